What follows belongs to an exercise in optimizing a design on an open flow for small area, a short achievable clock period and few clock cycles; a production flow would make more cautious choices.
RTL that was checked went through simulation tests only; none was proved equivalent to the original.
Runs are listed by start time; runs that overlapped did not see each other's results, and the first one shown may already differ from the original design.
Not every run is shown, and edits may drop behaviour that the tests do not exercise.
No functional check of the RTL was part of runs 1, 4 and 5.

**run.sh**
```bash
#!/bin/bash
# synth_recipe.tcl (not shown) runs the flow's synth.tcl, then flattens the netlist and writes it again
# the make line also repeats each setting of config.mk as NAME=value (left out here)
make -C /OpenROAD-flow-scripts/flow DESIGN_CONFIG=/design/flow/config.mk WORK_HOME=/design/flow/orfs CLKGATE_MAP_FILE= SYNTH_SCRIPT=/design/flow/synth_recipe.tcl finish
```
**config.mk**
```make
export PLATFORM = sky130hd
export DESIGN_NAME = fm_demod
export DESIGN_NICKNAME = fm_demod
export VERILOG_FILES = /design/flow/design.v
export SDC_FILE = /design/flow/constraint.sdc
export NUM_CORES = 4
export LEC_CHECK = 0
export CAP_MARGIN = 20
export CORE_MARGIN = 2
export CORE_UTILIZATION = 40
export SLEW_MARGIN = 20
```
**constraint.sdc**
```tcl
create_clock -name core_clock -period 12.0 [get_ports {clk}]
set_input_delay 2.4000 -clock core_clock [delete_from_list [all_inputs] [get_ports {clk}]]
set_output_delay 2.4000 -clock core_clock [all_outputs]
set_load 0.01 [all_outputs]
```
**design.v**
```verilog
module fm_demod (
    input  wire        clk,
    input  wire        rst,
    input  wire        cfg_valid,
    output wire        cfg_ready,
    input  wire [15:0] cfg_d,       
    input  wire [15:0] cfg_alpha,   
    input  wire        in_valid,
    output wire        in_ready,
    input  wire [7:0]  in_i,
    input  wire [7:0]  in_q,
    output reg         out_valid,
    output reg  [15:0] out_pcm
);
    localparam [2:0] S_IDLE   = 3'd0,
                     S_LOAD   = 3'd1,
                     S_CORDIC = 3'd2,
                     S_ACC    = 3'd3,
                     S_DIV    = 3'd4,
                     S_FILT   = 3'd5,
                     S_OUT    = 3'd6;
    localparam signed [19:0] HALF_PI = 20'sd102944;   
    localparam signed [15:0] PI_Q13  = 16'sd25736;    
    reg [2:0] state;
    reg [15:0] d_reg;
    reg [16:0] alpha;   
    reg signed [8:0]  prev_c, prev_d;
    reg signed [31:0] sum;
    reg [15:0]        count;
    reg signed [23:0] yprev;
    reg signed [8:0] cur_a, cur_b;
    reg signed [23:0] cx, cy;
    reg signed [19:0] cz;
    reg [3:0]         iter;
    reg               axis;       
    reg               axis_neg;   
    reg [31:0] div_rem;
    reg [31:0] div_quo;
    reg [5:0]  div_cnt;
    reg        div_neg;
    wire signed [15:0] avg = div_neg ? -div_quo[15:0] : div_quo[15:0];
    assign in_ready  = (state == S_IDLE);
    assign cfg_ready = (state == S_IDLE);
    wire signed [9:0] a_in = $signed({1'b0, in_i, 1'b0}) - 10'sd255;
    wire signed [9:0] b_in = $signed({1'b0, in_q, 1'b0}) - 10'sd255;
    wire signed [17:0] re = cur_a * prev_c + cur_b * prev_d;
    wire signed [17:0] im = cur_b * prev_c - cur_a * prev_d;
    wire signed [23:0] re_x = {{2{re[17]}}, re, 4'b0};
    wire signed [23:0] im_x = {{2{im[17]}}, im, 4'b0};
    function [19:0] atan_tab;
        input [3:0] i;
        case (i)
            4'd0:  atan_tab = 20'd51472;
            4'd1:  atan_tab = 20'd30386;
            4'd2:  atan_tab = 20'd16055;
            4'd3:  atan_tab = 20'd8150;
            4'd4:  atan_tab = 20'd4091;
            4'd5:  atan_tab = 20'd2047;
            4'd6:  atan_tab = 20'd1024;
            4'd7:  atan_tab = 20'd512;
            4'd8:  atan_tab = 20'd256;
            4'd9:  atan_tab = 20'd128;
            4'd10: atan_tab = 20'd64;
            4'd11: atan_tab = 20'd32;
            4'd12: atan_tab = 20'd16;
            4'd13: atan_tab = 20'd8;
            4'd14: atan_tab = 20'd4;
            default: atan_tab = 20'd2;
        endcase
    endfunction
    wire signed [23:0] cx_sh = cx >>> iter;
    wire signed [23:0] cy_sh = cy >>> iter;
    wire signed [19:0] ang   = atan_tab(iter);
    wire signed [19:0] cz_rnd = (cz + 20'sd4) >>> 3;
    wire signed [15:0] phi = axis ? (axis_neg ? PI_Q13 : 16'sd0) : cz_rnd[15:0];
    wire signed [23:0] avg_x = {avg, 8'b0};
    wire signed [17:0] alpha_s = {1'b0, alpha};
    wire signed [17:0] beta_s  = 18'sd65536 - alpha_s;
    wire signed [41:0] filt_sum = alpha_s * avg_x + beta_s * yprev;
    wire signed [41:0] filt_shr = filt_sum >>> 16;
    wire signed [23:0] y_new = filt_shr[23:0];
    wire signed [39:0] gained = yprev * 40'sd16000;
    wire signed [39:0] gained_t = gained[39] ? ((gained + 40'sd2097151) >>> 21)
                                             : (gained >>> 21);
    wire signed [15:0] pcm_clamped = (gained_t > 40'sd32767)  ? 16'sh7fff :
                                     (gained_t < -40'sd32768) ? 16'sh8000 :
                                     gained_t[15:0];
    wire signed [31:0] sum_next = sum + {{16{phi[15]}}, phi};
    wire [32:0] div_trial = {div_rem[30:0], div_quo[31]} - {17'b0, d_reg};
    always @(posedge clk) begin
        if (rst) begin
            state     <= S_IDLE;
            d_reg     <= 16'd1;
            alpha     <= 17'd65536;
            prev_c    <= 9'sd255;
            prev_d    <= 9'sd0;
            sum       <= 32'sd0;
            count     <= 16'd0;
            yprev     <= 24'sd0;
            cur_a     <= 9'sd0;
            cur_b     <= 9'sd0;
            cx        <= 24'sd0;
            cy        <= 24'sd0;
            cz        <= 20'sd0;
            iter      <= 4'd0;
            axis      <= 1'b0;
            axis_neg  <= 1'b0;
            div_rem   <= 32'd0;
            div_quo   <= 32'd0;
            div_cnt   <= 6'd0;
            div_neg   <= 1'b0;
            out_valid <= 1'b0;
            out_pcm   <= 16'd0;
        end else begin
            out_valid <= 1'b0;
            case (state)
                S_IDLE: begin
                    if (cfg_valid) begin
                        d_reg  <= (cfg_d == 16'd0) ? 16'd1 : cfg_d;
                        alpha  <= {1'b0, cfg_alpha} + 17'd1;
                        prev_c <= 9'sd255;
                        prev_d <= 9'sd0;
                        sum    <= 32'sd0;
                        count  <= 16'd0;
                        yprev  <= 24'sd0;
                    end else if (in_valid) begin
                        cur_a <= a_in[8:0];
                        cur_b <= b_in[8:0];
                        state <= S_LOAD;
                    end
                end
                S_LOAD: begin
                    if (re < 0) begin
                        if (im >= 0) begin
                            cx <= im_x;
                            cy <= -re_x;
                            cz <= HALF_PI;
                        end else begin
                            cx <= -im_x;
                            cy <= re_x;
                            cz <= -HALF_PI;
                        end
                    end else begin
                        cx <= re_x;
                        cy <= im_x;
                        cz <= 20'sd0;
                    end
                    axis     <= (im == 0);
                    axis_neg <= (re < 0);
                    iter     <= 4'd0;
                    prev_c   <= cur_a;
                    prev_d   <= cur_b;
                    state    <= S_CORDIC;
                end
                S_CORDIC: begin
                    if (cy >= 0) begin
                        cx <= cx + cy_sh;
                        cy <= cy - cx_sh;
                        cz <= cz + ang;
                    end else begin
                        cx <= cx - cy_sh;
                        cy <= cy + cx_sh;
                        cz <= cz - ang;
                    end
                    iter <= iter + 4'd1;
                    if (iter == 4'd15)
                        state <= S_ACC;
                end
                S_ACC: begin
                    if (count + 16'd1 == d_reg) begin
                        sum     <= 32'sd0;
                        count   <= 16'd0;
                        div_neg <= sum_next < 0;
                        div_rem <= 32'd0;
                        div_quo <= (sum_next < 0) ? -sum_next : sum_next;
                        div_cnt <= 6'd0;
                        state   <= S_DIV;
                    end else begin
                        sum   <= sum_next;
                        count <= count + 16'd1;
                        state <= S_IDLE;
                    end
                end
                S_DIV: begin
                    if (!div_trial[32]) begin
                        div_rem <= div_trial[31:0];
                        div_quo <= {div_quo[30:0], 1'b1};
                    end else begin
                        div_rem <= {div_rem[30:0], div_quo[31]};
                        div_quo <= {div_quo[30:0], 1'b0};
                    end
                    div_cnt <= div_cnt + 6'd1;
                    if (div_cnt == 6'd31)
                        state <= S_FILT;
                end
                S_FILT: begin
                    yprev <= y_new;
                    state <= S_OUT;
                end
                S_OUT: begin
                    out_valid <= 1'b1;
                    out_pcm   <= pcm_clamped;
                    state     <= S_IDLE;
                end
                default: state <= S_IDLE;
            endcase
        end
    end
endmodule
```
==> results.sh, run 1 <==
export IMPL_grt_max_degree=151
export IMPL_arrival_ps=11850
export IMPL_cts_buffers=45
export IMPL_yosys_area_top_type_share=0.333
export IMPL_port_buffers=70
export IMPL_viasPerCell=5.38
export IMPL_ys_seq_elements=319
export IMPL_seqCellArea_um2=6390
export IMPL_reg_largest_list="div_quo (32), sum (32), div_rem (31)"
export IMPL_synthFlopType="dfxtp_1"
export IMPL_finalHoldWorstSlack_ps=461
export IMPL_synth_simple_area_share=0.172
export IMPL_slowest_stage="fa_1"
export IMPL_reg2reg_from="div_quo[1]"
export IMPL_critPathMaxStageDelay_ps=530
export IMPL_clkTransAtPathRegs_ps=60
export IMPL_ys_seq_area_frac=0.0982
export IMPL_cp_end_kind="register"
export IMPL_overflow=0
export IMPL_setup_viol=0
export IMPL_dp_final_hpwl_mm=140
export IMPL_start_kind="register"
export IMPL_drive_gt1_frac=0.0508
export IMPL_ant_nets=0
export IMPL_grt_pass1_wl_mm=290
export IMPL_rows=147
export IMPL_fmaxAchievable_ghz=0.0883
export IMPL_finalCritPeriodShare=0.944
export IMPL_startpoint="div_quo[1]"
export IMPL_synthAdderAreaFrac=0.445
export IMPL_path_max_fanout=11
export IMPL_p_total_w=0.0137
export IMPL_synthXorXnorAreaFrac=0.0571
export IMPL_yosysMostFrequentCell="inv_1"
export IMPL_synthArstFlopShare=0
export IMPL_reg2reg_setup_slack_ps=680
export IMPL_synth_compound_area_frac=0.113
export IMPL_rsz0062_at_grt="no"
export IMPL_synth_edf_count=0
export IMPL_drv_cap=0
export IMPL_r2r_cells=41
export IMPL_crit_type="register to register"
export IMPL_cts_sinks=319
export IMPL_cts_hold_buf=0
export IMPL_drt_iter0_drc=3442
export IMPL_first_global_vias=53200
export IMPL_die_area_um2=166000
export IMPL_die_h_um=407
export IMPL_synth_comb_area_leader="adder cells"
export IMPL_min_path_type="register to register"
export IMPL_htree_levels=2
export IMPL_grtUsageTotal=0.216
export IMPL_syn_inst=7512
export IMPL_route_detailed_drc=0
export IMPL_final_util=0.434
export IMPL_core_area_um2=161000
export IMPL_io_pins=71
export IMPL_synthDistinctLibCells=92
export IMPL_vias=51500
export IMPL_syn_avg_cell_area_um2=8.66
export IMPL_multi_input_area_um2=53300
export IMPL_gp_congestion=0.899
export IMPL_die_x_um=407
export IMPL_clock_path_buffers=3
export IMPL_wirelength_mm=177
export IMPL_min_from="axis_neg"
export IMPL_p_per_area_nw_per_um2=197
export IMPL_nets=9102
export IMPL_cts_root_buf="clkbuf_16"
export IMPL_antenna_found_initial=1
export IMPL_synthTopCellsByArea="fa_1 33%, ha_1 11%, dfxtp_1 9.8%"
export IMPL_tightestPinTransition_ps=1130
export IMPL_peakVddDrop_v=0.000646
export IMPL_synth_largest_area_cell="fa_1"
export IMPL_clkLatencyLatePin_ps=640
export IMPL_cp_data_required_time_ps=12530
export IMPL_hold_path_end="axis_neg"
export IMPL_initial_core_util=0.404
export IMPL_min_path_cells=2
export IMPL_yosysWarnings=1
export IMPL_cts_tree="built"
export IMPL_area_growth_pct=7.41
export IMPL_placed_cell_area_um2=68200
export IMPL_crit_top_cell="fa_1"
export IMPL_wl_per_cell_um=18.5
export IMPL_fill_cells=15800
export IMPL_hold_viol_final=0
export IMPL_fin_worst_skew_ps=31.3
export IMPL_total_leakage_power_nw=32.2
export IMPL_muxShareOfSynthArea=0.0273
export IMPL_slew_viol_final=0
export IMPL_synthesis_area_um2=65000
export IMPL_max_slew_margin=0.248
export IMPL_synthTopCellsByCount="1,120 x inv_1, 1,081 x fa_1, 927 x nand2_1, 585 x ha_1, 410 x nor2_1"
export IMPL_setup_tns_ps=0
export IMPL_firstDrtPassIters=5
export IMPL_stdcell_area_um2=69800
export IMPL_status="complete, no violations"
export IMPL_period_needed_ps=11320
export IMPL_rr_endpoint="yprev[23]"
report_power, final:
| part | total (W) | internal [W] | switching, W |
|---|---|---|---|
| sequential | 0.00134 | 0.00115 | 0.000192 |
| combinational | 0.0110 | 0.00441 | 0.00655 |
| clock | 0.00144 | 0.000866 | 0.000572 |
layer usage:
metal	global-route usage	vias up	share of wire
met5	0	-	0
met4	0.0554	0	0.026
met3	0.0244	230	0.055
met2	0.365	1309	0.48
met1	0.293	26000	0.44
li1	-	24000	-
worst max path at each step:
stage | endpoint | slack (ps) | depth (start not counted)
6_report | yprev[23] | 680 | 41
5_1_grt | yprev[23] | 50 | 44
4_1_cts | yprev[23] | 330 | 40
3_5_place_dp | yprev[23] | 350 | 40
3_3_place_gp | yprev[23] | 350 | 44
2_1_floorplan | yprev[23] | 870 | 45
kinds of logic after synthesis:
logic type / count (synthesis)
xor gates and xnor gates: 422
DFF: 319
buffers and inverters: 1500
AOI/OAI and AO/OA: 1152
and+or+nand+nor: 2335
muxes: 118
adders and majority gates: 1666
worst max-delay path: cells and delay by family (launching register included):
family          cells  cell delay [ps]
xor+xnor            3              530
compound gates     14             3400
fa+ha+maj          13             5850
buf+inv             7              420
flops               1              330
simple gates        4              710
layout by cell type (no fill, tap or decap), types with 66 or more instances in the layout:
cell             count
nand2_1            926
fa_1              1081
a21o_1              66
dfxtp_1            314
nor3_1             114
and2_1             388
o21ai_0            208
nor2_1             403
clkdlybuf4s50_1     69
buf_4              130
a22oi_1             79
nand3_1            103
ha_1               585
xnor2_1            272
nand2b_1            72
a21oi_1            352
inv_1             1120
xor2_1             130
layout make-up:
class | count | share of cell area
inverter | 1124 | 0.0604
timing repair buffer | 201 | 0.0243
sequential | 319 | 0.0915
tap | 2160 | 0.0387
clock buffer | 65 | 0.0188
multi-input combinational | 5693 | 0.763
clock inverter | 14 | 0.00328
antenna | 1 | 0.0000358
what timing repair did:
action	in CTS	in global routing
endpoints found under the setup margin	0	6
gates resized for setup	0	13
setup buffers	0	0
stage by stage:
stage | setup WS (ps) | std cells
finish | 677 | 9577
detailed placement | 353 | 9497
CTS | 332 | 9576
global placement | 353 | 9497
floorplan | 872 | 7512
global route | 46.3 | 9577
==> run 2: changes to the inputs <==
==> design.v (replaced) <==
module fm_demod (
    input  wire        clk,
    input  wire        rst,
    input  wire        cfg_valid,
    output wire        cfg_ready,
    input  wire [15:0] cfg_d,
    input  wire [15:0] cfg_alpha,
    input  wire        in_valid,
    output wire        in_ready,
    input  wire [7:0]  in_i,
    input  wire [7:0]  in_q,
    output reg         out_valid,
    output reg  [15:0] out_pcm
);
    localparam [15:0] REGMASK = 16'b1001010101010100;
    localparam integer NSTG = 7;        
    localparam integer DB   = 3;        
    localparam integer DCYC = 5;        
    localparam integer FB   = 4;        
    localparam integer FCYC = 4;        
    localparam integer WGAP = FCYC + 2;
    localparam integer PIPE = 4 + NSTG;             
    localparam integer BUSY = PIPE + 2 + DCYC + FCYC + 4;
    reg [15:0] dm1;         
    reg [15:0] alpha_c;     
    reg [15:0] rc;          
    reg [3:0]  gap;         
    reg        in_rdy, cfg_rdy, cfg1;
    reg [5:0]  bc;          
    assign in_ready  = in_rdy;
    assign cfg_ready = cfg_rdy;
    wire acc_in  = in_valid & in_rdy;
    wire acc_cfg = cfg_valid & cfg_rdy;
    wire        last_now  = (rc == 16'd0);
    wire        first_now = (rc == dm1);
    wire [15:0] dm1_dec   = (dm1 == 16'd0) ? 16'd0 : dm1 - 16'd1;
    wire [3:0]  gap_inc   = (gap == 4'd15) ? 4'd15 : gap + 4'd1;
    wire nl_acc  = last_now ? (dm1 == 16'd0) : (rc == 16'd1);
    wire rdy_idle = !last_now || (gap_inc >= WGAP);
    wire rdy_acc2 = last_now ? (!nl_acc || (1 >= WGAP))
                             : (!nl_acc || (gap_inc >= WGAP));
    wire rdy_cfg1 = (dm1_dec != 16'd0) || (gap_inc >= WGAP);
    wire [5:0] bc_dec = (bc == 6'd0) ? 6'd0 : bc - 6'd1;
    always @(posedge clk) begin
        if (rst) begin
            dm1     <= 16'd0;
            alpha_c <= 16'hffff;
            rc      <= 16'd0;
            gap     <= 4'd15;
            in_rdy  <= 1'b0;
            cfg_rdy <= 1'b0;
            cfg1    <= 1'b0;
            bc      <= 6'd0;
        end else begin
            cfg1 <= acc_cfg;
            if (acc_cfg) begin
                dm1     <= cfg_d;
                alpha_c <= cfg_alpha;
            end else if (cfg1) begin
                dm1 <= dm1_dec;
                rc  <= dm1_dec;
            end else if (acc_in) begin
                rc  <= last_now ? dm1 : rc - 16'd1;
            end
            if (acc_in && last_now)
                gap <= 4'd1;
            else
                gap <= gap_inc;
            if (acc_in && last_now)
                bc <= BUSY;
            else
                bc <= bc_dec;
            if (acc_cfg)
                in_rdy <= 1'b0;
            else if (cfg1)
                in_rdy <= rdy_cfg1;
            else if (acc_in)
                in_rdy <= rdy_acc2;
            else
                in_rdy <= rdy_idle;
            cfg_rdy <= (acc_in && last_now) ? 1'b0 : (bc_dec == 6'd0) && !acc_cfg;
        end
    end
    reg [7:0] r1_i, r1_q;
    reg       v1, f1, l1;
    reg signed [8:0] prev_c, prev_d;
    always @(posedge clk) begin
        r1_i <= in_i;
        r1_q <= in_q;
        f1   <= first_now;
        l1   <= last_now;
        if (rst) v1 <= 1'b0;
        else     v1 <= acc_in;
    end
    wire signed [8:0] a1 = {~r1_i[7], r1_i[6:0], 1'b1};
    wire signed [8:0] b1 = {~r1_q[7], r1_q[6:0], 1'b1};
    always @(posedge clk) begin
        if (rst || cfg1) begin
            prev_c <= 9'sd255;
            prev_d <= 9'sd0;
        end else if (v1) begin
            prev_c <= a1;
            prev_d <= b1;
        end
    end
    wire signed [17:0] re1 = a1 * prev_c + b1 * prev_d;
    wire signed [17:0] im1 = b1 * prev_c - a1 * prev_d;
    reg signed [17:0] re2, im2;
    reg v2, f2, l2;
    always @(posedge clk) begin
        re2 <= re1;
        im2 <= im1;
        f2  <= f1;
        l2  <= l1;
        if (rst) v2 <= 1'b0;
        else     v2 <= v1;
    end
    wire sr2 = re2[17];
    wire si2 = im2[17];
    wire [17:0] x1c = (re2 ^ {18{sr2}}) + (im2 ^ {18{si2}}) + {17'd0, sr2} + {17'd0, si2};
    wire [17:0] y1c = (re2 ^ {18{~si2}}) + (im2 ^ {18{sr2}}) + {17'd0, ~si2} + {17'd0, sr2};
    reg [17:0] x3;
    reg [17:0] y3;
    reg sr3, si3, ax3, v3, f3, l3;
    always @(posedge clk) begin
        x3  <= x1c;
        y3  <= y1c;
        sr3 <= sr2;
        si3 <= si2;
        ax3 <= (im2 == 18'sd0);
        f3  <= f2;
        l3  <= l2;
        if (rst) v3 <= 1'b0;
        else     v3 <= v2;
    end
    function integer WY;
        input integer i;
        begin
            if (i <= 1)       WY = 23;
            else if (i >= 14) WY = 11;
            else              WY = 25 - i;
        end
    endfunction
    wire [22*17-1:0] xs;
    wire [23*17-1:0] ys;
    wire [16*17-1:0] bs;      
    wire [6*17-1:0]  fl;      
    assign xs[22*1 +: 22] = {x3, 4'b0};
    assign ys[23*1 +: 23] = {y3[17], y3, 4'b0};
    assign bs[16*1 +: 16] = 16'd0;
    assign fl[6*1 +: 6]   = {sr3, si3, ax3, v3, f3, l3};
    genvar gi;
    generate
        for (gi = 1; gi <= 15; gi = gi + 1) begin : it
            localparam integer W  = WY(gi);
            localparam integer WN = WY(gi + 1);
            wire [21:0]         xi = xs[22*gi +: 22];
            wire [22:0]         yslot = ys[23*gi +: 23];
            wire signed [W-1:0] yi = yslot[W-1:0];
            wire                pos = ~yi[W-1];
            wire signed [21:0]  ysh = yi >>> gi;           
            wire [22:0]         xsh = {1'b0, xi} >> gi;
            wire [21:0]         xn  = pos ? xi + ysh : xi - ysh;
            wire [WN-1:0]       yn  = pos ? yi[WN-1:0] - xsh[WN-1:0]
                                          : yi[WN-1:0] + xsh[WN-1:0];
            wire [15:0]         bn  = bs[16*gi +: 16] | ({15'd0, pos} << gi);
            wire [22:0]         yne = {{(23-WN){yn[WN-1]}}, yn};
            if (REGMASK[gi]) begin : r
                reg [21:0] xr;
                reg [22:0] yr;
                reg [15:0] br;
                reg [5:0]  fr;
                always @(posedge clk) begin
                    xr <= xn;
                    yr <= yne;
                    br <= bn;
                    fr <= fl[6*gi +: 6];
                    if (rst) fr[2] <= 1'b0;
                end
                assign xs[22*(gi+1) +: 22] = xr;
                assign ys[23*(gi+1) +: 23] = yr;
                assign bs[16*(gi+1) +: 16] = br;
                assign fl[6*(gi+1) +: 6]   = fr;
            end else begin : c
                assign xs[22*(gi+1) +: 22] = xn;
                assign ys[23*(gi+1) +: 23] = yne;
                assign bs[16*(gi+1) +: 16] = bn;
                assign fl[6*(gi+1) +: 6]   = fl[6*gi +: 6];
            end
        end
    endgenerate
    wire [15:0] bz = bs[16*16 +: 16];
    wire [5:0]  flz = fl[6*16 +: 6];
    wire        srz = flz[5], siz = flz[4], axz = flz[3];
    wire signed [18:0] qk = srz ? (siz ? -19'sd217187 : 19'sd91645)
                                : (siz ? -19'sd114243 : -19'sd11299);
    wire [18:0] p1 = (bz[1] ? 19'd60772 : 19'd0) + (bz[2] ? 19'd32110 : 19'd0) +
                     (bz[3] ? 19'd16300 : 19'd0) + (bz[4] ? 19'd8182 : 19'd0) +
                     (bz[5] ? 19'd4094 : 19'd0);
    wire [18:0] fz = {7'd0, bz[6], bz[7], bz[8], bz[9], bz[10], bz[11], bz[12],
                      bz[13], bz[14], bz[15], 2'b00};
    wire [18:0] zz = qk + p1 + fz;
    wire signed [15:0] phic = axz ? (srz ? 16'sd25736 : 16'sd0) : zz[18:3];
    reg signed [15:0] phi;
    reg vp, fp, lp;
    always @(posedge clk) begin
        phi <= phic;
        fp  <= flz[1];
        lp  <= flz[0];
        if (rst) vp <= 1'b0;
        else     vp <= flz[2];
    end
    reg signed [31:0] sum;
    reg               dstart;
    always @(posedge clk) begin
        if (vp)
            sum <= fp ? {{16{phi[15]}}, phi} : sum + {{16{phi[15]}}, phi};
        if (rst) dstart <= 1'b0;
        else     dstart <= vp & lp;
    end
    localparam integer NQ = DB * DCYC;
    wire [31:0] mag = sum[31] ? -sum : sum;
    reg  [15:0] drem;
    reg  [NQ-1:0] dquo;
    reg         dneg;
    reg  [2:0]  dcnt;
    reg         ddone;
    reg [15:0] nrem;
    reg [NQ-1:0] nquo;
    reg [17:0] trial;
    integer k;
    always @(*) begin
        nrem = drem;
        nquo = dquo;
        for (k = 0; k < DB; k = k + 1) begin
            trial = {1'b0, nrem, nquo[NQ-1]} + {2'b01, ~dm1};    
            if (trial[17]) begin        
                nrem = trial[15:0];
                nquo = {nquo[NQ-2:0], 1'b1};
            end else begin
                nrem = {nrem[14:0], nquo[NQ-1]};
                nquo = {nquo[NQ-2:0], 1'b0};
            end
        end
    end
    always @(posedge clk) begin
        if (rst) begin
            dcnt  <= 3'd0;
            ddone <= 1'b0;
        end else begin
            ddone <= (dcnt == 3'd1);
            if (dstart) begin
                dcnt <= DCYC;
            end else if (dcnt != 3'd0) begin
                dcnt <= dcnt - 3'd1;
            end
        end
        if (dstart) begin
            dneg <= sum[31];
            drem <= mag[NQ+15:NQ];
            dquo <= mag[NQ-1:0];
        end else if (dcnt != 3'd0) begin
            drem <= nrem;
            dquo <= nquo;
        end
    end
    reg signed [23:0] yprev;
    reg signed [25:0] facc;
    reg signed [24:0] fdiff;
    reg [15:0]        fco;
    reg [2:0]         fcnt;
    reg               fdone, ovld;
    wire signed [15:0] avg = dneg ? -$signed({1'b0, dquo[14:0]}) : $signed({1'b0, dquo[14:0]});
    wire signed [24:0] diffc = {avg[15], avg, 8'd0} - {yprev[23], yprev};
    reg signed [29:0] fsum;
    integer j;
    always @(*) begin
        fsum = {{4{facc[25]}}, facc};
        for (j = 0; j < FB; j = j + 1)
            if (fco[j]) fsum = fsum + ($signed({{5{fdiff[24]}}, fdiff}) <<< j);
    end
    always @(posedge clk) begin
        if (rst) begin
            fcnt  <= 3'd0;
            fdone <= 1'b0;
        end else begin
            fdone <= (fcnt == 3'd1);
            if (ddone)
                fcnt <= FCYC;
            else if (fcnt != 3'd0)
                fcnt <= fcnt - 3'd1;
        end
        if (ddone) begin
            fdiff <= diffc;
            facc  <= {diffc[24], diffc};
            fco   <= alpha_c;
        end else if (fcnt != 3'd0) begin
            facc <= fsum[FB+25:FB];
            fco  <= fco >> FB;
        end
    end
    wire signed [30:0] y125 = ($signed(yprev) <<< 7) - ($signed(yprev) <<< 1) - $signed(yprev);
    wire signed [30:0] yr   = y125 + (yprev[23] ? 31'sd16383 : 31'sd0);
    wire signed [16:0] yq   = yr[30:14];
    wire [15:0] pcm = (yq > 17'sd32767) ? 16'h7fff :
                      (yq < -17'sd32768) ? 16'h8000 : yq[15:0];
    always @(posedge clk) begin
        if (rst || cfg1)
            yprev <= 24'sd0;
        else if (fdone)
            yprev <= yprev + facc[23:0];
        if (rst) begin
            ovld      <= 1'b0;
            out_valid <= 1'b0;
        end else begin
            ovld      <= fdone;
            out_valid <= ovld;
        end
        out_pcm <= pcm;
    end
endmodule
==> run 2 against run 1 <==
Compared with the run above:
- clock-buffer cell count is 36 higher
- cell count rose by 26%
- still clean on timing, DRC and antenna
- global-route usage fell by 1.8 points
- sequential cell count is 390 higher
- critical path depth is 6 lower
- fmax is 14% higher
- register-to-register slack better by 1400 ps
==> results.sh, run 2 <==
export IMPL_clkTransAtPathRegs_ps=60
export IMPL_die_x_um=450
export IMPL_firstDrtPassIters=8
export IMPL_first_global_vias=64600
export IMPL_ctsResizeCount=0
export IMPL_synth_largest_area_cell="ha_1"
export IMPL_synthesis_area_um2=79500
export IMPL_cts_hold_buf=0
export IMPL_grtUsageTotal=0.198
export IMPL_status="complete, no violations"
export IMPL_start_kind="register"
export IMPL_cts_buffers=87
export IMPL_cts_tree="built"
export IMPL_viasPerCell=5.38
export IMPL_dp_cells=11900
export IMPL_rsz0062_at_grt="no"
export IMPL_drive_gt1_frac=0.0392
export IMPL_hold_viol_final=0
export IMPL_finalCritPeriodShare=0.826
export IMPL_syn_inst=9370
export IMPL_grt_max_degree=62
export IMPL_yosysWarnings=1
export IMPL_vias=64900
export IMPL_die_h_um=450
export IMPL_wirelength_mm=204
export IMPL_critPathMaxStageDelay_ps=640
export IMPL_most_common_layout_cells="1,093 x ha_1, 881 x inv_1, 773 x nor2_1, 700 x xnor2_1, 660 x a21oi_1"
export IMPL_yosysMostFrequentCell="ha_1"
export IMPL_synthArstFlopShare=0
export IMPL_period_needed_ps=9910
export IMPL_rows=163
export IMPL_ys_seq_elements=709
export IMPL_clkLatencyLatePin_ps=730
export IMPL_route_detailed_drc=0
export IMPL_port_buffers=70
export IMPL_cp_data_required_time_ps=12450
export IMPL_layoutNonFillerInstCount=12100
export IMPL_antenna_found_initial=5
export IMPL_clock_path_buffers=3
export IMPL_fin_worst_skew_ps=60.7
export IMPL_gp_congestion=0.897
export IMPL_setup_viol=0
export IMPL_setup_tns_ps=0
export IMPL_synthTopCellsByCount="1,093 x ha_1, 881 x inv_1, 774 x nor2_1, 703 x xnor2_1, 660 x a21oi_1"
export IMPL_grt_pass1_wl_mm=333
export IMPL_slowest_stage="a2111oi_0"
export IMPL_cts_sinks=709
export IMPL_path_max_fanout=6
export IMPL_slew_viol_final=0
export IMPL_synthFlopType="dfxtp_1"
export IMPL_cts_root_buf="clkbuf_16"
export IMPL_arrival_ps=10360
export IMPL_cp_end_kind="register"
export IMPL_wl_per_cell_um=16.9
export IMPL_largest_reg_flops=131
export IMPL_drv_cap=0
export IMPL_initial_core_util=0.403
export IMPL_crit_top_cell="a21oi_1"
export IMPL_regMostFlops="it.r.xr"
export IMPL_synthTopCellsByArea="ha_1 17%, dfxtp_1 15%, fa_1 11%"
export IMPL_synth_edf_count=131
export IMPL_core_area_um2=197000
export IMPL_area_growth_pct=8.37
export IMPL_htree_levels=3
export IMPL_max_slew_margin=0.255
export IMPL_post_cts_setup_buffers=0
export IMPL_reg_largest_list="it.r.xr (131), it.r.yr (101), it.r.br (57)"
export IMPL_fmaxAchievable_ghz=0.101
export IMPL_io_pins=71
export IMPL_synthDistinctLibCells=98
export IMPL_final_common_cell="ha_1"
export IMPL_drt_iter0_drc=3684
export IMPL_min_path_type="register to register"
export IMPL_ys_seq_area_frac=0.195
export IMPL_die_area_um2=202000
export IMPL_yosys_area_top_type_share=0.172
export IMPL_overflow=0
export IMPL_syn_avg_cell_area_um2=8.49
export IMPL_nets=10900
export IMPL_tightestPinTransition_ps=1120
export IMPL_dp_final_hpwl_mm=164
export IMPL_crit_type="register to register"
export IMPL_ant_nets=0
## run 2: kinds of logic after synthesis
logic type | after synthesis | share of synthesized area
AOI/OAI and AO/OA | 2122 | 0.169
xor gates and xnor gates | 1078 | 0.119
DFF | 709 | 0.195
buffers and inverters | 1119 | 0.0530
adders and majority gates | 1525 | 0.281
muxes | 151 | 0.0202
and+or+nand+nor | 2666 | 0.162
## run 2: final timing paths
check,start,to,slack (ps),cells past startpoint
worst max-delay path,fdiff[1],facc[25],2090,35
worst min-delay path,it[6].r.br[1],it[8].r.br[1],290,0
worst max register to register,fdiff[1],facc[25],2090,35
worst min register to register,it[6].r.br[1],it[8].r.br[1],290,0
## run 2: stage by stage
| step | cell area, um2 | hold WS [ps] | util | setup WS (ps) |
|---|---|---|---|---|
| final | 86200 | 293 | 0.437 | 2090 |
| after global routing | 86200 | 303 | 0.437 | 1470 |
| after CTS | 86200 | 296 | 0.436 | 2140 |
| after detailed placement | 83100 | 312 | 0.421 | 2220 |
| after global placement | 83100 | 310 | 0.421 | 2260 |
| after floorplan | 79500 | 310 | - | 3520 |
## run 2: critical path, delay by kind of cell, from the launching register on
kind | cells | cell delay [ps]
fa+ha+maj | 4 | 1430
flops | 1 | 500
xor+xnor | 4 | 590
buf+inv | 1 | 190
mux | 1 | 300
simple gates | 6 | 1960
compound gates | 19 | 4660
## run 2: final cells by class
| class | count | area (um2) |
|---|---|---|
| fillers | 19600 | 111000 |
| multi-input cells | 7542 | 59900 |
| flip-flops and latches | 709 | 15500 |
| inverters | 892 | 3350 |
| well taps | 2640 | 3300 |
| clock buffers | 101 | 2280 |
| repair buffers | 123 | 1100 |
| clock inverters | 61 | 778 |
| diodes | 2 | 5.00 |
## run 2: metal layers
metal  wire (um)  track usage  part of all wire  vias to the layer above
li1            -            -                 -                    32500
met1       92400        0.253              0.45                    31000
met2      100000        0.356              0.49                     1058
met3        6500       0.0186             0.032                      254
met4        4270       0.0448             0.021                        0
met5           0            0                 0                        -
Testbench counts for the RTL of run 2, summed over its fixed seeds: cycles 39,195.
Power of run 2 is not shown: default switching activity piles up to over one toggle a cycle in this logic, so the estimate is an artifact.
==> run 3: changes to the inputs <==
--- a/design.v
+++ b/design.v
@@ -14,17 +14,19 @@
 );
-    localparam [15:0] REGMASK = 16'b1001010101010100;
-    localparam integer NSTG = 7;        
-    localparam integer DB   = 3;        
-    localparam integer DCYC = 5;        
-    localparam integer FB   = 4;        
-    localparam integer FCYC = 4;        
-    localparam integer WGAP = FCYC + 2;
-    localparam integer PIPE = 4 + NSTG;             
-    localparam integer BUSY = PIPE + 2 + DCYC + FCYC + 4;
+    localparam [15:0] REGMASK = 16'b1111111111111110;
+    localparam integer NSTG = 15;       
+    localparam integer DCYC = 8;        
+    localparam integer FB   = 2;        
+    localparam integer FCYC = 8;        
+    localparam integer WGAP = (DCYC + 1 > FCYC + 2) ? DCYC + 1 : FCYC + 2;
+    localparam integer PIPE = 5 + NSTG;             
+    localparam integer BUSY = PIPE + 3;    
+    localparam integer BCW  = (BUSY < 32) ? 5 : (BUSY < 64) ? 6 : 7;
     reg [15:0] dm1;         
     reg [15:0] alpha_c;     
+    reg [15:0] dv;          
+    reg [17:0] d3;          
     reg [15:0] rc;          
     reg [3:0]  gap;         
-    reg        in_rdy, cfg_rdy, cfg1;
-    reg [5:0]  bc;          
+    reg        in_rdy, cfg_rdy, cfg1, cfg2;
+    reg [BCW-1:0] bc;          
     assign in_ready  = in_rdy;
@@ -42,3 +44,3 @@
     wire rdy_cfg1 = (dm1_dec != 16'd0) || (gap_inc >= WGAP);
-    wire [5:0] bc_dec = (bc == 6'd0) ? 6'd0 : bc - 6'd1;
+    wire [BCW-1:0] bc_dec = (bc == 0) ? bc : bc - 1'b1;
     always @(posedge clk) begin
@@ -47,2 +49,4 @@
             alpha_c <= 16'hffff;
+            dv      <= 16'd1;
+            d3      <= 18'd3;
             rc      <= 16'd0;
@@ -52,5 +56,9 @@
             cfg1    <= 1'b0;
-            bc      <= 6'd0;
+            cfg2    <= 1'b0;
+            bc      <= 0;
         end else begin
             cfg1 <= acc_cfg;
+            cfg2 <= cfg1;
+            if (cfg2)
+                d3 <= {2'b0, dv} + {1'b0, dv, 1'b0};
             if (acc_cfg) begin
@@ -61,2 +69,3 @@
                 rc  <= dm1_dec;
+                dv  <= dm1_dec + 16'd1;
             end else if (acc_in) begin
@@ -80,3 +89,3 @@
                 in_rdy <= rdy_idle;
-            cfg_rdy <= (acc_in && last_now) ? 1'b0 : (bc_dec == 6'd0) && !acc_cfg;
+            cfg_rdy <= (acc_in && last_now) ? 1'b0 : (bc_dec == 0) && !acc_cfg;
         end
@@ -85,3 +94,3 @@
     reg       v1, f1, l1;
-    reg signed [8:0] prev_c, prev_d;
+    reg [14:0] pc_e, pd_e;    
     always @(posedge clk) begin
@@ -96,13 +105,37 @@
     wire signed [8:0] b1 = {~r1_q[7], r1_q[6:0], 1'b1};
+    wire       prst = rst | cfg1;      
+    wire [8:0] nc = prst ? 9'd255 : a1;
+    wire [8:0] nd = prst ? 9'd0   : b1;
+    wire [14:0] nc_e, nd_e;
+    fm_booth9 enc_c (.y(nc), .e(nc_e));
+    fm_booth9 enc_d (.y(nd), .e(nd_e));
     always @(posedge clk) begin
-        if (rst || cfg1) begin
-            prev_c <= 9'sd255;
-            prev_d <= 9'sd0;
-        end else if (v1) begin
-            prev_c <= a1;
-            prev_d <= b1;
+        if (prst || v1) begin
+            pc_e <= nc_e;
+            pd_e <= nd_e;
         end
     end
-    wire signed [17:0] re1 = a1 * prev_c + b1 * prev_d;
-    wire signed [17:0] im1 = b1 * prev_c - a1 * prev_d;
+    wire [8:0] na1 = {r1_i[7], ~r1_i[6:0], 1'b1};    
+    wire [8:0] nb1 = {r1_q[7], ~r1_q[6:0], 1'b1};    
+    wire [17:0] re_s1, re_c1, im_s1, im_c1;
+    wire [9:0]  re_t1, im_t1;
+    fm_mul2cs mre (.x0(a1), .x0n(na1), .e0(pc_e), .x1(b1),  .x1n(nb1), .e1(pd_e),
+                   .s(re_s1), .c(re_c1), .t(re_t1));
+    fm_mul2cs mim (.x0(b1), .x0n(nb1), .e0(pc_e), .x1(na1), .x1n(a1),  .e1(pd_e),
+                   .s(im_s1), .c(im_c1), .t(im_t1));
+    reg [17:0] re_s, re_c, im_s, im_c;
+    reg [9:0]  re_t, im_t;
+    reg v2p, f2p, l2p;
+    always @(posedge clk) begin
+        re_t <= re_t1;
+        im_t <= im_t1;
+        re_s <= re_s1;
+        re_c <= re_c1;
+        im_s <= im_s1;
+        im_c <= im_c1;
+        f2p <= f1;
+        l2p <= l1;
+        if (rst) v2p <= 1'b0;
+        else     v2p <= v1;
+    end
     reg signed [17:0] re2, im2;
@@ -110,8 +143,8 @@
     always @(posedge clk) begin
-        re2 <= re1;
-        im2 <= im1;
-        f2  <= f1;
-        l2  <= l1;
+        re2 <= re_s + re_c + {re_t, 8'd0};
+        im2 <= im_s + im_c + {im_t, 8'd0};
+        f2  <= f2p;
+        l2  <= l2p;
         if (rst) v2 <= 1'b0;
-        else     v2 <= v1;
+        else     v2 <= v2p;
     end
@@ -194,10 +227,140 @@
     wire        srz = flz[5], siz = flz[4], axz = flz[3];
-    wire signed [18:0] qk = srz ? (siz ? -19'sd217187 : 19'sd91645)
-                                : (siz ? -19'sd114243 : -19'sd11299);
-    wire [18:0] p1 = (bz[1] ? 19'd60772 : 19'd0) + (bz[2] ? 19'd32110 : 19'd0) +
-                     (bz[3] ? 19'd16300 : 19'd0) + (bz[4] ? 19'd8182 : 19'd0) +
-                     (bz[5] ? 19'd4094 : 19'd0);
+    function [18:0] ztab;
+        input [6:0] k;    
+        case (k)
+            7'd0: ztab = 19'h7d3dd;
+            7'd1: ztab = 19'h7e3db;
+            7'd2: ztab = 19'h7f3d3;
+            7'd3: ztab = 19'h003d1;
+            7'd4: ztab = 19'h01389;
+            7'd5: ztab = 19'h02387;
+            7'd6: ztab = 19'h0337f;
+            7'd7: ztab = 19'h0437d;
+            7'd8: ztab = 19'h0514b;
+            7'd9: ztab = 19'h06149;
+            7'd10: ztab = 19'h07141;
+            7'd11: ztab = 19'h0813f;
+            7'd12: ztab = 19'h090f7;
+            7'd13: ztab = 19'h0a0f5;
+            7'd14: ztab = 19'h0b0ed;
+            7'd15: ztab = 19'h0c0eb;
+            7'd16: ztab = 19'h0c141;
+            7'd17: ztab = 19'h0d13f;
+            7'd18: ztab = 19'h0e137;
+            7'd19: ztab = 19'h0f135;
+            7'd20: ztab = 19'h100ed;
+            7'd21: ztab = 19'h110eb;
+            7'd22: ztab = 19'h120e3;
+            7'd23: ztab = 19'h130e1;
+            7'd24: ztab = 19'h13eaf;
+            7'd25: ztab = 19'h14ead;
+            7'd26: ztab = 19'h15ea5;
+            7'd27: ztab = 19'h16ea3;
+            7'd28: ztab = 19'h17e5b;
+            7'd29: ztab = 19'h18e59;
+            7'd30: ztab = 19'h19e51;
+            7'd31: ztab = 19'h1ae4f;
+            7'd32: ztab = 19'h641bd;
+            7'd33: ztab = 19'h651bb;
+            7'd34: ztab = 19'h661b3;
+            7'd35: ztab = 19'h671b1;
+            7'd36: ztab = 19'h68169;
+            7'd37: ztab = 19'h69167;
+            7'd38: ztab = 19'h6a15f;
+            7'd39: ztab = 19'h6b15d;
+            7'd40: ztab = 19'h6bf2b;
+            7'd41: ztab = 19'h6cf29;
+            7'd42: ztab = 19'h6df21;
+            7'd43: ztab = 19'h6ef1f;
+            7'd44: ztab = 19'h6fed7;
+            7'd45: ztab = 19'h70ed5;
+            7'd46: ztab = 19'h71ecd;
+            7'd47: ztab = 19'h72ecb;
+            7'd48: ztab = 19'h72f21;
+            7'd49: ztab = 19'h73f1f;
+            7'd50: ztab = 19'h74f17;
+            7'd51: ztab = 19'h75f15;
+            7'd52: ztab = 19'h76ecd;
+            7'd53: ztab = 19'h77ecb;
+            7'd54: ztab = 19'h78ec3;
+            7'd55: ztab = 19'h79ec1;
+            7'd56: ztab = 19'h7ac8f;
+            7'd57: ztab = 19'h7bc8d;
+            7'd58: ztab = 19'h7cc85;
+            7'd59: ztab = 19'h7dc83;
+            7'd60: ztab = 19'h7ec3b;
+            7'd61: ztab = 19'h7fc39;
+            7'd62: ztab = 19'h00c31;
+            7'd63: ztab = 19'h01c2f;
+            7'd64: ztab = 19'h165fd;
+            7'd65: ztab = 19'h175fb;
+            7'd66: ztab = 19'h185f3;
+            7'd67: ztab = 19'h195f1;
+            7'd68: ztab = 19'h1a5a9;
+            7'd69: ztab = 19'h1b5a7;
+            7'd70: ztab = 19'h1c59f;
+            7'd71: ztab = 19'h1d59d;
+            7'd72: ztab = 19'h1e36b;
+            7'd73: ztab = 19'h1f369;
+            7'd74: ztab = 19'h20361;
+            7'd75: ztab = 19'h2135f;
+            7'd76: ztab = 19'h22317;
+            7'd77: ztab = 19'h23315;
+            7'd78: ztab = 19'h2430d;
+            7'd79: ztab = 19'h2530b;
+            7'd80: ztab = 19'h25361;
+            7'd81: ztab = 19'h2635f;
+            7'd82: ztab = 19'h27357;
+            7'd83: ztab = 19'h28355;
+            7'd84: ztab = 19'h2930d;
+            7'd85: ztab = 19'h2a30b;
+            7'd86: ztab = 19'h2b303;
+            7'd87: ztab = 19'h2c301;
+            7'd88: ztab = 19'h2d0cf;
+            7'd89: ztab = 19'h2e0cd;
+            7'd90: ztab = 19'h2f0c5;
+            7'd91: ztab = 19'h300c3;
+            7'd92: ztab = 19'h3107b;
+            7'd93: ztab = 19'h32079;
+            7'd94: ztab = 19'h33071;
+            7'd95: ztab = 19'h3406f;
+            7'd96: ztab = 19'h4af9d;
+            7'd97: ztab = 19'h4bf9b;
+            7'd98: ztab = 19'h4cf93;
+            7'd99: ztab = 19'h4df91;
+            7'd100: ztab = 19'h4ef49;
+            7'd101: ztab = 19'h4ff47;
+            7'd102: ztab = 19'h50f3f;
+            7'd103: ztab = 19'h51f3d;
+            7'd104: ztab = 19'h52d0b;
+            7'd105: ztab = 19'h53d09;
+            7'd106: ztab = 19'h54d01;
+            7'd107: ztab = 19'h55cff;
+            7'd108: ztab = 19'h56cb7;
+            7'd109: ztab = 19'h57cb5;
+            7'd110: ztab = 19'h58cad;
+            7'd111: ztab = 19'h59cab;
+            7'd112: ztab = 19'h59d01;
+            7'd113: ztab = 19'h5acff;
+            7'd114: ztab = 19'h5bcf7;
+            7'd115: ztab = 19'h5ccf5;
+            7'd116: ztab = 19'h5dcad;
+            7'd117: ztab = 19'h5ecab;
+            7'd118: ztab = 19'h5fca3;
+            7'd119: ztab = 19'h60ca1;
+            7'd120: ztab = 19'h61a6f;
+            7'd121: ztab = 19'h62a6d;
+            7'd122: ztab = 19'h63a65;
+            7'd123: ztab = 19'h64a63;
+            7'd124: ztab = 19'h65a1b;
+            7'd125: ztab = 19'h66a19;
+            7'd126: ztab = 19'h67a11;
+            7'd127: ztab = 19'h68a0f;
+            default: ztab = 19'h0;
+        endcase
+    endfunction
+    wire [18:0] p1 = ztab({srz, siz, bz[1], bz[2], bz[3], bz[4], bz[5]});
     wire [18:0] fz = {7'd0, bz[6], bz[7], bz[8], bz[9], bz[10], bz[11], bz[12],
                       bz[13], bz[14], bz[15], 2'b00};
-    wire [18:0] zz = qk + p1 + fz;
+    wire [18:0] zz = p1 + fz;
     wire signed [15:0] phic = axz ? (srz ? 16'sd25736 : 16'sd0) : zz[18:3];
@@ -220,3 +383,3 @@
     end
-    localparam integer NQ = DB * DCYC;
+    localparam integer NQ = 2 * DCYC;
     wire [31:0] mag = sum[31] ? -sum : sum;
@@ -225,35 +388,39 @@
     reg         dneg;
-    reg  [2:0]  dcnt;
+    reg  [3:0]  dcnt;
     reg         ddone;
-    reg [15:0] nrem;
-    reg [NQ-1:0] nquo;
-    reg [17:0] trial;
-    integer k;
-    always @(*) begin
-        nrem = drem;
-        nquo = dquo;
-        for (k = 0; k < DB; k = k + 1) begin
-            trial = {1'b0, nrem, nquo[NQ-1]} + {2'b01, ~dm1};    
-            if (trial[17]) begin        
-                nrem = trial[15:0];
-                nquo = {nquo[NQ-2:0], 1'b1};
-            end else begin
-                nrem = {nrem[14:0], nquo[NQ-1]};
-                nquo = {nquo[NQ-2:0], 1'b0};
-            end
-        end
-    end
+    wire [17:0] r4 = {drem, dquo[NQ-1:NQ-2]};
+    reg  [15:0] ddv;
+    reg  [17:0] dd3;
+    reg  [15:0] dal;
+    reg         dnew, ypend;
+    wire [18:0] t1 = {1'b0, r4} - {3'b0, ddv};
+    wire [18:0] t2 = {1'b0, r4} - {2'b0, ddv, 1'b0};
+    wire [18:0] t3 = {1'b0, r4} - {1'b0, dd3};
+    wire [15:0] nrem = !t3[18] ? t3[15:0] : !t2[18] ? t2[15:0] :
+                       !t1[18] ? t1[15:0] : r4[15:0];
+    wire [1:0]  qd   = !t3[18] ? 2'd3 : !t2[18] ? 2'd2 : !t1[18] ? 2'd1 : 2'd0;
+    wire [NQ-1:0] nquo = {dquo[NQ-3:0], qd};
     always @(posedge clk) begin
         if (rst) begin
-            dcnt  <= 3'd0;
+            dcnt  <= 4'd0;
             ddone <= 1'b0;
         end else begin
-            ddone <= (dcnt == 3'd1);
+            ddone <= (dcnt == 4'd1);
             if (dstart) begin
                 dcnt <= DCYC;
-            end else if (dcnt != 3'd0) begin
-                dcnt <= dcnt - 3'd1;
+            end else if (dcnt != 4'd0) begin
+                dcnt <= dcnt - 4'd1;
             end
         end
+        if (rst)
+            ypend <= 1'b0;
+        else if (cfg1)
+            ypend <= 1'b1;
+        else if (dstart)
+            ypend <= 1'b0;
         if (dstart) begin
+            ddv  <= dv;
+            dd3  <= d3;
+            dal  <= alpha_c;
+            dnew <= ypend;
             dneg <= sum[31];
@@ -261,3 +428,3 @@
             dquo <= mag[NQ-1:0];
-        end else if (dcnt != 3'd0) begin
+        end else if (dcnt != 4'd0) begin
             drem <= nrem;
@@ -270,12 +437,20 @@
     reg [15:0]        fco;
-    reg [2:0]         fcnt;
+    reg [3:0]         fcnt;
     reg               fdone, ovld;
     wire signed [15:0] avg = dneg ? -$signed({1'b0, dquo[14:0]}) : $signed({1'b0, dquo[14:0]});
-    wire signed [24:0] diffc = {avg[15], avg, 8'd0} - {yprev[23], yprev};
-    reg signed [29:0] fsum;
+    reg                fnew;
+    wire signed [23:0] yold  = dnew ? 24'sd0 : yprev;
+    wire signed [24:0] diffc = {avg[15], avg, 8'd0} - {yold[23], yold};
+    reg [29:0] cs_s, cs_c, pp;
+    reg [29:0] fsum;
     integer j;
     always @(*) begin
-        fsum = {{4{facc[25]}}, facc};
-        for (j = 0; j < FB; j = j + 1)
-            if (fco[j]) fsum = fsum + ($signed({{5{fdiff[24]}}, fdiff}) <<< j);
+        cs_s = {{4{facc[25]}}, facc};
+        cs_c = 30'd0;
+        for (j = 0; j < FB; j = j + 1) begin
+            pp   = fco[j] ? ({{5{fdiff[24]}}, fdiff} << j) : 30'd0;
+            {cs_s, cs_c} = {cs_s ^ cs_c ^ pp,
+                            ((cs_s & cs_c) | (cs_s & pp) | (cs_c & pp)) << 1};
+        end
+        fsum = cs_s + cs_c;
     end
@@ -283,10 +458,10 @@
         if (rst) begin
-            fcnt  <= 3'd0;
+            fcnt  <= 4'd0;
             fdone <= 1'b0;
         end else begin
-            fdone <= (fcnt == 3'd1);
+            fdone <= (fcnt == 4'd1);
             if (ddone)
                 fcnt <= FCYC;
-            else if (fcnt != 3'd0)
-                fcnt <= fcnt - 3'd1;
+            else if (fcnt != 4'd0)
+                fcnt <= fcnt - 4'd1;
         end
@@ -295,4 +470,5 @@
             facc  <= {diffc[24], diffc};
-            fco   <= alpha_c;
-        end else if (fcnt != 3'd0) begin
+            fco   <= dal;
+            fnew  <= dnew;
+        end else if (fcnt != 4'd0) begin
             facc <= fsum[FB+25:FB];
@@ -301,14 +477,15 @@
     end
-    wire signed [30:0] y125 = ($signed(yprev) <<< 7) - ($signed(yprev) <<< 1) - $signed(yprev);
-    wire signed [30:0] yr   = y125 + (yprev[23] ? 31'sd16383 : 31'sd0);
-    wire signed [16:0] yq   = yr[30:14];
-    wire [15:0] pcm = (yq > 17'sd32767) ? 16'h7fff :
-                      (yq < -17'sd32768) ? 16'h8000 : yq[15:0];
+    reg  [25:0] w;
+    wire [30:0] yr = {yprev, 7'd0} + ~{{5{w[25]}}, w} + 31'd1;
+    wire [16:0] yq = yr[30:14];
+    wire [15:0] pcm = (yq[16] != yq[15]) ? (yq[16] ? 16'h8000 : 16'h7fff) : yq[15:0];
+    reg         ovld2;
     always @(posedge clk) begin
-        if (rst || cfg1)
+        if (rst)
             yprev <= 24'sd0;
         else if (fdone)
-            yprev <= yprev + facc[23:0];
+            yprev <= (fnew ? 24'sd0 : yprev) + facc[23:0];
         if (rst) begin
             ovld      <= 1'b0;
+            ovld2     <= 1'b0;
             out_valid <= 1'b0;
@@ -316,4 +493,7 @@
             ovld      <= fdone;
-            out_valid <= ovld;
+            ovld2     <= ovld;
+            out_valid <= ovld2;
         end
+        w       <= {{2{yprev[23]}}, yprev} + {yprev[23], yprev, 1'b0}
+                   - (yprev[23] ? 26'd16383 : 26'd0);
         out_pcm <= pcm;
@@ -321 +501,90 @@
 endmodule
+module fm_mul2cs (
+    input  wire [8:0]  x0, x0n, x1, x1n,   
+    input  wire [14:0] e0, e1,    
+    output wire [17:0] s, c,
+    output wire [9:0]  t
+);
+    wire m0k0_one = e0[0], m0k0_two = e0[5], m0k0_neg = e0[10];
+    wire [9:0] m0k0_p = m0k0_neg ? {x0n[8], x0n} : {x0[8], x0};
+    wire [9:0] m0k0_pp = m0k0_one ? m0k0_p : m0k0_two ? {m0k0_p[8:0], 1'b0} : 10'd0;
+    wire [17:0] m0k0_row = {{8{m0k0_pp[9]}}, m0k0_pp};
+    wire m0k1_one = e0[1], m0k1_two = e0[6], m0k1_neg = e0[11];
+    wire [9:0] m0k1_p = m0k1_neg ? {x0n[8], x0n} : {x0[8], x0};
+    wire [9:0] m0k1_pp = m0k1_one ? m0k1_p : m0k1_two ? {m0k1_p[8:0], 1'b0} : 10'd0;
+    wire [17:0] m0k1_row = {{6{m0k1_pp[9]}}, m0k1_pp, 2'd0};
+    wire m0k2_one = e0[2], m0k2_two = e0[7], m0k2_neg = e0[12];
+    wire [9:0] m0k2_p = m0k2_neg ? {x0n[8], x0n} : {x0[8], x0};
+    wire [9:0] m0k2_pp = m0k2_one ? m0k2_p : m0k2_two ? {m0k2_p[8:0], 1'b0} : 10'd0;
+    wire [17:0] m0k2_row = {{4{m0k2_pp[9]}}, m0k2_pp, 4'd0};
+    wire m0k3_one = e0[3], m0k3_two = e0[8], m0k3_neg = e0[13];
+    wire [9:0] m0k3_p = m0k3_neg ? {x0n[8], x0n} : {x0[8], x0};
+    wire [9:0] m0k3_pp = m0k3_one ? m0k3_p : m0k3_two ? {m0k3_p[8:0], 1'b0} : 10'd0;
+    wire [17:0] m0k3_row = {{2{m0k3_pp[9]}}, m0k3_pp, 6'd0};
+    wire m0k4_one = e0[4], m0k4_two = e0[9], m0k4_neg = e0[14];
+    wire [9:0] m0k4_p = m0k4_neg ? {x0n[8], x0n} : {x0[8], x0};
+    wire [9:0] m0k4_pp = m0k4_one ? m0k4_p : m0k4_two ? {m0k4_p[8:0], 1'b0} : 10'd0;
+    wire [17:0] m0k4_row = {{0{m0k4_pp[9]}}, m0k4_pp, 8'd0};
+    wire m1k0_one = e1[0], m1k0_two = e1[5], m1k0_neg = e1[10];
+    wire [9:0] m1k0_p = m1k0_neg ? {x1n[8], x1n} : {x1[8], x1};
+    wire [9:0] m1k0_pp = m1k0_one ? m1k0_p : m1k0_two ? {m1k0_p[8:0], 1'b0} : 10'd0;
+    wire [17:0] m1k0_row = {{8{m1k0_pp[9]}}, m1k0_pp};
+    wire m1k1_one = e1[1], m1k1_two = e1[6], m1k1_neg = e1[11];
+    wire [9:0] m1k1_p = m1k1_neg ? {x1n[8], x1n} : {x1[8], x1};
+    wire [9:0] m1k1_pp = m1k1_one ? m1k1_p : m1k1_two ? {m1k1_p[8:0], 1'b0} : 10'd0;
+    wire [17:0] m1k1_row = {{6{m1k1_pp[9]}}, m1k1_pp, 2'd0};
+    wire m1k2_one = e1[2], m1k2_two = e1[7], m1k2_neg = e1[12];
+    wire [9:0] m1k2_p = m1k2_neg ? {x1n[8], x1n} : {x1[8], x1};
+    wire [9:0] m1k2_pp = m1k2_one ? m1k2_p : m1k2_two ? {m1k2_p[8:0], 1'b0} : 10'd0;
+    wire [17:0] m1k2_row = {{4{m1k2_pp[9]}}, m1k2_pp, 4'd0};
+    wire m1k3_one = e1[3], m1k3_two = e1[8], m1k3_neg = e1[13];
+    wire [9:0] m1k3_p = m1k3_neg ? {x1n[8], x1n} : {x1[8], x1};
+    wire [9:0] m1k3_pp = m1k3_one ? m1k3_p : m1k3_two ? {m1k3_p[8:0], 1'b0} : 10'd0;
+    wire [17:0] m1k3_row = {{2{m1k3_pp[9]}}, m1k3_pp, 6'd0};
+    wire m1k4_one = e1[4], m1k4_two = e1[9], m1k4_neg = e1[14];
+    wire [9:0] m1k4_p = m1k4_neg ? {x1n[8], x1n} : {x1[8], x1};
+    wire [9:0] m1k4_pp = m1k4_one ? m1k4_p : m1k4_two ? {m1k4_p[8:0], 1'b0} : 10'd0;
+    assign t = m1k4_pp;
+    wire [17:0] cs0s = m0k0_row ^ m0k1_row ^ m0k2_row;
+    wire [17:0] cs0c = ((m0k0_row & m0k1_row) | (m0k0_row & m0k2_row) | (m0k1_row & m0k2_row)) << 1;
+    wire [17:0] cs1s = m0k3_row ^ m0k4_row ^ m1k0_row;
+    wire [17:0] cs1c = ((m0k3_row & m0k4_row) | (m0k3_row & m1k0_row) | (m0k4_row & m1k0_row)) << 1;
+    wire [17:0] cs2s = m1k1_row ^ m1k2_row ^ m1k3_row;
+    wire [17:0] cs2c = ((m1k1_row & m1k2_row) | (m1k1_row & m1k3_row) | (m1k2_row & m1k3_row)) << 1;
+    wire [17:0] cs3s = cs0s ^ cs0c ^ cs1s;
+    wire [17:0] cs3c = ((cs0s & cs0c) | (cs0s & cs1s) | (cs0c & cs1s)) << 1;
+    wire [17:0] cs4s = cs1c ^ cs2s ^ cs2c;
+    wire [17:0] cs4c = ((cs1c & cs2s) | (cs1c & cs2c) | (cs2s & cs2c)) << 1;
+    wire [17:0] cs5s = cs3s ^ cs3c ^ cs4s;
+    wire [17:0] cs5c = ((cs3s & cs3c) | (cs3s & cs4s) | (cs3c & cs4s)) << 1;
+    wire [17:0] cs6s = cs5s ^ cs5c ^ cs4c;
+    wire [17:0] cs6c = ((cs5s & cs5c) | (cs5s & cs4c) | (cs5c & cs4c)) << 1;
+    assign s = cs6s;
+    assign c = cs6c;
+endmodule
+module fm_booth9 (
+    input  wire [8:0]  y,
+    output wire [14:0] e
+);
+    wire [9:0] ye = {y[8], y, 1'b0};
+    wire k0b2 = ye[2], k0b1 = ye[1], k0b0 = ye[0];
+    assign e[0] = k0b1 ^ k0b0;
+    assign e[5] = (k0b2 & ~k0b1 & ~k0b0) | (~k0b2 & k0b1 & k0b0);
+    assign e[10] = k0b2 & ~(k0b1 & k0b0);
+    wire k1b2 = ye[4], k1b1 = ye[3], k1b0 = ye[2];
+    assign e[1] = k1b1 ^ k1b0;
+    assign e[6] = (k1b2 & ~k1b1 & ~k1b0) | (~k1b2 & k1b1 & k1b0);
+    assign e[11] = k1b2 & ~(k1b1 & k1b0);
+    wire k2b2 = ye[6], k2b1 = ye[5], k2b0 = ye[4];
+    assign e[2] = k2b1 ^ k2b0;
+    assign e[7] = (k2b2 & ~k2b1 & ~k2b0) | (~k2b2 & k2b1 & k2b0);
+    assign e[12] = k2b2 & ~(k2b1 & k2b0);
+    wire k3b2 = ye[8], k3b1 = ye[7], k3b0 = ye[6];
+    assign e[3] = k3b1 ^ k3b0;
+    assign e[8] = (k3b2 & ~k3b1 & ~k3b0) | (~k3b2 & k3b1 & k3b0);
+    assign e[13] = k3b2 & ~(k3b1 & k3b0);
+    wire k4b2 = ye[9], k4b1 = ye[9], k4b0 = ye[8];
+    assign e[4] = k4b1 ^ k4b0;
+    assign e[9] = (k4b2 & ~k4b1 & ~k4b0) | (~k4b2 & k4b1 & k4b0);
+    assign e[14] = k4b2 & ~(k4b1 & k4b0);
+endmodule
==> run 3 against run 2 <==
Compared with the run above:
- via count increased by 1.3%
- worst hold slack improved by 14 ps
- cell area grew 10%
- highest routed layer unchanged
==> results.sh, run 3 <==
export IMPL_status="complete, no violations"
export IMPL_synthArstFlopShare=0
export IMPL_ant_nets=0
export IMPL_drv_cap=0
export IMPL_fmaxAchievable_ghz=0.199
export IMPL_overflow=0
export IMPL_r2r_cells=9
export IMPL_synthTopCellsByCount="1,086 x dfxtp_1, 964 x ha_1, 878 x nor2_1, 727 x xnor2_1"
export IMPL_clkTransAtPathRegs_ps=60
export IMPL_clock_path_buffers=3
export IMPL_ys_seq_elements=1296
export IMPL_crit_type="register to register"
export IMPL_min_path_cells=0
export IMPL_hold_path_end="it[5].r.fr[0]"
export IMPL_antenna_found_initial=2
export IMPL_synth_largest_area_cell="dfxtp_1"
export IMPL_port_buffers=70
export IMPL_first_global_vias=64500
export IMPL_grtUsageTotal=0.183
export IMPL_fin_worst_skew_ps=54.8
export IMPL_cts_sinks=1296
export IMPL_slew_viol_final=0
export IMPL_route_detailed_drc=0
export IMPL_cp_data_required_time_ps=12670
export IMPL_clkLatencyLatePin_ps=810
export IMPL_cts_root_buf="clkbuf_16"
export IMPL_yosysMostFrequentCell="dfxtp_1"
export IMPL_drive_gt1_frac=0.0466
export IMPL_cts_hold_buf=0
export IMPL_wl_per_cell_um=16.4
export IMPL_min_from="it[4].r.fr[0]"
export IMPL_core_area_um2=214000
export IMPL_setup_tns_ps=0
export IMPL_firstDrtPassIters=6
export IMPL_die_h_um=468
export IMPL_reg_largest_list="it.r.xr (268), it.r.yr (218), it.r.br (114)"
export IMPL_ys_seq_area_frac=0.326
export IMPL_regMostFlops="it.r.xr"
export IMPL_yosys_area_top_type_share=0.252
export IMPL_cp_end_kind="register"
export IMPL_yosysWarnings=1
export IMPL_rsz0062_at_grt="no"
export IMPL_reg2reg_from="pc_e[3]"
export IMPL_area_growth_pct=10.3
export IMPL_io_pins=71
export IMPL_htree_levels=4
export IMPL_syn_avg_cell_area_um2=9.07
export IMPL_dp_final_hpwl_mm=156
export IMPL_synthesis_area_um2=86100
export IMPL_ctsResizeCount=0
export IMPL_rows=170
export IMPL_synth_edf_count=210
export IMPL_final_common_cell="dfxtp_1"
export IMPL_initial_core_util=0.402
export IMPL_wirelength_mm=204
export IMPL_synthDistinctLibCells=105
export IMPL_min_path_type="register to register"
export IMPL_synthFlopType="dfxtp_1"
export IMPL_viasPerCell=5.27
export IMPL_path_max_fanout=21
export IMPL_post_cts_setup_buffers=0
export IMPL_most_common_layout_cells="1,082 x dfxtp_1, 964 x ha_1, 878 x nor2_1, 727 x xnor2_1"
export IMPL_die_area_um2=219000
export IMPL_cts_buffers=149
export IMPL_cts_tree="built"
export IMPL_largest_reg_flops=268
export IMPL_hold_viol_final=0
export IMPL_grt_max_degree=65
export IMPL_fill_cells=20400
export IMPL_drt_iter0_drc=3805
export IMPL_max_slew_margin=0.243
export IMPL_die_x_um=468
export IMPL_grt_pass1_wl_mm=331
export IMPL_nets=10800
export IMPL_rr_endpoint="im_s[14]"
export IMPL_arrival_ps=5700
export IMPL_reg2reg_setup_slack_ps=6960
export IMPL_finalCritPeriodShare=0.420
export IMPL_tightestPinTransition_ps=1140
export IMPL_vias=65700
export IMPL_syn_inst=9496
export IMPL_start_kind="register"
export IMPL_gp_congestion=0.888
export IMPL_period_needed_ps=5040
export IMPL_synthTopCellsByArea="dfxtp_1 25%, ha_1 14%, xnor2_1 7.4%"
export IMPL_setup_viol=0
-- run 3: stage by stage --
step,util,setup slack (ps),hold WS (ps),std cells,instance area (um2)
after floorplan,-,7560,310,9496,86100
after global placement,0.419,6970,310,12200,89800
after detailed placement,0.419,7070,312,12200,89800
after CTS,0.443,7040,312,12500,94900
after global routing,0.443,6690,312,12500,94900
final,0.443,6960,307,12500,94900
-- run 3: how the worst max path moves through the flow --
| stage | slack, ps | to | startpoint |
|---|---|---|---|
| floorplan | 7560 | facc[20] | fco[0] |
| detailed placement | 7070 | facc[20] | fco[0] |
| global route | 6690 | im_s[14] | pc_e[3] |
| global placement | 6970 | facc[24] | fco[0] |
| CTS | 7040 | facc[20] | fco[0] |
| finish | 6960 | im_s[14] | pc_e[3] |
-- run 3: cell type report --
class / count / area, um2 / share of cell area
timing repair buffer: 146 / 1270 / 0.0134
antenna: 1 / 2.50 / 0.0000264
inverter: 732 / 2750 / 0.0289
tap: 2838 / 3550 / 0.0374
clock buffer: 207 / 4250 / 0.0448
sequential: 1296 / 28100 / 0.295
multi-input combinational: 7180 / 54200 / 0.571
clock inverter: 69 / 835 / 0.00879
-- run 3: cell families after synthesis --
family,count (synthesis),synth area share
AO/OA/AOI/OAI,2175,0.160
XOR/XNOR,1165,0.118
adder cells (fa/ha/maj),1216,0.199
buffers and inverters,1020,0.0449
flip-flops,1296,0.326
multiplexers,108,0.0137
other,1,0.0000435
AND/OR/NAND/NOR,2515,0.139
-- run 3: routing by layer --
layer,global-route usage,wire length [um]
met1,0.231,91100
met5,0,0
met3,0.0265,8130
met2,0.319,98800
met4,0.0605,6250
-- run 3: worst max-delay path, cell delays in order (launching register included) --
cell	delay (ps)
edfxtp_1	830
clkinv_1	730
nand2_1	850
o22ai_1	190
o21ai_0	290
fa_1	480
fa_1	470
fa_1	540
inv_1	50
fa_1	460
Testbench counts for the RTL of run 3, summed over its fixed seeds: cycles 40,872.
Power of run 3 is left out for the same reason.
==> run 4: changes to the inputs <==
--- a/design.v
+++ b/design.v
@@ -19,3 +19,3 @@
     localparam integer FCYC = 8;        
-    localparam integer WGAP = (DCYC + 1 > FCYC + 2) ? DCYC + 1 : FCYC + 2;
+    localparam integer WGAP = (DCYC + 1 > FCYC + 1) ? DCYC + 1 : FCYC + 1;
     localparam integer PIPE = 5 + NSTG;             
@@ -23,3 +23,2 @@
     localparam integer BCW  = (BUSY < 32) ? 5 : (BUSY < 64) ? 6 : 7;
-    reg [15:0] dm1;         
     reg [15:0] alpha_c;     
@@ -35,7 +34,7 @@
     wire acc_cfg = cfg_valid & cfg_rdy;
-    wire        last_now  = (rc == 16'd0);
-    wire        first_now = (rc == dm1);
-    wire [15:0] dm1_dec   = (dm1 == 16'd0) ? 16'd0 : dm1 - 16'd1;
+    wire        last_now  = (rc == 16'd1);
+    wire        first_now = (rc == dv);
+    wire [15:0] dv_fix    = (dv == 16'd0) ? 16'd1 : dv;
     wire [3:0]  gap_inc   = (gap == 4'd15) ? 4'd15 : gap + 4'd1;
-    wire nl_acc  = last_now ? (dm1 == 16'd0) : (rc == 16'd1);
+    wire nl_acc  = last_now ? (dv == 16'd1) : (rc == 16'd2);
     wire rdy_idle = !last_now || (gap_inc >= WGAP);
@@ -43,3 +42,3 @@
                              : (!nl_acc || (gap_inc >= WGAP));
-    wire rdy_cfg1 = (dm1_dec != 16'd0) || (gap_inc >= WGAP);
+    wire rdy_cfg1 = (dv_fix != 16'd1) || (gap_inc >= WGAP);
     wire [BCW-1:0] bc_dec = (bc == 0) ? bc : bc - 1'b1;
@@ -47,3 +46,2 @@
         if (rst) begin
-            dm1     <= 16'd0;
             alpha_c <= 16'hffff;
@@ -51,3 +49,3 @@
             d3      <= 18'd3;
-            rc      <= 16'd0;
+            rc      <= 16'd1;
             gap     <= 4'd15;
@@ -64,10 +62,9 @@
             if (acc_cfg) begin
-                dm1     <= cfg_d;
+                dv      <= cfg_d;
                 alpha_c <= cfg_alpha;
             end else if (cfg1) begin
-                dm1 <= dm1_dec;
-                rc  <= dm1_dec;
-                dv  <= dm1_dec + 16'd1;
+                dv  <= dv_fix;
+                rc  <= dv_fix;
             end else if (acc_in) begin
-                rc  <= last_now ? dm1 : rc - 16'd1;
+                rc  <= last_now ? dv : rc - 16'd1;
             end
@@ -441,4 +438,7 @@
     reg                fnew;
-    wire signed [23:0] yold  = dnew ? 24'sd0 : yprev;
-    wire signed [24:0] diffc = {avg[15], avg, 8'd0} - {yold[23], yold};
+    wire        yb0  = dnew | (fdone & fnew);
+    wire [26:0] ybse = yb0 ? 27'd0 : {{3{yprev[23]}}, yprev};
+    wire [26:0] yadd = (fdone & !dnew) ? {facc[25], facc} : 27'd0;
+    wire [26:0] diff27 = {{3{avg[15]}}, avg, 8'd0} - ybse - yadd;
+    wire signed [24:0] diffc = diff27[24:0];
     reg [29:0] cs_s, cs_c, pp;
--- a/config.mk
+++ b/config.mk
@@ -7,5 +7,5 @@
 export LEC_CHECK = 0
-export CAP_MARGIN = 20
+export CAP_MARGIN = 50
 export CORE_MARGIN = 2
 export CORE_UTILIZATION = 40
-export SLEW_MARGIN = 20
+export SLEW_MARGIN = 80
==> run 4 against run 3 <==
Compared with the run above:
- synthesized area about the same
- global-route usage rose by 0.40 points
- fmax is 14% lower
- die area about the same
- sequential share of layout area down 2.1 points
- highest routed layer unchanged
- clock skew down 31 ps
- still clean on timing, DRC and antenna
- cell count up 2.0%
- non-clock buffer count rose by 268
==> results.sh, run 4 <==
export IMPL_status="complete, no violations"
export IMPL_first_global_vias=65900
export IMPL_synth_largest_area_cell="dfxtp_1"
export IMPL_cts_tree="built"
export IMPL_area_growth_pct=18.0
export IMPL_start_kind="register"
export IMPL_reg2reg_from="it[1].r.yr[7]"
export IMPL_final_common_cell="dfxtp_1"
export IMPL_crit_type="register to register"
export IMPL_cts_hold_buf=0
export IMPL_rsz0062_at_grt="no"
export IMPL_min_path_type="register to register"
export IMPL_ys_seq_elements=1280
export IMPL_arrival_ps=6540
export IMPL_reg_largest_list="it.r.xr (268), it.r.yr (218), it.r.br (114)"
export IMPL_syn_inst=9457
export IMPL_wirelength_mm=210
export IMPL_fin_worst_skew_ps=24.1
export IMPL_clkLatencyLatePin_ps=800
export IMPL_setup_viol=0
export IMPL_finalCritPeriodShare=0.486
export IMPL_ys_seq_area_frac=0.322
export IMPL_crit_top_cell="clkdlybuf4s50_1"
export IMPL_grtUsageTotal=0.187
export IMPL_die_h_um=468
export IMPL_most_common_layout_cells="977 x dfxtp_1, 975 x ha_1, 826 x nor2_1, 717 x inv_1, 693 x xnor2_1"
export IMPL_wl_per_cell_um=16.6
export IMPL_slowest_stage="clkdlybuf4s50_1"
export IMPL_drv_cap=0
export IMPL_rows=170
export IMPL_seqCellArea_um2=27900
export IMPL_antenna_found_initial=1
export IMPL_ant_nets=0
export IMPL_synth_edf_count=210
export IMPL_setup_tns_ps=0
export IMPL_die_area_um2=219000
export IMPL_post_cts_setup_buffers=0
export IMPL_drt_iter0_drc=3893
export IMPL_initial_core_util=0.402
export IMPL_cp_end_kind="register"
export IMPL_overflow=0
export IMPL_grt_max_degree=46
export IMPL_synthesis_area_um2=86200
export IMPL_critPathMaxStageDelay_ps=560
export IMPL_route_detailed_drc=0
export IMPL_dp_final_hpwl_mm=162
export IMPL_cts_buffers=148
export IMPL_min_from="it[6].r.br[3]"
export IMPL_synthTopCellsByArea="dfxtp_1 25%, ha_1 14%, xnor2_1 7.4%"
export IMPL_die_x_um=468
export IMPL_synthTopCellsByCount="1,070 x dfxtp_1, 982 x ha_1, 852 x nor2_1, 734 x a21oi_1, 734 x inv_1"
export IMPL_drive_gt1_frac=0.126
export IMPL_clock_path_buffers=3
export IMPL_gp_congestion=0.884
export IMPL_crit_buf_inv=5
export IMPL_synthFlopType="dfxtp_1"
export IMPL_cp_data_required_time_ps=12700
export IMPL_yosysMostFrequentCell="dfxtp_1"
export IMPL_period_needed_ps=5840
export IMPL_yosysWarnings=1
export IMPL_multi_input_area_um2=58500
export IMPL_slew_viol_final=0
export IMPL_ctsResizeCount=0
export IMPL_syn_avg_cell_area_um2=9.11
export IMPL_cts_sinks=1280
export IMPL_synthDistinctLibCells=84
export IMPL_firstDrtPassIters=6
export IMPL_startpoint="it[1].r.yr[7]"
export IMPL_port_buffers=70
export IMPL_hold_viol_final=0
export IMPL_io_pins=71
export IMPL_regMostFlops="it.r.xr"
export IMPL_htree_levels=4
export IMPL_path_max_fanout=4
export IMPL_core_area_um2=214000
export IMPL_vias=67200
export IMPL_nets=11100
export IMPL_cts_root_buf="clkbuf_16"
export IMPL_yosys_area_top_type_share=0.249
export IMPL_fmaxAchievable_ghz=0.171
export IMPL_crit_family="buffers and inverters"
export IMPL_largest_reg_flops=268
export IMPL_grt_pass1_wl_mm=340
export IMPL_fill_cells=20000
export IMPL_synthArstFlopShare=0
export IMPL_clkTransAtPathRegs_ps=60
export IMPL_viasPerCell=5.29
export IMPL_crit_path_cell_trace="nor4_2, clkdlybuf4s50_1, clkdlybuf4s50_1, nand2_1, o41ai_4, xor2_1, ha_1, a21oi_1, o21bai_1, a21o_1, a221o_1, nand3_1, a21oi_1, a2111oi_4, clkdlybuf4s50_1, clkdlybuf4s50_1, clkdlybuf4s50_1, a21oi_1, xnor2_1"
[run 4: final timing paths]
path / cells after the start / to / slack (ps)
min reg2reg: 0 / it[7].r.br[3] / 310
max reg2reg: 19 / it[2].r.xr[21] / 6160
min: 0 / it[7].r.br[3] / 310
max: 19 / it[2].r.xr[21] / 6160
[run 4: metrics by stage]
step	setup WS, ps	utilization	hold WS [ps]	cell area (um2)	instances
global route	5880	0.474	320	102000	12700
CTS	6140	0.466	318	99800	12700
floorplan	8010	-	310	86200	9457
finish	6160	0.474	314	102000	12700
detailed placement	6230	0.442	312	94700	12400
global placement	7010	0.419	310	89900	12200
[run 4: worst register-to-register path, cell delays in order (launching register included)]
cell	delay (ps)
dfxtp_1	360
nor4_2	290
clkdlybuf4s50_1	560
clkdlybuf4s50_1	540
nand2_1	110
o41ai_4	240
xor2_1	190
ha_1	280
a21oi_1	230
o21bai_1	100
a21o_1	190
a221o_1	330
nand3_1	120
a21oi_1	100
a2111oi_4	320
clkdlybuf4s50_1	540
clkdlybuf4s50_1	500
clkdlybuf4s50_1	480
a21oi_1	70
xnor2_1	200
[run 4: cell families (layout without fill, tap and decap cells)]
kind of cell | Yosys count | in the layout | share of synthesized area
and+or+nand+nor | 2420 | 2420 | 0.134
AOI/OAI and AO/OA | 2207 | 2207 | 0.161
DFF | 1280 | 1280 | 0.322
adders and majority gates | 1251 | 1251 | 0.205
xor gates and xnor gates | 1175 | 1175 | 0.119
buffers and inverters | 1010 | 1426 | 0.0445
muxes | 113 | 113 | 0.0143
other | 1 | 3 | 0.0000435
[run 4: area by class of cell]
class	count	share of cell area
antenna	2	0.0000492
clock buffer	213	0.0426
clock inverter	57	0.00746
inverter	742	0.0277
multi-input combinational	7167	0.575
sequential	1280	0.274
tap	2838	0.0349
timing repair buffer	414	0.0381
[run 4: layer usage]
metal	global-route usage	part of all wire
met5	0	0
met4	0.0564	0.027
met3	0.0257	0.041
met2	0.315	0.47
met1	0.248	0.46
Power of run 4 is left out for the same reason.
==> run 5: changes to the inputs <==
--- a/config.mk
+++ b/config.mk
@@ -9,3 +9,6 @@
 export CORE_MARGIN = 2
-export CORE_UTILIZATION = 40
+export CORE_UTILIZATION = 60
+export CTS_BUF_LIST = sky130_fd_sc_hd__clkbuf_4 sky130_fd_sc_hd__clkbuf_8
+export CTS_CLUSTER_SIZE = 30
+export PLACE_DENSITY = 0.75
 export SLEW_MARGIN = 80
==> run 5 against run 4 <==
Compared with the run above:
- still clean on timing, DRC and antenna
- die area down 33%
- critical path depth down 3
- utilization up 22 points
- synthesized area unchanged
- non-clock buffer count down 31
- critical endpoint is now out_pcm[11]
- largest cell class unchanged
==> results.sh, run 5 <==
export IMPL_status="complete, no violations"
export IMPL_drive_gt1_frac=0.139
export IMPL_synthXorXnorAreaFrac=0.119
export IMPL_clkLatencyLatePin_ps=930
export IMPL_synthDistinctLibCells=84
export IMPL_muxShareOfSynthArea=0.0143
export IMPL_synthesis_area_um2=86200
export IMPL_grt_pass1_wl_mm=343
export IMPL_path_max_fanout=4
export IMPL_synthTopCellsByCount="1,070 x dfxtp_1, 982 x ha_1, 852 x nor2_1, 734 x a21oi_1, 734 x inv_1"
export IMPL_die_h_um=383
export IMPL_die_x_um=383
export IMPL_cts_hold_buf=0
export IMPL_synthTopCellsByArea="dfxtp_1 25%, ha_1 14%, xnor2_1 7.4%"
export IMPL_period_needed_ps=5480
export IMPL_firstDrtPassIters=6
export IMPL_synth_edf_count=210
export IMPL_initial_core_util=0.602
export IMPL_min_path_type="register to register"
export IMPL_area_growth_pct=16.1
export IMPL_nets=11100
export IMPL_io_pins=71
export IMPL_post_cts_setup_buffers=0
export IMPL_yosysMostFrequentCell="dfxtp_1"
export IMPL_htree_levels=4
export IMPL_cp_data_required_time_ps=12770
export IMPL_fill_cells=10700
export IMPL_final_util=0.699
export IMPL_vias=68900
export IMPL_synth_simple_area_share=0.134
export IMPL_cts_sinks=1280
export IMPL_most_common_layout_cells="976 x ha_1, 951 x dfxtp_1, 826 x nor2_1, 719 x inv_1, 700 x xnor2_1"
export IMPL_synthFlopType="dfxtp_1"
export IMPL_clkTransAtPathRegs_ps=60
export IMPL_yosys_area_top_type_share=0.249
export IMPL_gp_congestion=0.920
export IMPL_rows=139
export IMPL_regMostFlops="it.r.xr"
export IMPL_largest_reg_flops=268
export IMPL_viasPerCell=5.80
export IMPL_reg2reg_from="yprev[3]"
export IMPL_hold_viol_final=0
export IMPL_synthArstFlopShare=0
export IMPL_antenna_found_initial=1
export IMPL_overflow=0
export IMPL_fin_ws_ps=6520
export IMPL_reg_largest_list="it.r.xr (268), it.r.yr (218), it.r.br (114)"
export IMPL_drv_cap=0
export IMPL_wl_per_cell_um=18.0
export IMPL_cts_tree="built"
export IMPL_multi_input_area_um2=58400
export IMPL_port_buffers=70
export IMPL_first_global_vias=68500
export IMPL_route_detailed_drc=0
export IMPL_seqCellArea_um2=27900
export IMPL_syn_inst=9457
export IMPL_cp_end_kind="register"
export IMPL_ys_seq_area_frac=0.322
export IMPL_yosysWarnings=1
export IMPL_finalCritPeriodShare=0.457
export IMPL_grt_max_degree=46
export IMPL_cts_buffers=213
export IMPL_final_common_cell="ha_1"
export IMPL_fmaxAchievable_ghz=0.182
export IMPL_synth_largest_area_cell="dfxtp_1"
export IMPL_grtUsageTotal=0.283
export IMPL_dp_final_hpwl_mm=159
export IMPL_core_area_um2=143000
export IMPL_clock_path_buffers=3
export IMPL_fin_worst_skew_ps=36.9
export IMPL_synth_compound_area_frac=0.161
export IMPL_crit_type="register to register"
export IMPL_rsz0062_at_grt="no"
export IMPL_ctsResizeCount=0
export IMPL_start_kind="register"
export IMPL_ant_nets=0
export IMPL_setup_viol=0
export IMPL_finalHoldWorstSlack_ps=305
export IMPL_synth_comb_area_leader="adder cells"
export IMPL_cts_root_buf="clkbuf_8"
export IMPL_ys_seq_elements=1280
export IMPL_die_area_um2=147000
export IMPL_wirelength_mm=213
export IMPL_slew_viol_final=0
export IMPL_drt_iter0_drc=4907
export IMPL_min_from="it[1].r.fr[5]"
export IMPL_syn_avg_cell_area_um2=9.11
export IMPL_synthAdderAreaFrac=0.205
export IMPL_startpoint="yprev[3]"
export IMPL_dp_slack_ps=6530
export IMPL_arrival_ps=6250
export IMPL_setup_tns_ps=0
-- run 5: cell counts after synthesis --
Identical to the previous run, type by type.
-- run 5: path summary, 6_finish.rpt --
kind,endpoint,slack [ps],cells past startpoint
worst max-delay path,out_pcm[11],6520,16
worst min-delay path,it[2].r.fr[5],310,0
worst max register to register,out_pcm[11],6520,16
worst min register to register,it[2].r.fr[5],310,0
-- run 5: critical path, cell delays in order (launching register included) --
cell             delay [ps]
dfxtp_1                 380
ha_1                    250
or3_1                   430
a2111oi_4               210
clkdlybuf4s50_1         540
clkdlybuf4s50_1         490
clkdlybuf4s50_1         500
nor4_2                   50
nor2_2                  230
a21o_1                  200
o21ai_2                 100
o41ai_2                 200
clkdlybuf4s50_1         550
clkdlybuf4s50_1         510
clkdlybuf4s50_1         490
xnor2_1                 110
o21ai_0                  90
-- run 5: cells by family after synthesis --
| family | Yosys count |
|---|---|
| DFF | 1280 |
| AOI/OAI and AO/OA | 2207 |
| other | 1 |
| muxes | 113 |
| adders and majority gates | 1251 |
| and+or+nand+nor | 2420 |
| buffers and inverters | 1010 |
| xor gates and xnor gates | 1175 |
-- run 5: per-stage QoR --
step / cells / area (um2)
2_1_floorplan: 9457 / 86200
3_3_place_gp: 11200 / 88600
3_5_place_dp: 11400 / 92900
4_1_cts: 11800 / 97900
5_1_grt: 11900 / 100000
6_report: 11900 / 100000
-- run 5: cell type report --
type	instances	share of cell area
Antenna cell	4	0.000100
Tap cell	1903	0.0238
Timing Repair Buffer	383	0.0358
Inverter	742	0.0281
Multi-Input combinational cell	7167	0.583
Clock buffer	318	0.0406
Sequential cell	1280	0.279
Clock inverter	77	0.00919
-- run 5: per-layer routing --
metal  up-vias  global-route usage  part of all wire
met5         -                   0                 0
met4         0               0.100             0.034
met3       535              0.0402             0.053
met2      2060               0.475              0.48
met1     32700               0.371              0.44
li1      33600                   -                 -
Power of run 5 is left out for the same reason.
==> run 6: changes to the inputs <==
--- a/design.v
+++ b/design.v
@@ -90,4 +90,5 @@
     reg [7:0] r1_i, r1_q;
+    reg [7:0] r1_in, r1_qn;   
     reg       v1, f1, l1;
-    reg [14:0] pc_e, pd_e;    
+    reg [19:0] pc_e, pd_e, pc_en, pd_en;
     always @(posedge clk) begin
@@ -95,2 +96,4 @@
         r1_q <= in_q;
+        r1_in <= ~in_i;
+        r1_qn <= ~in_q;
         f1   <= first_now;
@@ -105,3 +108,3 @@
     wire [8:0] nd = prst ? 9'd0   : b1;
-    wire [14:0] nc_e, nd_e;
+    wire [19:0] nc_e, nd_e;
     fm_booth9 enc_c (.y(nc), .e(nc_e));
@@ -110,4 +113,6 @@
         if (prst || v1) begin
-            pc_e <= nc_e;
-            pd_e <= nd_e;
+            pc_e  <= nc_e;
+            pd_e  <= nd_e;
+            pc_en <= ~nc_e;
+            pd_en <= ~nd_e;
         end
@@ -120,3 +125,7 @@
                    .s(re_s1), .c(re_c1), .t(re_t1));
-    fm_mul2cs mim (.x0(b1), .x0n(nb1), .e0(pc_e), .x1(na1), .x1n(a1),  .e1(pd_e),
+    wire [8:0] a2  = {r1_in[7], ~r1_in[6:0], 1'b1};
+    wire [8:0] na2 = {~r1_in[7], r1_in[6:0], 1'b1};
+    wire [8:0] b2  = {r1_qn[7], ~r1_qn[6:0], 1'b1};
+    wire [8:0] nb2 = {~r1_qn[7], r1_qn[6:0], 1'b1};
+    fm_mul2cs mim (.x0(b2), .x0n(nb2), .e0(~pc_en), .x1(na2), .x1n(a2),  .e1(~pd_en),
                    .s(im_s1), .c(im_c1), .t(im_t1));
@@ -503,3 +512,3 @@
     input  wire [8:0]  x0, x0n, x1, x1n,   
-    input  wire [14:0] e0, e1,    
+    input  wire [19:0] e0, e1,    
     output wire [17:0] s, c,
@@ -507,41 +516,41 @@
 );
-    wire m0k0_one = e0[0], m0k0_two = e0[5], m0k0_neg = e0[10];
-    wire [9:0] m0k0_p = m0k0_neg ? {x0n[8], x0n} : {x0[8], x0};
-    wire [9:0] m0k0_pp = m0k0_one ? m0k0_p : m0k0_two ? {m0k0_p[8:0], 1'b0} : 10'd0;
+    wire [3:0] m0k0_e = e0[3:0];
+    wire [9:0] m0k0_pp = ({10{m0k0_e[0]}} & {x0[8], x0}) | ({10{m0k0_e[1]}} & {x0, 1'b0}) |
+                        ({10{m0k0_e[2]}} & {x0n[8], x0n}) | ({10{m0k0_e[3]}} & {x0n, 1'b0});
     wire [17:0] m0k0_row = {{8{m0k0_pp[9]}}, m0k0_pp};
-    wire m0k1_one = e0[1], m0k1_two = e0[6], m0k1_neg = e0[11];
-    wire [9:0] m0k1_p = m0k1_neg ? {x0n[8], x0n} : {x0[8], x0};
-    wire [9:0] m0k1_pp = m0k1_one ? m0k1_p : m0k1_two ? {m0k1_p[8:0], 1'b0} : 10'd0;
+    wire [3:0] m0k1_e = e0[7:4];
+    wire [9:0] m0k1_pp = ({10{m0k1_e[0]}} & {x0[8], x0}) | ({10{m0k1_e[1]}} & {x0, 1'b0}) |
+                        ({10{m0k1_e[2]}} & {x0n[8], x0n}) | ({10{m0k1_e[3]}} & {x0n, 1'b0});
     wire [17:0] m0k1_row = {{6{m0k1_pp[9]}}, m0k1_pp, 2'd0};
-    wire m0k2_one = e0[2], m0k2_two = e0[7], m0k2_neg = e0[12];
-    wire [9:0] m0k2_p = m0k2_neg ? {x0n[8], x0n} : {x0[8], x0};
-    wire [9:0] m0k2_pp = m0k2_one ? m0k2_p : m0k2_two ? {m0k2_p[8:0], 1'b0} : 10'd0;
+    wire [3:0] m0k2_e = e0[11:8];
+    wire [9:0] m0k2_pp = ({10{m0k2_e[0]}} & {x0[8], x0}) | ({10{m0k2_e[1]}} & {x0, 1'b0}) |
+                        ({10{m0k2_e[2]}} & {x0n[8], x0n}) | ({10{m0k2_e[3]}} & {x0n, 1'b0});
     wire [17:0] m0k2_row = {{4{m0k2_pp[9]}}, m0k2_pp, 4'd0};
-    wire m0k3_one = e0[3], m0k3_two = e0[8], m0k3_neg = e0[13];
-    wire [9:0] m0k3_p = m0k3_neg ? {x0n[8], x0n} : {x0[8], x0};
-    wire [9:0] m0k3_pp = m0k3_one ? m0k3_p : m0k3_two ? {m0k3_p[8:0], 1'b0} : 10'd0;
+    wire [3:0] m0k3_e = e0[15:12];
+    wire [9:0] m0k3_pp = ({10{m0k3_e[0]}} & {x0[8], x0}) | ({10{m0k3_e[1]}} & {x0, 1'b0}) |
+                        ({10{m0k3_e[2]}} & {x0n[8], x0n}) | ({10{m0k3_e[3]}} & {x0n, 1'b0});
     wire [17:0] m0k3_row = {{2{m0k3_pp[9]}}, m0k3_pp, 6'd0};
-    wire m0k4_one = e0[4], m0k4_two = e0[9], m0k4_neg = e0[14];
-    wire [9:0] m0k4_p = m0k4_neg ? {x0n[8], x0n} : {x0[8], x0};
-    wire [9:0] m0k4_pp = m0k4_one ? m0k4_p : m0k4_two ? {m0k4_p[8:0], 1'b0} : 10'd0;
+    wire [3:0] m0k4_e = e0[19:16];
+    wire [9:0] m0k4_pp = ({10{m0k4_e[0]}} & {x0[8], x0}) | ({10{m0k4_e[1]}} & {x0, 1'b0}) |
+                        ({10{m0k4_e[2]}} & {x0n[8], x0n}) | ({10{m0k4_e[3]}} & {x0n, 1'b0});
     wire [17:0] m0k4_row = {{0{m0k4_pp[9]}}, m0k4_pp, 8'd0};
-    wire m1k0_one = e1[0], m1k0_two = e1[5], m1k0_neg = e1[10];
-    wire [9:0] m1k0_p = m1k0_neg ? {x1n[8], x1n} : {x1[8], x1};
-    wire [9:0] m1k0_pp = m1k0_one ? m1k0_p : m1k0_two ? {m1k0_p[8:0], 1'b0} : 10'd0;
+    wire [3:0] m1k0_e = e1[3:0];
+    wire [9:0] m1k0_pp = ({10{m1k0_e[0]}} & {x1[8], x1}) | ({10{m1k0_e[1]}} & {x1, 1'b0}) |
+                        ({10{m1k0_e[2]}} & {x1n[8], x1n}) | ({10{m1k0_e[3]}} & {x1n, 1'b0});
     wire [17:0] m1k0_row = {{8{m1k0_pp[9]}}, m1k0_pp};
-    wire m1k1_one = e1[1], m1k1_two = e1[6], m1k1_neg = e1[11];
-    wire [9:0] m1k1_p = m1k1_neg ? {x1n[8], x1n} : {x1[8], x1};
-    wire [9:0] m1k1_pp = m1k1_one ? m1k1_p : m1k1_two ? {m1k1_p[8:0], 1'b0} : 10'd0;
+    wire [3:0] m1k1_e = e1[7:4];
+    wire [9:0] m1k1_pp = ({10{m1k1_e[0]}} & {x1[8], x1}) | ({10{m1k1_e[1]}} & {x1, 1'b0}) |
+                        ({10{m1k1_e[2]}} & {x1n[8], x1n}) | ({10{m1k1_e[3]}} & {x1n, 1'b0});
     wire [17:0] m1k1_row = {{6{m1k1_pp[9]}}, m1k1_pp, 2'd0};
-    wire m1k2_one = e1[2], m1k2_two = e1[7], m1k2_neg = e1[12];
-    wire [9:0] m1k2_p = m1k2_neg ? {x1n[8], x1n} : {x1[8], x1};
-    wire [9:0] m1k2_pp = m1k2_one ? m1k2_p : m1k2_two ? {m1k2_p[8:0], 1'b0} : 10'd0;
+    wire [3:0] m1k2_e = e1[11:8];
+    wire [9:0] m1k2_pp = ({10{m1k2_e[0]}} & {x1[8], x1}) | ({10{m1k2_e[1]}} & {x1, 1'b0}) |
+                        ({10{m1k2_e[2]}} & {x1n[8], x1n}) | ({10{m1k2_e[3]}} & {x1n, 1'b0});
     wire [17:0] m1k2_row = {{4{m1k2_pp[9]}}, m1k2_pp, 4'd0};
-    wire m1k3_one = e1[3], m1k3_two = e1[8], m1k3_neg = e1[13];
-    wire [9:0] m1k3_p = m1k3_neg ? {x1n[8], x1n} : {x1[8], x1};
-    wire [9:0] m1k3_pp = m1k3_one ? m1k3_p : m1k3_two ? {m1k3_p[8:0], 1'b0} : 10'd0;
+    wire [3:0] m1k3_e = e1[15:12];
+    wire [9:0] m1k3_pp = ({10{m1k3_e[0]}} & {x1[8], x1}) | ({10{m1k3_e[1]}} & {x1, 1'b0}) |
+                        ({10{m1k3_e[2]}} & {x1n[8], x1n}) | ({10{m1k3_e[3]}} & {x1n, 1'b0});
     wire [17:0] m1k3_row = {{2{m1k3_pp[9]}}, m1k3_pp, 6'd0};
-    wire m1k4_one = e1[4], m1k4_two = e1[9], m1k4_neg = e1[14];
-    wire [9:0] m1k4_p = m1k4_neg ? {x1n[8], x1n} : {x1[8], x1};
-    wire [9:0] m1k4_pp = m1k4_one ? m1k4_p : m1k4_two ? {m1k4_p[8:0], 1'b0} : 10'd0;
+    wire [3:0] m1k4_e = e1[19:16];
+    wire [9:0] m1k4_pp = ({10{m1k4_e[0]}} & {x1[8], x1}) | ({10{m1k4_e[1]}} & {x1, 1'b0}) |
+                        ({10{m1k4_e[2]}} & {x1n[8], x1n}) | ({10{m1k4_e[3]}} & {x1n, 1'b0});
     assign t = m1k4_pp;
@@ -566,3 +575,3 @@
     input  wire [8:0]  y,
-    output wire [14:0] e
+    output wire [19:0] e
 );
@@ -570,21 +579,21 @@
     wire k0b2 = ye[2], k0b1 = ye[1], k0b0 = ye[0];
-    assign e[0] = k0b1 ^ k0b0;
-    assign e[5] = (k0b2 & ~k0b1 & ~k0b0) | (~k0b2 & k0b1 & k0b0);
-    assign e[10] = k0b2 & ~(k0b1 & k0b0);
+    wire k0one = k0b1 ^ k0b0;
+    wire k0two = (k0b2 & ~k0b1 & ~k0b0) | (~k0b2 & k0b1 & k0b0);
+    assign e[3:0] = {k0two & k0b2, k0one & k0b2, k0two & ~k0b2, k0one & ~k0b2};
     wire k1b2 = ye[4], k1b1 = ye[3], k1b0 = ye[2];
-    assign e[1] = k1b1 ^ k1b0;
-    assign e[6] = (k1b2 & ~k1b1 & ~k1b0) | (~k1b2 & k1b1 & k1b0);
-    assign e[11] = k1b2 & ~(k1b1 & k1b0);
+    wire k1one = k1b1 ^ k1b0;
+    wire k1two = (k1b2 & ~k1b1 & ~k1b0) | (~k1b2 & k1b1 & k1b0);
+    assign e[7:4] = {k1two & k1b2, k1one & k1b2, k1two & ~k1b2, k1one & ~k1b2};
     wire k2b2 = ye[6], k2b1 = ye[5], k2b0 = ye[4];
-    assign e[2] = k2b1 ^ k2b0;
-    assign e[7] = (k2b2 & ~k2b1 & ~k2b0) | (~k2b2 & k2b1 & k2b0);
-    assign e[12] = k2b2 & ~(k2b1 & k2b0);
+    wire k2one = k2b1 ^ k2b0;
+    wire k2two = (k2b2 & ~k2b1 & ~k2b0) | (~k2b2 & k2b1 & k2b0);
+    assign e[11:8] = {k2two & k2b2, k2one & k2b2, k2two & ~k2b2, k2one & ~k2b2};
     wire k3b2 = ye[8], k3b1 = ye[7], k3b0 = ye[6];
-    assign e[3] = k3b1 ^ k3b0;
-    assign e[8] = (k3b2 & ~k3b1 & ~k3b0) | (~k3b2 & k3b1 & k3b0);
-    assign e[13] = k3b2 & ~(k3b1 & k3b0);
+    wire k3one = k3b1 ^ k3b0;
+    wire k3two = (k3b2 & ~k3b1 & ~k3b0) | (~k3b2 & k3b1 & k3b0);
+    assign e[15:12] = {k3two & k3b2, k3one & k3b2, k3two & ~k3b2, k3one & ~k3b2};
     wire k4b2 = ye[9], k4b1 = ye[9], k4b0 = ye[8];
-    assign e[4] = k4b1 ^ k4b0;
-    assign e[9] = (k4b2 & ~k4b1 & ~k4b0) | (~k4b2 & k4b1 & k4b0);
-    assign e[14] = k4b2 & ~(k4b1 & k4b0);
+    wire k4one = k4b1 ^ k4b0;
+    wire k4two = (k4b2 & ~k4b1 & ~k4b0) | (~k4b2 & k4b1 & k4b0);
+    assign e[19:16] = {k4two & k4b2, k4one & k4b2, k4two & ~k4b2, k4one & ~k4b2};
 endmodule
==> flow/run.sh (new file) <==
#!/bin/bash
# The standard layout (standard.sh: standard synthesis, floorplan,
# placement, CTS, routing), with ORFS's repair_timing asked to keep 8 ns of
# setup slack at the 12 ns clock, so that it sizes and buffers the paths down
# towards a 4 ns period instead of stopping once the 12 ns clock is met.
set -euo pipefail
export SETUP_SLACK_MARGIN=8
bash standard.sh finish > standard_make.log 2>&1
test -s out/final.def
==> standard.sh (new file) <==
#!/bin/bash
# synth_recipe.tcl (not shown) runs the flow's synth.tcl, then flattens the netlist and writes it again
# the make line also repeats each setting of config.mk as NAME=value (left out here)
make -C /OpenROAD-flow-scripts/flow DESIGN_CONFIG=/design/flow/config.mk WORK_HOME=/design/flow/orfs CLKGATE_MAP_FILE= SYNTH_SCRIPT=/design/flow/synth_recipe.tcl "${@:-finish}"
==> config.mk (replaced) <==
export PLATFORM = sky130hd
export DESIGN_NAME = fm_demod
export DESIGN_NICKNAME = fm_demod
export VERILOG_FILES = /design/flow/design.v
export SDC_FILE = /design/flow/constraint.sdc
export NUM_CORES = 4
export LEC_CHECK = 0
export CAP_MARGIN = 20
export CORE_MARGIN = 2
export CORE_UTILIZATION = 40
export SLEW_MARGIN = 20
removed: run.sh
==> run 6 against run 5 <==
Compared with the run above:
- critical path type unchanged
- cell count grew 5.5%
- setup slack gained 1200 ps
- synthesized cell count grew 0.16%
- utilization shrank 25 points
- clock skew shrank 4.6 ps
- critical path depth shrank 1
- global-route usage shrank 10 points
- critical endpoint is now facc[22]
- first-iteration DRC count shrank 18%
- clock-buffer cell count shrank 106
- register-to-register slack gained 1200 ps
==> results.sh, run 6 <==
export IMPL_cts_buffers=152
export IMPL_most_common_layout_cells="1,076 x dfxtp_1, 962 x ha_1, 838 x nor2_1, 727 x inv_1, 659 x xnor2_1"
export IMPL_wl_per_cell_um=16.3
export IMPL_ant_nets=0
export IMPL_initial_core_util=0.402
export IMPL_dp_final_hpwl_mm=156
export IMPL_viasPerCell=5.29
export IMPL_synthTopCellsByArea="dfxtp_1 25%, ha_1 14%, edfxtp_1 8.5%"
export IMPL_clkLatencyLatePin_ps=810
export IMPL_clkTransAtPathRegs_ps=70
export IMPL_synthFlopType="dfxtp_1"
export IMPL_cp_data_required_time_ps=12550
export IMPL_synthesis_area_um2=88100
export IMPL_synth_largest_area_cell="dfxtp_1"
export IMPL_layoutNonFillerInstCount=12500
export IMPL_die_x_um=473
export IMPL_core_area_um2=219000
export IMPL_antenna_found_initial=0
export IMPL_final_common_cell="dfxtp_1"
export IMPL_synthAdderAreaFrac=0.200
export IMPL_drv_cap=0
export IMPL_crit_path_cell_trace="and2_4, ha_4, fa_1, ha_4, fa_2, a211oi_4, o21ai_2, a311oi_2, o22ai_2, o41a_1, a21oi_2, o31ai_4, o31ai_2, xnor2_1, mux2_2"
export IMPL_fin_ws_ps=7700
export IMPL_regMostFlops="it.r.xr"
export IMPL_fin_worst_skew_ps=32.3
export IMPL_arrival_ps=4850
export IMPL_reg2reg_setup_slack_ps=7700
export IMPL_synthXorXnorAreaFrac=0.105
export IMPL_setup_tns_ps=0
export IMPL_finalCritPeriodShare=0.358
export IMPL_synth_simple_area_share=0.135
export IMPL_setup_viol=0
export IMPL_area_growth_pct=11.4
export IMPL_max_slew_margin=0.295
export IMPL_cts_hold_buf=0
export IMPL_reg_largest_list="it.r.xr (268), it.r.yr (218), it.r.br (114)"
export IMPL_io_pins=71
export IMPL_min_path_type="register to register"
export IMPL_critPathMaxStageDelay_ps=530
export IMPL_vias=66300
export IMPL_yosysWarnings=1
export IMPL_finalHoldWorstSlack_ps=300
export IMPL_synth_compound_area_frac=0.152
export IMPL_syn_avg_cell_area_um2=9.31
export IMPL_drive_gt1_frac=0.0678
export IMPL_firstDrtPassIters=6
export IMPL_grt_pass1_wl_mm=332
export IMPL_route_detailed_drc=0
export IMPL_synth_edf_count=250
export IMPL_die_area_um2=224000
export IMPL_fill_cells=20800
export IMPL_start_kind="register"
export IMPL_synthArstFlopShare=0
export IMPL_crit_type="register to register"
export IMPL_status="complete, no violations"
export IMPL_rsz0062_at_grt="yes"
export IMPL_overflow=0
export IMPL_drt_iter0_drc=4023
export IMPL_first_global_vias=65800
export IMPL_ys_seq_area_frac=0.333
export IMPL_tightestPinTransition_ps=1060
export IMPL_wirelength_mm=204
export IMPL_period_needed_ps=4300
export IMPL_gp_congestion=0.873
export IMPL_grt_max_degree=85
export IMPL_nets=10800
export IMPL_slew_viol_final=0
export IMPL_ys_seq_elements=1339
export IMPL_dp_slack_ps=6990
export IMPL_hold_viol_final=0
export IMPL_synthTopCellsByCount="1,089 x dfxtp_1, 976 x ha_1, 840 x nor2_1, 731 x inv_1, 663 x xnor2_1"
export IMPL_crit_top_cell="ha_4"
export IMPL_muxShareOfSynthArea=0.0323
export IMPL_cts_tree="built"
export IMPL_path_max_fanout=7
export IMPL_cts_root_buf="clkbuf_16"
export IMPL_fmaxAchievable_ghz=0.233
export IMPL_largest_reg_flops=268
export IMPL_rows=172
export IMPL_yosysMostFrequentCell="dfxtp_1"
export IMPL_synthDistinctLibCells=107
export IMPL_port_buffers=70
export IMPL_syn_inst=9472
export IMPL_cp_end_kind="register"
export IMPL_clock_path_buffers=3
export IMPL_yosys_area_top_type_share=0.247
export IMPL_grtUsageTotal=0.178
export IMPL_slowest_stage="edfxtp_1"
export IMPL_die_h_um=473
export IMPL_htree_levels=4
export IMPL_dp_cells=12200
export IMPL_cts_sinks=1339
export IMPL_synth_comb_area_leader="adder cells"
-- run 6: changes by cell type in the layout (fill, tap and decap cells not counted), sizes merged, moves of 29 or more --
cell | previous run | this run
clkdlybuf4s18 | 30 | 0
nand3 | 121 | 165
xor2 | 450 | 394
nor3 | 289 | 318
a21oi | 734 | 655
o21ai | 446 | 387
clkbuf | 339 | 212
mux2i | 61 | 158
mux2 | 49 | 102
edfxtp | 210 | 250
buf | 172 | 90
xnor2 | 725 | 663
clkdlybuf4s50 | 133 | 50
-- run 6: worst max-delay path: cells and delay by family (launching register included) --
family | cells | cell delay, ps
AO/OA/AOI/OAI | 8 | 1760
multiplexers | 1 | 250
XOR/XNOR | 1 | 90
adder cells (fa/ha/maj) | 4 | 1200
flip-flops | 1 | 530
AND/OR/NAND/NOR | 1 | 210
-- run 6: worst paths after layout --
kind / end / cells past startpoint / startpoint
worst max-delay path: facc[22] / 15 / fco[0]
worst min-delay path: it[11].r.fr[4] / 0 / it[10].r.fr[4]
worst max register to register: facc[22] / 15 / fco[0]
worst min register to register: it[11].r.fr[4] / 0 / it[10].r.fr[4]
-- run 6: cell families after synthesis --
logic type	count (synthesis)
AO/OA/AOI/OAI	2075
flip-flops	1339
other	2
buffers and inverters	994
XOR/XNOR	1057
AND/OR/NAND/NOR	2494
adder cells (fa/ha/maj)	1246
multiplexers	265
-- run 6: what timing repair did --
item,CTS,global route
gates resized for setup,82,89
gates cloned,3,2
endpoints found under the hold margin,0,0
pin swaps,22,31
setup buffers,22,23
setup endpoints to repair,89,74
-- run 6: per-stage QoR --
stage          cell area [um2]  utilization
2_1_floorplan            88200            -
3_3_place_gp             91800        0.419
3_5_place_dp             91800        0.419
4_1_cts                  97500        0.445
5_1_grt                  98200        0.448
6_report                 98200        0.448
-- run 6: final cells by class --
| type | instances | area, um2 | share of cell area |
|---|---|---|---|
| inverters | 735 | 2760 | 0.0281 |
| multi-input cells | 7142 | 55800 | 0.569 |
| clock inverters | 68 | 791 | 0.00805 |
| flip-flops and latches | 1339 | 29300 | 0.299 |
| repair buffers | 160 | 1450 | 0.0147 |
| diodes | 1 | 2.50 | 0.0000255 |
| well taps | 2871 | 3590 | 0.0366 |
| repair inverters | 1 | 5.00 | 0.0000510 |
| clock buffers | 212 | 4400 | 0.0448 |
-- run 6: metal layers --
layer  track usage  wire [um]  vias up
li1              -          -    33300
met1         0.225      91900    31400
met2         0.312      99100     1162
met3        0.0236       6800      396
met4        0.0579       6400        0
met5             0          0        -
Testbench counts for the RTL of run 6, summed over its fixed seeds: cycles 40,396.
Power of run 6 is left out for the same reason.
==> run 7: changes to the inputs <==
--- a/design.v
+++ b/design.v
@@ -178,4 +178,4 @@
             if (i <= 1)       WY = 23;
-            else if (i >= 14) WY = 11;
-            else              WY = 25 - i;
+            else if (i >= 14) WY = 10;
+            else              WY = 24 - i;
         end
@@ -447,3 +447,3 @@
     reg                fnew;
-    wire        yb0  = dnew | (fdone & fnew);
+    wire        yb0  = dnew;
     wire [26:0] ybse = yb0 ? 27'd0 : {{3{yprev[23]}}, yprev};
@@ -494,4 +494,6 @@
             yprev <= 24'sd0;
+        else if (fcnt == 4'd4 && fnew)
+            yprev <= 24'sd0;       
         else if (fdone)
-            yprev <= (fnew ? 24'sd0 : yprev) + facc[23:0];
+            yprev <= yprev + facc[23:0];
         if (rst) begin
==> run 7 against run 6 <==
Compared with the run above:
- largest cell class unchanged
- cell count fell by 1.7%
- clock-buffer cell count rose by 3
- critical path depth rose by 1
- sequential share of layout area fell by 0.11 points
- global-route usage rose by 0.14 points
- die area fell by 1.0%
- critical endpoint unchanged
- cell area fell by 0.53%
- setup slack improved by 200 ps
- via count fell by 1.2%
==> results.sh, run 7 <==
export IMPL_status="complete, no violations"
export IMPL_ys_seq_area_frac=0.333
export IMPL_synthDistinctLibCells=88
export IMPL_vias=65400
export IMPL_finalCritPeriodShare=0.341
export IMPL_ant_nets=0
export IMPL_period_needed_ps=4100
export IMPL_start_kind="register"
export IMPL_clkTransAtPathRegs_ps=60
export IMPL_layoutNonFillerInstCount=12300
export IMPL_gp_congestion=0.868
export IMPL_viasPerCell=5.31
export IMPL_hold_viol_final=0
export IMPL_yosysMostFrequentCell="dfxtp_1"
export IMPL_synthesis_area_um2=87200
export IMPL_route_detailed_drc=0
export IMPL_area_growth_pct=12.0
export IMPL_synthFlopType="dfxtp_1"
export IMPL_reg2reg_setup_slack_ps=7900
export IMPL_dp_slack_ps=7230
export IMPL_synth_largest_area_cell="dfxtp_1"
export IMPL_crit_type="register to register"
export IMPL_wirelength_mm=205
export IMPL_crit_path_cell_trace="buf_12, and2_4, ha_4, fa_1, ha_4, fa_2, a21oi_4, o22ai_4, o211ai_1, nand3_2, a32oi_4, buf_4, o21ai_2, a31oi_1, xnor2_1, mux2_2"
export IMPL_grtUsageTotal=0.180
export IMPL_drv_cap=0
export IMPL_cts_sinks=1326
export IMPL_cts_buffers=151
export IMPL_max_slew_margin=0.293
export IMPL_die_x_um=471
export IMPL_fill_cells=20600
export IMPL_htree_levels=4
export IMPL_synthArstFlopShare=0
export IMPL_io_pins=71
export IMPL_grt_max_degree=67
export IMPL_grt_pass1_wl_mm=332
export IMPL_slowest_stage="fa_1"
export IMPL_syn_inst=9270
export IMPL_first_global_vias=64300
export IMPL_yosysWarnings=1
export IMPL_critPathMaxStageDelay_ps=510
export IMPL_fmaxAchievable_ghz=0.244
export IMPL_dp_cells=12000
export IMPL_port_buffers=70
export IMPL_most_common_layout_cells="1,063 x dfxtp_1, 936 x ha_1, 751 x nor2_1, 700 x inv_1, 646 x xnor2_1"
export IMPL_setup_tns_ps=0
export IMPL_cp_end_kind="register"
export IMPL_core_area_um2=217000
export IMPL_regMostFlops="it.r.xr"
export IMPL_wl_per_cell_um=16.6
export IMPL_crit_buf_inv=2
export IMPL_fin_worst_skew_ps=24.6
export IMPL_synth_edf_count=250
export IMPL_crit_top_cell="ha_4"
export IMPL_reg_largest_list="it.r.xr (268), it.r.yr (205), it.r.br (114)"
export IMPL_n_antenna_cell=0
export IMPL_clock_path_buffers=3
export IMPL_crit_family="adder cells"
export IMPL_dp_final_hpwl_mm=156
export IMPL_drive_gt1_frac=0.0756
export IMPL_setup_viol=0
export IMPL_cts_tree="built"
export IMPL_firstDrtPassIters=6
export IMPL_final_common_cell="dfxtp_1"
export IMPL_largest_reg_flops=268
export IMPL_nets=10600
export IMPL_clkLatencyLatePin_ps=800
export IMPL_drt_iter0_drc=3835
export IMPL_slew_viol_final=0
export IMPL_initial_core_util=0.402
export IMPL_syn_avg_cell_area_um2=9.41
export IMPL_antenna_found_initial=0
export IMPL_finalHoldWorstSlack_ps=305
export IMPL_rows=171
export IMPL_path_max_fanout=7
export IMPL_arrival_ps=4650
export IMPL_die_h_um=471
export IMPL_die_area_um2=222000
export IMPL_tightestPinTransition_ps=1060
export IMPL_overflow=0
export IMPL_synthTopCellsByArea="dfxtp_1 25%, ha_1 14%, edfxtp_1 8.6%"
export IMPL_cts_root_buf="clkbuf_16"
export IMPL_rsz0062_at_grt="yes"
export IMPL_synthTopCellsByCount="1,076 x dfxtp_1, 963 x ha_1, 756 x nor2_1, 705 x inv_1, 648 x xnor2_1"
export IMPL_fin_ws_ps=7900
export IMPL_min_path_type="register to register"
export IMPL_cp_data_required_time_ps=12550
export IMPL_yosys_area_top_type_share=0.247
export IMPL_ys_seq_elements=1326
[run 7: cell count changes after synthesis, moves of 16 or more]
cell	previous run	this run
nor2_1	840	756
nor3_1	317	259
o21ai_1	43	0
nand2_1	469	430
a21oi_1	652	619
a211oi_1	101	130
inv_1	731	705
o21ai_0	344	325
nand2b_1	97	113
[run 7: per-layer routing]
| metal | track usage | routed length (um) | vias up |
|---|---|---|---|
| li1 | - | - | 32700 |
| met1 | 0.237 | 94600 | 31300 |
| met2 | 0.307 | 98000 | 1133 |
| met3 | 0.0242 | 7320 | 309 |
| met4 | 0.0494 | 4890 | 0 |
| met5 | 0 | 0 | - |
[run 7: metrics by stage]
step | area [um2] | utilization
finish | 97700 | 0.450
global route | 97700 | 0.450
CTS | 96500 | 0.445
detailed placement | 90800 | 0.419
global placement | 90800 | 0.419
floorplan | 87300 | -
[run 7: final timing paths]
path / end / cells past startpoint / start
worst max register to register: facc[22] / 16 / fco[0]
worst min-delay path: it[9].r.br[7] / 0 / it[8].r.br[7]
worst min register to register: it[9].r.br[7] / 0 / it[8].r.br[7]
worst max-delay path: facc[22] / 16 / fco[0]
[run 7: what timing repair did]
action | in CTS | in global routing
hold buffers | 0 | 0
gates cloned | 0 | 2
pin swaps | 26 | 76
endpoints found under the setup margin | 69 | 54
hold endpoints to repair | 0 | 0
setup buffers | 26 | 37
gates resized for setup | 91 | 169
[run 7: cell type report]
type                       count  area [um2]  area share
multi-input combinational   6983       55700       0.570
sequential                  1326       29100       0.298
clock buffer                 215        4330      0.0444
tap                         2854        3570      0.0366
inverter                     709        2660      0.0273
timing repair buffer         173        1570      0.0161
clock inverter                61         744     0.00762
[run 7: logic make-up after synthesis]
| group | share of synthesized area |
|---|---|
| buffers and inverters | 0.0420 |
| other | 0.0000861 |
| XOR/XNOR | 0.105 |
| multiplexers | 0.0335 |
| AO/OA/AOI/OAI | 0.153 |
| flip-flops | 0.333 |
| adder cells (fa/ha/maj) | 0.200 |
| AND/OR/NAND/NOR | 0.133 |
Testbench counts for the RTL of run 7, summed over its fixed seeds: cycles 40,396.
Power of run 7 is left out for the same reason.
==> run 8: changes to the inputs <==
--- a/design.v
+++ b/design.v
@@ -18,3 +18,3 @@
     localparam integer FB   = 2;        
-    localparam integer FCYC = 8;        
+    localparam integer FCYC = 9;        
     localparam integer WGAP = (DCYC + 1 > FCYC + 1) ? DCYC + 1 : FCYC + 1;
@@ -105,3 +105,5 @@
     wire signed [8:0] b1 = {~r1_q[7], r1_q[6:0], 1'b1};
-    wire       prst = rst | cfg1;      
+    reg        rst1;
+    always @(posedge clk) rst1 <= rst;
+    wire       prst = rst1 | cfg1;
     wire [8:0] nc = prst ? 9'd255 : a1;
@@ -452,15 +454,6 @@
     wire signed [24:0] diffc = diff27[24:0];
-    reg [29:0] cs_s, cs_c, pp;
-    reg [29:0] fsum;
-    integer j;
-    always @(*) begin
-        cs_s = {{4{facc[25]}}, facc};
-        cs_c = 30'd0;
-        for (j = 0; j < FB; j = j + 1) begin
-            pp   = fco[j] ? ({{5{fdiff[24]}}, fdiff} << j) : 30'd0;
-            {cs_s, cs_c} = {cs_s ^ cs_c ^ pp,
-                            ((cs_s & cs_c) | (cs_s & pp) | (cs_c & pp)) << 1};
-        end
-        fsum = cs_s + cs_c;
-    end
+    reg  [26:0] ppr;
+    wire [26:0] d27  = {{2{fdiff[24]}}, fdiff};
+    wire [26:0] ppc  = (fco[0] ? d27 : 27'd0) + (fco[1] ? {d27[25:0], 1'b0} : 27'd0);
+    wire [27:0] fsum = {{2{facc[25]}}, facc} + {ppr[26], ppr};
     always @(posedge clk) begin
@@ -482,4 +475,6 @@
         end else if (fcnt != 4'd0) begin
-            facc <= fsum[FB+25:FB];
-            fco  <= fco >> FB;
+            if (fcnt != FCYC)
+                facc <= fsum[27:2];
+            ppr <= ppc;
+            fco <= fco >> FB;
         end
==> run 8 against run 7 <==
Compared with the run above:
- via count is 0.23% higher
- synthesized cell count up 0.70%
- fmax up 0.79%
- cell count up 0.41%
- critical path type unchanged
==> results.sh, run 8 <==
export IMPL_status="complete, no violations"
export IMPL_die_x_um=471
export IMPL_clock_path_buffers=3
export IMPL_wl_per_cell_um=17.3
export IMPL_yosysMostFrequentCell="dfxtp_1"
export IMPL_grtUsageTotal=0.188
export IMPL_reg_largest_list="it.r.xr (268), it.r.yr (205), it.r.br (114)"
export IMPL_cp_data_required_time_ps=12560
export IMPL_fmaxAchievable_ghz=0.246
export IMPL_yosysWarnings=1
export IMPL_ys_seq_area_frac=0.342
export IMPL_synth_largest_area_cell="dfxtp_1"
export IMPL_synthDistinctLibCells=88
export IMPL_fill_cells=20600
export IMPL_gp_congestion=0.877
export IMPL_cts_hold_buf=0
export IMPL_ys_seq_elements=1354
export IMPL_initial_core_util=0.402
export IMPL_period_needed_ps=4060
export IMPL_path_max_fanout=5
export IMPL_synth_edf_count=277
export IMPL_syn_inst=9335
export IMPL_cts_buffers=149
export IMPL_largest_reg_flops=268
export IMPL_clkTransAtPathRegs_ps=60
export IMPL_crit_family="compound AO/OA/AOI/OAI gates"
export IMPL_dp_final_hpwl_mm=166
export IMPL_overflow=0
export IMPL_synthTopCellsByArea="dfxtp_1 25%, ha_1 14%, edfxtp_1 9.5%"
export IMPL_synthFlopType="dfxtp_1"
export IMPL_setup_tns_ps=0
export IMPL_crit_type="register to register"
export IMPL_nets=10700
export IMPL_rows=171
export IMPL_fin_worst_skew_ps=31.8
export IMPL_setup_viol=0
export IMPL_die_h_um=471
export IMPL_max_slew_margin=0.304
export IMPL_grt_pass1_wl_mm=343
export IMPL_multi_input_area_um2=54600
export IMPL_synthTopCellsByCount="1,077 x dfxtp_1, 964 x ha_1, 824 x nor2_1, 719 x inv_1, 642 x xnor2_1"
export IMPL_htree_levels=4
export IMPL_cts_root_buf="clkbuf_16"
export IMPL_vias=65600
export IMPL_drv_cap=0
export IMPL_yosys_area_top_type_share=0.247
export IMPL_min_path_type="register to register"
export IMPL_cp_end_kind="register"
export IMPL_viasPerCell=5.30
export IMPL_placed_cell_area_um2=91000
export IMPL_drive_gt1_frac=0.0723
export IMPL_antenna_found_initial=6
export IMPL_first_global_vias=64700
export IMPL_seqCellArea_um2=29900
export IMPL_final_common_cell="dfxtp_1"
export IMPL_tightestPinTransition_ps=1040
export IMPL_finalCritPeriodShare=0.339
export IMPL_hold_viol_final=0
export IMPL_crit_buf_inv=1
export IMPL_start_kind="register"
export IMPL_io_pins=71
export IMPL_clkLatencyLatePin_ps=820
export IMPL_slew_viol_final=0
export IMPL_die_area_um2=222000
export IMPL_grt_max_degree=67
export IMPL_ant_nets=0
export IMPL_drt_iter0_drc=3875
export IMPL_syn_avg_cell_area_um2=9.36
export IMPL_crit_path_cell_trace="or4_4, o31ai_4, xor2_2, fa_1, inv_2, ha_4, a211oi_2, a21oi_2, a221oi_2, nand2_2, a221oi_4, o21bai_1, a21oi_1, xnor2_1, mux2_2"
export IMPL_wirelength_mm=214
export IMPL_route_detailed_drc=0
export IMPL_rsz0062_at_grt="yes"
export IMPL_core_area_um2=217000
export IMPL_port_buffers=70
export IMPL_regMostFlops="it.r.xr"
export IMPL_cts_sinks=1354
export IMPL_stdcell_area_um2=97400
export IMPL_area_growth_pct=11.5
export IMPL_critPathMaxStageDelay_ps=550
export IMPL_most_common_layout_cells="1,053 x dfxtp_1, 957 x ha_1, 813 x nor2_1, 713 x inv_1, 641 x xnor2_1"
export IMPL_synthArstFlopShare=0
export IMPL_arrival_ps=4630
export IMPL_synthesis_area_um2=87300
export IMPL_cts_tree="built"
export IMPL_firstDrtPassIters=6
export IMPL_slowest_stage="or4_4"
[run 8: cell families after synthesis]
group / after synthesis / share of synthesized area
XOR/XNOR: 1051 / 0.105
flip-flops: 1354 / 0.342
AND/OR/NAND/NOR: 2452 / 0.134
other: 2 / 0.0000860
multiplexers: 258 / 0.0316
adder cells (fa/ha/maj): 1209 / 0.194
AO/OA/AOI/OAI: 2039 / 0.151
buffers and inverters: 970 / 0.0417
[run 8: repair_timing]
item	in CTS	in global routing
resized for setup	75	151
setup endpoints to repair	89	79
gates cloned	3	1
setup buffers	11	31
pin swaps	10	37
[run 8: through the flow]
step,hold slack (ps),util,setup WS [ps],std cells
finish,317,0.449,7940,12400
global route,321,0.449,7720,12400
CTS,310,0.444,7780,12300
detailed placement,312,0.419,7140,12000
global placement,310,0.419,7100,12000
floorplan,310,-,8020,9337
[run 8: final cells by class]
cell class | instances | area share
Antenna cell | 2 | 0.0000514
Clock buffer | 201 | 0.0439
Clock inverter | 74 | 0.00913
Inverter | 721 | 0.0279
Multi-Input combinational cell | 7014 | 0.561
Sequential cell | 1354 | 0.307
Tap cell | 2854 | 0.0367
Timing Repair Buffer | 150 | 0.0141
Timing Repair inverter | 1 | 0.0000514
[run 8: path summary, 6_finish.rpt]
path / slack (ps) / end / from / depth (start not counted)
setup / recovery: 7940 / facc[24] / dquo[2] / 15
hold / removal: 320 / it[14].r.br[1] / it[13].r.br[1] / 0
setup reg to reg: 7940 / facc[24] / dquo[2] / 15
hold reg to reg: 320 / it[14].r.br[1] / it[13].r.br[1] / 0
[run 8: routing by layer]
metal	routed length, um	up-vias	global-route usage
met4	5060	0	0.0506
met1	95600	31400	0.237
li1	-	32800	-
met5	0	-	0
met3	7300	295	0.0229
met2	106000	1109	0.337
Testbench counts for the RTL of run 8, summed over its fixed seeds: cycles 40,880.
Power of run 8 is left out for the same reason.
==> run 9: changes to the inputs <==
--- a/design.v
+++ b/design.v
@@ -434,5 +434,7 @@
             dneg <= sum[31];
+        end
+        if (dstart) begin
             drem <= mag[NQ+15:NQ];
             dquo <= mag[NQ-1:0];
-        end else if (dcnt != 4'd0) begin
+        end else begin
             drem <= nrem;
@@ -471,11 +473,13 @@
             fdiff <= diffc;
-            facc  <= {diffc[24], diffc};
-            fco   <= dal;
             fnew  <= dnew;
-        end else if (fcnt != 4'd0) begin
-            if (fcnt != FCYC)
-                facc <= fsum[27:2];
-            ppr <= ppc;
-            fco <= fco >> FB;
         end
+        if (ddone)
+            fco <= dal;
+        else
+            fco <= fco >> FB;
+        if (fcnt == FCYC)
+            facc <= {fdiff[24], fdiff};
+        else
+            facc <= fsum[27:2];
+        ppr <= ppc;
     end
--- a/config.mk
+++ b/config.mk
@@ -10,2 +10,4 @@
 export CORE_UTILIZATION = 40
+export CTS_CLUSTER_DIAMETER = 100
+export CTS_CLUSTER_SIZE = 20
 export SLEW_MARGIN = 20
==> run 9 against run 8 <==
Compared with the run above:
- still clean on timing, DRC and antenna
- cell area fell by 4.1%
- clock skew rose by 14 ps
- clock-buffer cell count fell by 91
- worst hold slack got worse by 31 ps
- via count fell by 2.2%
- synthesized cell count barely moved
- fmax rose by 2.6%
- cell count fell by 1.4%
- synthesized area fell by 1.1%
- global-route usage fell by 1.4 points
- largest cell class unchanged
- highest routed layer unchanged
==> results.sh, run 9 <==
export IMPL_area_growth_pct=8.19
export IMPL_grtUsageTotal=0.174
export IMPL_crit_path_cell_trace="inv_1, ha_1, nor2_1, xnor2_1, ha_1, nor2b_1, o21ai_0, a21oi_1, o41a_1, a21oi_2, o21bai_1, o41a_1, a2111oi_1, o21bai_1, xor2_1"
export IMPL_drt_iter0_drc=3520
export IMPL_ys_seq_elements=1354
export IMPL_rows=170
export IMPL_path_max_fanout=5
export IMPL_cts_root_buf="clkbuf_16"
export IMPL_syn_avg_cell_area_um2=9.25
export IMPL_cts_sinks=1354
export IMPL_fin_worst_skew_ps=46.2
export IMPL_route_detailed_drc=0
export IMPL_fmaxAchievable_ghz=0.253
export IMPL_ys_seq_area_frac=0.334
export IMPL_clkTransAtPathRegs_ps=100
export IMPL_critPathMaxStageDelay_ps=550
export IMPL_fin_ws_ps=8040
export IMPL_initial_core_util=0.402
export IMPL_reg_largest_list="it.r.xr (268), it.r.yr (205), it.r.br (114)"
export IMPL_dp_final_hpwl_mm=151
export IMPL_vias=64200
export IMPL_startpoint="it[6].r.yr[8]"
export IMPL_tightestPinTransition_ps=1330
export IMPL_drive_gt1_frac=0.0516
export IMPL_port_buffers=70
export IMPL_hold_viol_final=0
export IMPL_regMostFlops="it.r.xr"
export IMPL_synthTopCellsByArea="dfxtp_1 27%, ha_1 14%, xnor2_1 6.7%"
export IMPL_die_area_um2=220000
export IMPL_most_common_layout_cells="1,157 x dfxtp_1, 960 x ha_1, 849 x nor2_1, 710 x inv_1, 663 x a21oi_1"
export IMPL_drv_cap=0
export IMPL_synth_largest_area_cell="dfxtp_1"
export IMPL_min_path_type="register to register"
export IMPL_cp_endpoint="it[7].r.xr[20]"
export IMPL_die_x_um=469
export IMPL_core_area_um2=215000
export IMPL_antenna_found_initial=1
export IMPL_cp_data_required_time_ps=12640
export IMPL_synthArstFlopShare=0
export IMPL_reg2reg_from="it[6].r.yr[8]"
export IMPL_slowest_stage="a2111oi_1"
export IMPL_finalCritPeriodShare=0.330
export IMPL_yosysWarnings=1
export IMPL_synthTopCellsByCount="1,178 x dfxtp_1, 964 x ha_1, 850 x nor2_1, 711 x inv_1, 673 x a21oi_1"
export IMPL_largest_reg_flops=268
export IMPL_final_common_cell="dfxtp_1"
export IMPL_yosysMostFrequentCell="dfxtp_1"
export IMPL_synthFlopType="dfxtp_1"
export IMPL_clock_path_buffers=3
export IMPL_synthDistinctLibCells=95
export IMPL_cts_hold_buf=0
export IMPL_arrival_ps=4600
export IMPL_wl_per_cell_um=16.0
export IMPL_max_slew_margin=0.0879
export IMPL_setup_tns_ps=0
export IMPL_rr_endpoint="it[7].r.xr[20]"
export IMPL_synth_edf_count=176
export IMPL_viasPerCell=5.26
export IMPL_period_needed_ps=3960
export IMPL_n_antenna_cell=0
export IMPL_yosys_area_top_type_share=0.273
export IMPL_start_kind="register"
export IMPL_slew_viol_final=0
export IMPL_grt_pass1_wl_mm=318
export IMPL_htree_levels=3
export IMPL_wirelength_mm=195
export IMPL_firstDrtPassIters=6
export IMPL_cts_buffers=84
export IMPL_io_pins=71
export IMPL_nets=10600
export IMPL_cp_end_kind="register"
export IMPL_syn_inst=9338
export IMPL_fill_cells=20700
export IMPL_overflow=0
export IMPL_reg2reg_setup_slack_ps=8040
export IMPL_status="complete, no violations"
export IMPL_ant_nets=0
export IMPL_gp_congestion=0.860
export IMPL_r2r_cells=15
export IMPL_clkLatencyLatePin_ps=760
export IMPL_synthesis_area_um2=86400
export IMPL_dp_slack_ps=6990
export IMPL_die_h_um=469
export IMPL_cts_tree="built"
export IMPL_first_global_vias=62900
export IMPL_crit_type="register to register"
export IMPL_setup_viol=0
export IMPL_grt_max_degree=85
export IMPL_rsz0062_at_grt="yes"
run 9: routing by layer:
metal  vias up  routed length [um]  GRT usage
met5         -                   0          0
met4         0                4980     0.0472
met3       271                6420     0.0191
met2      1049               91800      0.296
li1      32400                   -          -
met1     30400               91500      0.233
run 9: area by class of cell:
type	count	area, um2	area share
clock buffer	110	2260	0.0242
clock inverter	25	345	0.00370
timing repair buffer	137	1280	0.0137
multi-input combinational	7016	54400	0.582
timing repair inverter	1	5.00	0.0000536
inverter	713	2680	0.0287
tap	2838	3550	0.0380
sequential	1354	28900	0.309
run 9: worst max-delay path, delay by kind of cell, from the launching register on:
family                     cells  cell delay [ps]
adders and majority gates      2              520
xor gates and xnor gates       2              290
AOI/OAI and AO/OA              8             2240
and+or+nand+nor                2              270
DFF                            1              460
buffers and inverters          1               70
run 9: logic make-up (layout without fill, tap and decap cells):
family / after synthesis / after routing / synth area share
xor gates and xnor gates: 1066 / 1066 / 0.108
adders and majority gates: 1210 / 1210 / 0.197
DFF: 1354 / 1354 / 0.334
other: 2 / 4 / 0.0000870
buffers and inverters: 971 / 986 / 0.0425
AOI/OAI and AO/OA: 2041 / 2042 / 0.151
muxes: 254 / 254 / 0.0317
and+or+nand+nor: 2440 / 2440 / 0.136
run 9: timing repair:
item                       in CTS  in global routing
pin swaps                       6                 24
setup endpoints to repair      81                 98
gates resized for setup        61                 96
gates cloned                    2                  3
setup buffers                   2                 30
run 9: through the flow:
step                hold slack, ps  area [um2]  instances   util
finish                         286       93400      12200  0.435
global route                   308       93400      12200  0.435
CTS                            290       92700      12200  0.432
detailed placement             312       89900      12000  0.419
global placement               310       89900      12000  0.419
floorplan                      310       86400       9340      -
run 9: how the worst min path moves through the flow:
stage	start	endpoint	slack, ps	depth (start not counted)
after floorplan	f2p	f2	310	0
after detailed placement	it[12].r.fr[1]	it[13].r.fr[1]	310	0
after global placement	it[5].r.br[4]	it[6].r.br[4]	310	0
after CTS	it[13].r.fr[1]	it[14].r.fr[1]	290	0
final	it[13].r.fr[1]	it[14].r.fr[1]	290	0
after global routing	it[13].r.fr[1]	it[14].r.fr[1]	310	0
Testbench counts for the RTL of run 9, summed over its fixed seeds: cycles 40,880.
Power of run 9 is left out for the same reason.
==> run 10: changes to the inputs <==
--- a/config.mk
+++ b/config.mk
@@ -10,4 +10,2 @@
 export CORE_UTILIZATION = 40
-export CTS_CLUSTER_DIAMETER = 100
-export CTS_CLUSTER_SIZE = 20
 export SLEW_MARGIN = 20
==> run 10 against run 9 <==
Compared with the run above:
- clock-buffer cell count rose by 100
- die area is the same
- cell area rose by 3.2%
- sequential share of layout area is 0.95 points lower
- worst hold slack better by 6.7 ps
- wire length increased by 0.99%
- synthesized area did not move
- critical path depth unchanged
- setup slack improved by 24 ps
- via count rose by 0.90%
- non-clock buffer count fell by 6
- global-route usage up 0.23 points
- critical path type unchanged
- highest routed layer unchanged
==> results.sh, run 10 <==
export IMPL_fin_ws_ps=8060
export IMPL_synthDistinctLibCells=95
export IMPL_clkLatencyLatePin_ps=790
export IMPL_dp_final_hpwl_mm=151
export IMPL_final_common_cell="dfxtp_1"
export IMPL_cts_root_buf="clkbuf_16"
export IMPL_cts_hold_buf=0
export IMPL_first_global_vias=63900
export IMPL_gp_congestion=0.860
export IMPL_regMostFlops="it.r.xr"
export IMPL_io_pins=71
export IMPL_firstDrtPassIters=6
export IMPL_path_max_fanout=5
export IMPL_area_growth_pct=11.6
export IMPL_vias=64800
export IMPL_setup_tns_ps=0
export IMPL_arrival_ps=4610
export IMPL_clkTransAtPathRegs_ps=60
export IMPL_final_util=0.449
export IMPL_start_kind="register"
export IMPL_reg_largest_list="it.r.xr (268), it.r.yr (205), it.r.br (114)"
export IMPL_fmaxAchievable_ghz=0.254
export IMPL_rows=170
export IMPL_synth_edf_count=176
export IMPL_largest_reg_flops=268
export IMPL_yosysWarnings=1
export IMPL_ys_seq_area_frac=0.334
export IMPL_slew_viol_final=0
export IMPL_finalCritPeriodShare=0.328
export IMPL_htree_levels=4
export IMPL_port_buffers=70
export IMPL_grt_max_degree=85
export IMPL_cp_end_kind="register"
export IMPL_ys_seq_elements=1354
export IMPL_period_needed_ps=3940
export IMPL_wl_per_cell_um=15.9
export IMPL_drive_gt1_frac=0.0660
export IMPL_synthesis_area_um2=86400
export IMPL_max_slew_margin=0.105
export IMPL_synthTopCellsByCount="1,178 x dfxtp_1, 964 x ha_1, 850 x nor2_1, 711 x inv_1, 673 x a21oi_1"
export IMPL_wirelength_mm=197
export IMPL_ant_nets=0
export IMPL_yosys_area_top_type_share=0.273
export IMPL_rsz0062_at_grt="yes"
export IMPL_min_path_type="register to register"
export IMPL_viasPerCell=5.24
export IMPL_cts_sinks=1354
export IMPL_drt_iter0_drc=3704
export IMPL_synthArstFlopShare=0
export IMPL_antenna_found_initial=1
export IMPL_nets=10600
export IMPL_die_x_um=469
export IMPL_cts_buffers=158
export IMPL_overflow=0
export IMPL_fill_cells=20400
export IMPL_yosysMostFrequentCell="dfxtp_1"
export IMPL_die_area_um2=220000
export IMPL_syn_inst=9338
export IMPL_tightestPinTransition_ps=1310
export IMPL_drv_cap=0
export IMPL_most_common_layout_cells="1,160 x dfxtp_1, 961 x ha_1, 849 x nor2_1, 710 x inv_1, 664 x a21oi_1"
export IMPL_crit_type="register to register"
export IMPL_clock_path_buffers=3
export IMPL_synth_largest_area_cell="dfxtp_1"
export IMPL_layoutNonFillerInstCount=12300
export IMPL_fin_worst_skew_ps=40.4
export IMPL_grtUsageTotal=0.176
export IMPL_cp_data_required_time_ps=12680
export IMPL_cts_tree="built"
export IMPL_dp_slack_ps=6990
export IMPL_synthTopCellsByArea="dfxtp_1 27%, ha_1 14%, xnor2_1 6.7%"
export IMPL_setup_viol=0
export IMPL_hold_viol_final=0
export IMPL_syn_avg_cell_area_um2=9.25
export IMPL_grt_pass1_wl_mm=323
export IMPL_dp_cells=12000
export IMPL_initial_core_util=0.402
export IMPL_status="complete, no violations"
export IMPL_core_area_um2=215000
export IMPL_die_h_um=469
export IMPL_route_detailed_drc=0
export IMPL_n_antenna_cell=0
export IMPL_synthFlopType="dfxtp_1"
-- run 10: cell types whose count changed in the layout (fill, tap and decap cells not counted), moves of 14 or more --
cell | before | now
clkbuf_8 | 3 | 21
clkbuf_16 | 88 | 172
clkinv_2 | 2 | 32
clkinvlp_4 | 3 | 18
bufinv_16 | 1 | 15
-- run 10: repair_timing --
action | in CTS | in global routing
setup endpoints to repair | 79 | 95
pin swaps | 5 | 21
setup buffers | 2 | 24
cloned | 2 | 3
gates resized for setup | 60 | 84
-- run 10: layer usage --
metal | share of wire | track usage | up-vias
met4 | 0.027 | 0.0525 | 0
met1 | 0.46 | 0.233 | 30600
li1 | - | - | 32700
met5 | 0 | 0 | -
met2 | 0.47 | 0.298 | 1130
met3 | 0.039 | 0.0235 | 327
-- run 10: logic make-up (layout without fill, tap and decap cells) --
group | count (synthesis) | count (layout) | share of synthesized area
adder cells (fa/ha/maj) | 1210 | 1210 | 0.197
flip-flops | 1354 | 1354 | 0.334
AND/OR/NAND/NOR | 2440 | 2440 | 0.136
buffers and inverters | 971 | 1140 | 0.0425
other | 2 | 4 | 0.0000870
multiplexers | 254 | 254 | 0.0317
AO/OA/AOI/OAI | 2041 | 2042 | 0.151
XOR/XNOR | 1066 | 1066 | 0.108
-- run 10: cell type report --
cell class                      count  area [um2]  area share
Clock buffer                      210        4610      0.0478
Clock inverter                     85        1060      0.0110
Inverter                          713        2680      0.0278
Multi-Input combinational cell   7016       54400       0.564
Sequential cell                  1354       28900       0.300
Tap cell                         2838        3550      0.0368
Timing Repair Buffer              131        1230      0.0127
Timing Repair inverter              1        5.00   0.0000519
-- run 10: worst paths after layout --
kind / from / endpoint / slack (ps) / cells past startpoint
setup / recovery: it[6].r.yr[8] / it[7].r.xr[20] / 8060 / 15
setup reg to reg: it[6].r.yr[8] / it[7].r.xr[20] / 8060 / 15
hold / removal: it[3].r.br[3] / it[4].r.br[3] / 290 / 0
hold reg to reg: it[3].r.br[3] / it[4].r.br[3] / 290 / 0
-- run 10: worst max-delay path, stage by stage, from the launching register on --
cell and delay (ps):
dfxtp_1 460, inv_1 70, ha_1 230, nor2_1 120
xnor2_1 130, ha_1 290, nor2b_1 150, o21ai_0 260
a21oi_1 160, o41a_1 400, a21oi_2 230, o21bai_1 110
o41a_1 380, a2111oi_1 540, o21bai_1 130, xor2_1 150
-- run 10: metrics by stage --
stage	instance area (um2)	hold slack, ps
floorplan	86400	310
global placement	89900	310
detailed placement	89900	312
CTS	95800	287
global route	96400	293
finish	96400	293
Power of run 10 is left out for the same reason.
==> run 11: changes to the inputs <==
--- a/design.v
+++ b/design.v
@@ -90,5 +90,4 @@
     reg [7:0] r1_i, r1_q;
-    reg [7:0] r1_in, r1_qn;   
     reg       v1, f1, l1;
-    reg [19:0] pc_e, pd_e, pc_en, pd_en;
+    reg [19:0] pc_e, pd_e;
     always @(posedge clk) begin
@@ -96,4 +95,2 @@
         r1_q <= in_q;
-        r1_in <= ~in_i;
-        r1_qn <= ~in_q;
         f1   <= first_now;
@@ -117,4 +114,2 @@
             pd_e  <= nd_e;
-            pc_en <= ~nc_e;
-            pd_en <= ~nd_e;
         end
@@ -127,7 +122,3 @@
                    .s(re_s1), .c(re_c1), .t(re_t1));
-    wire [8:0] a2  = {r1_in[7], ~r1_in[6:0], 1'b1};
-    wire [8:0] na2 = {~r1_in[7], r1_in[6:0], 1'b1};
-    wire [8:0] b2  = {r1_qn[7], ~r1_qn[6:0], 1'b1};
-    wire [8:0] nb2 = {~r1_qn[7], r1_qn[6:0], 1'b1};
-    fm_mul2cs mim (.x0(b2), .x0n(nb2), .e0(~pc_en), .x1(na2), .x1n(a2),  .e1(~pd_en),
+    fm_mul2cs mim (.x0(b1), .x0n(nb1), .e0(pc_e), .x1(na1), .x1n(a1),  .e1(pd_e),
                    .s(im_s1), .c(im_c1), .t(im_t1));
--- a/config.mk
+++ b/config.mk
@@ -10,2 +10,4 @@
 export CORE_UTILIZATION = 40
+export CTS_CLUSTER_DIAMETER = 100
+export CTS_CLUSTER_SIZE = 20
 export SLEW_MARGIN = 20
==> run 11 against run 10 <==
Compared with the run above:
- cell count fell by 2.0%
- sequential cell count fell by 51
- wire length rose by 1.7%
- utilization fell by 1.6 points
- synthesized area fell by 1.2%
- global-route usage rose by 0.31 points
- setup slack improved by 81 ps
- register-to-register slack improved by 80 ps
- non-clock buffer count rose by 16
- die area fell by 1.1%
- fmax rose by 2.1%
- worst hold slack improved by 22 ps
- critical endpoint is now fdiff[24]
- largest cell class unchanged
==> results.sh, run 11 <==
export IMPL_drv_cap=0
export IMPL_tightestPinTransition_ps=1100
export IMPL_slowest_stage="or4_1"
export IMPL_final_common_cell="dfxtp_1"
export IMPL_synthTopCellsByCount="1,159 x dfxtp_1, 963 x ha_1, 822 x nor2_1, 677 x inv_1, 657 x a21oi_1"
export IMPL_yosysWarnings=1
export IMPL_route_detailed_drc=0
export IMPL_arrival_ps=4330
export IMPL_fin_worst_skew_ps=26.1
export IMPL_initial_core_util=0.403
export IMPL_area_growth_pct=7.69
export IMPL_firstDrtPassIters=6
export IMPL_synthDistinctLibCells=90
export IMPL_period_needed_ps=3850
export IMPL_path_max_fanout=6
export IMPL_nets=10500
export IMPL_min_path_type="register to register"
export IMPL_crit_family="simple AND/OR/NAND/NOR gates"
export IMPL_crit_buf_inv=1
export IMPL_io_pins=71
export IMPL_port_buffers=70
export IMPL_reg_largest_list="it.r.xr (268), it.r.yr (205), it.r.br (114)"
export IMPL_die_x_um=466
export IMPL_htree_levels=3
export IMPL_synth_edf_count=144
export IMPL_rsz0062_at_grt="yes"
export IMPL_synth_comb_area_leader="adder cells"
export IMPL_vias=63800
export IMPL_viasPerCell=5.27
export IMPL_most_common_layout_cells="1,135 x dfxtp_1, 962 x ha_1, 819 x nor2_1, 676 x inv_1, 650 x a21oi_1"
export IMPL_syn_inst=9282
export IMPL_clkTransAtPathRegs_ps=90
export IMPL_ys_seq_elements=1303
export IMPL_critPathMaxStageDelay_ps=570
export IMPL_cts_buffers=77
export IMPL_grtUsageTotal=0.179
export IMPL_ys_seq_area_frac=0.322
export IMPL_die_area_um2=217000
export IMPL_die_h_um=466
export IMPL_cts_sinks=1303
export IMPL_synthFlopType="dfxtp_1"
export IMPL_drive_gt1_frac=0.0514
export IMPL_clock_path_buffers=3
export IMPL_synthXorXnorAreaFrac=0.107
export IMPL_synthTopCellsByArea="dfxtp_1 27%, ha_1 14%, xnor2_1 6.6%"
export IMPL_cts_root_buf="clkbuf_16"
export IMPL_hold_viol_final=0
export IMPL_synth_compound_area_frac=0.157
export IMPL_synthArstFlopShare=0
export IMPL_syn_avg_cell_area_um2=9.20
export IMPL_core_area_um2=212000
export IMPL_first_global_vias=62900
export IMPL_setup_viol=0
export IMPL_synth_simple_area_share=0.137
export IMPL_setup_tns_ps=0
export IMPL_grt_max_degree=79
export IMPL_overflow=0
export IMPL_yosysMostFrequentCell="dfxtp_1"
export IMPL_cp_end_kind="register"
export IMPL_clkLatencyLatePin_ps=730
export IMPL_grt_pass1_wl_mm=325
export IMPL_cp_data_required_time_ps=12480
export IMPL_regMostFlops="it.r.xr"
export IMPL_status="complete, no violations"
export IMPL_gp_congestion=0.879
export IMPL_synthAdderAreaFrac=0.199
export IMPL_n_antenna_cell=0
export IMPL_synth_largest_area_cell="dfxtp_1"
export IMPL_antenna_found_initial=0
export IMPL_largest_reg_flops=268
export IMPL_finalCritPeriodShare=0.321
export IMPL_rows=169
export IMPL_synthesis_area_um2=85400
export IMPL_ant_nets=0
export IMPL_dp_final_hpwl_mm=152
export IMPL_max_slew_margin=0.264
export IMPL_crit_path_cell_trace="or4_1, or3_1, or2_1, o21ai_0, xor2_1, fa_1, inv_1, ha_1, and3_1, a211oi_2, a21oi_1, xnor2_1"
export IMPL_fmaxAchievable_ghz=0.259
export IMPL_cts_tree="built"
export IMPL_yosys_area_top_type_share=0.272
export IMPL_wl_per_cell_um=16.5
export IMPL_crit_type="register to register"
export IMPL_muxShareOfSynthArea=0.0362
export IMPL_start_kind="register"
export IMPL_slew_viol_final=0
export IMPL_wirelength_mm=200
export IMPL_drt_iter0_drc=3551
[run 11: changes by cell type after synthesis, moves of 19 or more]
| cell | previous run | this run |
|---|---|---|
| nor3_1 | 294 | 250 |
| o22ai_1 | 38 | 8 |
| o21a_1 | 75 | 129 |
| mux2_2 | 105 | 134 |
| nor2b_1 | 178 | 221 |
| nor2_1 | 850 | 822 |
| dfxtp_1 | 1178 | 1159 |
| o21ai_0 | 356 | 337 |
| or3_1 | 67 | 40 |
| nand3_1 | 142 | 111 |
| edfxtp_1 | 176 | 144 |
| o21ai_1 | 6 | 50 |
| a21o_1 | 175 | 204 |
| inv_1 | 711 | 677 |
[run 11: layer usage]
layer  vias up  global-route usage  part of all wire
li1      32200                   -                 -
met1     30100               0.234              0.45
met2      1184               0.313              0.48
met3       300              0.0206             0.037
met4         0              0.0469             0.027
met5         -                   0                 0
[run 11: worst reg2reg max path: stages (launching register included)]
cell	delay, ps
dfxtp_1	390
or4_1	570
or3_1	380
or2_1	220
o21ai_0	180
xor2_1	350
fa_1	460
inv_1	70
ha_1	260
and3_1	190
a211oi_2	290
a21oi_1	120
xnor2_1	130
[run 11: metrics by stage]
| step | instances | setup WS (ps) | util | hold slack (ps) | area, um2 |
|---|---|---|---|---|---|
| after CTS | 12100 | 7880 | 0.431 | 312 | 91500 |
| final | 12100 | 8150 | 0.433 | 315 | 91900 |
| after floorplan | 9283 | 8060 | - | 310 | 85400 |
| after detailed placement | 12000 | 7240 | 0.420 | 312 | 89000 |
| after global placement | 12000 | 7160 | 0.420 | 310 | 89000 |
| after global routing | 12100 | 7910 | 0.433 | 316 | 91900 |
[run 11: final timing paths]
check	startpoint	end	slack, ps	cells past startpoint
worst max-delay path	dquo[5]	fdiff[24]	8150	12
worst min-delay path	it[3].r.br[3]	it[4].r.br[3]	320	0
worst max register to register	dquo[5]	fdiff[24]	8150	12
worst min register to register	it[3].r.br[3]	it[4].r.br[3]	320	0
[run 11: cell type report]
type	instances	area, um2
Inverter	679	2550
Tap cell	2821	3530
Clock buffer	104	2100
Multi-Input combinational cell	7033	54700
Timing Repair Buffer	147	1300
Sequential cell	1303	27600
Fill cell	20600	120000
Clock inverter	13	160
[run 11: what timing repair did]
action / CTS / global route
gates resized for setup: 47 / 83
setup buffers: 3 / 13
pin swaps: 1 / 7
hold buffers: 0 / 0
hold endpoints to repair: 0 / 0
cloned: 1 / 2
setup endpoints to repair: 54 / 88
[run 11: cell families (layout without fill, tap and decap cells)]
kind of cell,after synthesis,after routing
buf+inv,947,943
xor+xnor,1044,1044
fa+ha+maj,1208,1208
flops,1303,1303
other cells,1,2
compound gates,2091,2091
mux,288,288
simple gates,2400,2400
Testbench counts for the RTL of run 11, summed over its fixed seeds: cycles 40,880.
Power of run 11 is left out for the same reason.
==> run 12: changes to the inputs <==
--- a/config.mk
+++ b/config.mk
@@ -9,3 +9,3 @@
 export CORE_MARGIN = 2
-export CORE_UTILIZATION = 40
+export CORE_UTILIZATION = 55
 export CTS_CLUSTER_DIAMETER = 100
==> run 12 against run 11 <==
Compared with the run above:
- still clean on timing, DRC and antenna
- fmax shrank 1.8%
- synthesized cell count unchanged
- first-iteration DRC count grew 9.2%
- sequential share of layout area grew 0.27 points
- synthesized area did not move
- worst hold slack worse by 2.3 ps
- non-clock buffer count up 1
- cell area decreased by 0.90%
- global-route usage up 7.3 points
- largest cell class unchanged
==> results.sh, run 12 <==
export IMPL_die_x_um=398
export IMPL_htree_levels=3
export IMPL_grt_max_degree=82
export IMPL_viasPerCell=5.62
export IMPL_wirelength_mm=203
export IMPL_largest_reg_flops=268
export IMPL_finalCritPeriodShare=0.327
export IMPL_syn_inst=9282
export IMPL_clock_path_buffers=3
export IMPL_core_area_um2=154000
export IMPL_fin_worst_skew_ps=44.6
export IMPL_status="complete, no violations"
export IMPL_cts_buffers=77
export IMPL_multi_input_area_um2=54800
export IMPL_yosysWarnings=1
export IMPL_cp_end_kind="register"
export IMPL_tightestPinTransition_ps=1060
export IMPL_met2_wirelength_mm=94.6
export IMPL_nets=10500
export IMPL_start_kind="register"
export IMPL_critPathMaxStageDelay_ps=600
export IMPL_top_layer_used="met4"
export IMPL_port_buffers=70
export IMPL_ant_nets=0
export IMPL_firstDrtPassIters=6
export IMPL_synthAdderAreaFrac=0.199
export IMPL_min_path_type="register to register"
export IMPL_clkTransAtPathRegs_ps=90
export IMPL_setup_tns_ps=0
export IMPL_drive_gt1_frac=0.0513
export IMPL_arrival_ps=4370
export IMPL_max_slew_margin=0.294
export IMPL_synthTopCellsByArea="dfxtp_1 27%, ha_1 14%, xnor2_1 6.6%"
export IMPL_wl_met1_mm=96.1
export IMPL_synth_largest_area_cell="dfxtp_1"
export IMPL_yosysMostFrequentCell="dfxtp_1"
export IMPL_cts_root_buf="clkbuf_16"
export IMPL_dp_slack_ps=7140
export IMPL_hold_viol_final=0
export IMPL_die_h_um=398
export IMPL_cts_hold_buf=0
export IMPL_synthTopCellsByCount="1,159 x dfxtp_1, 963 x ha_1, 822 x nor2_1, 677 x inv_1, 657 x a21oi_1"
export IMPL_initial_core_util=0.554
export IMPL_muxShareOfSynthArea=0.0362
export IMPL_synth_comb_area_leader="adder cells"
export IMPL_grt_pass1_wl_mm=326
export IMPL_yosys_area_top_type_share=0.272
export IMPL_cp_data_required_time_ps=12450
export IMPL_synth_simple_area_share=0.137
export IMPL_drv_cap=0
export IMPL_area_growth_pct=6.72
export IMPL_vias=63700
export IMPL_path_max_fanout=6
export IMPL_synthFlopType="dfxtp_1"
export IMPL_cts_tree="built"
export IMPL_rsz0062_at_grt="yes"
export IMPL_overflow=0
export IMPL_rows=144
export IMPL_die_area_um2=158000
export IMPL_crit_type="register to register"
export IMPL_setup_viol=0
export IMPL_slowest_stage="or4_1"
export IMPL_slew_viol_final=0
export IMPL_final_common_cell="dfxtp_1"
export IMPL_fill_cells=13700
export IMPL_dp_final_hpwl_mm=155
export IMPL_wl_met3_mm=7.90
export IMPL_period_needed_ps=3920
export IMPL_ys_seq_area_frac=0.322
export IMPL_synth_compound_area_frac=0.157
export IMPL_synthArstFlopShare=0
export IMPL_first_global_vias=61100
export IMPL_synthesis_area_um2=85400
export IMPL_seqCellArea_um2=27600
export IMPL_regMostFlops="it.r.xr"
export IMPL_drt_iter0_drc=3876
export IMPL_synthXorXnorAreaFrac=0.107
export IMPL_io_pins=71
export IMPL_fmaxAchievable_ghz=0.255
export IMPL_clkLatencyLatePin_ps=720
export IMPL_route_detailed_drc=0
export IMPL_cts_sinks=1303
export IMPL_most_common_layout_cells="1,141 x dfxtp_1, 960 x ha_1, 818 x nor2_1, 675 x inv_1, 650 x a21oi_1"
export IMPL_gp_congestion=0.876
export IMPL_ys_seq_elements=1303
export IMPL_reg_largest_list="it.r.xr (268), it.r.yr (205), it.r.br (114)"
export IMPL_grtUsageTotal=0.252
export IMPL_wl_per_cell_um=17.9
export IMPL_antenna_found_initial=3
export IMPL_synth_edf_count=144
export IMPL_synthDistinctLibCells=90
export IMPL_crit_path_cell_trace="or4_1, or3_1, or2_1, o21ai_1, xor2_2, fa_1, inv_1, ha_1, and3_1, a211oi_2, a21oi_1, xnor2_1"
export IMPL_fin_ws_ps=8080
export IMPL_syn_avg_cell_area_um2=9.20
[run 12: stage by stage]
stage,area [um2],hold slack [ps],util,instances
2_1_floorplan,85400,310,-,9283
5_1_grt,91100,332,0.591,11300
3_5_place_dp,88000,312,0.572,11200
4_1_cts,90500,319,0.587,11300
6_report,91100,313,0.591,11300
3_3_place_gp,88000,310,0.572,11200
[run 12: layout make-up]
| cell class | count | share of cell area |
|---|---|---|
| inverters | 679 | 0.0281 |
| clock inverters | 13 | 0.00173 |
| diodes | 19 | 0.000522 |
| well taps | 2044 | 0.0281 |
| clock buffers | 107 | 0.0234 |
| repair inverters | 2 | 0.000110 |
| flip-flops and latches | 1303 | 0.302 |
| multi-input cells | 7033 | 0.601 |
| repair buffers | 148 | 0.0145 |
[run 12: what timing repair did]
item                                   in CTS  in global routing
cloned                                      1                  3
setup endpoints to repair                  48                116
setup buffers                               3                 19
endpoints found under the hold margin       0                  0
pin swaps                                   0                 12
resized for setup                          42                 87
[run 12: final timing paths]
kind | slack [ps] | endpoint | depth (start not counted) | startpoint
max reg2reg | 8080 | fdiff[24] | 12 | dquo[5]
min reg2reg | 310 | im2[1] | 0 | im_s[1]
min | 310 | im2[1] | 0 | im_s[1]
max | 8080 | fdiff[24] | 12 | dquo[5]
[run 12: kinds of logic after synthesis]
kind of cell             after synthesis
other                                  1
flip-flops                          1303
buffers and inverters                947
multiplexers                         288
AO/OA/AOI/OAI                       2091
adder cells (fa/ha/maj)             1208
AND/OR/NAND/NOR                     2400
XOR/XNOR                            1044
[run 12: worst max-delay path, delay by kind of cell, from the launching register on]
family	cells	cell delay, ps
adders and majority gates	2	880
AOI/OAI and AO/OA	3	630
DFF	1	400
and+or+nand+nor	4	1410
buffers and inverters	1	50
xor gates and xnor gates	2	290
[run 12: metal layers]
metal  track usage  up-vias
met3        0.0266      215
met2         0.421     1171
li1              -    32200
met5             0        -
met4        0.0583        0
met1         0.350    30200
Power of run 12 is left out for the same reason.
==> run 13: changes to the inputs <==
--- a/config.mk
+++ b/config.mk
@@ -7,7 +7,7 @@
 export LEC_CHECK = 0
-export CAP_MARGIN = 20
+export CAP_MARGIN = 0
 export CORE_MARGIN = 2
-export CORE_UTILIZATION = 55
+export CORE_UTILIZATION = 40
 export CTS_CLUSTER_DIAMETER = 100
 export CTS_CLUSTER_SIZE = 20
-export SLEW_MARGIN = 20
+export SLEW_MARGIN = 0
==> run 13 against run 12 <==
Compared with the run above:
- setup slack better by 84 ps
- clock skew is 18 ps lower
- sequential cell count unchanged
- critical path depth unchanged
- fmax is 2.2% higher
- still clean on timing, DRC and antenna
- synthesized area unchanged
- via count increased by 0.20%
- die area is 37% higher
- cell count is 6.6% higher
- synthesized cell count unchanged
- largest cell class unchanged
- highest routed layer unchanged
- sequential share of layout area fell by 0.27 points
==> results.sh, run 13 <==
export IMPL_cts_hold_buf=0
export IMPL_rr_endpoint="fdiff[24]"
export IMPL_min_path_type="register to register"
export IMPL_multi_input_area_um2=54700
export IMPL_synthArstFlopShare=0
export IMPL_nets=10500
export IMPL_crit_cells=12
export IMPL_yosysWarnings=1
export IMPL_crit_path_cell_trace="or4_1, or3_1, or2_1, o21ai_0, xor2_1, fa_1, inv_1, ha_1, and3_1, a211oi_2, a21oi_1, xnor2_1"
export IMPL_synth_largest_area_cell="dfxtp_1"
export IMPL_tightestPinTransition_ps=1130
export IMPL_critPathMaxStageDelay_ps=570
export IMPL_grtUsageTotal=0.179
export IMPL_clkLatencyLatePin_ps=730
export IMPL_clock_path_buffers=3
export IMPL_vias=63800
export IMPL_grt_max_degree=79
export IMPL_largest_reg_flops=268
export IMPL_crit_family="simple AND/OR/NAND/NOR gates"
export IMPL_final_common_cell="dfxtp_1"
export IMPL_slew_viol_final=0
export IMPL_dp_final_hpwl_mm=152
export IMPL_cts_root_buf="clkbuf_16"
export IMPL_io_pins=71
export IMPL_cp_data_required_time_ps=12470
export IMPL_startpoint="dquo[5]"
export IMPL_r2r_cells=12
export IMPL_synthTopCellsByArea="dfxtp_1 27%, ha_1 14%, xnor2_1 6.6%"
export IMPL_fmaxAchievable_ghz=0.260
export IMPL_synthDistinctLibCells=90
export IMPL_reg2reg_setup_slack_ps=8160
export IMPL_wirelength_mm=200
export IMPL_rsz0062_at_grt="yes"
export IMPL_grt_pass1_wl_mm=325
export IMPL_hold_viol_final=0
export IMPL_start_kind="register"
export IMPL_port_buffers=70
export IMPL_crit_type="register to register"
export IMPL_min_from="it[3].r.br[3]"
export IMPL_cts_sinks=1303
export IMPL_reg2reg_from="dquo[5]"
export IMPL_yosys_area_top_type_share=0.272
export IMPL_synthTopCellsByCount="1,159 x dfxtp_1, 963 x ha_1, 822 x nor2_1, 677 x inv_1, 657 x a21oi_1"
export IMPL_wl_per_cell_um=16.5
export IMPL_fill_cells=20600
export IMPL_gp_congestion=0.879
export IMPL_hold_path_end="it[4].r.br[3]"
export IMPL_firstDrtPassIters=6
export IMPL_regMostFlops="it.r.xr"
export IMPL_min_path_cells=0
export IMPL_reg_largest_list="it.r.xr (268), it.r.yr (205), it.r.br (114)"
export IMPL_route_detailed_drc=0
export IMPL_yosysMostFrequentCell="dfxtp_1"
export IMPL_drv_cap=0
export IMPL_most_common_layout_cells="1,136 x dfxtp_1, 962 x ha_1, 819 x nor2_1, 676 x inv_1, 650 x a21oi_1"
export IMPL_drt_iter0_drc=3479
export IMPL_synthFlopType="dfxtp_1"
export IMPL_die_x_um=466
export IMPL_rows=169
export IMPL_ys_seq_area_frac=0.322
export IMPL_core_area_um2=212000
export IMPL_overflow=0
export IMPL_cts_buffers=77
export IMPL_initial_core_util=0.403
export IMPL_period_needed_ps=3840
export IMPL_finalCritPeriodShare=0.320
export IMPL_htree_levels=3
export IMPL_crit_buf_inv=1
export IMPL_setup_viol=0
export IMPL_n_antenna_cell=0
export IMPL_fin_worst_skew_ps=26.6
export IMPL_setup_tns_ps=0
export IMPL_cp_end_kind="register"
export IMPL_arrival_ps=4310
export IMPL_seqCellArea_um2=27600
export IMPL_max_slew_margin=0.243
export IMPL_synth_edf_count=144
export IMPL_viasPerCell=5.28
export IMPL_status="complete, no violations"
export IMPL_syn_inst=9282
export IMPL_first_global_vias=62900
export IMPL_area_growth_pct=7.69
export IMPL_path_max_fanout=6
export IMPL_die_h_um=466
export IMPL_die_area_um2=217000
export IMPL_slowest_stage="or4_1"
export IMPL_antenna_found_initial=0
export IMPL_syn_avg_cell_area_um2=9.20
export IMPL_cts_tree="built"
export IMPL_drive_gt1_frac=0.0512
export IMPL_synthesis_area_um2=85400
export IMPL_ys_seq_elements=1303
export IMPL_clkTransAtPathRegs_ps=90
export IMPL_ant_nets=0
[run 13: cell counts after synthesis]
Identical to the previous run, type by type.
[run 13: worst max path at each step]
stage | end | slack (ps)
2_1_floorplan | fdiff[23] | 8060
3_3_place_gp | fdiff[24] | 7160
3_5_place_dp | fdiff[23] | 7240
4_1_cts | fdiff[24] | 7880
5_1_grt | it[10].r.xr[20] | 7910
6_report | fdiff[24] | 8160
[run 13: routing by layer]
metal	wire, um	vias to the layer above	part of all wire	GRT usage
met5	0	-	0	0
met4	5410	0	0.027	0.0469
met3	7270	309	0.036	0.0206
met2	96600	1173	0.48	0.313
met1	90800	30200	0.45	0.234
li1	-	32200	-	-
[run 13: cells by family after synthesis]
logic type               after synthesis  synth area share
adder cells (fa/ha/maj)             1208             0.199
buffers and inverters                947            0.0417
multiplexers                         288            0.0362
flip-flops                          1303             0.322
AO/OA/AOI/OAI                       2091             0.157
AND/OR/NAND/NOR                     2400             0.137
other                                  1         0.0000439
XOR/XNOR                            1044             0.107
[run 13: final cells by class]
class                   count  area share
well taps                2821      0.0384
repair buffers            147      0.0141
clock buffers             104      0.0229
multi-input cells        7033       0.595
inverters                 679      0.0278
clock inverters            13     0.00174
flip-flops and latches   1303       0.300
[run 13: worst reg2reg max path, delay by kind of cell, from the launching register on]
family | cells | cell delay, ps
simple gates | 4 | 1360
fa+ha+maj | 2 | 710
compound gates | 3 | 590
xor+xnor | 2 | 470
flops | 1 | 390
buf+inv | 1 | 70
[run 13: what timing repair did]
action | 4_1_cts | 5_1_grt
setup buffers | 3 | 13
setup endpoints to repair | 54 | 88
gates resized for setup | 47 | 83
pin swaps | 1 | 7
gates cloned | 1 | 2
hold endpoints to repair | 0 | 0
[run 13: metrics by stage]
stage / hold slack [ps] / util / area, um2 / worst slack, ps / std cells
final: 316 / 0.433 / 91900 / 8160 / 12100
after global placement: 310 / 0.420 / 89000 / 7160 / 12000
after floorplan: 310 / - / 85400 / 8060 / 9283
after global routing: 316 / 0.433 / 91900 / 7910 / 12100
after detailed placement: 312 / 0.420 / 89000 / 7240 / 12000
after CTS: 312 / 0.431 / 91500 / 7880 / 12100
Power of run 13 is left out for the same reason.
==> run 14: changes to the inputs <==
==> flow/run.sh (replaced) <==
#!/bin/bash
# The standard layout (standard.sh: standard synthesis, floorplan,
# placement, CTS, routing), with ORFS's repair_timing asked to keep 8.5 ns of
# setup slack at the 12 ns clock, so that it sizes and buffers the paths down
# towards a 3.5 ns period instead of stopping once the 12 ns clock is met.
set -euo pipefail
export SETUP_SLACK_MARGIN=8.5
bash standard.sh finish > standard_make.log 2>&1
test -s out/final.def
--- a/config.mk
+++ b/config.mk
@@ -7,3 +7,3 @@
 export LEC_CHECK = 0
-export CAP_MARGIN = 0
+export CAP_MARGIN = 20
 export CORE_MARGIN = 2
@@ -12,2 +12,2 @@
 export CTS_CLUSTER_SIZE = 20
-export SLEW_MARGIN = 0
+export SLEW_MARGIN = 20
==> run 14 against run 13 <==
Compared with the run above:
- still clean on timing, DRC and antenna
- cell count grew 1.7%
- cell area grew 4.4%
- global-route usage grew 0.44 points
- first-iteration DRC count grew 8.8%
- register-to-register slack gained 110 ps
- sequential share of layout area shrank 1.1 points
- wire length grew 4.2%
- synthesized cell count is the same
- utilization grew 1.9 points
- synthesized area is the same
- worst hold slack lost 7.1 ps
- via count grew 2.5%
- critical path type unchanged
- largest cell class unchanged
==> results.sh, run 14 <==
export IMPL_status="complete, no violations"
export IMPL_grtUsageTotal=0.184
export IMPL_initial_core_util=0.403
export IMPL_syn_inst=9282
export IMPL_syn_avg_cell_area_um2=9.20
export IMPL_drt_iter0_drc=3785
export IMPL_cts_hold_buf=0
export IMPL_cts_tree="built"
export IMPL_clkTransAtPathRegs_ps=90
export IMPL_wl_per_cell_um=16.9
export IMPL_synthFlopType="dfxtp_1"
export IMPL_regMostFlops="it.r.xr"
export IMPL_gp_congestion=0.880
export IMPL_largest_reg_flops=268
export IMPL_wirelength_mm=209
export IMPL_route_detailed_drc=0
export IMPL_start_kind="register"
export IMPL_viasPerCell=5.32
export IMPL_port_buffers=70
export IMPL_ys_seq_area_frac=0.322
export IMPL_yosys_area_top_type_share=0.272
export IMPL_yosysWarnings=1
export IMPL_setup_viol=0
export IMPL_reg_largest_list="it.r.xr (268), it.r.yr (205), it.r.br (114)"
export IMPL_yosysMostFrequentCell="dfxtp_1"
export IMPL_area_growth_pct=12.4
export IMPL_crit_type="register to register"
export IMPL_dp_final_hpwl_mm=153
export IMPL_rsz0062_at_grt="yes"
export IMPL_die_x_um=466
export IMPL_arrival_ps=4200
export IMPL_ys_seq_elements=1303
export IMPL_max_slew_margin=0.287
export IMPL_io_pins=71
export IMPL_synthTopCellsByArea="dfxtp_1 27%, ha_1 14%, xnor2_1 6.6%"
export IMPL_grt_pass1_wl_mm=332
export IMPL_path_max_fanout=5
export IMPL_synth_largest_area_cell="dfxtp_1"
export IMPL_ant_nets=0
export IMPL_die_area_um2=217000
export IMPL_cts_buffers=76
export IMPL_period_needed_ps=3730
export IMPL_cts_root_buf="clkbuf_16"
export IMPL_slew_viol_final=0
export IMPL_finalCritPeriodShare=0.310
export IMPL_core_area_um2=212000
export IMPL_hold_viol_final=0
export IMPL_rows=169
export IMPL_most_common_layout_cells="1,063 x dfxtp_1, 934 x ha_1, 801 x nor2_1, 660 x inv_1, 644 x xnor2_1"
export IMPL_vias=65400
export IMPL_clock_path_buffers=3
export IMPL_die_h_um=466
export IMPL_synth_edf_count=144
export IMPL_synthDistinctLibCells=90
export IMPL_fmaxAchievable_ghz=0.268
export IMPL_antenna_found_initial=0
export IMPL_cp_data_required_time_ps=12470
export IMPL_first_global_vias=63900
export IMPL_cts_sinks=1303
export IMPL_clkLatencyLatePin_ps=720
export IMPL_nets=10700
export IMPL_fin_worst_skew_ps=38.9
export IMPL_min_path_type="register to register"
export IMPL_synthArstFlopShare=0
export IMPL_drive_gt1_frac=0.112
export IMPL_grt_max_degree=80
export IMPL_firstDrtPassIters=6
export IMPL_synthesis_area_um2=85400
export IMPL_overflow=0
export IMPL_drv_cap=0
export IMPL_final_common_cell="dfxtp_1"
export IMPL_htree_levels=3
export IMPL_tightestPinTransition_ps=1070
export IMPL_setup_tns_ps=0
export IMPL_synthTopCellsByCount="1,159 x dfxtp_1, 963 x ha_1, 822 x nor2_1, 677 x inv_1, 657 x a21oi_1"
export IMPL_cp_end_kind="register"
==> run 14: cell type report <==
class                      count  area, um2
clock buffer                 103       2050
inverter                     679       2570
antenna                        1       2.50
fill                       20100     116000
timing repair buffer         360       3490
tap                         2821       3530
sequential                  1303      27800
clock inverter                 8        125
multi-input combinational   7034      56500
timing repair inverter         2       10.0
==> run 14: worst max-delay path, cell delays in order (launching register included) <==
cell and delay [ps]:
dfxtp_4 370, or4_4 540, or3_1 370, or2_4 260
o21ai_1 210, xnor2_2 140, fa_1 500, ha_1 340
or2_2 320, a21oi_1 220, a21oi_2 70, xnor2_1 150
==> run 14: routing by layer <==
metal / global-route usage / up-vias / routed length [um]
li1: - / 32600 / -
met2: 0.323 / 1243 / 102000
met3: 0.0219 / 309 / 8090
met1: 0.239 / 31300 / 93900
met5: 0 / - / 0
met4: 0.0448 / 0 / 4900
==> run 14: cells by family after synthesis <==
kind of cell             count (synthesis)  share of synthesized area
AND/OR/NAND/NOR                       2400                      0.137
AO/OA/AOI/OAI                         2091                      0.157
flip-flops                            1303                      0.322
adder cells (fa/ha/maj)               1208                      0.199
XOR/XNOR                              1044                      0.107
buffers and inverters                  947                     0.0417
multiplexers                           288                     0.0362
other                                    1                  0.0000439
==> run 14: timing repair <==
item	4_1_cts	5_1_grt
gates resized for setup	357	398
setup endpoints to repair	257	231
setup buffers	105	123
cloned	4	6
pin swaps	45	160
==> run 14: worst paths after layout <==
| kind | start | to | slack (ps) | depth (start not counted) |
|---|---|---|---|---|
| worst min register to register | it[3].r.br[3] | it[4].r.br[3] | 310 | 0 |
| worst min-delay path | it[3].r.br[3] | it[4].r.br[3] | 310 | 0 |
| worst max-delay path | dquo[5] | fdiff[24] | 8270 | 11 |
| worst max register to register | dquo[5] | fdiff[24] | 8270 | 11 |
==> run 14: metrics by stage <==
stage | hold slack, ps | worst slack, ps | area, um2 | std cells | utilization
after floorplan | 310 | 8440 | 85500 | 9283 | -
after global placement | 310 | 7150 | 89100 | 12000 | 0.420
after detailed placement | 312 | 7180 | 89100 | 12000 | 0.420
after CTS | 297 | 8260 | 93300 | 12200 | 0.440
after global routing | 301 | 8180 | 96000 | 12300 | 0.453
final | 309 | 8270 | 96000 | 12300 | 0.453
Power of run 14 is left out for the same reason.
==> run 15: changes to the inputs <==
--- a/design.v
+++ b/design.v
@@ -35,3 +35,2 @@
     wire        last_now  = (rc == 16'd1);
-    wire        first_now = (rc == dv);
     wire [15:0] dv_fix    = (dv == 16'd0) ? 16'd1 : dv;
@@ -90,3 +89,3 @@
     reg [7:0] r1_i, r1_q;
-    reg       v1, f1, l1;
+    reg       v1, l1;
     reg [19:0] pc_e, pd_e;
@@ -95,4 +94,3 @@
         r1_q <= in_q;
-        f1   <= first_now;
-        l1   <= last_now;
+        l1   <= acc_in ? last_now : acc_cfg;
         if (rst) v1 <= 1'b0;
@@ -126,3 +124,3 @@
     reg [9:0]  re_t, im_t;
-    reg v2p, f2p, l2p;
+    reg v2p, l2p;
     always @(posedge clk) begin
@@ -134,3 +132,2 @@
         im_c <= im_c1;
-        f2p <= f1;
         l2p <= l1;
@@ -140,3 +137,3 @@
     reg signed [17:0] re2, im2;
-    reg v2, f2, l2;
+    reg v2, l2;
     always @(posedge clk) begin
@@ -144,3 +141,2 @@
         im2 <= im_s + im_c + {im_t, 8'd0};
-        f2  <= f2p;
         l2  <= l2p;
@@ -155,3 +151,3 @@
     reg [17:0] y3;
-    reg sr3, si3, ax3, v3, f3, l3;
+    reg sr3, si3, ax3, v3, l3;
     always @(posedge clk) begin
@@ -162,3 +158,2 @@
         ax3 <= (im2 == 18'sd0);
-        f3  <= f2;
         l3  <= l2;
@@ -182,3 +177,3 @@
     assign bs[16*1 +: 16] = 16'd0;
-    assign fl[6*1 +: 6]   = {sr3, si3, ax3, v3, f3, l3};
+    assign fl[6*1 +: 6]   = {sr3, si3, ax3, v3, 1'b0, l3};    
     genvar gi;
@@ -366,6 +361,5 @@
     reg signed [15:0] phi;
-    reg vp, fp, lp;
+    reg vp, lp;
     always @(posedge clk) begin
         phi <= phic;
-        fp  <= flz[1];
         lp  <= flz[0];
@@ -376,5 +370,10 @@
     reg               dstart;
+    reg               nf;         
     always @(posedge clk) begin
         if (vp)
-            sum <= fp ? {{16{phi[15]}}, phi} : sum + {{16{phi[15]}}, phi};
+            sum <= nf ? {{16{phi[15]}}, phi} : sum + {{16{phi[15]}}, phi};
+        if (rst)
+            nf <= 1'b1;
+        else if (vp | lp)
+            nf <= lp;
         if (rst) dstart <= 1'b0;
==> flow/run.sh (replaced) <==
#!/bin/bash
# The standard layout (standard.sh: standard synthesis, floorplan,
# placement, CTS, routing), with ORFS's repair_timing asked to keep 8 ns of
# setup slack at the 12 ns clock, so that it sizes and buffers the paths down
# towards a 4 ns period instead of stopping once the 12 ns clock is met.
set -euo pipefail
export SETUP_SLACK_MARGIN=8
bash standard.sh finish > standard_make.log 2>&1
test -s out/final.def
==> run 15 against run 14 <==
Compared with the run above:
- critical endpoint unchanged
- still clean on timing, DRC and antenna
- setup slack worse by 320 ps
- sequential share of layout area increased by 0.99 points
- die area decreased by 0.94%
- sequential cell count fell by 19
==> results.sh, run 15 <==
export IMPL_ys_seq_elements=1284
export IMPL_dp_final_hpwl_mm=148
export IMPL_clock_path_buffers=3
export IMPL_finalCritPeriodShare=0.338
export IMPL_antenna_found_initial=0
export IMPL_cts_root_buf="clkbuf_16"
export IMPL_gp_congestion=0.863
export IMPL_arrival_ps=4520
export IMPL_synthTopCellsByCount="1,140 x dfxtp_1, 963 x ha_1, 785 x nor2_1, 656 x a21oi_1, 654 x inv_1"
export IMPL_grt_max_degree=72
export IMPL_start_kind="register"
export IMPL_slew_viol_final=0
export IMPL_first_global_vias=61400
export IMPL_r2r_cells=14
export IMPL_cp_data_required_time_ps=12470
export IMPL_status="complete, no violations"
export IMPL_most_common_layout_cells="1,117 x dfxtp_1, 963 x ha_1, 781 x nor2_1, 653 x inv_1, 645 x a21oi_1"
export IMPL_firstDrtPassIters=6
export IMPL_vias=63100
export IMPL_synthDistinctLibCells=86
export IMPL_area_growth_pct=7.51
export IMPL_die_x_um=464
export IMPL_regMostFlops="it.r.xr"
export IMPL_tightestPinTransition_ps=1080
export IMPL_grt_pass1_wl_mm=318
export IMPL_ant_nets=0
export IMPL_clkTransAtPathRegs_ps=100
export IMPL_port_buffers=70
export IMPL_cts_sinks=1284
export IMPL_nets=10400
export IMPL_fmaxAchievable_ghz=0.247
export IMPL_startpoint="dquo[5]"
export IMPL_synthesis_area_um2=84600
export IMPL_period_needed_ps=4050
export IMPL_yosysWarnings=1
export IMPL_largest_reg_flops=268
export IMPL_min_from="it[7].r.fr[5]"
export IMPL_die_h_um=464
export IMPL_rows=168
export IMPL_fill_cells=20500
export IMPL_ys_seq_area_frac=0.321
export IMPL_drive_gt1_frac=0.0496
export IMPL_min_path_type="register to register"
export IMPL_syn_inst=9190
export IMPL_clkLatencyLatePin_ps=720
export IMPL_max_slew_margin=0.280
export IMPL_rsz0062_at_grt="yes"
export IMPL_synth_edf_count=144
export IMPL_min_path_cells=0
export IMPL_setup_viol=0
export IMPL_synthTopCellsByArea="dfxtp_1 27%, ha_1 14%, xnor2_1 6.6%"
export IMPL_route_detailed_drc=0
export IMPL_cts_buffers=74
export IMPL_wl_per_cell_um=16.1
export IMPL_overflow=0
export IMPL_cp_end_kind="register"
export IMPL_io_pins=71
export IMPL_synthFlopType="dfxtp_1"
export IMPL_cts_tree="built"
export IMPL_viasPerCell=5.27
export IMPL_reg2reg_from="dquo[5]"
export IMPL_drt_iter0_drc=3619
export IMPL_die_area_um2=215000
export IMPL_crit_type="register to register"
export IMPL_fin_worst_skew_ps=35.1
export IMPL_path_max_fanout=5
export IMPL_synth_largest_area_cell="dfxtp_1"
export IMPL_htree_levels=3
export IMPL_synthArstFlopShare=0
export IMPL_wirelength_mm=193
export IMPL_yosys_area_top_type_share=0.270
export IMPL_core_area_um2=210000
export IMPL_final_common_cell="dfxtp_1"
export IMPL_yosysMostFrequentCell="dfxtp_1"
export IMPL_syn_avg_cell_area_um2=9.20
export IMPL_n_antenna_cell=0
export IMPL_grtUsageTotal=0.176
export IMPL_setup_tns_ps=0
export IMPL_hold_viol_final=0
export IMPL_initial_core_util=0.403
export IMPL_reg_largest_list="it.r.xr (268), it.r.yr (205), it.r.br (114)"
export IMPL_drv_cap=0
==> run 15: cell count changes in the layout (fill, tap and decap cells not counted), sizes merged, moves of 23 or more <==
cell    previous run  this run
nand2            425       453
nand2b           122        99
o21a             129        94
or3               40        74
nor2             823       785
buf              301        67
==> run 15: cell type report <==
type | count | area [um2] | area share
clock buffers | 99 | 2020 | 0.0222
clock inverters | 7 | 121 | 0.00134
inverters | 658 | 2470 | 0.0272
multi-input cells | 6984 | 54400 | 0.598
flip-flops and latches | 1284 | 27200 | 0.299
well taps | 2805 | 3510 | 0.0386
repair buffers | 136 | 1230 | 0.0135
repair inverters | 1 | 5.00 | 0.0000551
==> run 15: metrics by stage <==
| step | utilization | std cells | cell area (um2) | setup WS, ps | hold WS, ps |
|---|---|---|---|---|---|
| final | 0.433 | 12000 | 90900 | 7950 | 305 |
| after global placement | 0.420 | 11900 | 88200 | 6740 | 310 |
| after floorplan | - | 9191 | 84600 | 8070 | 310 |
| after detailed placement | 0.420 | 11900 | 88200 | 6920 | 312 |
| after CTS | 0.431 | 12000 | 90500 | 7830 | 318 |
| after global routing | 0.433 | 12000 | 90900 | 7770 | 321 |
==> run 15: worst paths after layout <==
path	end	slack (ps)
max	fdiff[24]	7950
min	it[8].r.fr[5]	310
max reg2reg	fdiff[24]	7950
min reg2reg	it[8].r.fr[5]	310
==> run 15: cell families after synthesis <==
| logic type | share of synthesized area |
|---|---|
| multiplexers | 0.0362 |
| buffers and inverters | 0.0410 |
| other | 0.0000443 |
| XOR/XNOR | 0.108 |
| adder cells (fa/ha/maj) | 0.201 |
| AO/OA/AOI/OAI | 0.154 |
| AND/OR/NAND/NOR | 0.139 |
| flip-flops | 0.321 |
==> run 15: metal layers <==
layer  wire length (um)  GRT usage  up-vias
li1                   -          -    31900
met1              89200      0.234    29800
met2              92900      0.304     1102
met3               6550     0.0176      264
met4               4600     0.0426        0
met5                  0          0        -
==> run 15: timing repair <==
item,in CTS,in global routing
cloned,0,2
hold buffers,0,0
resized for setup,59,80
pin swaps,0,8
setup endpoints to repair,58,70
endpoints found under the hold margin,0,0
setup buffers,0,10
==> run 15: worst max-delay path, stage by stage (launching register included) <==
cell and delay (ps):
dfxtp_1 360, or4_1 560, or3_1 390, o21ai_1 170, xor2_1 120, fa_1 550, inv_1 40, ha_1 340
a21o_1 180, a21o_1 180, a21oi_2 170, a21oi_1 100, a2111o_1 360, a21oi_1 200, xnor2_1 90
Testbench counts for the RTL of run 15, summed over its fixed seeds: cycles 40,880.
Power of run 15 is left out for the same reason.
==> run 16: changes to the inputs <==
--- a/design.v
+++ b/design.v
@@ -14,4 +14,4 @@
 );
-    localparam [15:0] REGMASK = 16'b1111111111111110;
-    localparam integer NSTG = 15;       
+    localparam [15:0] REGMASK = 16'b0111111111111110;
+    localparam integer NSTG = 14;       
     localparam integer DCYC = 8;        
==> run 16 against run 15 <==
Compared with the run above:
- still clean
- wire length is 1.4% higher
- cell area is 0.23% lower
- fmax is 0.65% lower
- sequential cell count is 31 lower
- via count is 0.62% lower
- clock skew is 6.6 ps lower
- worst hold slack better by 15 ps
- synthesized cell count is 0.65% lower
- critical endpoint is now fdiff[23]
- highest routed layer unchanged
==> results.sh, run 16 <==
export IMPL_status="complete, no violations"
export IMPL_largest_reg_flops=268
export IMPL_overflow=0
export IMPL_ys_seq_area_frac=0.318
export IMPL_setup_tns_ps=0
export IMPL_drt_iter0_drc=3372
export IMPL_min_path_type="register to register"
export IMPL_reg2reg_setup_slack_ps=7920
export IMPL_antenna_found_initial=0
export IMPL_die_h_um=461
export IMPL_syn_inst=9130
export IMPL_wirelength_mm=196
export IMPL_grtUsageTotal=0.179
export IMPL_grt_use_met2=0.311
export IMPL_grt_pass1_wl_mm=316
export IMPL_cp_data_required_time_ps=12440
export IMPL_slew_viol_final=0
export IMPL_cts_tree="built"
export IMPL_yosys_area_top_type_share=0.266
export IMPL_grt_busiest_layer="met2"
export IMPL_ant_nets=0
export IMPL_firstDrtPassIters=6
export IMPL_seqCellArea_um2=26600
export IMPL_cts_hold_buf=0
export IMPL_multi_input_area_um2=54200
export IMPL_area_growth_pct=8.65
export IMPL_regMostFlops="it.r.xr"
export IMPL_ys_seq_elements=1253
export IMPL_synthTopCellsByArea="dfxtp_1 27%, ha_1 14%, xnor2_1 7.0%"
export IMPL_setup_viol=0
export IMPL_finalCritPeriodShare=0.340
export IMPL_reg_largest_list="it.r.xr (268), it.r.yr (205), it.r.br (104)"
export IMPL_cts_sinks=1253
export IMPL_initial_core_util=0.403
export IMPL_fmaxAchievable_ghz=0.245
export IMPL_dp_final_hpwl_mm=148
export IMPL_cp_end_kind="register"
export IMPL_viasPerCell=5.24
export IMPL_hold_viol_final=0
export IMPL_grt_util_met3=0.0196
export IMPL_synth_edf_count=144
export IMPL_reg2reg_from="fdone"
export IMPL_port_buffers=70
export IMPL_yosysMostFrequentCell="dfxtp_1"
export IMPL_r2r_cells=18
export IMPL_final_util=0.438
export IMPL_most_common_layout_cells="1,073 x dfxtp_1, 956 x ha_1, 856 x nor2_1, 671 x inv_1, 663 x xnor2_1"
export IMPL_synthDistinctLibCells=83
export IMPL_n_antenna_cell=0
export IMPL_nets=10400
export IMPL_clkTransAtPathRegs_ps=90
export IMPL_drv_cap=0
export IMPL_route_detailed_drc=0
export IMPL_synthesis_area_um2=83500
export IMPL_grt_max_degree=78
export IMPL_max_slew_margin=0.314
export IMPL_synthTopCellsByCount="1,109 x dfxtp_1, 964 x ha_1, 862 x nor2_1, 677 x inv_1, 663 x xnor2_1"
export IMPL_io_pins=71
export IMPL_arrival_ps=4520
export IMPL_path_max_fanout=18
export IMPL_rows=167
export IMPL_first_global_vias=61300
export IMPL_rr_endpoint="fdiff[23]"
export IMPL_htree_levels=3
export IMPL_cts_root_buf="clkbuf_16"
export IMPL_yosysWarnings=1
export IMPL_start_kind="register"
export IMPL_grt_use_met1=0.236
export IMPL_rsz0062_at_grt="yes"
export IMPL_cts_buffers=74
export IMPL_period_needed_ps=4080
export IMPL_die_x_um=461
export IMPL_die_area_um2=212000
export IMPL_clkLatencyLatePin_ps=690
export IMPL_fill_cells=20100
export IMPL_hold_path_end="it[10].r.fr[0]"
export IMPL_min_from="it[9].r.fr[0]"
export IMPL_synth_largest_area_cell="dfxtp_1"
export IMPL_syn_avg_cell_area_um2=9.14
export IMPL_final_common_cell="dfxtp_1"
export IMPL_core_area_um2=207000
export IMPL_fin_worst_skew_ps=28.6
export IMPL_min_path_cells=0
export IMPL_tightestPinTransition_ps=1030
export IMPL_synthFlopType="dfxtp_1"
export IMPL_clock_path_buffers=3
export IMPL_drive_gt1_frac=0.0617
export IMPL_gp_congestion=0.879
export IMPL_synthArstFlopShare=0
export IMPL_vias=62700
export IMPL_wl_per_cell_um=16.4
export IMPL_crit_type="register to register"
[run 16: changes by cell type after synthesis, sizes merged, moves of 15 or more]
cell / delta
nand3: +20
a21boi: +15
nor2: +77
xor2: -49
o21ai: -18
inv: +23
xnor2: +25
a21o: -31
a21oi: -74
o21a: +44
or4: +18
a31o: -18
nand3b: -17
dfxtp: -31
[run 16: what timing repair did]
action,4_1_cts,5_1_grt
cloned,3,2
resized for setup,89,155
setup buffers,10,48
endpoints found under the setup margin,120,124
pin swaps,1,40
[run 16: worst max-delay path by stage]
stage / start / to / slack, ps / cells after the start
final: fdone / fdiff[23] / 7920 / 18
after global routing: fdone / fdiff[23] / 7740 / 18
after CTS: fdone / fdiff[23] / 7820 / 18
after detailed placement: fdone / fdiff[23] / 7020 / 18
after global placement: cfg_valid / rc[0] / 7020 / 6
after floorplan: it[14].r.br[3] / phi[13] / 8030 / 18
[run 16: cell type report]
type                       count  share of cell area
sequential                  1253               0.293
inverter                     679              0.0283
timing repair inverter         2            0.000110
tap                         2788              0.0385
multi-input combinational   6942               0.598
clock buffer                  99              0.0217
clock inverter                10             0.00143
timing repair buffer         187              0.0190
[run 16: kinds of logic (layout without fill, tap and decap cells)]
logic type,Yosys count,count (layout),synth area share
xor+xnor,1023,1023,0.107
flops,1253,1253,0.318
mux,293,293,0.0373
buf+inv,937,977,0.0422
other cells,1,2,0.0000449
compound gates,1947,1947,0.150
simple gates,2467,2468,0.142
fa+ha+maj,1209,1209,0.203
[run 16: per-stage QoR]
| step | cells | cell area, um2 | worst slack, ps | hold WS (ps) |
|---|---|---|---|---|
| final | 12000 | 90700 | 7920 | 320 |
| after CTS | 11900 | 89600 | 7820 | 329 |
| after floorplan | 9131 | 83500 | 8030 | 310 |
| after global routing | 12000 | 90700 | 7740 | 336 |
| after global placement | 11800 | 87100 | 7020 | 310 |
| after detailed placement | 11800 | 87100 | 7020 | 312 |
[run 16: critical path: stages, from the launching register on]
cell       delay, ps
dfxtp_4          390
buf_12           160
nor2b_4          160
and2_1           160
ha_1             270
inv_1             40
ha_1             220
fa_1             400
a21o_1           190
a21oi_2          170
o21bai_1          90
a21oi_2          220
o21a_1           140
nor3_1            70
a21o_1           220
a31o_2           300
a2111oi_4        370
nor3_2           100
xor2_1           160
[run 16: metal layers]
metal | share of wire | vias to the layer above
met3 | 0.032 | 253
met4 | 0.023 | 0
met1 | 0.46 | 29800
met2 | 0.48 | 978
met5 | 0 | -
li1 | - | 31700
Testbench counts for the RTL of run 16, summed over its fixed seeds: cycles 40,825.
Power of run 16 is left out for the same reason.
==> run 17: changes to the inputs <==
--- a/design.v
+++ b/design.v
@@ -440,2 +440,9 @@
     wire signed [15:0] avg = dneg ? -$signed({1'b0, dquo[14:0]}) : $signed({1'b0, dquo[14:0]});
+    reg signed [15:0] avgr;
+    reg               fld;
+    always @(posedge clk) begin
+        avgr <= avg;
+        if (rst) fld <= 1'b0;
+        else     fld <= ddone;
+    end
     reg                fnew;
@@ -444,3 +451,3 @@
     wire [26:0] yadd = (fdone & !dnew) ? {facc[25], facc} : 27'd0;
-    wire [26:0] diff27 = {{3{avg[15]}}, avg, 8'd0} - ybse - yadd;
+    wire [26:0] diff27 = {{3{avgr[15]}}, avgr, 8'd0} - ybse - yadd;
     wire signed [24:0] diffc = diff27[24:0];
@@ -456,3 +463,3 @@
             fdone <= (fcnt == 4'd1);
-            if (ddone)
+            if (fld)
                 fcnt <= FCYC;
@@ -461,3 +468,3 @@
         end
-        if (ddone) begin
+        if (fld) begin
             fdiff <= diffc;
@@ -465,3 +472,3 @@
         end
-        if (ddone)
+        if (fld)
             fco <= dal;
==> run 17 against run 16 <==
Compared with the run above:
- cell count up 0.15%
- setup slack better by 170 ps
- utilization about the same
- cell area about the same
- via count up 0.46%
- sequential share of layout area up 0.35 points
- sequential cell count up 17
- fmax up 4.4%
- critical endpoint is now fdiff[24]
==> results.sh, run 17 <==
export IMPL_drive_gt1_frac=0.0604
export IMPL_arrival_ps=4400
export IMPL_cts_buffers=75
export IMPL_finalCritPeriodShare=0.325
export IMPL_wl_met1_mm=90.3
export IMPL_cts_hold_buf=0
export IMPL_vias=63000
export IMPL_dp_slack_ps=6680
export IMPL_htree_levels=3
export IMPL_overflow=0
export IMPL_nets=10400
export IMPL_die_x_um=461
export IMPL_synthAdderAreaFrac=0.204
export IMPL_drv_cap=0
export IMPL_clkLatencyLatePin_ps=730
export IMPL_cp_data_required_time_ps=12490
export IMPL_crit_type="register to register"
export IMPL_synthDistinctLibCells=79
export IMPL_cts_sinks=1270
export IMPL_n_antenna_cell=0
export IMPL_grtUsageTotal=0.180
export IMPL_clkTransAtPathRegs_ps=100
export IMPL_io_pins=71
export IMPL_synthXorXnorAreaFrac=0.109
export IMPL_muxShareOfSynthArea=0.0360
export IMPL_slew_viol_final=0
export IMPL_syn_inst=9154
export IMPL_largest_reg_flops=268
export IMPL_period_needed_ps=3910
export IMPL_rows=167
export IMPL_hold_viol_final=0
export IMPL_dp_final_hpwl_mm=149
export IMPL_fill_cells=20000
export IMPL_met2_wirelength_mm=94.8
export IMPL_max_slew_margin=0.286
export IMPL_final_util=0.437
export IMPL_yosys_area_top_type_share=0.269
export IMPL_reg2reg_setup_slack_ps=8090
export IMPL_reg_largest_list="it.r.xr (268), it.r.yr (205), it.r.br (104)"
export IMPL_ys_seq_elements=1270
export IMPL_clock_path_buffers=3
export IMPL_start_kind="register"
export IMPL_synthFlopType="dfxtp_1"
export IMPL_port_buffers=70
export IMPL_core_area_um2=207000
export IMPL_final_common_cell="dfxtp_1"
export IMPL_regMostFlops="it.r.xr"
export IMPL_synthTopCellsByArea="dfxtp_1 27%, ha_1 15%, xnor2_1 6.8%"
export IMPL_synth_largest_area_cell="dfxtp_1"
export IMPL_antenna_found_initial=3
export IMPL_cts_tree="built"
export IMPL_gp_congestion=0.868
export IMPL_die_area_um2=213000
export IMPL_rsz0062_at_grt="yes"
export IMPL_grt_max_degree=90
export IMPL_most_common_layout_cells="1,095 x dfxtp_1, 967 x ha_1, 767 x nor2_1, 716 x inv_1, 650 x xnor2_1"
export IMPL_synthArstFlopShare=0
export IMPL_area_growth_pct=8.41
export IMPL_min_path_type="register to register"
export IMPL_synth_comb_area_leader="adder cells"
export IMPL_grt_pass1_wl_mm=318
export IMPL_yosysMostFrequentCell="dfxtp_1"
export IMPL_fin_worst_skew_ps=31.9
export IMPL_wl_met3_mm=7.22
export IMPL_synthesis_area_um2=83700
export IMPL_initial_core_util=0.403
export IMPL_cts_root_buf="clkbuf_16"
export IMPL_path_max_fanout=12
export IMPL_synthTopCellsByCount="1,126 x dfxtp_1, 972 x ha_1, 769 x nor2_1, 721 x inv_1, 656 x a21oi_1"
export IMPL_yosysWarnings=1
export IMPL_fmaxAchievable_ghz=0.256
export IMPL_synth_edf_count=144
export IMPL_synth_simple_area_share=0.135
export IMPL_ys_seq_area_frac=0.321
export IMPL_setup_tns_ps=0
export IMPL_synth_compound_area_frac=0.150
export IMPL_firstDrtPassIters=6
export IMPL_tightestPinTransition_ps=1070
export IMPL_first_global_vias=62000
export IMPL_status="complete, no violations"
export IMPL_syn_avg_cell_area_um2=9.14
export IMPL_die_h_um=461
export IMPL_wl_per_cell_um=16.5
export IMPL_fin_ws_ps=8090
export IMPL_drt_iter0_drc=3867
export IMPL_route_detailed_drc=0
export IMPL_ant_nets=0
export IMPL_viasPerCell=5.26
export IMPL_wirelength_mm=198
export IMPL_top_layer_used="met4"
export IMPL_setup_viol=0
export IMPL_cp_end_kind="register"
run 17: what timing repair did:
item                                    CTS  global route
resized for setup                        87           146
cloned                                    0             4
endpoints found under the setup margin  121           112
pin swaps                                 6            31
setup buffers                            13            40
run 17: metrics by stage:
step	hold slack (ps)	instance area [um2]	std cells
2_1_floorplan	310	83700	9155
3_3_place_gp	310	87300	11800
3_5_place_dp	312	87300	11800
4_1_cts	321	89900	11900
5_1_grt	324	90700	12000
6_report	319	90700	12000
run 17: cell families (layout without fill, tap and decap cells):
kind of cell             after synthesis  in the layout
multiplexers                         281            281
adder cells (fa/ha/maj)             1217           1217
XOR/XNOR                            1042           1042
buffers and inverters                989           1023
flip-flops                          1270           1270
AND/OR/NAND/NOR                     2376           2377
AO/OA/AOI/OAI                       1978           1978
other                                  1              2
run 17: worst max-delay path, stage by stage, from the launching register on:
cell and delay [ps]:
edfxtp_1 510, nor2_4 170, buf_6 160, nand2_1 70, ha_1 330, ha_1 300
a211oi_1 290, o21bai_1 160, a31oi_2 240, o21ai_1 150, nand4_1 160, a31oi_2 150
o221ai_2 220, o21ai_2 120, a311o_1 360, a21oi_1 190, xnor2_1 90
run 17: cell type report:
cell class | instances | area, um2 | area share
multi-input combinational | 6897 | 53800 | 0.592
sequential | 1270 | 26900 | 0.297
tap | 2788 | 3490 | 0.0384
inverter | 726 | 2750 | 0.0303
clock buffer | 99 | 1990 | 0.0219
timing repair buffer | 184 | 1650 | 0.0181
clock inverter | 14 | 196 | 0.00216
run 17: path summary, 6_finish.rpt:
kind / start / to / cells after the start
worst min-delay path: it[3].r.fr[5] / it[4].r.fr[5] / 0
worst min register to register: it[3].r.fr[5] / it[4].r.fr[5] / 0
worst max-delay path: dnew / fdiff[24] / 16
worst max register to register: dnew / fdiff[24] / 16
run 17: layer usage:
layer / vias to the layer above / global-route usage
li1: 31700 / -
met1: 29900 / 0.234
met2: 1112 / 0.315
met3: 283 / 0.0200
met4: 0 / 0.0492
met5: - / 0
Testbench counts for the RTL of run 17, summed over its fixed seeds: cycles 40,833.
Power of run 17 is left out for the same reason.
==> run 18: changes to the inputs <==
--- a/design.v
+++ b/design.v
@@ -14,4 +14,4 @@
 );
-    localparam [15:0] REGMASK = 16'b0111111111111110;
-    localparam integer NSTG = 14;       
+    localparam [15:0] REGMASK = 16'b1111111111111110;
+    localparam integer NSTG = 15;       
     localparam integer DCYC = 8;        
==> run 18 against run 17 <==
Compared with the run above:
- still clean
- non-clock buffer count down 26
- clock skew is 2.3 ps lower
- first-iteration DRC count rose by 1.2%
- die area is 1.9% higher
- critical path type unchanged
- largest cell class unchanged
- highest routed layer unchanged
==> results.sh, run 18 <==
export IMPL_clock_path_buffers=3
export IMPL_grt_pass1_wl_mm=323
export IMPL_synth_edf_count=144
export IMPL_viasPerCell=5.28
export IMPL_cts_root_buf="clkbuf_16"
export IMPL_clkLatencyLatePin_ps=720
export IMPL_yosys_area_top_type_share=0.271
export IMPL_die_x_um=466
export IMPL_fill_cells=20500
export IMPL_cts_hold_buf=0
export IMPL_cts_buffers=76
export IMPL_hold_path_end="it[14].r.fr[3]"
export IMPL_largest_reg_flops=268
export IMPL_dp_final_hpwl_mm=151
export IMPL_synth_largest_area_cell="dfxtp_1"
export IMPL_max_slew_margin=0.266
export IMPL_regMostFlops="it.r.xr"
export IMPL_synthesis_area_um2=85300
export IMPL_drv_cap=0
export IMPL_core_area_um2=212000
export IMPL_reg2reg_setup_slack_ps=8120
export IMPL_ant_nets=0
export IMPL_wl_met3_mm=7.15
export IMPL_rsz0062_at_grt="yes"
export IMPL_rr_endpoint="fdiff[24]"
export IMPL_gp_congestion=0.871
export IMPL_synthFlopType="dfxtp_1"
export IMPL_drive_gt1_frac=0.0546
export IMPL_hold_viol_final=0
export IMPL_final_common_cell="dfxtp_1"
export IMPL_port_buffers=70
export IMPL_initial_core_util=0.402
export IMPL_seqCellArea_um2=27500
export IMPL_yosysWarnings=1
export IMPL_reg2reg_from="dnew"
export IMPL_fmaxAchievable_ghz=0.258
export IMPL_top_layer_used="met4"
export IMPL_min_from="it[13].r.fr[3]"
export IMPL_reg_largest_list="it.r.xr (268), it.r.yr (205), it.r.br (114)"
export IMPL_startpoint="dnew"
export IMPL_most_common_layout_cells="1,128 x dfxtp_1, 967 x ha_1, 816 x nor2_1, 707 x inv_1, 676 x xnor2_1"
export IMPL_path_max_fanout=5
export IMPL_setup_tns_ps=0
export IMPL_overflow=0
export IMPL_nets=10600
export IMPL_vias=64100
export IMPL_min_path_cells=0
export IMPL_start_kind="register"
export IMPL_syn_avg_cell_area_um2=9.16
export IMPL_multi_input_area_um2=54700
export IMPL_arrival_ps=4350
export IMPL_io_pins=71
export IMPL_synthArstFlopShare=0
export IMPL_die_h_um=466
export IMPL_finalCritPeriodShare=0.323
export IMPL_antenna_found_initial=2
export IMPL_cp_data_required_time_ps=12470
export IMPL_rows=169
export IMPL_route_detailed_drc=0
export IMPL_drt_iter0_drc=3915
export IMPL_firstDrtPassIters=20
export IMPL_htree_levels=3
export IMPL_syn_inst=9309
export IMPL_grt_max_degree=68
export IMPL_wl_per_cell_um=16.4
export IMPL_fin_worst_skew_ps=29.7
export IMPL_clkTransAtPathRegs_ps=100
export IMPL_r2r_cells=17
export IMPL_wirelength_mm=199
export IMPL_ys_seq_area_frac=0.322
export IMPL_tightestPinTransition_ps=1100
export IMPL_ys_seq_elements=1301
export IMPL_met2_wirelength_mm=93.7
export IMPL_grtUsageTotal=0.179
export IMPL_synthTopCellsByArea="dfxtp_1 27%, ha_1 14%, xnor2_1 6.9%"
export IMPL_cts_sinks=1301
export IMPL_setup_viol=0
export IMPL_first_global_vias=62700
export IMPL_area_growth_pct=7.96
export IMPL_slew_viol_final=0
export IMPL_cp_end_kind="register"
export IMPL_yosysMostFrequentCell="dfxtp_1"
export IMPL_cts_tree="built"
export IMPL_status="complete, no violations"
export IMPL_die_area_um2=217000
export IMPL_synthDistinctLibCells=87
export IMPL_min_path_type="register to register"
export IMPL_finalHoldWorstSlack_ps=304
export IMPL_wl_met1_mm=93.7
export IMPL_crit_type="register to register"
export IMPL_synthTopCellsByCount="1,157 x dfxtp_1, 971 x ha_1, 817 x nor2_1, 710 x inv_1, 684 x a21oi_1"
export IMPL_period_needed_ps=3880
run 18: worst max-delay path, stage by stage, from the launching register on:
cell,delay (ps)
edfxtp_1,440
buf_12,160
nor2b_4,190
buf_6,140
clkbuf_16,140
nand2_1,50
ha_1,340
ha_1,290
a21o_1,200
a21oi_4,240
o21ai_2,120
a41oi_2,250
a31o_2,220
a21oi_2,70
a2111oi_4,400
o21ai_1,110
a21oi_1,180
xnor2_1,80
run 18: through the flow:
stage | instances | utilization | setup WS, ps | cell area [um2]
finish | 12100 | 0.434 | 8120 | 92100
global placement | 12000 | 0.419 | 6850 | 89000
global route | 12100 | 0.434 | 7890 | 92100
floorplan | 9310 | - | 8030 | 85300
detailed placement | 12000 | 0.420 | 6960 | 89000
CTS | 12100 | 0.431 | 7910 | 91400
run 18: area by class of cell:
class / instances / area share
repair inverters: 2 / 0.000109
repair buffers: 158 / 0.0159
flip-flops and latches: 1301 / 0.299
clock buffers: 104 / 0.0223
inverters: 714 / 0.0292
multi-input cells: 7035 / 0.594
diodes: 1 / 0.0000272
clock inverters: 11 / 0.00156
well taps: 2821 / 0.0383
run 18: layer usage:
layer	vias up	GRT usage
li1	32300	-
met1	30500	0.241
met2	1109	0.302
met3	247	0.0206
met4	0	0.0448
met5	-	0
run 18: repair_timing:
| item | in CTS | in global routing |
|---|---|---|
| setup endpoints to repair | 59 | 82 |
| gates cloned | 2 | 3 |
| pin swaps | 7 | 14 |
| gates resized for setup | 65 | 107 |
| setup buffers | 3 | 32 |
run 18: worst max path at each step:
stage	end	slack, ps
6_report	fdiff[24]	8120
5_1_grt	it[2].r.xr[20]	7890
4_1_cts	fdiff[24]	7910
3_5_place_dp	rc[0]	6960
3_3_place_gp	rc[0]	6850
2_1_floorplan	re_s[15]	8030
run 18: cell families (layout without fill, tap and decap cells):
group,after synthesis,count (layout),share of synthesized area
and+or+nand+nor,2446,2446,0.138
AOI/OAI and AO/OA,2009,2009,0.150
DFF,1301,1301,0.322
adders and majority gates,1217,1217,0.200
xor gates and xnor gates,1057,1057,0.109
buffers and inverters,974,989,0.0429
muxes,304,304,0.0383
other,1,3,0.0000440
Testbench counts for the RTL of run 18, summed over its fixed seeds: cycles 40,888.
Power of run 18 is left out for the same reason.
==> run 19: changes to the inputs <==
--- a/design.v
+++ b/design.v
@@ -14,4 +14,4 @@
 );
-    localparam [15:0] REGMASK = 16'b1111111111111110;
-    localparam integer NSTG = 15;       
+    localparam [15:0] REGMASK = 16'b0111111111111110;
+    localparam integer NSTG = 14;       
     localparam integer DCYC = 8;        
==> flow/run.sh (replaced) <==
#!/bin/bash
# The standard layout (standard.sh: standard synthesis, floorplan,
# placement, CTS, routing), with ORFS's repair_timing asked to keep 8.2 ns of
# setup slack at the 12 ns clock, so that it sizes and buffers the paths down
# towards a 3.8 ns period instead of stopping once the 12 ns clock is met.
set -euo pipefail
export SETUP_SLACK_MARGIN=8.2
bash standard.sh finish > standard_make.log 2>&1
test -s out/final.def
==> run 19 against run 18 <==
Compared with the run above:
- critical path type unchanged
- highest routed layer is now met5
- via count down 1.0%
- first-iteration DRC count decreased by 7.7%
- critical endpoint is now w[23]
- register-to-register slack got worse by 30 ps
- largest cell class unchanged
- still clean
- worst hold slack better by 15 ps
- synthesized area is 1.9% lower
==> results.sh, run 19 <==
export IMPL_status="complete, no violations"
export IMPL_period_needed_ps=3910
export IMPL_most_common_layout_cells="1,074 x dfxtp_1, 962 x ha_1, 763 x nor2_1, 711 x inv_1, 649 x xnor2_1"
export IMPL_cp_end_kind="register"
export IMPL_syn_avg_cell_area_um2=9.14
export IMPL_core_area_um2=207000
export IMPL_cts_hold_buf=0
export IMPL_grt_pass1_wl_mm=319
export IMPL_drt_iter0_drc=3613
export IMPL_viasPerCell=5.26
export IMPL_area_growth_pct=10.2
export IMPL_rsz0062_at_grt="yes"
export IMPL_setup_tns_ps=0
export IMPL_antenna_found_initial=5
export IMPL_grtUsageTotal=0.181
export IMPL_critPathMaxStageDelay_ps=540
export IMPL_fin_worst_skew_ps=39.9
export IMPL_largest_reg_flops=268
export IMPL_arrival_ps=4540
export IMPL_firstDrtPassIters=6
export IMPL_synthesis_area_um2=83700
export IMPL_ys_seq_area_frac=0.321
export IMPL_tightestPinTransition_ps=1080
export IMPL_drive_gt1_frac=0.0807
export IMPL_wl_per_cell_um=16.5
export IMPL_overflow=0
export IMPL_ys_seq_elements=1270
export IMPL_slew_viol_final=0
export IMPL_slowest_stage="fa_1"
export IMPL_dp_final_hpwl_mm=148
export IMPL_crit_path_cell_trace="inv_6, fa_1, inv_2, ha_4, fa_2, a21oi_2, nor2_2, a311oi_2, a211oi_2, o41ai_2, buf_4, a21oi_4, a311oi_2, o31ai_2, a21o_1, a21oi_2, xnor2_1"
export IMPL_crit_family="compound AO/OA/AOI/OAI gates"
export IMPL_cp_data_required_time_ps=12630
export IMPL_nets=10500
export IMPL_yosysMostFrequentCell="dfxtp_1"
export IMPL_crit_buf_inv=3
export IMPL_cts_buffers=75
export IMPL_initial_core_util=0.403
export IMPL_layoutNonFillerInstCount=12100
export IMPL_path_max_fanout=4
export IMPL_die_h_um=461
export IMPL_route_detailed_drc=0
export IMPL_cts_tree="built"
export IMPL_rows=167
export IMPL_synth_largest_area_cell="dfxtp_1"
export IMPL_yosys_area_top_type_share=0.269
export IMPL_clock_path_buffers=3
export IMPL_dp_cells=11800
export IMPL_io_pins=71
export IMPL_first_global_vias=61900
export IMPL_ant_nets=0
export IMPL_syn_inst=9154
export IMPL_gp_congestion=0.888
export IMPL_cts_root_buf="clkbuf_16"
export IMPL_crit_type="register to register"
export IMPL_grt_max_degree=80
export IMPL_fmaxAchievable_ghz=0.256
export IMPL_regMostFlops="it.r.xr"
export IMPL_clkLatencyLatePin_ps=730
export IMPL_port_buffers=70
export IMPL_synthArstFlopShare=0
export IMPL_wirelength_mm=199
export IMPL_cts_sinks=1270
export IMPL_final_common_cell="dfxtp_1"
export IMPL_clkTransAtPathRegs_ps=90
export IMPL_synth_edf_count=144
export IMPL_synthTopCellsByArea="dfxtp_1 27%, ha_1 15%, xnor2_1 6.8%"
export IMPL_setup_viol=0
export IMPL_max_slew_margin=0.277
export IMPL_die_area_um2=213000
export IMPL_start_kind="register"
export IMPL_synthFlopType="dfxtp_1"
export IMPL_vias=63500
export IMPL_finalCritPeriodShare=0.326
export IMPL_hold_viol_final=0
export IMPL_synthDistinctLibCells=79
export IMPL_synthTopCellsByCount="1,126 x dfxtp_1, 972 x ha_1, 769 x nor2_1, 721 x inv_1, 656 x a21oi_1"
export IMPL_drv_cap=0
export IMPL_htree_levels=3
export IMPL_reg_largest_list="it.r.xr (268), it.r.yr (205), it.r.br (104)"
export IMPL_die_x_um=461
export IMPL_min_path_type="register to register"
export IMPL_yosysWarnings=1
[run 19: cell types whose count changed after synthesis, sizes merged, moves of 23 or more]
cell / change
xnor2: -26
dfxtp: -31
nand2b: -23
a21oi: -28
nor2: -49
nand2: +38
[run 19: metal layers]
layer / global-route usage / part of all wire / vias to the layer above
met3: 0.0210 / 0.039 / 316
met1: 0.235 / 0.45 / 30000
met4: 0.0504 / 0.029 / 2
met5: 0 / 0.000060 / -
li1: - / - / 31900
met2: 0.314 / 0.48 / 1201
[run 19: path summary, 6_finish.rpt]
kind                    endpoint  slack (ps)  depth (start not counted)           from
hold / removal    it[10].r.br[8]         320                          0  it[9].r.br[8]
hold reg to reg   it[10].r.br[8]         320                          0  it[9].r.br[8]
setup / recovery           w[23]        8090                         17       yprev[1]
setup reg to reg           w[23]        8090                         17       yprev[1]
[run 19: timing repair]
item,CTS,global route
endpoints found under the setup margin,220,174
setup buffers,37,99
gates resized for setup,175,240
cloned,5,5
pin swaps,14,79
[run 19: layout make-up]
type                    instances  area [um2]
flip-flops and latches       1270       27000
inverters                     726        2770
clock inverters                11         170
clock buffers                 100        1990
well taps                    2788        3490
repair buffers                265        2430
fillers                     19800      115000
diodes                          1        2.50
multi-input cells            6899       54400
repair inverters                2        10.0
[run 19: cell families after synthesis]
group	after synthesis	share of synthesized area
AOI/OAI and AO/OA	1978	0.150
xor gates and xnor gates	1042	0.109
adders and majority gates	1217	0.204
buffers and inverters	989	0.0445
DFF	1270	0.321
muxes	281	0.0360
other	1	0.0000448
and+or+nand+nor	2376	0.135
[run 19: stage by stage]
stage,hold WS (ps),setup slack [ps],instance area [um2],utilization
after floorplan,310,8080,83800,-
after global placement,310,7000,87400,0.421
after detailed placement,312,6930,87400,0.421
after CTS,312,8020,90500,0.436
after global routing,325,7900,92200,0.445
final,318,8090,92200,0.445
[run 19: worst reg2reg max path, cell delays in order (launching register included)]
cell      delay [ps]
dfxtp_4          390
inv_6             40
fa_1             540
inv_2             50
ha_4             160
fa_2             380
a21oi_2          170
nor2_2            70
a311oi_2         370
a211oi_2         150
o41ai_2          300
buf_4            190
a21oi_4           60
a311oi_2         360
o31ai_2          150
a21o_1           180
a21oi_2          130
xnor2_1          130
Testbench counts for the RTL of run 19, summed over its fixed seeds: cycles 40,833.
Power of run 19 is left out for the same reason.
==> run 20: changes to the inputs <==
==> flow/run.sh (replaced) <==
#!/bin/bash
# The standard layout (standard.sh: standard synthesis, floorplan,
# placement, CTS, routing), with ORFS's repair_timing asked to keep 8 ns of
# setup slack at the 12 ns clock, so that it sizes and buffers the paths down
# towards a 4 ns period instead of stopping once the 12 ns clock is met.
set -euo pipefail
export SETUP_SLACK_MARGIN=8
bash standard.sh finish > standard_make.log 2>&1
test -s out/final.def
--- a/config.mk
+++ b/config.mk
@@ -10,3 +10,3 @@
 export CORE_UTILIZATION = 40
-export CTS_CLUSTER_DIAMETER = 100
+export CTS_CLUSTER_DIAMETER = 150
 export CTS_CLUSTER_SIZE = 20
==> run 20 against run 19 <==
Compared with the run above:
- utilization is 0.75 points lower
- clock skew is 8.0 ps higher
- clock-buffer cell count is 1 higher
- synthesized area stayed put
- first-iteration DRC count is 4.3% higher
- worst hold slack worse by 14 ps
- synthesized cell count stayed put
- non-clock buffer count is 81 lower
- critical path type is now register to output pin
- largest cell class unchanged
==> results.sh, run 20 <==
export IMPL_antenna_found_initial=2
export IMPL_slew_viol_final=0
export IMPL_most_common_layout_cells="1,094 x dfxtp_1, 967 x ha_1, 767 x nor2_1, 716 x inv_1, 650 x xnor2_1"
export IMPL_wirelength_mm=197
export IMPL_ys_seq_elements=1270
export IMPL_path_max_fanout=1
export IMPL_grtUsageTotal=0.180
export IMPL_vias=62900
export IMPL_crit_family="buffers and inverters"
export IMPL_synthFlopType="dfxtp_1"
export IMPL_crit_cells=1
export IMPL_clock_path_buffers=3
export IMPL_fin_worst_skew_ps=47.8
export IMPL_crit_buf_inv=1
export IMPL_nets=10400
export IMPL_arrival_ps=1520
export IMPL_drt_iter0_drc=3770
export IMPL_cp_endpoint="out_pcm[12]"
export IMPL_first_global_vias=62100
export IMPL_status="complete, no violations"
export IMPL_io_pins=71
export IMPL_synthXorXnorAreaFrac=0.109
export IMPL_clkLatencyLatePin_ps=740
export IMPL_syn_inst=9154
export IMPL_firstDrtPassIters=6
export IMPL_startpoint="out_pcm[12]"
export IMPL_yosys_area_top_type_share=0.269
export IMPL_drive_gt1_frac=0.0599
export IMPL_yosysMostFrequentCell="dfxtp_1"
export IMPL_cts_buffers=73
export IMPL_largest_reg_flops=268
export IMPL_ant_nets=0
export IMPL_setup_viol=0
export IMPL_regMostFlops="it.r.xr"
export IMPL_cp_data_required_time_ps=9600
export IMPL_cts_sinks=1270
export IMPL_tightestPinTransition_ps=1090
export IMPL_finalCritPeriodShare=0.327
export IMPL_clkTransAtPathRegs_ps=80
export IMPL_min_path_type="register to register"
export IMPL_die_x_um=461
export IMPL_final_common_cell="dfxtp_1"
export IMPL_rsz0062_at_grt="yes"
export IMPL_drv_cap=0
export IMPL_muxShareOfSynthArea=0.0360
export IMPL_wl_per_cell_um=16.5
export IMPL_cp_end_kind="output pin"
export IMPL_cts_hold_buf=0
export IMPL_synthArstFlopShare=0
export IMPL_synth_comb_area_leader="adder cells"
export IMPL_slowest_stage="clkdlybuf4s50_1"
export IMPL_start_kind="register"
export IMPL_die_h_um=461
export IMPL_synth_compound_area_frac=0.150
export IMPL_rows=167
export IMPL_synthTopCellsByArea="dfxtp_1 27%, ha_1 15%, xnor2_1 6.8%"
export IMPL_port_buffers=70
export IMPL_critPathMaxStageDelay_ps=520
export IMPL_reg_largest_list="it.r.xr (268), it.r.yr (205), it.r.br (104)"
export IMPL_rr_endpoint="fdiff[24]"
export IMPL_grt_pass1_wl_mm=318
export IMPL_dp_final_hpwl_mm=149
export IMPL_synth_largest_area_cell="dfxtp_1"
export IMPL_period_needed_ps=3920
export IMPL_grt_max_degree=90
export IMPL_synthesis_area_um2=83700
export IMPL_ys_seq_area_frac=0.321
export IMPL_area_growth_pct=8.34
export IMPL_cts_tree="built"
export IMPL_crit_path_cell_trace="clkdlybuf4s50_1"
export IMPL_synth_edf_count=144
export IMPL_crit_type="register to output pin"
export IMPL_final_util=0.437
export IMPL_core_area_um2=207000
export IMPL_reg2reg_from="dnew"
export IMPL_overflow=0
export IMPL_setup_tns_ps=0
export IMPL_syn_avg_cell_area_um2=9.14
export IMPL_min_from="it[10].r.br[2]"
export IMPL_viasPerCell=5.25
export IMPL_synthAdderAreaFrac=0.204
export IMPL_max_slew_margin=0.272
export IMPL_yosysWarnings=1
export IMPL_synthTopCellsByCount="1,126 x dfxtp_1, 972 x ha_1, 769 x nor2_1, 721 x inv_1, 656 x a21oi_1"
export IMPL_synthDistinctLibCells=79
export IMPL_fill_cells=20000
export IMPL_cts_root_buf="clkbuf_16"
export IMPL_fmaxAchievable_ghz=0.255
export IMPL_gp_congestion=0.868
export IMPL_synth_simple_area_share=0.135
export IMPL_route_detailed_drc=0
export IMPL_die_area_um2=213000
export IMPL_hold_viol_final=0
export IMPL_r2r_cells=16
export IMPL_reg2reg_setup_slack_ps=8100
export IMPL_initial_core_util=0.403
export IMPL_htree_levels=3
==> run 20: cell counts after synthesis <==
Identical to the previous run, type by type.
==> run 20: kinds of logic after synthesis <==
group	after synthesis
multiplexers	281
adder cells (fa/ha/maj)	1217
XOR/XNOR	1042
AND/OR/NAND/NOR	2376
AO/OA/AOI/OAI	1978
other	1
flip-flops	1270
buffers and inverters	989
==> run 20: routing by layer <==
| layer | track usage | part of all wire |
|---|---|---|
| met1 | 0.234 | 0.46 |
| met5 | 0 | 0 |
| met3 | 0.0204 | 0.037 |
| met2 | 0.313 | 0.48 |
| met4 | 0.0499 | 0.026 |
==> run 20: area by class of cell <==
type	instances	area (um2)	share of cell area
inverters	726	2750	0.0303
well taps	2788	3490	0.0385
flip-flops and latches	1270	26900	0.297
clock buffers	101	1940	0.0214
repair buffers	184	1660	0.0183
diodes	1	2.50	0.0000276
multi-input cells	6897	53800	0.593
clock inverters	8	133	0.00146
==> run 20: worst min-delay path by stage <==
stage,to,depth (start not counted)
after floorplan,im2[0],0
after global placement,it[5].r.fr[3],0
after detailed placement,it[10].r.fr[5],0
after CTS,it[8].r.br[2],0
after global routing,it[11].r.br[2],0
final,it[11].r.br[2],0
==> run 20: through the flow <==
stage	hold WS, ps	worst slack (ps)	cells	area [um2]
after global routing	306	7860	12000	90700
after floorplan	310	8000	9155	83700
after CTS	298	7860	11900	89700
final	304	8080	12000	90700
after detailed placement	312	6680	11800	87300
after global placement	310	6720	11800	87300
==> run 20: timing repair <==
action	4_1_cts	5_1_grt
setup buffers	13	40
gates resized for setup	79	157
endpoints found under the setup margin	112	115
gates cloned	0	4
pin swaps	5	34
Power of run 20 is left out for the same reason.

-- static timing again, ports no longer ideal --
The flow's constraints put no driver on any port. The routed layouts listed below were extracted and timed again, unchanged, in two steps.
Step 1, drivers: a clkbuf_16 drives clk and a buf_2 each remaining input, both assumed.
Step 2, shift: input delay + t, output delay - t, t = (earliest + latest rising clock arrival at the registers) / 2. This alone moves slack from input paths to output paths.
a / b / c = no drivers / after step 1 / after step 2; a / b = the first two.
run | t, ns | setup slack, ns | cell pins on the clock port's net
run 1 | 0.698 | 0.677 / 0.677 / 0.677 | 1
run 2 | 0.797 | 2.091 / 2.091 / 2.091 | 1
run 3 | 0.859 | 6.964 / 6.964 / 6.964 | 1
run 4 | 0.866 | 6.163 / 6.163 / 6.163 | 1
run 5 | 0.991 | 6.519 / 6.519 / 6.519 | 1
run 6 | 0.880 | 7.704 / 7.704 / 7.337 | 1
run 7 | 0.877 | 7.903 / 7.903 / 7.290 | 1
run 8 | 0.891 | 7.935 / 7.935 / 7.426 | 1
run 9 | 0.830 | 8.040 / 8.040 / 7.451 | 1
run 10 | 0.863 | 8.064 / 8.031 / 7.456 | 1
run 11 | 0.792 | 8.145 / 8.134 / 7.460 | 1
run 12 | 0.778 | 8.076 / 8.076 / 7.499 | 1
run 13 | 0.793 | 8.160 / 8.130 / 7.438 | 1
run 14 | 0.786 | 8.274 / 8.274 / 7.864 | 1
run 15 | 0.784 | 7.949 / 7.949 / 7.609 | 1
run 16 | 0.762 | 7.923 / 7.923 / 7.598 | 1
run 17 | 0.788 | 8.094 / 8.094 / 7.449 | 1
run 18 | 0.788 | 8.122 / 8.102 / 7.500 | 1
run 19 | 0.782 | 8.091 / 8.091 / 7.685 | 1
run 20 | 0.784 | 8.078 / 8.002 / 7.421 | 1
After both steps setup and hold are still met in every run listed. The setup slack of run 13, which loses most, moves by -0.030 ns with the drivers and by -0.722 ns with both steps.
